Context: an optimization exercise on an open-source flow, tuned for small area, a short achievable clock period and few clock cycles. The choices shown serve that exercise and are no tape-out recipe.
In this exercise RTL edits were held to simulation tests only and were not proved equivalent to the original.
The runs stand in the order in which they began. Some may have run side by side, so a run need not build on the results above it, and the first need not be the original design.
The series may have gaps, and a smaller design here may also do less where the tests do not look.
Power is estimated from default activity; no workload was simulated.

$ cat design/flow/run.sh
#!/bin/bash
# synth_recipe.tcl (not shown) runs the flow's synth.tcl, then flattens the netlist and writes it again
# the make line also repeats each setting of config.mk as NAME=value (left out here)
make -C /OpenROAD-flow-scripts/flow DESIGN_CONFIG=/design/flow/config.mk WORK_HOME=/design/flow/orfs CLKGATE_MAP_FILE= SYNTH_SCRIPT=/design/flow/synth_recipe.tcl finish
$ cat design/flow/config.mk
export PLATFORM = sky130hd
export DESIGN_NAME = fs_codec
export DESIGN_NICKNAME = fs_codec
export VERILOG_FILES = /design/flow/design.v
export SDC_FILE = /design/flow/constraint.sdc
export NUM_CORES = 4
export LEC_CHECK = 0
export CAP_MARGIN = 20
export CORE_MARGIN = 2
export CORE_UTILIZATION = 40
export SLEW_MARGIN = 20
$ cat design/flow/constraint.sdc
create_clock -name core_clock -period 10.0 [get_ports {clk}]
set_input_delay 2.0000 -clock core_clock [delete_from_list [all_inputs] [get_ports {clk}]]
set_output_delay 2.0000 -clock core_clock [all_outputs]
set_load 0.01 [all_outputs]
$ cat design/flow/design.v
module fs_crc32_byte (
    input  wire [31:0] crc_in,
    input  wire [7:0]  data,
    output wire [31:0] crc_out
);
    reg [31:0] s;
    integer k;
    always @(*) begin
        s = crc_in ^ {24'd0, data};
        for (k = 0; k < 8; k = k + 1) begin
            if (s[0])
                s = (s >> 1) ^ 32'hEDB88320;
            else
                s = s >> 1;
        end
    end
    assign crc_out = s;
endmodule
module fs_codec (
    input  wire        clk,
    input  wire        rst,
    input  wire        cmd_valid,
    output wire        cmd_ready,
    input  wire [31:0] cmd_word,
    input  wire [15:0] cmd_len,
    input  wire        in_valid,
    output wire        in_ready,
    input  wire [7:0]  in_data,
    output wire        out_valid,
    input  wire        out_ready,
    output wire [7:0]  out_data,
    output wire        rsp_valid,
    input  wire        rsp_ready,
    output wire [7:0]  rsp_status,
    output wire [31:0] rsp_rval
);
    localparam [7:0] ST_OK          = 8'h00;
    localparam [7:0] ST_INVALID_LEN = 8'h02;
    localparam [7:0] ST_DECODE_ERR  = 8'h03;
    localparam [7:0] ST_INVALID_CRC = 8'h04;
    localparam [7:0] ST_ILLEGAL     = 8'h06;
    localparam [1:0] OP_CRC = 2'd0;
    localparam [1:0] OP_ENC = 2'd1;
    localparam [1:0] OP_DEC = 2'd2;
    localparam [1:0] OP_ILL = 2'd3;
    localparam [2:0] W_HDR  = 3'd0;    
    localparam [2:0] W_DATA = 3'd1;    
    localparam [2:0] W_CRC  = 3'd2;    
    localparam [2:0] W_FIN  = 3'd3;    
    localparam [2:0] W_IDLE = 3'd4;
    localparam [1:0] R_IDLE = 2'd0;
    localparam [1:0] R_CODE = 2'd1;    
    localparam [1:0] R_DATA = 2'd2;    
    localparam [1:0] R_TERM = 2'd3;    
    reg         cmd_rdy;
    reg         busy;        
    reg         fin;         
    reg  [1:0]  op;
    reg  [15:0] type_r;
    reg  [15:0] len_r;
    reg  [15:0] rem_in;      
    reg         rsp_v;
    reg  [7:0]  st_r;
    reg  [31:0] rval_r;
    wire cmd_fire = cmd_valid && cmd_rdy;
    wire rsp_fire = rsp_v && rsp_ready;
    wire w_hi0   = (cmd_word[31:16] == 16'd0);
    wire w_is1   = w_hi0 && (cmd_word[15:0] == 16'h0001);
    wire w_is3   = w_hi0 && (cmd_word[15:0] == 16'h0003);
    wire w_isenc = (cmd_word[15:0] == 16'h0002);
    wire [1:0] w_op = w_is1 ? OP_CRC : w_isenc ? OP_ENC : w_is3 ? OP_DEC : OP_ILL;
    wire len0    = (cmd_len == 16'd0);
    reg         in_rdy;
    reg  [7:0]  ib, sk;
    reg         ib_v, sk_v, ib_l, sk_l;
    wire        in_fire = in_valid && in_rdy;
    wire        in_last = (rem_in == 16'd1);
    wire        pop;                        
    wire ib_v_n = pop ? (sk_v || in_fire) : (ib_v || in_fire);
    wire sk_v_n = pop ? (sk_v && in_fire) : (sk_v || (ib_v && in_fire));
    wire [15:0] rem_n = rem_in - {15'd0, in_fire};
    always @(posedge clk) begin
        if (pop || !ib_v) begin
            ib   <= sk_v ? sk   : in_data;
            ib_l <= sk_v ? sk_l : in_last;
        end
        if (in_fire) begin
            sk   <= in_data;
            sk_l <= in_last;
        end
        if (rst) begin
            ib_v   <= 1'b0;
            sk_v   <= 1'b0;
            in_rdy <= 1'b0;
        end else begin
            ib_v <= ib_v_n;
            sk_v <= sk_v_n;
            if (cmd_fire) begin
                rem_in <= cmd_len;
                in_rdy <= !len0;
            end else begin
                rem_in <= rem_n;
                in_rdy <= (rem_n != 16'd0) && !sk_v_n;
            end
        end
    end
    reg         out_v;
    reg  [7:0]  out_d;
    reg         os_v;
    reg  [7:0]  os_d;
    wire        out_space = !os_v;
    reg         pv;                         
    reg  [7:0]  pd;
    wire        head_free = !out_v || out_ready;
    always @(posedge clk) begin
        if (rst) begin
            out_v <= 1'b0;
            os_v  <= 1'b0;
        end else if (head_free) begin
            out_v <= os_v || pv;
            out_d <= os_v ? os_d : pd;
            os_v  <= 1'b0;
        end else if (pv) begin
            os_v  <= 1'b1;
            os_d  <= pd;
        end
    end
    assign cmd_ready  = cmd_rdy;
    assign in_ready   = in_rdy;
    assign out_valid  = out_v;
    assign out_data   = out_d;
    assign rsp_valid  = rsp_v;
    assign rsp_status = st_r;
    assign rsp_rval   = rval_r;
    reg  [31:0] crc;
    reg  [7:0]  crc_byte;
    wire [31:0] crc_next;
    fs_crc32_byte u_crc (.crc_in(crc), .data(crc_byte), .crc_out(crc_next));
    reg  [7:0]  drem;        
    reg         dff;         
    reg         dstarted;    
    reg         derr;        
    reg         dend;        
    reg  [15:0] dn;          
    reg  [31:0] dl;          
    reg  [15:0] dtyp;
    reg  [15:0] dlen;
    wire dec_run  = busy && (op == OP_DEC) && !dend;
    wire dec_pop  = dec_run && ib_v && out_space;
    wire dskip    = ib_l && (ib == 8'h00);      
    reg        push_v;
    reg  [7:0] push_d;
    always @(*) begin
        push_v = 1'b0;
        push_d = ib;
        if (!derr && !dskip) begin
            if (drem == 8'd0) begin
                if (ib != 8'h00 && dstarted && !dff) begin
                    push_v = 1'b1;
                    push_d = 8'h00;
                end
            end else if (ib != 8'h00) begin
                push_v = 1'b1;
            end
        end
    end
    wire dec_push = dec_pop && push_v;
    wire dec_emit = dec_push && (dn[15:3] != 13'd0);    
    reg  [2:0]  wph;
    reg  [1:0]  widx;
    reg  [7:0]  wcnt;        
    reg         wfz;         
    reg  [7:0]  rb;
    always @(*) begin
        case (wph)
            W_HDR: begin
                case (widx)
                    2'd0:    rb = type_r[7:0];
                    2'd1:    rb = type_r[15:8];
                    2'd2:    rb = len_r[7:0];
                    default: rb = len_r[15:8];
                endcase
            end
            W_DATA: rb = ib;
            default: begin
                case (widx)
                    2'd0:    rb = ~crc[7:0];
                    2'd1:    rb = ~crc[15:8];
                    2'd2:    rb = ~crc[23:16];
                    default: rb = ~crc[31:24];
                endcase
            end
        endcase
    end
    reg  [9:0]  cq [0:3];
    reg  [1:0]  cq_wp, cq_rp;
    reg  [2:0]  cq_n;
    wire        cq_space = !cq_n[2];
    wire        cq_v     = (cq_n != 3'd0);
    reg  [7:0]  ring [0:255];
    reg  [7:0]  r_wp, r_rp;
    reg  [8:0]  r_n;
    wire        r_space = !r_n[8];
    wire enc_on   = busy && (op == OP_ENC);
    wire w_raw    = enc_on && (wph == W_HDR || wph == W_CRC || (wph == W_DATA && ib_v));
    wire w_step   = w_raw && r_space && cq_space;
    wire w_fin    = enc_on && (wph == W_FIN) && cq_space;
    wire raw_last = (wph == W_CRC) && (widx == 2'd3);
    wire rb_zero  = (rb == 8'h00);
    reg         cq_push;
    reg  [9:0]  cq_in;
    always @(*) begin
        cq_push = 1'b0;
        cq_in   = {2'b10, wcnt + 8'd1};
        if (w_step) begin
            if (rb_zero) begin
                cq_push = 1'b1;
                cq_in   = {2'b10, wcnt + 8'd1};
            end else if (wcnt == 8'd253) begin
                cq_push = 1'b1;
                cq_in   = {1'b0, raw_last, 8'hFF};
            end
        end else if (w_fin) begin
            cq_push = (wcnt != 8'd0) || wfz;
            cq_in   = {2'b01, wcnt + 8'd1};
        end
    end
    reg  [1:0]  rs;
    reg  [7:0]  rcnt;        
    reg         rz;          
    reg         rlast;       
    wire [9:0]  cq_out = cq[cq_rp];
    wire [7:0]  r_data = ring[r_rp];
    wire        r_code = enc_on && (rs == R_CODE) && cq_v && out_space;
    wire        r_dat  = enc_on && (rs == R_DATA) && out_space;
    wire        r_term = enc_on && (rs == R_TERM) && out_space;
    wire        r_adv  = r_dat || (r_code && rz);
    assign pop = busy && ((op == OP_CRC || op == OP_ILL) ? ib_v :
                          (op == OP_DEC) ? dec_pop :
                          (w_step && wph == W_DATA));
    always @(*) begin
        pv = 1'b0;
        pd = dl[7:0];
        if (dec_emit) begin
            pv = 1'b1;
            pd = dl[7:0];
        end else if (r_code) begin
            pv = 1'b1;
            pd = cq_out[7:0];
        end else if (r_dat) begin
            pv = 1'b1;
            pd = r_data;
        end else if (r_term) begin
            pv = 1'b1;
            pd = 8'h00;
        end
    end
    always @(*) begin
        case (op)
            OP_DEC:  crc_byte = dl[7:0];
            OP_ENC:  crc_byte = rb;
            default: crc_byte = ib;
        endcase
    end
    always @(posedge clk) begin
        if (w_step)
            ring[r_wp] <= rb;
        if (cq_push)
            cq[cq_wp] <= cq_in;
    end
    always @(posedge clk) begin
        if (rst) begin
            cmd_rdy <= 1'b1;
            busy    <= 1'b0;
            fin     <= 1'b0;
            rsp_v   <= 1'b0;
            dend    <= 1'b0;
            wph     <= W_IDLE;
            rs      <= R_IDLE;
        end else begin
            if (fin && head_free && !os_v) begin
                fin   <= 1'b0;
                rsp_v <= 1'b1;
            end
            if (rsp_fire) begin
                rsp_v   <= 1'b0;
                cmd_rdy <= 1'b1;
            end
            if (cmd_fire) begin
                cmd_rdy  <= 1'b0;
                op       <= w_op;
                type_r   <= cmd_word[31:16];
                len_r    <= cmd_len;
                crc      <= 32'hFFFF_FFFF;
                drem     <= 8'd0;
                dff      <= 1'b0;
                dstarted <= 1'b0;
                derr     <= 1'b0;
                dend     <= 1'b0;
                dn       <= 16'd0;
                wph      <= (w_op == OP_ENC) ? W_HDR : W_IDLE;
                widx     <= 2'd0;
                wcnt     <= 8'd0;
                wfz      <= 1'b1;
                rs       <= (w_op == OP_ENC) ? R_CODE : R_IDLE;
                rz       <= 1'b0;
                cq_wp    <= 2'd0;
                cq_rp    <= 2'd0;
                cq_n     <= 3'd0;
                r_wp     <= 8'd0;
                r_rp     <= 8'd0;
                r_n      <= 9'd0;
                rval_r   <= 32'd0;
                if (len0 && w_op != OP_ENC) begin
                    fin  <= 1'b1;
                    st_r <= (w_op == OP_CRC) ? ST_OK :
                            (w_op == OP_DEC) ? ST_INVALID_LEN : ST_ILLEGAL;
                end else begin
                    busy <= 1'b1;
                end
            end else if (busy) begin
                case (op)
                    OP_CRC: begin
                        if (pop) begin
                            crc <= crc_next;
                            if (ib_l) begin
                                busy   <= 1'b0;
                                fin    <= 1'b1;
                                st_r   <= ST_OK;
                                rval_r <= ~crc_next;
                            end
                        end
                    end
                    OP_ILL: begin
                        if (pop && ib_l) begin
                            busy <= 1'b0;
                            fin  <= 1'b1;
                            st_r <= ST_ILLEGAL;
                        end
                    end
                    OP_DEC: begin
                        if (dend) begin
                            busy <= 1'b0;
                            fin  <= 1'b1;
                            if (derr || drem != 8'd0)
                                st_r <= ST_DECODE_ERR;
                            else if (dn < 16'd8)
                                st_r <= ST_INVALID_LEN;
                            else if (~crc != dl)
                                st_r <= ST_INVALID_CRC;
                            else if (dlen != dn - 16'd8)
                                st_r <= ST_INVALID_LEN;
                            else begin
                                st_r   <= ST_OK;
                                rval_r <= {16'd0, dtyp};
                            end
                        end else if (dec_pop) begin
                            if (!derr && !dskip) begin
                                if (drem == 8'd0) begin
                                    if (ib == 8'h00) begin
                                        derr <= 1'b1;               
                                    end else begin
                                        dstarted <= 1'b1;
                                        dff      <= (ib == 8'hFF);
                                        drem     <= ib - 8'd1;
                                    end
                                end else begin
                                    if (ib == 8'h00)
                                        derr <= 1'b1;               
                                    else
                                        drem <= drem - 8'd1;
                                end
                            end
                            if (push_v) begin
                                dn <= dn + 16'd1;
                                dl <= {push_d, dl[31:8]};
                                case (dn)
                                    16'd0: dtyp[7:0]  <= push_d;
                                    16'd1: dtyp[15:8] <= push_d;
                                    16'd2: dlen[7:0]  <= push_d;
                                    16'd3: dlen[15:8] <= push_d;
                                    default: ;
                                endcase
                                if (dn[15:2] != 14'd0)
                                    crc <= crc_next;
                            end
                            if (ib_l)
                                dend <= 1'b1;
                        end
                    end
                    default: begin   
                        if (w_step) begin
                            if (wph != W_CRC)
                                crc <= crc_next;
                            r_wp <= r_wp + 8'd1;
                            if (rb_zero) begin
                                wcnt <= 8'd0;
                                wfz  <= 1'b1;
                            end else if (wcnt == 8'd253) begin
                                wcnt <= 8'd0;
                                wfz  <= 1'b0;
                            end else begin
                                wcnt <= wcnt + 8'd1;
                            end
                            case (wph)
                                W_HDR: begin
                                    widx <= widx + 2'd1;
                                    if (widx == 2'd3)
                                        wph <= (len_r == 16'd0) ? W_CRC : W_DATA;
                                end
                                W_DATA: begin
                                    if (ib_l)
                                        wph <= W_CRC;
                                end
                                default: begin
                                    widx <= widx + 2'd1;
                                    if (widx == 2'd3)
                                        wph <= W_FIN;
                                end
                            endcase
                        end else if (w_fin) begin
                            wph <= W_IDLE;
                        end
                        if (r_code) begin
                            cq_rp <= cq_rp + 2'd1;
                            rcnt  <= cq_out[7:0] - 8'd1;
                            rz    <= cq_out[9];
                            rlast <= cq_out[8];
                            if (cq_out[7:0] != 8'd1)
                                rs <= R_DATA;
                            else if (cq_out[8])
                                rs <= R_TERM;
                        end else if (r_dat) begin
                            r_rp <= r_rp + 8'd1;
                            rcnt <= rcnt - 8'd1;
                            if (rcnt == 8'd1)
                                rs <= rlast ? R_TERM : R_CODE;
                        end else if (r_term) begin
                            rs     <= R_IDLE;
                            busy   <= 1'b0;
                            fin    <= 1'b1;
                            st_r   <= ST_OK;
                        end
                        if (r_code && rz)
                            r_rp <= r_rp + 8'd1;
                        if (cq_push)
                            cq_wp <= cq_wp + 2'd1;
                        cq_n <= cq_n + {2'd0, cq_push} - {2'd0, r_code};
                        r_n  <= r_n + {8'd0, w_step} - {8'd0, r_adv};
                    end
                endcase
            end
        end
    end
endmodule
==> results of run 1 <==
[per-stage QoR]
stage	cells	util	power, mW
final	8791	0.454	21.7
after global placement	8325	0.421	12.9
after floorplan	5216	-	12.4
after global routing	8780	0.454	22.3
after detailed placement	8327	0.422	12.9
after CTS	8777	0.454	21.8
[worst reg2reg max path, cell delays in order (launching register included)]
cell	delay [ns]
dfxtp_4	0.56
buf_4	0.54
buf_4	0.57
buf_4	0.72
nor2_4	0.28
buf_4	0.35
a22oi_1	0.22
a21oi_1	0.20
a2111oi_1	0.82
a22o_1	0.38
nor4b_1	0.16
a211oi_1	0.32
a21oi_1	0.11
[power groups by stage]
stage,logic [mW],registers [mW],clock network [mW]
2_1_floorplan,0.880,11.6,0
3_3_place_gp,1.36,11.6,0
3_5_place_dp,1.38,11.6,0
4_1_cts,1.39,11.3,9.10
5_1_grt,1.48,11.3,9.49
6_report,1.39,11.3,8.97
[flip-flops by register name, indices dropped and copies added (netlist names), 9 cells and up, named ones only]
signal and flops:
r_n 9, cq 40, rem_in 16, dn 16, crc 32, dl 32, rval_r 32, dlen 16
len_r 16, ring 2048, type_r 16, dtyp 16
[cell usage after synthesis (55+ instances only)]
library cell,n,area [µm²]
edfxtp_1,2383,71600
mux4_2,532,12000
nor2_1,441,1660
nand2_1,223,837
clkbuf_1,142,533
xnor2_1,114,998
a21oi_1,109,546
a22oi_1,92,691
o21ai_0,74,370
buf_2,73,365
mux2i_1,72,721
nor3_1,69,345
inv_1,67,251
nor2b_1,66,413
xor2_1,55,482
[path summary, 6_finish.rpt]
path | slack (ns) | depth (start not counted) | endpoint
max | 4.51 | 12 | out_d[2]
min | 0.48 | 0 | dl[12]
max reg2reg | 4.51 | 12 | out_d[2]
min reg2reg | 0.48 | 0 | dl[12]
[layer usage]
metal  GRT usage  up-vias
met5           0        -
met1       0.288    27400
met4      0.0721        6
met3      0.0516      402
li1            -    21400
met2       0.331     2441
[cell type report]
cell class	count	area, µm²
Fill cell	20600	133000
Sequential cell	2408	72100
Multi-Input combinational cell	2443	24200
Clock buffer	303	6330
Tap cell	3202	4010
Timing Repair Buffer	207	2030
Clock inverter	147	1520
Inverter	68	255
Antenna cell	13	32.5
[kinds of logic (layout without fill, tap and decap cells)]
family | Yosys count | after routing | share of synthesized area
AOI/OAI and AO/OA | 530 | 530 | 0.0385
xor gates and xnor gates | 182 | 182 | 0.0178
adders and majority gates | 48 | 48 | 0.00629
buffers and inverters | 365 | 725 | 0.0180
DFF | 2408 | 2408 | 0.737
muxes | 637 | 637 | 0.134
other | 1 | 18 | 0.0000383
and+or+nand+nor | 1041 | 1041 | 0.0490
==> impl_results.md, run 1 <==
* Run status: complete, but fails checks
* SO Faults: antenna rules
* Initial antenna violation count at 9
* Final hold viol count at 0
* CTS tree: built
* Largest stage delay, worst path at just over 0.8 ns
* Fmax at between 0.15 and 0.2 GHz
* M1 WL at around 110000 µm
* Clk sinks at around 2400
* Largest delay share family, worst path: buffers and inverters
* Post-Syn Area at between 0.09 and 0.1 mm²
* Post-Place Cell Area at 0.103 mm²
* WP data required at 10.61 ns
* Die width at roughly 500 µm
* Final ANT Viol Nets at 1
* Clk_skew at 0.0516 ns
* Initial Util at 0.402
* Commonest non-fill, non-tap cell in the layout: edfxtp_1
* RD Place Congestion at roughly 0.9
* Hold WS at 0.476 ns
* Post-Place Setup Slack at between 4 and 5 ns
* Crit path kind: reg2reg
* Sw Share at 0.225
* Vias in the first global route at 51500
* Largest net degree at the start of global routing at about 190
* Io pins at ~110
* Top layer reached by signal wires: met5
* CTS Hold Bufs at 0
* Setup TNS at 0 ns
* Cell with the most instances on the worst path: buf_4
* Asr flop ratio synth at 0
* Metal3 WL at 23500 µm
* # rows at around 180
* Min-delay src: dl[20]
* Share of cells above drive strength 1 at 0.195
* CP cell instances: buf_4 > buf_4 > buf_4 > nor2_4 > buf_4 > a22oi_1 > a21oi_1 > a2111oi_1 > a22o_1 > nor4b_1 > a211oi_1 > a21oi_1
* Die Height at between 400 and 500 µm
* Final WL at between 200000 and 300000 µm
* GRT Residual Overflow at 0
* DR iter-0 viols at 5825
* Worst Tran Pin Value at about 1.3 ns
* Wire per inst at between 30 and 40 µm
* Fin nets at about 5500
* Remaining DRCs at 0
* Critical-path maximum fanout at 46
* Number of synthesized flops with an enable pin at roughly 2400
* Sequential fraction of the synthesis area at 0.737
* Final instance area at around 0.11 mm²
* Most frequent cells in the layout: edfxtp_1 (2383), mux4_2 (532), nor2_1 (430)
* Worst setup EP type: register
* CTS root buffer: clkbuf_16
* HPWL Detailed at 166000 µm
* HP Class: reg2reg
* Worst skew pair latency at 0.89 ns
* Flop pwr share at 0.523
* Gr usage total at 0.211
* Critical Path Slowest Stage Cell: a2111oi_1
* Yosys cell types at 96
* Syn-to-layout area delta at 13.0%
* Leakage at 34.3 nW
* Htree depth at 4
* Slew Limit Headroom at 0.134
* Warnings, synthesis at 2
* Worst path bufs/invs at 4
* PnR worst setup slack at around 4.5 ns
* Number of port buffers at 108
* Die Area at 0.249 mm²
* Fin. max-slew vios at 0
* Mean post-synth cell area at ~19 µm²
* Cts repair resizes at 0
* Worst-path clk slew at 0.07 ns
* Crit start category: register
* MaxCap Viol Count at 0
* Final setup fails at 0
* Postcts setup bufs at 0
* PwrDens at 196 mW/mm²
* Combinational power share at 0.064
* RSZ-0062 raised after global routing: no
* Core Box Area at ~0.24 mm²
* Cells after Synth at ~5200
* First-pass GRT wire length at 379000 µm
* Worst EP arrival at 6.10 ns
* Min Tclk post-route at ~5.5 ns
* Synth Flop Type: edfxtp_1
* Vias/cell at slightly below 6
* Routed wire length on met2 at around 130000 µm
* Via count at 51700
* Clk network pwr share at 0.413
* Drt pass-1 iters at 7
* Final worst path period share at 0.549
* Int Power at 16.8 mW
* FF+latch count, synth at approximately 2400
* VDD IR max at approximately 0.18 mV
* CTS Buf Count at between 200 and 250
* Switching Power at 4.89 mW
* Deepest clock path buffer count at 3
Testbench counts, summed over its fixed seeds: cycles 190,468.
==> run 2: changes to the inputs <==
--- a/design/flow/design.v
+++ b/design/flow/design.v
@@ -45,11 +45,9 @@
     localparam [1:0] OP_ILL = 2'd3;
-    localparam [2:0] W_HDR  = 3'd0;    
-    localparam [2:0] W_DATA = 3'd1;    
-    localparam [2:0] W_CRC  = 3'd2;    
-    localparam [2:0] W_FIN  = 3'd3;    
-    localparam [2:0] W_IDLE = 3'd4;
-    localparam [1:0] R_IDLE = 2'd0;
-    localparam [1:0] R_CODE = 2'd1;    
-    localparam [1:0] R_DATA = 2'd2;    
-    localparam [1:0] R_TERM = 2'd3;    
+    localparam [2:0] W_Z0   = 3'd0;    
+    localparam [2:0] W_HDR  = 3'd1;    
+    localparam [2:0] W_DATA = 3'd2;    
+    localparam [2:0] W_CRC  = 3'd3;    
+    localparam [2:0] W_TERM = 3'd4;    
+    localparam [2:0] W_TEND = 3'd5;    
+    localparam [2:0] W_IDLE = 3'd6;
     reg         cmd_rdy;
@@ -172,2 +170,3 @@
     reg         wfz;         
+    reg         wsplit;      
     reg  [7:0]  rb;
@@ -194,48 +193,54 @@
     end
-    reg  [9:0]  cq [0:3];
-    reg  [1:0]  cq_wp, cq_rp;
-    reg  [2:0]  cq_n;
-    wire        cq_space = !cq_n[2];
-    wire        cq_v     = (cq_n != 3'd0);
-    reg  [7:0]  ring [0:255];
-    reg  [7:0]  r_wp, r_rp;
-    reg  [8:0]  r_n;
-    wire        r_space = !r_n[8];
+    localparam CQB = 4;                  
+    reg  [7:0]  cq [0:(1<<CQB)-1];
+    reg  [CQB-1:0] cq_wp, cq_rp;
+    reg  [CQB:0]   cq_n;
+    wire        cq_space = !cq_n[CQB];
+    wire        cq_v     = (cq_n != {(CQB+1){1'b0}});
+    wire [7:0]  cq_out   = cq[cq_rp];
+    localparam RC = 264;                 
+    localparam TB = 3;                   
+    reg  [7:0]  ring [0:RC-1];
+    reg  [8:0]  w_nx;        
+    reg  [8:0]  r_tap;       
+    reg  [8:0]  r_n;         
+    wire        r_space = (r_n != RC) && (w_nx == RC - 1);
     wire enc_on   = busy && (op == OP_ENC);
-    wire w_raw    = enc_on && (wph == W_HDR || wph == W_CRC || (wph == W_DATA && ib_v));
-    wire w_step   = w_raw && r_space && cq_space;
-    wire w_fin    = enc_on && (wph == W_FIN) && cq_space;
+    wire raw_ph   = (wph == W_HDR) || (wph == W_DATA) || (wph == W_CRC);
+    wire zslot    = wsplit || (wph == W_Z0) || (wph == W_TERM);
+    wire w_want   = enc_on && (zslot || (raw_ph && (wph != W_DATA || ib_v)));
+    wire w_step   = w_want && r_space && cq_space;       
+    wire w_raw    = w_step && !zslot;                    
+    wire w_tend   = enc_on && (wph == W_TEND) && cq_space;
     wire raw_last = (wph == W_CRC) && (widx == 2'd3);
     wire rb_zero  = (rb == 8'h00);
+    wire [7:0] slot_in = zslot ? 8'h00 : rb;
     reg         cq_push;
-    reg  [9:0]  cq_in;
+    reg  [7:0]  cq_in;
     always @(*) begin
         cq_push = 1'b0;
-        cq_in   = {2'b10, wcnt + 8'd1};
-        if (w_step) begin
+        cq_in   = wcnt + 8'd1;
+        if (w_raw) begin
             if (rb_zero) begin
                 cq_push = 1'b1;
-                cq_in   = {2'b10, wcnt + 8'd1};
             end else if (wcnt == 8'd253) begin
                 cq_push = 1'b1;
-                cq_in   = {1'b0, raw_last, 8'hFF};
+                cq_in   = 8'hFF;
             end
-        end else if (w_fin) begin
-            cq_push = (wcnt != 8'd0) || wfz;
-            cq_in   = {2'b01, wcnt + 8'd1};
+        end else if (w_step && wph == W_TERM) begin
+            cq_push = (wcnt != 8'd0) || wfz;    
+        end else if (w_tend) begin
+            cq_push = 1'b1;
+            cq_in   = 8'h00;                    
         end
     end
-    reg  [1:0]  rs;
-    reg  [7:0]  rcnt;        
-    reg         rz;          
-    reg         rlast;       
-    wire [9:0]  cq_out = cq[cq_rp];
-    wire [7:0]  r_data = ring[r_rp];
-    wire        r_code = enc_on && (rs == R_CODE) && cq_v && out_space;
-    wire        r_dat  = enc_on && (rs == R_DATA) && out_space;
-    wire        r_term = enc_on && (rs == R_TERM) && out_space;
-    wire        r_adv  = r_dat || (r_code && rz);
+    wire [7:0]  r_data = ring[{r_tap[8:TB], {TB{1'b1}}}];
+    wire        r_zero = (r_data == 8'h00);
+    wire        r_rd   = enc_on && (r_tap[TB-1:0] == {TB{1'b1}}) && (r_n != 9'd0) &&
+                         out_space && (!r_zero || cq_v);
+    wire        r_pop  = r_rd && r_zero;
+    wire        r_end  = r_pop && (cq_out == 8'h00);
     assign pop = busy && ((op == OP_CRC || op == OP_ILL) ? ib_v :
                           (op == OP_DEC) ? dec_pop :
-                          (w_step && wph == W_DATA));
+                          (w_raw && wph == W_DATA));
     always @(*) begin
@@ -246,11 +251,5 @@
             pd = dl[7:0];
-        end else if (r_code) begin
+        end else if (r_rd) begin
             pv = 1'b1;
-            pd = cq_out[7:0];
-        end else if (r_dat) begin
-            pv = 1'b1;
-            pd = r_data;
-        end else if (r_term) begin
-            pv = 1'b1;
-            pd = 8'h00;
+            pd = r_zero ? cq_out : r_data;
         end
@@ -264,5 +263,7 @@
     end
+    integer ri;
     always @(posedge clk) begin
-        if (w_step)
-            ring[r_wp] <= rb;
+        ring[0] <= w_step ? slot_in : ring[RC-1];
+        for (ri = 1; ri < RC; ri = ri + 1)
+            ring[ri] <= ring[ri-1];
         if (cq_push)
@@ -278,3 +279,2 @@
             wph     <= W_IDLE;
-            rs      <= R_IDLE;
         end else begin
@@ -300,3 +300,4 @@
                 dn       <= 16'd0;
-                wph      <= (w_op == OP_ENC) ? W_HDR : W_IDLE;
+                wph      <= (w_op == OP_ENC) ? W_Z0 : W_IDLE;
+                wsplit   <= 1'b0;
                 widx     <= 2'd0;
@@ -304,9 +305,7 @@
                 wfz      <= 1'b1;
-                rs       <= (w_op == OP_ENC) ? R_CODE : R_IDLE;
-                rz       <= 1'b0;
-                cq_wp    <= 2'd0;
-                cq_rp    <= 2'd0;
-                cq_n     <= 3'd0;
-                r_wp     <= 8'd0;
-                r_rp     <= 8'd0;
+                cq_wp    <= {CQB{1'b0}};
+                cq_rp    <= {CQB{1'b0}};
+                cq_n     <= {(CQB+1){1'b0}};
+                w_nx     <= RC - 1;
+                r_tap    <= RC - 1;
                 r_n      <= 9'd0;
@@ -391,6 +390,5 @@
                     default: begin   
-                        if (w_step) begin
+                        if (w_raw) begin
                             if (wph != W_CRC)
                                 crc <= crc_next;
-                            r_wp <= r_wp + 8'd1;
                             if (rb_zero) begin
@@ -399,4 +397,5 @@
                             end else if (wcnt == 8'd253) begin
-                                wcnt <= 8'd0;
-                                wfz  <= 1'b0;
+                                wcnt   <= 8'd0;
+                                wfz    <= 1'b0;
+                                wsplit <= !raw_last;
                             end else begin
@@ -417,34 +416,29 @@
                                     if (widx == 2'd3)
-                                        wph <= W_FIN;
+                                        wph <= W_TERM;
                                 end
                             endcase
-                        end else if (w_fin) begin
+                        end else if (w_step) begin
+                            if (wsplit)
+                                wsplit <= 1'b0;
+                            else if (wph == W_Z0)
+                                wph <= W_HDR;
+                            else
+                                wph <= W_TEND;
+                        end else if (w_tend) begin
                             wph <= W_IDLE;
                         end
-                        if (r_code) begin
-                            cq_rp <= cq_rp + 2'd1;
-                            rcnt  <= cq_out[7:0] - 8'd1;
-                            rz    <= cq_out[9];
-                            rlast <= cq_out[8];
-                            if (cq_out[7:0] != 8'd1)
-                                rs <= R_DATA;
-                            else if (cq_out[8])
-                                rs <= R_TERM;
-                        end else if (r_dat) begin
-                            r_rp <= r_rp + 8'd1;
-                            rcnt <= rcnt - 8'd1;
-                            if (rcnt == 8'd1)
-                                rs <= rlast ? R_TERM : R_CODE;
-                        end else if (r_term) begin
-                            rs     <= R_IDLE;
-                            busy   <= 1'b0;
-                            fin    <= 1'b1;
-                            st_r   <= ST_OK;
+                        if (r_end) begin
+                            busy <= 1'b0;
+                            fin  <= 1'b1;
+                            st_r <= ST_OK;
                         end
-                        if (r_code && rz)
-                            r_rp <= r_rp + 8'd1;
                         if (cq_push)
-                            cq_wp <= cq_wp + 2'd1;
-                        cq_n <= cq_n + {2'd0, cq_push} - {2'd0, r_code};
-                        r_n  <= r_n + {8'd0, w_step} - {8'd0, r_adv};
+                            cq_wp <= cq_wp + 1'b1;
+                        if (r_pop)
+                            cq_rp <= cq_rp + 1'b1;
+                        cq_n  <= cq_n + {{CQB{1'b0}}, cq_push} - {{CQB{1'b0}}, r_pop};
+                        r_n   <= r_n + {8'd0, w_step} - {8'd0, r_rd};
+                        w_nx  <= w_step ? RC - 1 : (w_nx == RC - 1) ? 9'd0 : w_nx + 9'd1;
+                        if (!r_rd)
+                            r_tap <= (r_tap == RC - 1) ? 9'd0 : r_tap + 9'd1;
                     end
==> run 2 against run 1 <==
  * The run now finishes clean
  * Final area is 29% lower
  * Worst hold slack worse by 0.19 ns
  * Die area is 32% lower
  * Synthesized area is 32% lower
==> impl_results.md, run 2 <==
* Die Height at 412 µm (was 499 µm)
* Postcts setup bufs at 0 (unchanged)
* Initial antenna violation count at 7 (was 9)
* Cells after Synth at 4237 (was 5212)
* Worst skew pair latency at 0.83 ns (was 0.89 ns)
* Count leader, synth: dfxtp_1 (was edfxtp_1)
* Remaining DRCs at 0 (unchanged)
* Wire per inst at 19.0 µm (was 30.3 µm)
* Core Box Area at 0.165 mm² (was 0.243 mm²)
* Synth area leader: dfxtp_1 (was edfxtp_1)
* Worst setup EP type: register (unchanged)
* Htree depth at 4 (unchanged)
* Largest reg by FF count: ring (unchanged)
* RD Place Congestion at 0.874 (was 0.895)
* # rows at 149 (was 181)
* GRT Residual Overflow at 0 (unchanged)
* Run status: timing/DRC/antenna clean (was complete, but fails checks)
* Final worst path period share at 0.633 (was 0.549)
* Number of synthesized flops with an enable pin at 422 (was 2383)
* Clk sinks at 2551 (was 2408)
* Io pins at 114 (unchanged)
* Vias in the first global route at 31000 (was 51500)
* Slew Limit Headroom at 0.177 (was 0.134)
* Post-Place Setup Slack at 3.84 ns (was 4.31 ns)
* Synth Flop Type: dfxtp_1 (was edfxtp_1)
* Fin. max-slew vios at 0 (unchanged)
* Warnings, synthesis at 3 (was 2)
* Stages on worst setup path at 22 (was 12)
* Fmax at 0.158 GHz (was 0.182 GHz)
* Die Area at 0.170 mm² (was 0.249 mm²)
* Setup TNS at 0 ns (unchanged)
* Drt pass-1 iters at 6 (was 7)
* Mean post-synth cell area at 15.7 µm² (was 18.8 µm²)
* Critical path origin: r_tap[8]
* Die width at 412 µm (was 499 µm)
* MaxCap Viol Count at 0 (unchanged)
* Initial Util at 0.403 (was 0.402)
* Largest delay share family, worst path: compound AO/OA/AOI/OAI gates (was buffers and inverters)
* Number of port buffers at 108 (unchanged)
* Vias/cell at 4.68 (was 5.88)
* Share of cells above drive strength 1 at 0.109 (was 0.195)
* Commonest non-fill, non-tap cell in the layout: dfxtp_1 (was edfxtp_1)
* PwrDens at 259 mW/mm² (was 196 mW/mm²)
* Crit path kind: reg2reg (unchanged)
* Worst Tran Pin Value at 1.23 ns (was 1.30 ns)
* HPWL Detailed at 88600 µm (was 166000 µm)
* CTS tree: built (unchanged)
* Most frequent cells in the layout: dfxtp_1 (2127), edfxtp_1 (422), clkbuf_16 (225) (was edfxtp_1 (2383), mux4_2 (532), nor2_1 (430))
* Final WL at 130000 µm (was 266000 µm)
* Final hold viol count at 0 (unchanged)
* Worst-path clk slew at 0.07 ns (about the same)
* Synth top area cells: dfxtp_1 (64%), edfxtp_1 (19%), xnor2_1 (1.4%), mux4_2 (1.4%), nand3_1 (1.1%) (was edfxtp_1 (73%), mux4_2 (12%), nor2_1 (1.7%), xnor2_1 (1.0%), nand2_1 (0.86%))
* Fill cells at 14100 (was 20600)
* VDD IR max at 0.187 mV (was 0.175 mV)
* WP data required at 10.52 ns (was 10.61 ns)
* Worst path bufs/invs at 4 (unchanged)
* CTS Hold Bufs at 0 (unchanged)
* Final ANT Viol Nets at 0 (was 1)
* Post-Syn Area at 0.0666 mm² (was 0.0978 mm²)
* Reg2reg end: r_n[8] (was out_d[2])
* Deepest clock path buffer count at 3 (unchanged)
* Storage cell area at 0.0553 mm² (was 0.0721 mm²)
* Gr usage total at 0.152 (was 0.211)
* Internal reg-to-reg setup slack at 3.67 ns (was 4.51 ns)
* Cell with the most instances on the worst path: a21oi_1 (was buf_4)
* Reg2reg start: r_tap[8]
* Yosys top cell area share at 0.640 (was 0.732)
* Max FFs per register at 2112 (was 2048)
* Largest net degree at the start of global routing at 68 (was 191)
* Asr flop ratio synth at 0 (unchanged)
* Min Tclk post-route at 6.33 ns (was 5.49 ns)
* Leakage at 29.5 nW (was 34.3 nW)
* First-pass GRT wire length at 194000 µm (was 379000 µm)
* Via count at 32100 (was 51700)
* Largest stage delay, worst path at 0.93 ns (was 0.82 ns)
* Crit start category: register (unchanged)
* Post-synth top cells: dfxtp_1 (2129), edfxtp_1 (422), nor2_1 (166) (was edfxtp_1 (2383), mux4_2 (532), nor2_1 (441))
* Fin nets at 4581 (was 5478)
* Cts repair resizes at 0 (unchanged)
* Worst Setup EP: r_n[8] (was out_d[2])
* FF+latch count, synth at 2551 (was 2408)
* HP Class: reg2reg (unchanged)
* Critical Path Slowest Stage Cell: edfxtp_1 (was a2111oi_1)
* CTS root buffer: clkbuf_16 (unchanged)
* Cells on worst reg2reg path at 22 (was 12)
* Sequential fraction of the synthesis area at 0.831 (was 0.737)
* Critical-path maximum fanout at 26 (was 46)
* Clk_skew at 0.0587 ns (was 0.0516 ns)
* DR iter-0 viols at 2858 (was 5825)
* Worst EP arrival at 6.86 ns (was 6.10 ns)
* Area of the multi-input gates at 0.0106 mm² (was 0.0242 mm²)
* PnR worst setup slack at 3.67 ns (was 4.51 ns)
* RSZ-0062 raised after global routing: no (unchanged)
* Yosys cell types at 88 (was 96)
* CP cell instances: and4b_1 > and2_1 > a2111oi_0 > nand4_1 > o32a_1 > nor4_2 > buf_4 > a31o_2 > inv_1 > ha_1 > inv_1 > ha_1 > inv_1 > fa_1 > nand2b_1 > a21oi_1 > o21ai_0 > a21oi_1 > o21ai_0 > a21oi_1 > or3_1 > a21oi_1 (was buf_4 > buf_4 > buf_4 > nor2_4 > buf_4 > a22oi_1 > a21oi_1 > a2111oi_1 > a22o_1 > nor4b_1 > a211oi_1 > a21oi_1)
* CTS Buf Count at 223 (was 240)
* Syn-to-layout area delta at 17.5% (was 13.0%)
* Final setup fails at 0 (unchanged)
[run 2: logic make-up after synthesis]
group,Yosys count,synth area share
AND/OR/NAND/NOR,828,0.0654
multiplexers,74,0.0191
flip-flops,2551,0.831
adder cells (fa/ha/maj),51,0.00977
other,1,0.0000563
AO/OA/AOI/OAI,351,0.0384
XOR/XNOR,172,0.0241
buffers and inverters,209,0.0126
[run 2: through the flow]
| stage | area, µm² | util | cells | hold WS [ns] | total power, mW |
|---|---|---|---|---|---|
| global placement | 70200 | 0.425 | 6430 | 0.310 | 11.6 |
| finish | 78200 | 0.474 | 6853 | 0.282 | 20.3 |
| detailed placement | 70200 | 0.425 | 6431 | 0.312 | 11.6 |
| floorplan | 66600 | - | 4241 | 0.310 | 11.3 |
| global route | 78200 | 0.473 | 6849 | 0.281 | 20.9 |
| CTS | 78200 | 0.473 | 6847 | 0.275 | 20.5 |
[run 2: area by class of cell]
type	instances	area share
Clock buffer	315	0.0820
Sequential cell	2551	0.707
Clock inverter	101	0.0194
Multi-Input combinational cell	1481	0.136
Antenna cell	4	0.000128
Tap cell	2189	0.0350
Inverter	72	0.00347
Timing Repair Buffer	140	0.0174
[run 2: worst min-delay path by stage]
stage                         to  cells after the start    startpoint  slack, ns
floorplan           ring[100][0]                      0   ring[99][0]       0.31
global placement    ring[210][7]                      0  ring[209][7]       0.31
detailed placement  ring[111][7]                      0  ring[110][7]       0.31
CTS                 ring[188][7]                      0  ring[187][7]       0.27
global route        ring[188][7]                      0  ring[187][7]       0.28
finish              ring[140][7]                      0  ring[139][7]       0.28
[run 2: where the power goes]
part	switching, mW	leakage, nW	total, mW	internal (mW)
combinational	0.432	4.66	0.748	0.316
sequential	0.0944	21.0	10.6	10.5
clock	3.72	3.86	8.88	5.16
[run 2: metal layers]
| layer | wire length, µm | global-route usage | vias to the layer above |
|---|---|---|---|
| met5 | 0 | 0 | - |
| met4 | 3800 | 0.0539 | 0 |
| met3 | 7670 | 0.0314 | 252 |
| met2 | 57600 | 0.232 | 1028 |
| met1 | 61200 | 0.214 | 15700 |
| li1 | - | - | 15100 |
Testbench counts for the RTL of run 2, summed over its fixed seeds: cycles 189,119.
==> run 3: changes to the inputs <==
==> design/flow/design.v (replaced) <==
module fs_crc32_byte (
    input  wire [31:0] crc_in,
    input  wire [7:0]  data,
    output wire [31:0] crc_out
);
    reg [31:0] s;
    integer k;
    always @(*) begin
        s = crc_in ^ {24'd0, data};
        for (k = 0; k < 8; k = k + 1) begin
            if (s[0])
                s = (s >> 1) ^ 32'hEDB88320;
            else
                s = s >> 1;
        end
    end
    assign crc_out = s;
endmodule
module fs_codec (
    input  wire        clk,
    input  wire        rst,
    input  wire        cmd_valid,
    output wire        cmd_ready,
    input  wire [31:0] cmd_word,
    input  wire [15:0] cmd_len,
    input  wire        in_valid,
    output wire        in_ready,
    input  wire [7:0]  in_data,
    output wire        out_valid,
    input  wire        out_ready,
    output wire [7:0]  out_data,
    output wire        rsp_valid,
    input  wire        rsp_ready,
    output wire [7:0]  rsp_status,
    output wire [31:0] rsp_rval
);
    localparam [7:0] ST_OK          = 8'h00;
    localparam [7:0] ST_INVALID_LEN = 8'h02;
    localparam [7:0] ST_DECODE_ERR  = 8'h03;
    localparam [7:0] ST_INVALID_CRC = 8'h04;
    localparam [7:0] ST_ILLEGAL     = 8'h06;
    localparam [2:0] W_Z0   = 3'd0;    
    localparam [2:0] W_HDR  = 3'd1;    
    localparam [2:0] W_DATA = 3'd2;    
    localparam [2:0] W_CRC  = 3'd3;    
    localparam [2:0] W_TERM = 3'd4;    
    localparam [2:0] W_TEND = 3'd5;    
    localparam [2:0] W_IDLE = 3'd6;
    reg         cmd_rdy;
    reg         m_crc;       
    reg         m_ill;       
    reg         m_dec;       
    reg         m_enc;       
    reg         crc_fin;     
    reg         fin;         
    reg  [15:0] rem_in;      
    reg         rsp_v;
    reg  [7:0]  st_r;
    reg  [31:0] rval_r;
    wire cmd_fire = cmd_valid && cmd_rdy;
    wire rsp_fire = rsp_v && rsp_ready;
    wire w_hi0   = (cmd_word[31:16] == 16'd0);
    wire w_is1   = w_hi0 && (cmd_word[15:0] == 16'h0001);
    wire w_is3   = w_hi0 && (cmd_word[15:0] == 16'h0003);
    wire w_isenc = (cmd_word[15:0] == 16'h0002);
    wire w_isill = !w_is1 && !w_is3 && !w_isenc;
    wire len0    = (cmd_len == 16'd0);
    reg         in_rdy;
    reg  [7:0]  ib, sk;
    reg         ib_v, sk_v, ib_l, sk_l, ib_z, sk_z;
    wire        in_fire = in_valid && in_rdy;
    wire        rem_ne0 = (rem_in != 16'd0);
    wire        rem_ne1 = (rem_in != 16'd1);
    wire        in_last = !rem_ne1;
    wire        in_zero = (in_data == 8'h00);
    wire        pop;                        
    wire ib_v_n = pop ? (sk_v || in_fire) : (ib_v || in_fire);
    wire sk_v_n = pop ? (sk_v && in_fire) : (sk_v || (ib_v && in_fire));
    always @(posedge clk) begin
        if (pop || !ib_v) begin
            ib   <= sk_v ? sk   : in_data;
            ib_l <= sk_v ? sk_l : in_last;
            ib_z <= sk_v ? sk_z : in_zero;
        end
        if (in_fire) begin
            sk   <= in_data;
            sk_l <= in_last;
            sk_z <= in_zero;
        end
        if (rst) begin
            ib_v   <= 1'b0;
            sk_v   <= 1'b0;
            in_rdy <= 1'b0;
        end else begin
            ib_v <= ib_v_n;
            sk_v <= sk_v_n;
            if (cmd_fire) begin
                rem_in <= cmd_len;
                in_rdy <= !len0;
            end else begin
                if (in_fire)
                    rem_in <= rem_in - 16'd1;
                in_rdy <= (in_fire ? rem_ne1 : rem_ne0) && !sk_v_n;
            end
        end
    end
    reg         out_v;
    reg  [7:0]  out_d;
    reg         os_v;
    reg  [7:0]  os_d;
    wire        out_space = !os_v;
    wire        pv;                         
    wire [7:0]  pd;
    wire        head_free = !out_v || out_ready;
    always @(posedge clk) begin
        if (rst) begin
            out_v <= 1'b0;
            os_v  <= 1'b0;
        end else if (head_free) begin
            out_v <= os_v || pv;
            out_d <= os_v ? os_d : pd;
            os_v  <= 1'b0;
        end else if (pv) begin
            os_v  <= 1'b1;
            os_d  <= pd;
        end
    end
    assign cmd_ready  = cmd_rdy;
    assign in_ready   = in_rdy;
    assign out_valid  = out_v;
    assign out_data   = out_d;
    assign rsp_valid  = rsp_v;
    assign rsp_status = st_r;
    assign rsp_rval   = rval_r;
    reg  [31:0] crc;
    wire [7:0]  crc_byte;
    wire [31:0] crc_next;
    fs_crc32_byte u_crc (.crc_in(crc), .data(crc_byte), .crc_out(crc_next));
    reg  [7:0]  drem;        
    reg         drem_z;      
    reg         dff;         
    reg         dstarted;    
    reg         derr;        
    reg         dend;        
    reg         dchk;        
    reg  [15:0] dn;          
    reg         dn_ge4, dn_ge8;
    reg  [31:0] dl;          
    reg  [15:0] dtyp;
    reg  [15:0] dlen;
    reg         c_crc_bad, c_len_bad;
    wire dec_pop  = m_dec && ib_v && out_space;
    wire dskip    = ib_l && ib_z;                   
    wire push_v   = !derr && !dskip && !ib_z && (!drem_z || (dstarted && !dff));
    wire [7:0] push_d = drem_z ? 8'h00 : ib;
    wire dec_push = dec_pop && push_v;
    wire dec_emit = dec_push && dn_ge8;             
    always @(posedge clk) begin
        if (dec_pop) begin
            if (!derr && !dskip) begin
                if (ib_z) begin
                    derr <= 1'b1;                   
                end else if (drem_z) begin
                    dstarted <= 1'b1;
                    dff      <= (ib == 8'hFF);
                    drem     <= ib - 8'd1;
                    drem_z   <= (ib == 8'h01);
                end else begin
                    drem     <= drem - 8'd1;
                    drem_z   <= (drem == 8'd1);
                end
            end
            if (push_v) begin
                dn <= dn + 16'd1;
                dl <= {push_d, dl[31:8]};
                if (!dn_ge4) begin
                    case (dn[1:0])
                        2'd0: dtyp[7:0]  <= push_d;
                        2'd1: dtyp[15:8] <= push_d;
                        2'd2: dlen[7:0]  <= push_d;
                        default: dlen[15:8] <= push_d;
                    endcase
                end
                if (dn == 16'd3)
                    dn_ge4 <= 1'b1;
                if (dn == 16'd7)
                    dn_ge8 <= 1'b1;
            end
        end
        c_crc_bad <= (~crc != dl);
        c_len_bad <= (dlen != dn - 16'd8);
        if (cmd_rdy) begin
            drem     <= 8'd0;
            drem_z   <= 1'b1;
            dff      <= 1'b0;
            dstarted <= 1'b0;
            derr     <= 1'b0;
            dn       <= 16'd0;
            dn_ge4   <= 1'b0;
            dn_ge8   <= 1'b0;
        end
    end
    reg  [2:0]  wph;
    reg  [1:0]  widx;
    reg  [31:0] hdr;         
    reg  [3:0]  hdr_z;       
    reg  [7:0]  wcnt;        
    reg         w253;        
    reg         wfz;         
    reg         wsplit;      
    reg         lz;          
    wire ph_hdr  = (wph == W_HDR);
    wire ph_data = (wph == W_DATA);
    wire ph_crc  = (wph == W_CRC);
    wire [7:0] rb      = ph_data ? ib   : ph_hdr ? hdr[7:0] : ~crc[7:0];
    wire       rb_zero = ph_data ? ib_z : ph_hdr ? hdr_z[0] : (crc[7:0] == 8'hFF);
    localparam CQB = 4;                  
    reg  [7:0]  cq [0:(1<<CQB)-1];
    reg  [CQB:0] cq_wp, cq_rp;
    wire        cq_v     = (cq_wp != cq_rp);
    wire        cq_space = !((cq_wp[CQB-1:0] == cq_rp[CQB-1:0]) && (cq_wp[CQB] != cq_rp[CQB]));
    wire [7:0]  cq_out   = cq[cq_rp[CQB-1:0]];
    localparam RC = 264;                 
    localparam TB = 3;                   
    reg  [7:0]  ring [0:RC-1];
    reg  [8:0]  w_nx;        
    reg  [8:0]  r_tap;       
    reg  [8:0]  w_seq, r_seq;            
    wire [8:0]  r_n     = w_seq - r_seq;
    wire        r_space = (r_n != RC) && (w_nx == RC - 1);
    wire raw_ph   = ph_hdr || ph_data || ph_crc;
    wire zslot    = wsplit || (wph == W_Z0) || (wph == W_TERM);
    wire w_want   = m_enc && (zslot || (raw_ph && (!ph_data || ib_v)));
    wire w_step   = w_want && r_space && cq_space;   
    wire w_raw    = w_step && !zslot;                
    wire w_tend   = m_enc && (wph == W_TEND) && cq_space;
    wire raw_last = ph_crc && (widx == 2'd3);
    wire [7:0] slot_in = zslot ? 8'h00 : rb;
    wire        cq_push = (w_raw && (rb_zero || w253)) ||
                          (w_step && wph == W_TERM && (wcnt != 8'd0 || wfz)) ||
                          w_tend;
    wire [7:0]  cq_in   = w_tend ? 8'h00 :                     
                          (w_raw && !rb_zero) ? 8'hFF :        
                          wcnt + 8'd1;
    reg  [7:0]  r_data;
    reg         r_zero;
    wire [7:0]  r_pre  = ring[{r_tap[8:TB], {(TB-1){1'b1}}, 1'b0}];
    always @(posedge clk) begin
        r_data <= r_pre;
        r_zero <= (r_pre == 8'h00);
    end
    wire        r_rd   = m_enc && (r_tap[TB-1:0] == {TB{1'b1}}) && (w_seq != r_seq) &&
                         out_space && (!r_zero || cq_v);
    wire        r_pop  = r_rd && r_zero;
    wire        r_end  = r_pop && (cq_out == 8'h00);
    integer ri;
    always @(posedge clk) begin
        ring[0] <= w_step ? slot_in : ring[RC-1];
        for (ri = 1; ri < RC; ri = ri + 1)
            ring[ri] <= ring[ri-1];
        if (cq_push)
            cq[cq_wp[CQB-1:0]] <= cq_in;
    end
    always @(posedge clk) begin
        if (cmd_fire) begin
            hdr   <= {cmd_len, cmd_word[31:16]};
            hdr_z <= {cmd_len[15:8] == 8'd0, cmd_len[7:0] == 8'd0,
                      cmd_word[31:24] == 8'd0, cmd_word[23:16] == 8'd0};
            lz    <= len0;
        end else if (w_raw && ph_hdr) begin
            hdr   <= {8'd0, hdr[31:8]};
            hdr_z <= {1'b0, hdr_z[3:1]};
        end
        if (cmd_rdy) begin
            widx   <= 2'd0;
            wcnt   <= 8'd0;
            w253   <= 1'b0;
            wfz    <= 1'b1;
            wsplit <= 1'b0;
            cq_wp  <= {(CQB+1){1'b0}};
            cq_rp  <= {(CQB+1){1'b0}};
            w_nx   <= RC - 1;
            r_tap  <= RC - 1;
            w_seq  <= 9'd0;
            r_seq  <= 9'd0;
        end else begin
            if (w_raw) begin
                if (rb_zero || w253) begin
                    wcnt <= 8'd0;
                    w253 <= 1'b0;
                    wfz  <= rb_zero;
                    if (!rb_zero)
                        wsplit <= !raw_last;
                end else begin
                    wcnt <= wcnt + 8'd1;
                    w253 <= (wcnt == 8'd252);
                end
                if (!ph_data)
                    widx <= widx + 2'd1;
            end else if (w_step) begin
                wsplit <= 1'b0;
            end
            if (cq_push)
                cq_wp <= cq_wp + 1'b1;
            if (r_pop)
                cq_rp <= cq_rp + 1'b1;
            if (w_step)
                w_seq <= w_seq + 9'd1;
            if (r_rd)
                r_seq <= r_seq + 9'd1;
            w_nx <= w_step ? RC - 1 : (w_nx == RC - 1) ? 9'd0 : w_nx + 9'd1;
            if (!r_rd)
                r_tap <= (r_tap == RC - 1) ? 9'd0 : r_tap + 9'd1;
        end
    end
    assign pop = ((m_crc || m_ill) && ib_v) || dec_pop || (w_raw && ph_data);
    assign pv  = dec_emit || r_rd;
    assign pd  = m_dec ? dl[7:0] : r_zero ? cq_out : r_data;
    wire enc_crc = m_enc && !ph_crc;
    assign crc_byte = m_dec ? dl[7:0] : (enc_crc && ph_hdr) ? hdr[7:0] : ib;
    wire crc_en = (m_crc && ib_v) || (dec_push && dn_ge4) || (w_raw && enc_crc);
    always @(posedge clk) begin
        if (cmd_fire) begin
            crc <= 32'hFFFF_FFFF;
        end else if (crc_en) begin
            crc <= crc_next;
        end else if (w_raw && ph_crc) begin
            crc <= {8'd0, crc[31:8]};       
        end
        if (rst) begin
            cmd_rdy <= 1'b1;
            m_crc   <= 1'b0;
            m_ill   <= 1'b0;
            m_dec   <= 1'b0;
            m_enc   <= 1'b0;
            crc_fin <= 1'b0;
            fin     <= 1'b0;
            rsp_v   <= 1'b0;
            dend    <= 1'b0;
            dchk    <= 1'b0;
            wph     <= W_IDLE;
        end else begin
            if (fin && head_free && !os_v) begin
                fin   <= 1'b0;
                rsp_v <= 1'b1;
            end
            if (rsp_fire) begin
                rsp_v   <= 1'b0;
                cmd_rdy <= 1'b1;
            end
            if (cmd_fire) begin
                cmd_rdy <= 1'b0;
                m_crc   <= w_is1 && !len0;
                m_ill   <= w_isill && !len0;
                m_dec   <= w_is3 && !len0;
                m_enc   <= w_isenc;
                wph     <= w_isenc ? W_Z0 : W_IDLE;
                rval_r  <= 32'd0;
                if (len0 && !w_isenc) begin
                    fin  <= 1'b1;
                    st_r <= w_is1 ? ST_OK : w_is3 ? ST_INVALID_LEN : ST_ILLEGAL;
                end
            end
            if ((m_crc || m_ill) && ib_v && ib_l) begin
                m_crc   <= 1'b0;
                m_ill   <= 1'b0;
                crc_fin <= m_crc;
                fin     <= m_ill;
                st_r    <= ST_ILLEGAL;
            end
            if (crc_fin) begin
                crc_fin <= 1'b0;
                fin     <= 1'b1;
                st_r    <= ST_OK;
                rval_r  <= ~crc;
            end
            if (dec_pop && ib_l) begin
                m_dec <= 1'b0;
                dend  <= 1'b1;
            end
            if (dend) begin
                dend <= 1'b0;
                dchk <= 1'b1;
            end
            if (dchk) begin
                dchk <= 1'b0;
                fin  <= 1'b1;
                if (derr || !drem_z)
                    st_r <= ST_DECODE_ERR;
                else if (!dn_ge8)
                    st_r <= ST_INVALID_LEN;
                else if (c_crc_bad)
                    st_r <= ST_INVALID_CRC;
                else if (c_len_bad)
                    st_r <= ST_INVALID_LEN;
                else begin
                    st_r   <= ST_OK;
                    rval_r <= {16'd0, dtyp};
                end
            end
            if (w_step) begin
                case (wph)
                    W_Z0:   wph <= wsplit ? W_Z0 : W_HDR;
                    W_HDR:  if (!wsplit && widx == 2'd3)
                                wph <= lz ? W_CRC : W_DATA;
                    W_DATA: if (!wsplit && ib_l)
                                wph <= W_CRC;
                    W_CRC:  if (!wsplit && widx == 2'd3)
                                wph <= W_TERM;
                    W_TERM: wph <= W_TEND;
                    default: ;
                endcase
            end else if (w_tend) begin
                wph <= W_IDLE;
            end
            if (r_end) begin
                m_enc <= 1'b0;
                fin   <= 1'b1;
                st_r  <= ST_OK;
            end
        end
    end
endmodule
--- a/design/flow/config.mk
+++ b/design/flow/config.mk
@@ -10,2 +10,3 @@
 export CORE_UTILIZATION = 40
+export SETUP_SLACK_MARGIN = 5
 export SLEW_MARGIN = 20
==> run 3 against run 2 <==
  * Clock power down 2%
  * Highest routed layer is now met5
  * Combinational power fell by 48%
  * Critical path type unchanged
  * Worst hold slack improved by 0.00099 ns
  * Final area about the same
  * Sequential cell count rose by 31
  * Clock-buffer cell count up 4
  * Critical endpoint is now hdr[8]
==> impl_results.md, run 3 <==
* Run status: timing/DRC/antenna clean (unchanged)
* Number of synthesized flops with an enable pin at 316 (was 422)
* Post-Place Cell Area at 0.0705 mm² (was 0.0702 mm²)
* Clk network pwr share at 0.442 (was 0.438)
* Asr flop ratio synth at 0 (unchanged)
* GRT Residual Overflow at 0 (unchanged)
* CTS tree: built (unchanged)
* Synth Flop Type: dfxtp_1 (unchanged)
* Min Tclk post-route at 4.20 ns (was 6.33 ns)
* Commonest non-fill, non-tap cell in the layout: dfxtp_1 (unchanged)
* Fin. max-slew vios at 0 (unchanged)
* Via count at 32800 (was 32100)
* Int Power at 15.7 mW (was 16.0 mW)
* Worst EP arrival at 4.65 ns (was 6.86 ns)
* Sw Share at 0.204 (was 0.209)
* Synth area leader: dfxtp_1 (unchanged)
* M1 WL at 63900 µm (was 61200 µm)
* Core Box Area at 0.165 mm² (unchanged)
* Metal3 WL at 8910 µm (was 7670 µm)
* Fin nets at 4735 (was 4581)
* Post-Syn Area at 0.0667 mm² (was 0.0666 mm²)
* Warnings, synthesis at 3 (unchanged)
* Syn-to-layout area delta at 17.3% (was 17.5%)
* Slew Limit Headroom at 0.301 (was 0.177)
* Htree depth at 4 (unchanged)
* Final worst path period share at 0.420 (was 0.633)
* Final ANT Viol Nets at 0 (unchanged)
* Cell with the most instances on the worst path: nand3_1 (was a21oi_1)
* Combinational power share at 0.020 (was 0.037)
* Yosys cell types at 76 (was 88)
* MaxCap Viol Count at 0 (unchanged)
* Vias in the first global route at 31900 (was 31000)
* Util after Layout at 0.473 (was 0.474)
* Gr usage total at 0.157 (was 0.152)
* First-pass GRT wire length at 200000 µm (was 194000 µm)
* Worst path bufs/invs at 2 (was 4)
* Switching Power at 4.02 mW (was 4.25 mW)
* CTS root buffer: clkbuf_16 (unchanged)
* Postcts setup bufs at 0 (unchanged)
* Clk_skew at 0.0492 ns (was 0.0587 ns)
* Synth top area cells: dfxtp_1 (68%), edfxtp_1 (14%), nand2_1 (1.4%), mux4_2 (1.4%), xor2_1 (1.3%) (was dfxtp_1 (64%), edfxtp_1 (19%), xnor2_1 (1.4%), mux4_2 (1.4%), nand3_1 (1.1%))
* Largest stage delay, worst path at 0.77 ns (was 0.93 ns)
* Crit start category: register (unchanged)
* FF+latch count, synth at 2582 (was 2551)
* Max FFs per register at 2112 (unchanged)
* Critical-path maximum fanout at 36 (was 26)
* Post-Place Setup Slack at 5.49 ns (was 3.84 ns)
* Top layer reached by signal wires: met5 (was met4)
* # rows at 149 (unchanged)
* Worst-path clk slew at 0.06 ns (was 0.07 ns)
* PnR worst setup slack at 5.80 ns (was 3.67 ns)
* Crit path kind: reg2reg (unchanged)
* Largest net degree at the start of global routing at 85 (was 68)
* DR iter-0 viols at 2546 (was 2858)
* Sequential fraction of the synthesis area at 0.823 (was 0.831)
* Final hold viol count at 0 (unchanged)
* Cells after Synth at 4390 (was 4237)
* Die width at 412 µm (about the same)
* Die Height at 412 µm (about the same)
* Setup TNS at 0 ns (unchanged)
* Initial Util at 0.404 (was 0.403)
* Yosys top cell area share at 0.680 (was 0.640)
* Flop pwr share at 0.538 (was 0.525)
* Die Area at 0.170 mm² (about the same)
* Post-synth top cells: dfxtp_1 (2266), edfxtp_1 (316), nand2_1 (253) (was dfxtp_1 (2129), edfxtp_1 (422), nor2_1 (166))
* Drt pass-1 iters at 6 (unchanged)
* HP Class: reg2reg (unchanged)
* Vias/cell at 4.67 (was 4.68)
* Count leader, synth: dfxtp_1 (unchanged)
* Final WL at 134000 µm (was 130000 µm)
* Deepest clock path buffer count at 3 (unchanged)
* Worst skew pair latency at 0.82 ns (was 0.83 ns)
* Routed wire length on met2 at 57500 µm (was 57600 µm)
* Largest delay share family, worst path: simple AND/OR/NAND/NOR gates (was compound AO/OA/AOI/OAI gates)
* RD Place Congestion at 0.889 (was 0.874)
* Largest reg by FF count: ring (unchanged)
* CTS Hold Bufs at 0 (unchanged)
* Fmax at 0.238 GHz (was 0.158 GHz)
* Clk sinks at 2582 (was 2551)
* Initial antenna violation count at 11 (was 7)
* RSZ-0062 raised after global routing: no (unchanged)
* Number of port buffers at 108 (unchanged)
* Worst setup EP type: register (unchanged)
* HPWL Detailed at 85900 µm (was 88600 µm)
* Cts repair resizes at 0 (unchanged)
* Worst Tran Pin Value at 1.05 ns (was 1.23 ns)
* CTS Buf Count at 227 (was 223)
* Io pins at 114 (unchanged)
* Final setup fails at 0 (unchanged)
* Critical Path Slowest Stage Cell: nand3_1 (was edfxtp_1)
* Remaining DRCs at 0 (unchanged)
* VDD IR max at 0.172 mV (was 0.187 mV)
* CP cell instances: inv_1 > ha_1 > nand4_1 > or2_2 > o2111ai_1 > xor2_1 > nand3_1 > nand3_1 > o41ai_4 > buf_4 (was and4b_1 > and2_1 > a2111oi_0 > nand4_1 > o32a_1 > nor4_2 > buf_4 > a31o_2 > inv_1 > ha_1 > inv_1 > ha_1 > inv_1 > fa_1 > nand2b_1 > a21oi_1 > o21ai_0 > a21oi_1 > o21ai_0 > a21oi_1 > or3_1 > a21oi_1)
* Wire per inst at 19.1 µm (was 19.0 µm)
* PwrDens at 252 mW/mm² (was 259 mW/mm²)
* Leakage at 29.5 nW (about the same)
* WP data required at 10.45 ns (was 10.52 ns)
* Most frequent cells in the layout: dfxtp_1 (2263), edfxtp_1 (316), nand2_1 (252) (was dfxtp_1 (2127), edfxtp_1 (422), clkbuf_16 (225))
* Share of cells above drive strength 1 at 0.114 (was 0.109)
* Mean post-synth cell area at 15.2 µm² (was 15.7 µm²)
* Final instance area at 0.0782 mm² (about the same)
[run 3: cell types whose count changed after synthesis, moves of 39 or more]
| cell | delta |
|---|---|
| dfxtp_1 | +137 |
| edfxtp_1 | -106 |
| nand3_1 | -101 |
| nand2_1 | +91 |
| a22oi_1 | +79 |
| xnor2_1 | -44 |
| xor2_1 | +43 |
| and3_1 | -39 |
[run 3: kinds of logic after synthesis]
logic type               after synthesis  share of synthesized area
flip-flops                          2582                      0.823
AND/OR/NAND/NOR                      829                     0.0614
AO/OA/AOI/OAI                        461                     0.0499
buffers and inverters                208                     0.0124
XOR/XNOR                             170                     0.0231
multiplexers                         104                     0.0239
adder cells (fa/ha/maj)               35                    0.00657
other                                  1                  0.0000562
[run 3: worst reg2reg max path, cell delays in order, from the launching register on]
cell and delay (ns):
dfxtp_1 0.34, inv_1 0.08, ha_1 0.36, nand4_1 0.19
or2_2 0.34, o2111ai_1 0.13, xor2_1 0.19, nand3_1 0.51
nand3_1 0.77, o41ai_4 0.47, buf_4 0.46
[run 3: cell type report]
| type | count | area [µm²] |
|---|---|---|
| Sequential cell | 2582 | 54900 |
| Tap cell | 2189 | 2740 |
| Timing Repair Buffer | 173 | 1580 |
| Multi-Input combinational cell | 1604 | 11100 |
| Inverter | 50 | 188 |
| Fill cell | 14200 | 87000 |
| Antenna cell | 6 | 15.0 |
| Clock buffer | 319 | 6560 |
| Clock inverter | 91 | 1130 |
[run 3: final timing paths]
kind,slack (ns),to,from,depth (start not counted)
max reg2reg,5.80,hdr[8],r_seq[6],10
min reg2reg,0.28,ring[229][0],ring[228][0],0
min,0.28,ring[229][0],ring[228][0],0
max,5.80,hdr[8],r_seq[6],10
[run 3: metal layers]
layer / global-route usage / vias to the layer above
met5: 0 / -
met4: 0.0547 / 6
met3: 0.0357 / 261
met2: 0.233 / 1045
met1: 0.225 / 15900
li1: - / 15500
[run 3: power by group through the flow]
stage	logic [mW]	registers, mW	clock network (mW)
6_report	0.392	10.6	8.70
5_1_grt	0.426	10.6	9.31
4_1_cts	0.393	10.6	8.89
3_5_place_dp	0.390	10.8	0
3_3_place_gp	0.387	10.8	0
2_1_floorplan	0.239	10.8	0
[run 3: metrics by stage]
step	hold slack [ns]	std cells	total power, mW
2_1_floorplan	0.310	4394	11.0
3_3_place_gp	0.310	6597	11.2
3_5_place_dp	0.312	6598	11.2
4_1_cts	0.272	7008	19.9
5_1_grt	0.279	7008	20.3
6_report	0.283	7014	19.7
Testbench counts for the RTL of run 3, summed over its fixed seeds: cycles 189,344.
==> run 4: changes to the inputs <==
==> design/flow/flow/run.sh (new file) <==
#!/bin/bash
# Layout flow: the standard ORFS layout, with the port buffers made
# from buf_4 cells and timing repair aiming below the clock period.
# make's output (every tool it runs) goes to make.log here; each ORFS step
# also keeps its own log under orfs/logs/.
set -euo pipefail
bash standard.sh \
    SETUP_SLACK_MARGIN=6.6 \
    "BUFFER_PORTS_ARGS=-buffer_cell sky130_fd_sc_hd__buf_4" \
    finish > make.log 2>&1
==> design/flow/standard.sh (new file) <==
#!/bin/bash
# synth_recipe.tcl (not shown) runs the flow's synth.tcl, then flattens the netlist and writes it again
# the make line also repeats each setting of config.mk as NAME=value (left out here)
make -C /OpenROAD-flow-scripts/flow DESIGN_CONFIG=/design/flow/config.mk WORK_HOME=/design/flow/orfs CLKGATE_MAP_FILE= SYNTH_SCRIPT=/design/flow/synth_recipe.tcl "${@:-finish}"
--- a/design/flow/config.mk
+++ b/design/flow/config.mk
@@ -10,3 +10,2 @@
 export CORE_UTILIZATION = 40
-export SETUP_SLACK_MARGIN = 5
 export SLEW_MARGIN = 20
removed: design/flow/run.sh
==> run 4 against run 3 <==
  * Still clean
  * Utilization rose by 0.47 points
  * Non-clock buffer count up 15
  * Largest cell class unchanged
  * Cell count up 0.56%
  * Maximum frequency up 22%
==> impl_results.md, run 4 <==
* Worst Tran Pin Value at 0.981 ns (was 1.05 ns)
* Worst skew pair latency at 0.83 ns (was 0.82 ns)
* HP Class: reg2reg (unchanged)
* Yosys cell types at 76 (unchanged)
* Slew Limit Headroom at 0.341 (was 0.301)
* Compound-cell area share of the yosys netlist at 0.0499 (unchanged)
* Largest family of logic cells by synthesized area: simple AND/OR/NAND/NOR gates (unchanged)
* Reg2reg start: r_tap[7] (was r_seq[6])
* Warnings, synthesis at 3 (unchanged)
* Core Box Area at 0.165 mm² (unchanged)
* CTS root buffer: clkbuf_16 (unchanged)
* Min-delay src: ring[72][3] (was ring[228][0])
* Final setup fails at 0 (unchanged)
* Fmax at 0.290 GHz (was 0.238 GHz)
* Number of port buffers at 108 (unchanged)
* Clk_skew at 0.0574 ns (was 0.0492 ns)
* Cells after Synth at 4390 (unchanged)
* PwrDens at 253 mW/mm² (was 252 mW/mm²)
* WP data required at 8.00 ns (was 10.45 ns)
* Initial Util at 0.404 (unchanged)
* Number of synthesized flops with an enable pin at 316 (unchanged)
* CTS Hold Bufs at 0 (unchanged)
* Asr flop ratio synth at 0 (unchanged)
* Worst-path clk slew at 0.06 ns (about the same)
* Largest delay share family, worst path: flip-flops (was simple AND/OR/NAND/NOR gates)
* Reg2reg end: r_zero (was hdr[8])
* XOR/XNOR Fraction of Synth Area at 0.0231 (unchanged)
* Cells on worst reg2reg path at 10 (unchanged)
* Final hold viol count at 0 (unchanged)
* Count leader, synth: dfxtp_1 (unchanged)
* RD Place Congestion at 0.895 (was 0.889)
* Worst setup EP type: primary output (was register)
* Vias in the first global route at 31800 (was 31900)
* Share of cells above drive strength 1 at 0.153 (was 0.114)
* Commonest non-fill, non-tap cell in the layout: dfxtp_1 (unchanged)
* Final ANT Viol Nets at 0 (unchanged)
* Yosys top cell area share at 0.680 (unchanged)
* Internal reg-to-reg setup slack at 6.56 ns (was 5.80 ns)
* Via count at 33200 (was 32800)
* Synth area leader: dfxtp_1 (unchanged)
* Die Height at 412 µm (unchanged)
* Wire per inst at 19.5 µm (was 19.1 µm)
* Largest stage delay, worst path at 0.46 ns (was 0.77 ns)
* Non-filler cells, final at 7053 (was 7014)
* Dpl cells at 6585 (was 6598)
* Mean post-synth cell area at 15.2 µm² (unchanged)
* Fill cells at 14100 (was 14200)
* Stages on worst setup path at 1 (was 10)
* # rows at 149 (unchanged)
* Max FFs per register at 2112 (unchanged)
* Critical path origin: rval_r[12] (was r_seq[6])
* Setup TNS at 0 ns (unchanged)
* VDD IR max at 0.192 mV (was 0.172 mV)
* Initial antenna violation count at 14 (was 11)
* Deepest clock path buffer count at 3 (unchanged)
* MaxCap Viol Count at 0 (unchanged)
* CTS tree: built (unchanged)
* First-pass GRT wire length at 202000 µm (was 200000 µm)
* Largest reg by FF count: ring (unchanged)
* Crit path kind: reg2out (was reg2reg)
* Simple-Gate Fraction of Synth Area at 0.0614 (unchanged)
* HPWL Detailed at 92400 µm (was 85900 µm)
* Largest net degree at the start of global routing at 74 (was 85)
* Critical Path Slowest Stage Cell: edfxtp_1 (was nand3_1)
* Worst path bufs/invs at 1 (was 2)
* Critical-path maximum fanout at 2 (was 36)
* Vias/cell at 4.70 (was 4.67)
* Multiplexer share of the synthesized area at 0.0239 (unchanged)
* Synth top area cells: dfxtp_1 (68%), edfxtp_1 (14%), nand2_1 (1.4%), mux4_2 (1.4%), xor2_1 (1.3%) (unchanged)
* Remaining DRCs at 0 (unchanged)
* Clk sinks at 2582 (unchanged)
* Die width at 412 µm (unchanged)
* Min Tclk post-route at 3.44 ns (was 4.20 ns)
* Sequential fraction of the synthesis area at 0.823 (unchanged)
* Post-Syn Area at 0.0667 mm² (unchanged)
* FF+latch count, synth at 2582 (unchanged)
* Crit start category: register (unchanged)
* Htree depth at 4 (unchanged)
* Final WL at 138000 µm (was 134000 µm)
* Gr usage total at 0.160 (was 0.157)
* DR iter-0 viols at 2650 (was 2546)
* Drt pass-1 iters at 6 (unchanged)
* Most frequent cells in the layout: dfxtp_1 (2259), edfxtp_1 (316), nand2_1 (251) (was dfxtp_1 (2263), edfxtp_1 (316), nand2_1 (252))
* Synth Flop Type: dfxtp_1 (unchanged)
* Io pins at 114 (unchanged)
* Die Area at 0.170 mm² (unchanged)
* Post-synth top cells: dfxtp_1 (2266), edfxtp_1 (316), nand2_1 (253) (unchanged)
* Worst Setup EP: rsp_rval[12] (was hdr[8])
* Fin. max-slew vios at 0 (unchanged)
* Worst EP arrival at 1.44 ns (was 4.65 ns)
* Fin nets at 4754 (was 4735)
* CTS Buf Count at 230 (was 227)
* Leakage at 30.0 nW (was 29.5 nW)
* RSZ-0062 raised after global routing: yes (was no)
* Syn-to-layout area delta at 18.4% (was 17.3%)
* Final worst path period share at 0.344 (was 0.420)
* Post-synthesis adder-cell area fraction at 0.00657 (unchanged)
* GRT Residual Overflow at 0 (unchanged)
* CP cell instances: buf_6 (was inv_1 > ha_1 > nand4_1 > or2_2 > o2111ai_1 > xor2_1 > nand3_1 > nand3_1 > o41ai_4 > buf_4)
* Run status: timing/DRC/antenna clean (unchanged)
-- run 4: changes by cell type in the layout (fill, tap and decap cells not counted), moves of 5 or more --
cell	delta
nor2_1	-13
nor2_2	+5
clkinv_2	+17
nor2_4	+8
buf_12	+6
buf_4	+73
buf_6	+40
ha_1	-5
bufinv_16	+9
clkbuf_16	+6
nor3_1	-6
clkdlybuf4s50_1	-108
-- run 4: final cells by class --
type	count	area, µm²	area share
Clock inverter	110	1330	0.0168
Inverter	50	188	0.00238
Sequential cell	2582	54900	0.695
Timing Repair Buffer	188	1680	0.0213
Antenna cell	8	20.0	0.000254
Clock buffer	321	6630	0.0840
Tap cell	2189	2740	0.0347
Multi-Input combinational cell	1605	11500	0.146
-- run 4: worst min-delay path by stage --
stage               slack (ns)           end  depth (start not counted)
global route              0.30  ring[150][5]                          0
floorplan                 0.31  ring[100][0]                          0
global placement          0.31   ring[18][2]                          0
finish                    0.29   ring[73][3]                          0
CTS                       0.29  ring[252][0]                          0
detailed placement        0.31  ring[142][2]                          0
-- run 4: routing by layer --
metal	GRT usage	routed length [µm]	vias to the layer above
li1	-	-	15600
met1	0.225	64000	16100
met2	0.237	58700	1185
met3	0.0377	9890	306
met4	0.0611	4970	2
met5	0	11	-
-- run 4: logic make-up (layout without fill, tap and decap cells) --
group	after synthesis	after routing
flops	2582	2582
simple gates	829	830
compound gates	461	461
buf+inv	208	669
xor+xnor	170	170
mux	104	104
fa+ha+maj	35	35
other cells	1	13
-- run 4: timing repair --
action,in CTS,in global routing
pin swaps,5,4
gates cloned,1,1
setup endpoints to repair,428,361
setup buffers,11,16
gates resized for setup,77,35
hold endpoints to repair,0,0
-- run 4: stage by stage --
stage	area [µm²]	utilization	total power, mW	hold WS [ns]	worst slack [ns]
CTS	78600	0.476	20.1	0.295	6.43
finish	79000	0.478	20.0	0.295	6.56
global placement	70200	0.425	11.2	0.310	5.66
floorplan	66900	-	11.0	0.310	6.32
detailed placement	70200	0.425	11.2	0.312	5.64
global route	78900	0.478	20.6	0.302	6.47
-- run 4: power by group --
group	internal [mW]	switching (mW)	leakage, nW
combinational	0.166	0.227	4.76
sequential	10.5	0.0695	21.3
clock	5.24	3.73	3.91
total	15.9	4.03	30.0
==> run 5: changes to the inputs <==
--- a/design/flow/design.v
+++ b/design/flow/design.v
@@ -138,2 +138,3 @@
     fs_crc32_byte u_crc (.crc_in(crc), .data(crc_byte), .crc_out(crc_next));
+    reg  [31:0] hdr;
     reg  [7:0]  drem;        
@@ -148,4 +149,2 @@
     reg  [31:0] dl;          
-    reg  [15:0] dtyp;
-    reg  [15:0] dlen;
     reg         c_crc_bad, c_len_bad;
@@ -175,10 +174,2 @@
                 dl <= {push_d, dl[31:8]};
-                if (!dn_ge4) begin
-                    case (dn[1:0])
-                        2'd0: dtyp[7:0]  <= push_d;
-                        2'd1: dtyp[15:8] <= push_d;
-                        2'd2: dlen[7:0]  <= push_d;
-                        default: dlen[15:8] <= push_d;
-                    endcase
-                end
                 if (dn == 16'd3)
@@ -190,3 +181,3 @@
         c_crc_bad <= (~crc != dl);
-        c_len_bad <= (dlen != dn - 16'd8);
+        c_len_bad <= (hdr[31:16] != dn - 16'd8);
         if (cmd_rdy) begin
@@ -204,3 +195,2 @@
     reg  [1:0]  widx;
-    reg  [31:0] hdr;         
     reg  [3:0]  hdr_z;       
@@ -244,6 +234,6 @@
                           wcnt + 8'd1;
-    reg  [7:0]  r_data;
+    reg  [7:0]  r_pre, r_data;
     reg         r_zero;
-    wire [7:0]  r_pre  = ring[{r_tap[8:TB], {(TB-1){1'b1}}, 1'b0}];
     always @(posedge clk) begin
+        r_pre  <= ring[{r_tap[8:TB], {(TB-2){1'b1}}, 2'b01}];
         r_data <= r_pre;
@@ -272,2 +262,4 @@
             hdr_z <= {1'b0, hdr_z[3:1]};
+        end else if (dec_push && !dn_ge4) begin
+            hdr   <= {push_d, hdr[31:8]};
         end
@@ -397,3 +389,3 @@
                     st_r   <= ST_OK;
-                    rval_r <= {16'd0, dtyp};
+                    rval_r <= {16'd0, hdr[15:0]};
                 end
==> design/flow/flow/run.sh (replaced) <==
#!/bin/bash
# Layout flow: the standard ORFS layout, with the port buffers made
# from buf_4 cells, timing repair aiming below the clock period, and
# larger clock-tree sink clusters.
# make's output (every tool it runs) goes to make.log here; each ORFS step
# also keeps its own log under orfs/logs/.
set -euo pipefail
bash standard.sh \
    SETUP_SLACK_MARGIN=6.6 \
    "BUFFER_PORTS_ARGS=-buffer_cell sky130_fd_sc_hd__buf_4" \
    CTS_CLUSTER_SIZE=24 \
    CTS_CLUSTER_DIAMETER=150 \
    finish > make.log 2>&1
==> run 5 against run 4 <==
  * Critical path depth did not move
  * Cell count fell by 5.0%
  * Clock power fell by 43%
  * Largest power group unchanged
  * Final area fell by 7.3%
==> impl_results.md, run 5 <==
* Run status: timing/DRC/antenna clean (unchanged)
* Hold WS at 0.277 ns (was 0.295 ns)
* RSZ-0062 raised after global routing: yes (unchanged)
* PwrDens at 217 mW/mm² (was 253 mW/mm²)
* Critical path origin: rval_r[9] (was rval_r[12])
* Clk network pwr share at 0.321 (was 0.449)
* Drt pass-1 iters at 5 (was 6)
* Fin nets at 4592 (was 4754)
* Slew Limit Headroom at 0.247 (was 0.341)
* Die Height at 409 µm (was 412 µm)
* Fill cells at 14300 (was 14100)
* Count leader, synth: dfxtp_1 (unchanged)
* Final ANT Viol Nets at 0 (unchanged)
* First-pass GRT wire length at 189000 µm (was 202000 µm)
* Htree depth at 3 (was 4)
* Cells after Synth at 4299 (was 4390)
* Min Tclk post-route at 3.40 ns (was 3.44 ns)
* GRT Residual Overflow at 0 (unchanged)
* Largest family of logic cells by synthesized area: simple AND/OR/NAND/NOR gates (unchanged)
* Asr flop ratio synth at 0 (unchanged)
* Die width at 409 µm (was 412 µm)
* CTS root buffer: clkbuf_16 (unchanged)
* Via count at 31100 (was 33200)
* Switching Power at 3.24 mW (was 4.03 mW)
* Yosys cell types at 84 (was 76)
* Worst-path clk slew at 0.10 ns (was 0.06 ns)
* Deepest clock path buffer count at 3 (unchanged)
* Crit start category: register (unchanged)
* WP data required at 8.00 ns (about the same)
* Storage cell area at 0.0541 mm² (was 0.0549 mm²)
* Final hold viol count at 0 (unchanged)
* Synth Flop Type: dfxtp_1 (unchanged)
* CTS Buf Count at 116 (was 230)
* Share of cells above drive strength 1 at 0.115 (was 0.153)
* Largest stage delay, worst path at 0.47 ns (was 0.46 ns)
* CTS tree: built (unchanged)
* Mean post-synth cell area at 15.2 µm² (about the same)
* Vias in the first global route at 29700 (was 31800)
* Initial antenna violation count at 4 (was 14)
* Multiplexer share of the synthesized area at 0.0252 (was 0.0239)
* Critical-path maximum fanout at 2 (unchanged)
* Synth area leader: dfxtp_1 (unchanged)
* Worst EP arrival at 1.40 ns (was 1.44 ns)
* Max FFs per register at 2112 (unchanged)
* Initial Util at 0.403 (was 0.404)
* VDD IR max at 0.168 mV (was 0.192 mV)
* Combinational power share at 0.022 (was 0.020)
* Fin. max-slew vios at 0 (unchanged)
* FF+latch count, synth at 2558 (was 2582)
* Gr usage total at 0.150 (was 0.160)
* Most frequent cells in the layout: dfxtp_1 (2263), edfxtp_1 (284), nand2_1 (238) (was dfxtp_1 (2259), edfxtp_1 (316), nand2_1 (251))
* Final WL at 129000 µm (was 138000 µm)
* Sw Share at 0.204 (was 0.202)
* Yosys top cell area share at 0.694 (was 0.680)
* Final setup fails at 0 (unchanged)
* HP Class: reg2reg (unchanged)
* Post-Syn Area at 0.0655 mm² (was 0.0667 mm²)
* Io pins at 114 (unchanged)
* Int Power at 12.7 mW (was 15.9 mW)
* Largest delay share family, worst path: flip-flops (unchanged)
* XOR/XNOR Fraction of Synth Area at 0.0246 (was 0.0231)
* Critical Path Slowest Stage Cell: edfxtp_1 (unchanged)
* Number of synthesized flops with an enable pin at 284 (was 316)
* Remaining DRCs at 0 (unchanged)
* Number of port buffers at 108 (unchanged)
* Fmax at 0.294 GHz (was 0.290 GHz)
* Min-delay src: ring[108][5] (was ring[72][3])
* Warnings, synthesis at 3 (unchanged)
* RD Place Congestion at 0.859 (was 0.895)
* Syn-to-layout area delta at 11.6% (was 18.4%)
* Setup TNS at 0 ns (unchanged)
* Worst setup EP type: primary output (unchanged)
* Sequential fraction of the synthesis area at 0.825 (was 0.823)
* Crit path kind: reg2out (unchanged)
* Commonest non-fill, non-tap cell in the layout: dfxtp_1 (unchanged)
* Leakage at 27.2 nW (was 30.0 nW)
* Core Box Area at 0.163 mm² (was 0.165 mm²)
* Vias/cell at 4.64 (was 4.70)
* Simple-Gate Fraction of Synth Area at 0.0578 (was 0.0614)
* Worst skew pair latency at 0.79 ns (was 0.83 ns)
* DR iter-0 viols at 2219 (was 2650)
* Area of the multi-input gates at 0.0113 mm² (was 0.0115 mm²)
* Worst Tran Pin Value at 1.13 ns (was 0.981 ns)
* Flop pwr share at 0.657 (was 0.531)
* HPWL Detailed at 85100 µm (was 92400 µm)
* Clk sinks at 2558 (was 2582)
* Final worst path period share at 0.340 (was 0.344)
* Synth top area cells: dfxtp_1 (69%), edfxtp_1 (13%), nand2_1 (1.4%), mux4_2 (1.2%), xor2_1 (1.2%) (was dfxtp_1 (68%), edfxtp_1 (14%), nand2_1 (1.4%), mux4_2 (1.4%), xor2_1 (1.3%))
* Largest net degree at the start of global routing at 83 (was 74)
* Compound-cell area share of the yosys netlist at 0.0512 (was 0.0499)
* CTS Hold Bufs at 0 (unchanged)
* Post-synth top cells: dfxtp_1 (2274), edfxtp_1 (284), nand2_1 (242) (was dfxtp_1 (2266), edfxtp_1 (316), nand2_1 (253))
* CP cell instances: buf_6 (unchanged)
* # rows at 148 (was 149)
* Wire per inst at 19.2 µm (was 19.5 µm)
* Post-synthesis adder-cell area fraction at 0.00592 (was 0.00657)
* Clk_skew at 0.0702 ns (was 0.0574 ns)
* Largest reg by FF count: ring (unchanged)
* MaxCap Viol Count at 0 (unchanged)
* Reg2reg start: r_seq[1] (was r_tap[7])
* Worst path bufs/invs at 1 (unchanged)
* Die Area at 0.167 mm² (was 0.170 mm²)
-- run 5: area by class of cell --
type                            count  share of cell area
Sequential cell                  2558               0.739
Multi-Input combinational cell   1577               0.154
Clock buffer                      132              0.0405
Tap cell                         2175              0.0372
Timing Repair Buffer              199              0.0241
Clock inverter                      9             0.00258
Inverter                           47             0.00245
Antenna cell                        1           0.0000342
-- run 5: worst paths after layout --
kind	end	slack [ns]	cells past startpoint
max	rsp_rval[9]	6.60	1
min	ring[109][5]	0.28	0
max reg2reg	cq[8][1]	6.66	10
min reg2reg	ring[109][5]	0.28	0
-- run 5: routing by layer --
metal  up-vias  GRT usage  part of all wire
li1      15000          -                 -
met1     15200      0.219              0.49
met2       661      0.232              0.45
met3       184     0.0228             0.041
met4         2     0.0416             0.026
met5         -          0          0.000054
-- run 5: worst register-to-register path: cells and delay by family (launching register included) --
| kind | cells | cell delay [ns] |
|---|---|---|
| AND/OR/NAND/NOR | 3 | 1.31 |
| AO/OA/AOI/OAI | 4 | 0.75 |
| flip-flops | 1 | 0.37 |
| buffers and inverters | 2 | 0.34 |
| adder cells (fa/ha/maj) | 1 | 0.30 |
-- run 5: stage by stage --
step / worst slack (ns) / utilization / power, mW / instances / cell area [µm²]
after floorplan: 6.64 / - / 10.9 / 4303 / 65600
after global placement: 5.00 / 0.425 / 11.0 / 6512 / 69100
after detailed placement: 4.95 / 0.425 / 11.0 / 6512 / 69200
after CTS: 6.55 / 0.448 / 16.0 / 6681 / 72900
after global routing: 6.44 / 0.450 / 16.4 / 6697 / 73200
final: 6.60 / 0.450 / 15.9 / 6698 / 73200
-- run 5: logic make-up (layout without fill, tap and decap cells) --
family / after synthesis / count (layout)
adder cells (fa/ha/maj): 31 / 31
AND/OR/NAND/NOR: 779 / 780
buffers and inverters: 170 / 387
other: 1 / 6
AO/OA/AOI/OAI: 470 / 471
flip-flops: 2558 / 2558
XOR/XNOR: 176 / 176
multiplexers: 114 / 114
-- run 5: power groups by stage --
| stage | Clock (mW) | Sequential (mW) | Combinational, mW |
|---|---|---|---|
| final | 5.11 | 10.4 | 0.358 |
| after global routing | 5.59 | 10.5 | 0.386 |
| after CTS | 5.23 | 10.4 | 0.351 |
| after detailed placement | 0 | 10.7 | 0.331 |
| after global placement | 0 | 10.7 | 0.327 |
| after floorplan | 0 | 10.7 | 0.215 |
-- run 5: repair_timing --
action / 4_1_cts / 5_1_grt
pin swaps: 10 / 6
cloned: 1 / 2
setup endpoints to repair: 370 / 370
setup buffers: 27 / 14
resized for setup: 61 / 36
Testbench counts for the RTL of run 5, summed over its fixed seeds: cycles 189,344.
==> run 6: changes to the inputs <==
--- a/design/flow/design.v
+++ b/design/flow/design.v
@@ -54,2 +54,4 @@
     reg         crc_fin;     
+    reg         dend;        
+    reg         dchk;        
     reg         fin;         
@@ -57,5 +59,10 @@
     reg         rsp_v;
+    reg  [7:0]  st_q;        
+    reg         rv_crc;      
+    reg         rv_typ;      
     reg  [7:0]  st_r;
     reg  [31:0] rval_r;
-    wire cmd_fire = cmd_valid && cmd_rdy;
+    wire idle     = !(m_crc || m_ill || m_dec || m_enc || crc_fin || dend || dchk ||
+                      fin || rsp_v);
+    wire cmd_fire = cmd_valid && idle;
     wire rsp_fire = rsp_v && rsp_ready;
@@ -108,2 +115,3 @@
     reg  [7:0]  out_d;
+    reg  [7:0]  oq_d;
     reg         os_v;
@@ -114,3 +122,7 @@
     wire        head_free = !out_v || out_ready;
+    wire [7:0]  head_in = os_v ? os_d : pd;
     always @(posedge clk) begin
+        out_d <= head_free ? head_in : oq_d;
+        if (head_free)
+            oq_d <= head_in;
         if (rst) begin
@@ -120,3 +132,2 @@
             out_v <= os_v || pv;
-            out_d <= os_v ? os_d : pd;
             os_v  <= 1'b0;
@@ -144,4 +155,2 @@
     reg         derr;        
-    reg         dend;        
-    reg         dchk;        
     reg  [15:0] dn;          
@@ -182,3 +191,3 @@
         c_len_bad <= (hdr[31:16] != dn - 16'd8);
-        if (cmd_rdy) begin
+        if (idle) begin
             drem     <= 8'd0;
@@ -265,3 +274,3 @@
         end
-        if (cmd_rdy) begin
+        if (idle) begin
             widx   <= 2'd0;
@@ -314,2 +323,6 @@
     always @(posedge clk) begin
+        st_r   <= st_q;
+        rval_r <= rv_crc ? ~crc : rv_typ ? {16'd0, hdr[15:0]} : 32'd0;
+    end
+    always @(posedge clk) begin
         if (cmd_fire) begin
@@ -349,6 +362,7 @@
                 wph     <= w_isenc ? W_Z0 : W_IDLE;
-                rval_r  <= 32'd0;
+                rv_crc  <= 1'b0;
+                rv_typ  <= 1'b0;
                 if (len0 && !w_isenc) begin
                     fin  <= 1'b1;
-                    st_r <= w_is1 ? ST_OK : w_is3 ? ST_INVALID_LEN : ST_ILLEGAL;
+                    st_q <= w_is1 ? ST_OK : w_is3 ? ST_INVALID_LEN : ST_ILLEGAL;
                 end
@@ -360,3 +374,3 @@
                 fin     <= m_ill;
-                st_r    <= ST_ILLEGAL;
+                st_q    <= ST_ILLEGAL;
             end
@@ -365,4 +379,4 @@
                 fin     <= 1'b1;
-                st_r    <= ST_OK;
-                rval_r  <= ~crc;
+                st_q    <= ST_OK;
+                rv_crc  <= 1'b1;
             end
@@ -380,12 +394,12 @@
                 if (derr || !drem_z)
-                    st_r <= ST_DECODE_ERR;
+                    st_q <= ST_DECODE_ERR;
                 else if (!dn_ge8)
-                    st_r <= ST_INVALID_LEN;
+                    st_q <= ST_INVALID_LEN;
                 else if (c_crc_bad)
-                    st_r <= ST_INVALID_CRC;
+                    st_q <= ST_INVALID_CRC;
                 else if (c_len_bad)
-                    st_r <= ST_INVALID_LEN;
+                    st_q <= ST_INVALID_LEN;
                 else begin
-                    st_r   <= ST_OK;
-                    rval_r <= {16'd0, hdr[15:0]};
+                    st_q   <= ST_OK;
+                    rv_typ <= 1'b1;
                 end
@@ -410,3 +424,3 @@
                 fin   <= 1'b1;
-                st_r  <= ST_OK;
+                st_q  <= ST_OK;
             end
==> design/flow/flow/run.sh (replaced) <==
#!/bin/bash
set -euo pipefail
bash standard.sh \
    SETUP_SLACK_MARGIN=6.7 \
    "BUFFER_PORTS_ARGS=-buffer_cell sky130_fd_sc_hd__buf_4" \
    finish > make.log 2>&1
--- a/design/flow/config.mk
+++ b/design/flow/config.mk
@@ -9,3 +9,5 @@
 export CORE_MARGIN = 2
-export CORE_UTILIZATION = 40
+export CORE_UTILIZATION = 55
+export CTS_CLUSTER_DIAMETER = 150
+export CTS_CLUSTER_SIZE = 24
 export SLEW_MARGIN = 20
==> run 6 against run 5 <==
  * Utilization up 16 points
  * Total power fell by 0.87%
  * Via count shrank 2.7%
  * Clock power down 2%
  * Global-route usage is 5.5 points higher
  * Synthesized cell count fell by 1.3%
  * Die area shrank 28%
  * Clock-buffer cell count rose by 4
==> impl_results.md, run 6 <==
* Commonest non-fill, non-tap cell in the layout: dfxtp_1 (unchanged)
* Combinational power share at 0.020 (was 0.022)
* Die width at 347 µm (was 409 µm)
* Hold WS at 0.310 ns (was 0.277 ns)
* Worst path bufs/invs at 1 (unchanged)
* Leakage at 27.4 nW (was 27.2 nW)
* CTS Buf Count at 116 (unchanged)
* PwrDens at 220 mW/mm² (was 217 mW/mm²)
* Count leader, synth: dfxtp_1 (unchanged)
* Max FFs per register at 2112 (unchanged)
* Core Box Area at 0.117 mm² (was 0.163 mm²)
* Initial antenna violation count at 6 (was 4)
* Io pins at 114 (unchanged)
* Worst Tran Pin Value at 1.23 ns (was 1.13 ns)
* Worst EP arrival at 1.25 ns (was 1.40 ns)
* Final hold viol count at 0 (unchanged)
* MaxCap Viol Count at 0 (unchanged)
* Largest net degree at the start of global routing at 75 (was 83)
* Remaining DRCs at 0 (unchanged)
* Final WL at 125000 µm (was 129000 µm)
* Worst-path clk slew at 0.10 ns (about the same)
* Flop pwr share at 0.661 (was 0.657)
* Yosys cell types at 86 (was 84)
* Final ANT Viol Nets at 0 (unchanged)
* Post-Syn Area at 0.0648 mm² (was 0.0655 mm²)
* XOR/XNOR Fraction of Synth Area at 0.0257 (was 0.0246)
* Worst setup EP type: primary output (unchanged)
* Clk_skew at 0.0260 ns (was 0.0702 ns)
* Syn-to-layout area delta at 10.5% (was 11.6%)
* Int Power at 12.6 mW (was 12.7 mW)
* WP data required at 8.00 ns (about the same)
* Warnings, synthesis at 3 (unchanged)
* GRT Residual Overflow at 0 (unchanged)
* Final worst path period share at 0.325 (was 0.340)
* Fin nets at 4540 (was 4592)
* DR iter-0 viols at 2053 (was 2219)
* Share of cells above drive strength 1 at 0.115 (about the same)
* Cells after Synth at 4242 (was 4299)
* Largest family of logic cells by synthesized area: simple AND/OR/NAND/NOR gates (unchanged)
* Setup TNS at 0 ns (unchanged)
* Number of port buffers at 108 (unchanged)
* CTS root buffer: clkbuf_16 (unchanged)
* Crit start category: register (unchanged)
* Post-synth top cells: dfxtp_1 (2309), edfxtp_1 (254), nand2_1 (229) (was dfxtp_1 (2274), edfxtp_1 (284), nand2_1 (242))
* Htree depth at 3 (unchanged)
* Die Area at 0.121 mm² (was 0.167 mm²)
* Largest stage delay, worst path at 0.40 ns (was 0.47 ns)
* Synth Flop Type: dfxtp_1 (unchanged)
* Slew Limit Headroom at 0.181 (was 0.247)
* Via count at 30200 (was 31100)
* HPWL Detailed at 80500 µm (was 85100 µm)
* Final setup fails at 0 (unchanged)
* Fmax at 0.308 GHz (was 0.294 GHz)
* Simple-Gate Fraction of Synth Area at 0.0553 (was 0.0578)
* Yosys top cell area share at 0.713 (was 0.694)
* Min Tclk post-route at 3.25 ns (was 3.40 ns)
* VDD IR max at 0.175 mV (was 0.168 mV)
* # diodes at 0 (was 1)
* Vias/cell at 5.05 (was 4.64)
* Most frequent cells in the layout: dfxtp_1 (2298), edfxtp_1 (254), nand2_1 (226) (was dfxtp_1 (2263), edfxtp_1 (284), nand2_1 (238))
* Switching Power at 3.13 mW (was 3.24 mW)
* Crit path kind: reg2out (unchanged)
* Critical Path Slowest Stage Cell: edfxtp_1 (unchanged)
* Compound-cell area share of the yosys netlist at 0.0492 (was 0.0512)
* Worst skew pair latency at 0.73 ns (was 0.79 ns)
* Drt pass-1 iters at 5 (unchanged)
* CTS Hold Bufs at 0 (unchanged)
* RD Place Congestion at 0.887 (was 0.859)
* Sw Share at 0.198 (was 0.204)
* Sequential fraction of the synthesis area at 0.831 (was 0.825)
* FF+latch count, synth at 2563 (was 2558)
* RSZ-0062 raised after global routing: yes (unchanged)
* Fin. max-slew vios at 0 (unchanged)
* Wire per inst at 20.8 µm (was 19.2 µm)
* Clk network pwr share at 0.319 (was 0.321)
* Synth area leader: dfxtp_1 (unchanged)
* Post-synthesis adder-cell area fraction at 0.00599 (was 0.00592)
* Asr flop ratio synth at 0 (unchanged)
* CP cell instances: buf_6 (unchanged)
* CTS tree: built (unchanged)
* Internal reg-to-reg setup slack at 6.84 ns (was 6.66 ns)
* First-pass GRT wire length at 184000 µm (was 189000 µm)
* Run status: timing/DRC/antenna clean (unchanged)
* Clk sinks at 2563 (was 2558)
* Critical-path maximum fanout at 1 (was 2)
* Number of synthesized flops with an enable pin at 254 (was 284)
* HP Class: reg2reg (unchanged)
* Mean post-synth cell area at 15.3 µm² (was 15.2 µm²)
* Largest reg by FF count: ring (unchanged)
* Die Height at 347 µm (was 409 µm)
* Multiplexer share of the synthesized area at 0.0220 (was 0.0252)
* # rows at 125 (was 148)
* Deepest clock path buffer count at 3 (unchanged)
* Synth top area cells: dfxtp_1 (71%), edfxtp_1 (12%), nand2_1 (1.3%), mux4_2 (1.3%), xor2_1 (1.2%) (was dfxtp_1 (69%), edfxtp_1 (13%), nand2_1 (1.4%), mux4_2 (1.2%), xor2_1 (1.2%))
* Initial Util at 0.556 (was 0.403)
* Largest delay share family, worst path: flip-flops (unchanged)
* Gr usage total at 0.205 (was 0.150)
* Vias in the first global route at 29300 (was 29700)
* Fill cells at 8736 (was 14300)
[run 6: changes by cell type in the layout (fill, tap and decap cells not counted), moves of 17 or more]
cell / delta
nand4_1: +17
a221oi_1: -34
nor2_1: -24
dfxtp_1: +35
edfxtp_1: -30
a22o_1: -24
a22oi_1: +38
mux2_2: -28
[run 6: layout make-up]
cell class / instances / area (µm²) / share of cell area
clock inverter: 4 / 62.6 / 0.000874
inverter: 58 / 224 / 0.00313
timing repair buffer: 199 / 1660 / 0.0232
clock buffer: 136 / 3020 / 0.0422
tap: 1524 / 1910 / 0.0266
sequential: 2563 / 53900 / 0.753
multi-input combinational: 1509 / 10800 / 0.151
[run 6: final timing paths]
path / startpoint / to / cells past startpoint
setup / recovery: oq_d[1] / out_data[1] / 1
hold / removal: ring[0][3] / ring[1][3] / 0
setup reg to reg: cq_wp[2] / cq[9][5] / 9
hold reg to reg: ring[0][3] / ring[1][3] / 0
[run 6: through the flow]
stage / instances / power, mW / util / setup slack [ns] / instance area (µm²)
final: 5993 / 15.8 / 0.614 / 6.75 / 71600
after floorplan: 4246 / 10.8 / - / 6.41 / 64900
after global routing: 5993 / 16.3 / 0.614 / 6.68 / 71600
after detailed placement: 5812 / 11.0 / 0.581 / 5.66 / 67700
after CTS: 5977 / 15.9 / 0.612 / 6.68 / 71300
after global placement: 5811 / 11.0 / 0.581 / 5.73 / 67600
[run 6: metal layers]
layer  vias to the layer above  routed length, µm  track usage  part of all wire
met5                         -                 34            0           0.00027
met4                         6               3100       0.0592             0.025
met3                       202               5200       0.0253             0.042
met2                       619              57000        0.326              0.46
met1                     14700              59300        0.296              0.48
li1                      14700                  -            -                 -
[run 6: power by group through the flow]
stage                     Combinational [mW]  Sequential (mW)  Clock (mW)
after floorplan                        0.202             10.6           0
after global placement                 0.304             10.7           0
after detailed placement               0.306             10.7           0
after CTS                              0.311             10.4        5.18
after global routing                   0.343             10.4        5.54
final                                  0.316             10.4        5.03
[run 6: timing repair]
| action | in CTS | in global routing |
|---|---|---|
| setup buffers | 25 | 13 |
| resized for setup | 54 | 36 |
| pin swaps | 13 | 8 |
| setup endpoints to repair | 365 | 362 |
| cloned | 0 | 3 |
[run 6: kinds of logic (layout without fill, tap and decap cells)]
family          after synthesis  in the layout
flops                      2563           2563
fa+ha+maj                    31             31
compound gates              468            468
xor+xnor                    174            174
mux                          92             92
buf+inv                     176            397
simple gates                737            739
other cells                   1              5
Testbench counts for the RTL of run 6, summed over its fixed seeds: cycles 189,344.
==> run 7: changes to the inputs <==
--- a/design/flow/design.v
+++ b/design/flow/design.v
@@ -155,6 +155,7 @@
     reg         derr;        
-    reg  [15:0] dn;          
-    reg         dn_ge4, dn_ge8;
-    reg  [31:0] dl;          
+    reg  [3:0]  dn;          
+    reg         dem;         
     reg         c_crc_bad, c_len_bad;
+    wire        dn_ge4 = dn[3] || dn[2];
+    wire        dn_ge8 = dn[3];
     wire dec_pop  = m_dec && ib_v && out_space;
@@ -164,3 +165,3 @@
     wire dec_push = dec_pop && push_v;
-    wire dec_emit = dec_push && dn_ge8;             
+    wire dec_emit = dec_push && dn_ge4 && dem;      
     always @(posedge clk) begin
@@ -181,12 +182,12 @@
             if (push_v) begin
-                dn <= dn + 16'd1;
-                dl <= {push_d, dl[31:8]};
-                if (dn == 16'd3)
-                    dn_ge4 <= 1'b1;
-                if (dn == 16'd7)
-                    dn_ge8 <= 1'b1;
+                if (!dn_ge8)
+                    dn <= dn + 4'd1;
+                if (dn == 4'd3)
+                    dem <= ({push_d, hdr[31:24]} != 16'd0);
+                else if (dn_ge4 && hdr[31:16] == 16'd1)
+                    dem <= 1'b0;
             end
         end
-        c_crc_bad <= (~crc != dl);
-        c_len_bad <= (hdr[31:16] != dn - 16'd8);
+        c_crc_bad <= (crc != 32'hDEBB_20E3);
+        c_len_bad <= (hdr[31:16] != 16'hFFFC);
         if (idle) begin
@@ -197,5 +198,3 @@
             derr     <= 1'b0;
-            dn       <= 16'd0;
-            dn_ge4   <= 1'b0;
-            dn_ge8   <= 1'b0;
+            dn       <= 4'd0;
         end
@@ -217,6 +216,7 @@
     reg  [7:0]  cq [0:(1<<CQB)-1];
-    reg  [CQB:0] cq_wp, cq_rp;
-    wire        cq_v     = (cq_wp != cq_rp);
-    wire        cq_space = !((cq_wp[CQB-1:0] == cq_rp[CQB-1:0]) && (cq_wp[CQB] != cq_rp[CQB]));
-    wire [7:0]  cq_out   = cq[cq_rp[CQB-1:0]];
+    reg  [CQB-1:0] cq_wp, cq_rp;
+    reg  [CQB:0]   cq_n;
+    reg         cq_v;        
+    reg         cq_space;    
+    wire [7:0]  cq_out   = cq[cq_rp];
     localparam RC = 264;                 
@@ -226,5 +226,7 @@
     reg  [8:0]  r_tap;       
-    reg  [8:0]  w_seq, r_seq;            
-    wire [8:0]  r_n     = w_seq - r_seq;
-    wire        r_space = (r_n != RC) && (w_nx == RC - 1);
+    reg  [8:0]  r_n;         
+    reg         r_nz;        
+    reg         r_full;      
+    reg         w_al;        
+    wire        r_space = !r_full && w_al;
     wire raw_ph   = ph_hdr || ph_data || ph_crc;
@@ -240,4 +242,4 @@
                           w_tend;
-    wire [7:0]  cq_in   = w_tend ? 8'h00 :                     
-                          (w_raw && !rb_zero) ? 8'hFF :        
+    wire [7:0]  cq_in   = (wph == W_TEND) ? 8'h00 :             
+                          (raw_ph && !zslot && !rb_zero) ? 8'hFF :   
                           wcnt + 8'd1;
@@ -250,3 +252,3 @@
     end
-    wire        r_rd   = m_enc && (r_tap[TB-1:0] == {TB{1'b1}}) && (w_seq != r_seq) &&
+    wire        r_rd   = m_enc && (r_tap[TB-1:0] == {TB{1'b1}}) && r_nz &&
                          out_space && (!r_zero || cq_v);
@@ -259,4 +261,4 @@
             ring[ri] <= ring[ri-1];
-        if (cq_push)
-            cq[cq_wp[CQB-1:0]] <= cq_in;
+        if (cq_space)
+            cq[cq_wp] <= cq_in;
     end
@@ -273,2 +275,4 @@
             hdr   <= {push_d, hdr[31:8]};
+        end else if (dec_push) begin
+            hdr[31:16] <= hdr[31:16] - 16'd1;
         end
@@ -280,8 +284,13 @@
             wsplit <= 1'b0;
-            cq_wp  <= {(CQB+1){1'b0}};
-            cq_rp  <= {(CQB+1){1'b0}};
-            w_nx   <= RC - 1;
+            cq_wp    <= {CQB{1'b0}};
+            cq_rp    <= {CQB{1'b0}};
+            cq_n     <= {(CQB+1){1'b0}};
+            cq_v     <= 1'b0;
+            cq_space <= 1'b1;
+            w_nx     <= RC - 1;
+            w_al     <= 1'b1;
             r_tap  <= RC - 1;
-            w_seq  <= 9'd0;
-            r_seq  <= 9'd0;
+            r_n    <= 9'd0;
+            r_nz   <= 1'b0;
+            r_full <= 1'b0;
         end else begin
@@ -307,7 +316,22 @@
                 cq_rp <= cq_rp + 1'b1;
-            if (w_step)
-                w_seq <= w_seq + 9'd1;
-            if (r_rd)
-                r_seq <= r_seq + 9'd1;
+            if (cq_push && !r_pop) begin
+                cq_n     <= cq_n + 1'b1;
+                cq_v     <= 1'b1;
+                cq_space <= (cq_n != (1 << CQB) - 1);
+            end else if (r_pop && !cq_push) begin
+                cq_n     <= cq_n - 1'b1;
+                cq_v     <= (cq_n != 1);
+                cq_space <= 1'b1;
+            end
+            if (w_step && !r_rd) begin
+                r_n    <= r_n + 9'd1;
+                r_nz   <= 1'b1;
+                r_full <= (r_n == RC - 1);
+            end else if (r_rd && !w_step) begin
+                r_n    <= r_n - 9'd1;
+                r_nz   <= (r_n != 9'd1);
+                r_full <= 1'b0;
+            end
             w_nx <= w_step ? RC - 1 : (w_nx == RC - 1) ? 9'd0 : w_nx + 9'd1;
+            w_al <= w_step || (w_nx == RC - 2);
             if (!r_rd)
@@ -318,6 +342,6 @@
     assign pv  = dec_emit || r_rd;
-    assign pd  = m_dec ? dl[7:0] : r_zero ? cq_out : r_data;
+    assign pd  = m_dec ? push_d : r_zero ? cq_out : r_data;
     wire enc_crc = m_enc && !ph_crc;
-    assign crc_byte = m_dec ? dl[7:0] : (enc_crc && ph_hdr) ? hdr[7:0] : ib;
-    wire crc_en = (m_crc && ib_v) || (dec_push && dn_ge4) || (w_raw && enc_crc);
+    assign crc_byte = m_dec ? push_d : (enc_crc && ph_hdr) ? hdr[7:0] : ib;
+    wire crc_en = (m_crc && ib_v) || dec_push || (w_raw && enc_crc);
     always @(posedge clk) begin
==> run 7 against run 6 <==
  * Clock-buffer cell count down 2
  * Clock power decreased by 1%
  * Wire length is 6.8% lower
  * Critical path type unchanged
  * Sequential power about the same
  * Largest cell class unchanged
==> impl_results.md, run 7 <==
* Run status: timing/DRC/antenna clean (unchanged)
* Critical Path Slowest Stage Cell: edfxtp_1 (unchanged)
* HP Class: reg2reg (unchanged)
* Largest net degree at the start of global routing at 67 (was 75)
* Post-Place Cell Area at 0.0655 mm² (was 0.0677 mm²)
* Die Area at 0.117 mm² (was 0.121 mm²)
* CTS tree: built (unchanged)
* Syn-to-layout area delta at 9.43% (was 10.5%)
* Final setup fails at 0 (unchanged)
* Largest stage delay, worst path at 0.41 ns (was 0.40 ns)
* RD Place Congestion at 0.861 (was 0.887)
* CTS Hold Bufs at 0 (unchanged)
* Area of the multi-input gates at 0.00977 mm² (was 0.0108 mm²)
* Drt pass-1 iters at 5 (unchanged)
* Vias in the first global route at 27700 (was 29300)
* Min Tclk post-route at 3.26 ns (was 3.25 ns)
* Initial antenna violation count at 4 (was 6)
* HPWL Detailed at 76600 µm (was 80500 µm)
* GRT Residual Overflow at 0 (unchanged)
* WP data required at 8.00 ns (about the same)
* First-pass GRT wire length at 174000 µm (was 184000 µm)
* Final ANT Viol Nets at 0 (unchanged)
* Htree depth at 3 (unchanged)
* Yosys cell types at 78 (was 86)
* Commonest non-fill, non-tap cell in the layout: dfxtp_1 (unchanged)
* Post-synth top cells: dfxtp_1 (2294), edfxtp_1 (223), nand2_1 (213) (was dfxtp_1 (2309), edfxtp_1 (254), nand2_1 (229))
* Remaining DRCs at 0 (unchanged)
* Sequential fraction of the synthesis area at 0.838 (was 0.831)
* Via count at 29100 (was 30200)
* PwrDens at 226 mW/mm² (was 220 mW/mm²)
* MaxCap Viol Count at 0 (unchanged)
* Worst setup EP type: primary output (unchanged)
* Number of port buffers at 108 (unchanged)
* Die Height at 342 µm (was 347 µm)
* Io pins at 114 (unchanged)
* Worst EP arrival at 1.26 ns (was 1.25 ns)
* VDD IR max at 0.197 mV (was 0.175 mV)
* Worst path bufs/invs at 1 (unchanged)
* Final instance area at 0.0687 mm² (was 0.0716 mm²)
* Most frequent cells in the layout: dfxtp_1 (2283), edfxtp_1 (223), nand2_1 (210) (was dfxtp_1 (2298), edfxtp_1 (254), nand2_1 (226))
* Total power at 15.5 mW (was 15.8 mW)
* Storage cell area at 0.0526 mm² (was 0.0539 mm²)
* Clk sinks at 2517 (was 2563)
* CP cell instances: buf_6 (unchanged)
* Core Box Area at 0.113 mm² (was 0.117 mm²)
* Post-Place Setup Slack at 6.15 ns (was 5.66 ns)
* Clk_skew at 0.0436 ns (was 0.0260 ns)
* # rows at 123 (was 125)
* Share of cells above drive strength 1 at 0.102 (was 0.115)
* Setup TNS at 0 ns (unchanged)
* Initial Util at 0.556 (about the same)
* Final hold viol count at 0 (unchanged)
* Worst Tran Pin Value at 1.23 ns (about the same)
* Fin. max-slew vios at 0 (unchanged)
* Largest delay share family, worst path: flip-flops (unchanged)
* Wire per inst at 20.1 µm (was 20.8 µm)
* Mean post-synth cell area at 15.4 µm² (was 15.3 µm²)
* Max FFs per register at 2112 (unchanged)
* Die width at 342 µm (was 347 µm)
* Warnings, synthesis at 3 (unchanged)
* Crit path kind: reg2out (unchanged)
* Final WL at 116000 µm (was 125000 µm)
* Gr usage total at 0.198 (was 0.205)
* Slew Limit Headroom at 0.181 (about the same)
* PnR worst setup slack at 6.74 ns (was 6.75 ns)
* Final worst path period share at 0.326 (was 0.325)
* Largest reg by FF count: ring (unchanged)
* Leakage at 26.4 nW (was 27.4 nW)
* CTS Buf Count at 114 (was 116)
* DR iter-0 viols at 1937 (was 2053)
* CTS root buffer: clkbuf_16 (unchanged)
* Worst-path clk slew at 0.10 ns (about the same)
* Deepest clock path buffer count at 3 (unchanged)
* Vias/cell at 5.04 (was 5.05)
* Yosys top cell area share at 0.731 (was 0.713)
* Crit start category: register (unchanged)
* Post-Syn Area at 0.0628 mm² (was 0.0648 mm²)
* Util after Layout at 0.609 (was 0.614)
* Cells after Synth at 4076 (was 4242)
* Synth area leader: dfxtp_1 (unchanged)
* Fin nets at 4336 (was 4540)
* Critical-path maximum fanout at 1 (unchanged)
* Synth top area cells: dfxtp_1 (73%), edfxtp_1 (11%), mux4_2 (1.3%), nand2_1 (1.3%), nor2_1 (1.1%) (was dfxtp_1 (71%), edfxtp_1 (12%), nand2_1 (1.3%), mux4_2 (1.3%), xor2_1 (1.2%))
* Number of synthesized flops with an enable pin at 223 (was 254)
* Worst skew pair latency at 0.74 ns (was 0.73 ns)
* Fill cells at 8690 (was 8736)
* Count leader, synth: dfxtp_1 (unchanged)
* RSZ-0062 raised after global routing: yes (unchanged)
* Asr flop ratio synth at 0 (unchanged)
* Fmax at 0.307 GHz (was 0.308 GHz)
* FF+latch count, synth at 2517 (was 2563)
* Synth Flop Type: dfxtp_1 (unchanged)
-- run 7: changes by cell type after synthesis, moves of 15 or more --
cell      before   now
xor2_1        87    42
edfxtp_1     254   223
nand4_1       58    34
a221oi_1       8    29
xnor2_1       74    53
o211ai_1      25     5
a21oi_1       92    75
o31ai_1        9    26
inv_1         56    40
nand2_1      229   213
clkbuf_1      96    81
dfxtp_1     2309  2294
nand3_1       41    56
nor2b_1       45    30
-- run 7: stage by stage --
| step | std cells | hold WS, ns |
|---|---|---|
| after floorplan | 4080 | 0.310 |
| after global placement | 5623 | 0.310 |
| after detailed placement | 5623 | 0.312 |
| after CTS | 5763 | 0.311 |
| after global routing | 5766 | 0.318 |
| final | 5767 | 0.309 |
-- run 7: per-layer routing --
| layer | GRT usage | share of wire | vias up |
|---|---|---|---|
| li1 | - | - | 14100 |
| met1 | 0.283 | 0.47 | 14200 |
| met2 | 0.318 | 0.46 | 614 |
| met3 | 0.0268 | 0.038 | 183 |
| met4 | 0.0578 | 0.028 | 0 |
| met5 | 0 | 0 | - |
-- run 7: repair_timing --
action                     4_1_cts  5_1_grt
gates resized for setup         16       18
setup endpoints to repair      122       97
setup buffers                    0        3
pin swaps                        0        1
-- run 7: cells by family after synthesis --
group,Yosys count,share of synthesized area
fa+ha+maj,32,0.00637
flops,2517,0.838
simple gates,719,0.0553
buf+inv,152,0.0100
xor+xnor,115,0.0201
mux,83,0.0210
compound gates,457,0.0494
other cells,1,0.0000597
-- run 7: final timing paths --
path / from / to / slack [ns] / cells past startpoint
worst max-delay path: oq_d[7] / out_data[7] / 6.74 / 1
worst min-delay path: ring[167][5] / ring[168][5] / 0.31 / 0
worst max register to register: ib_v / os_d[5] / 6.80 / 6
worst min register to register: ring[167][5] / ring[168][5] / 0.31 / 0
-- run 7: area by class of cell --
class,count,share of cell area
multi-input cells,1411,0.142
well taps,1500,0.0273
flip-flops and latches,2517,0.766
inverters,42,0.00233
repair buffers,156,0.0174
clock inverters,6,0.00186
diodes,1,0.0000364
clock buffers,134,0.0432
-- run 7: power breakdown --
group	internal [mW]	total, mW	switching (mW)
logic	0.124	0.314	0.190
clock network	2.11	4.98	2.87
registers	10.2	10.2	0.0481
Testbench counts for the RTL of run 7, summed over its fixed seeds: cycles 189,344.
==> run 8: changes to the inputs <==
--- a/design/flow/design.v
+++ b/design/flow/design.v
@@ -221,7 +221,6 @@
     wire [7:0]  cq_out   = cq[cq_rp];
-    localparam RC = 264;                 
-    localparam TB = 3;                   
+    localparam RC = 256;                 
     reg  [7:0]  ring [0:RC-1];
-    reg  [8:0]  w_nx;        
-    reg  [8:0]  r_tap;       
+    reg  [7:0]  w_nx;        
+    reg  [7:0]  r_tap;       
     reg  [8:0]  r_n;         
@@ -248,3 +247,3 @@
     always @(posedge clk) begin
-        r_pre  <= ring[{r_tap[8:TB], {(TB-2){1'b1}}, 2'b01}];
+        r_pre  <= ring[{r_tap[7:3], 3'd4}];
         r_data <= r_pre;
@@ -252,3 +251,3 @@
     end
-    wire        r_rd   = m_enc && (r_tap[TB-1:0] == {TB{1'b1}}) && r_nz &&
+    wire        r_rd   = m_enc && (r_tap[2:0] == 3'd6) && r_nz &&
                          out_space && (!r_zero || cq_v);
@@ -334,6 +333,6 @@
             end
-            w_nx <= w_step ? RC - 1 : (w_nx == RC - 1) ? 9'd0 : w_nx + 9'd1;
+            w_nx <= w_step ? RC - 1 : w_nx + 8'd1;
             w_al <= w_step || (w_nx == RC - 2);
             if (!r_rd)
-                r_tap <= (r_tap == RC - 1) ? 9'd0 : r_tap + 9'd1;
+                r_tap <= r_tap + 8'd1;
         end
==> run 8 against run 7 <==
  * Via count grew 1.4%
  * Wire length grew 0.92%
  * Largest cell class unchanged
  * First-iteration DRC count grew 16%
  * Synthesized cell count grew 1.5%
  * Worst hold slack gained 0.0019 ns
  * Non-clock buffer count shrank 1
  * Final area shrank 1.5%
  * Die area shrank 1.4%
==> impl_results.md, run 8 <==
* Clk_skew at 0.0266 ns (was 0.0436 ns)
* Non-filler cells, final at 5811 (was 5767)
* Hold WS at 0.311 ns (was 0.309 ns)
* RSZ-0062 raised after global routing: yes (unchanged)
* MaxCap Viol Count at 0 (unchanged)
* Deepest clock path buffer count at 3 (unchanged)
* Final hold viol count at 0 (unchanged)
* Warnings, synthesis at 3 (unchanged)
* CTS Hold Bufs at 0 (unchanged)
* Count leader, synth: dfxtp_1 (unchanged)
* Wire per inst at 20.2 µm (was 20.1 µm)
* Most frequent cells in the layout: dfxtp_1 (2216), nand2_1 (237), edfxtp_1 (223) (was dfxtp_1 (2283), edfxtp_1 (223), nand2_1 (210))
* Final setup fails at 0 (unchanged)
* Worst setup EP type: primary output (unchanged)
* Largest reg by FF count: ring (unchanged)
* Final worst path period share at 0.325 (was 0.326)
* Worst Setup EP: out_data[3] (was out_data[7])
* Die Area at 0.115 mm² (was 0.117 mm²)
* Flop pwr share at 0.654 (was 0.659)
* Crit path kind: reg2out (unchanged)
* Worst EP arrival at 1.25 ns (was 1.26 ns)
* Vias in the first global route at 28000 (was 27700)
* Post-Syn Area at 0.0619 mm² (was 0.0628 mm²)
* HPWL Detailed at 78800 µm (was 76600 µm)
* Via count at 29500 (was 29100)
* Synth Flop Type: dfxtp_1 (unchanged)
* Stages on worst setup path at 1 (unchanged)
* Synth top area cells: dfxtp_1 (72%), edfxtp_1 (11%), nand2_1 (1.5%), mux4_2 (1.3%), nor2_1 (1.1%) (was dfxtp_1 (73%), edfxtp_1 (11%), mux4_2 (1.3%), nand2_1 (1.3%), nor2_1 (1.1%))
* Leakage at 25.5 nW (was 26.4 nW)
* Fin nets at 4376 (was 4336)
* Final ANT Viol Nets at 0 (unchanged)
* Number of port buffers at 108 (unchanged)
* Vias/cell at 5.07 (was 5.04)
* GRT Residual Overflow at 0 (unchanged)
* Htree depth at 3 (unchanged)
* RD Place Congestion at 0.857 (was 0.861)
* Initial antenna violation count at 5 (was 4)
* Run status: timing/DRC/antenna clean (unchanged)
* CP cell instances: buf_4 (was buf_6)
* Gr usage total at 0.201 (was 0.198)
* DR iter-0 viols at 2254 (was 1937)
* Util after Layout at 0.604 (was 0.609)
* Share of cells above drive strength 1 at 0.0960 (was 0.102)
* Largest delay share family, worst path: flip-flops (unchanged)
* First-pass GRT wire length at 174000 µm (about the same)
* Clk network pwr share at 0.315 (was 0.321)
* Sw Share at 0.206 (was 0.200)
* Final WL at 117000 µm (was 116000 µm)
* Number of synthesized flops with an enable pin at 223 (unchanged)
* VDD IR max at 0.170 mV (was 0.197 mV)
* Io pins at 114 (unchanged)
* Min Tclk post-route at 3.25 ns (was 3.26 ns)
* Cells on worst reg2reg path at 10 (was 6)
* Initial Util at 0.552 (was 0.556)
* Fin. max-slew vios at 0 (unchanged)
* Internal reg-to-reg setup slack at 6.85 ns (was 6.80 ns)
* Die width at 339 µm (was 342 µm)
* Switching Power at 3.15 mW (was 3.11 mW)
* Critical-path maximum fanout at 1 (unchanged)
* Asr flop ratio synth at 0 (unchanged)
* Fmax at 0.308 GHz (was 0.307 GHz)
* Yosys top cell area share at 0.721 (was 0.731)
* CTS tree: built (unchanged)
* CTS Buf Count at 112 (was 114)
* Syn-to-layout area delta at 9.35% (was 9.43%)
* Synth area leader: dfxtp_1 (unchanged)
* Largest stage delay, worst path at 0.39 ns (was 0.41 ns)
* HP Class: reg2reg (unchanged)
* CTS root buffer: clkbuf_16 (unchanged)
* Slew Limit Headroom at 0.289 (was 0.181)
* Die Height at 339 µm (was 342 µm)
* Sequential fraction of the synthesis area at 0.829 (was 0.838)
* Clk sinks at 2451 (was 2517)
* Dpl cells at 5655 (was 5623)
* Yosys cell types at 73 (was 78)
* Reg2reg start: r_tap[4] (was ib_v)
* Core Box Area at 0.112 mm² (was 0.113 mm²)
* Reg2reg end: r_pre[5] (was os_d[5])
* Cells after Synth at 4138 (was 4076)
* Worst skew pair latency at 0.71 ns (was 0.74 ns)
* PwrDens at 226 mW/mm² (about the same)
* Crit start category: register (unchanged)
* FF+latch count, synth at 2451 (was 2517)
* Critical Path Slowest Stage Cell: edfxtp_1 (unchanged)
* Int Power at 12.1 mW (was 12.4 mW)
* Worst-path clk slew at 0.09 ns (was 0.10 ns)
* # rows at 123 (unchanged)
* Critical path origin: oq_d[3] (was oq_d[7])
* Worst Tran Pin Value at 1.06 ns (was 1.23 ns)
* Commonest non-fill, non-tap cell in the layout: dfxtp_1 (unchanged)
* Worst path bufs/invs at 1 (unchanged)
* Post-synth top cells: dfxtp_1 (2228), nand2_1 (240), edfxtp_1 (223) (was dfxtp_1 (2294), edfxtp_1 (223), nand2_1 (213))
* Largest net degree at the start of global routing at 74 (was 67)
* Drt pass-1 iters at 6 (was 5)
* WP data required at 8.00 ns (about the same)
* Max FFs per register at 2048 (was 2112)
* Setup TNS at 0 ns (unchanged)
* Remaining DRCs at 0 (unchanged)
* Combinational power share at 0.032 (was 0.020)
* Mean post-synth cell area at 15.0 µm² (was 15.4 µm²)
run 8: final cells by class:
type                    instances  area [µm²]
diodes                          7        17.5
clock buffers                 133        2900
clock inverters                 4        71.3
fillers                      8683       44400
inverters                      41         154
multi-input cells            1520       10100
flip-flops and latches       2451       51300
well taps                    1500        1880
repair buffers                155        1200
run 8: cell families after synthesis:
| kind of cell | after synthesis | synth area share |
|---|---|---|
| xor+xnor | 110 | 0.0166 |
| fa+ha+maj | 33 | 0.00667 |
| other cells | 1 | 0.0000606 |
| flops | 2451 | 0.829 |
| simple gates | 797 | 0.0630 |
| buf+inv | 171 | 0.0112 |
| mux | 112 | 0.0259 |
| compound gates | 463 | 0.0477 |
run 8: worst min path at each step:
stage,startpoint,end,cells after the start
3_5_place_dp,ring[149][0],ring[150][0],0
2_1_floorplan,ring[99][0],ring[100][0],0
5_1_grt,ring[160][7],ring[161][7],0
4_1_cts,ring[58][0],ring[59][0],0
3_3_place_gp,ring[191][4],ring[192][4],0
6_report,ring[187][0],ring[188][0],0
run 8: what timing repair did:
action / 4_1_cts / 5_1_grt
setup endpoints to repair: 134 / 99
pin swaps: 2 / 3
hold endpoints to repair: 0 / 0
setup buffers: 1 / 11
resized for setup: 21 / 16
run 8: layer usage:
metal / track usage / up-vias / wire (µm)
li1: - / 14200 / -
met1: 0.287 / 14300 / 54000
met2: 0.322 / 777 / 53800
met3: 0.0264 / 206 / 5870
met4: 0.0656 / 0 / 3500
met5: 0 / - / 0
run 8: power groups by stage:
| stage | clock network [mW] | logic [mW] | registers (mW) |
|---|---|---|---|
| 2_1_floorplan | 0 | 0.291 | 10.2 |
| 3_3_place_gp | 0 | 0.472 | 10.2 |
| 3_5_place_dp | 0 | 0.476 | 10.2 |
| 4_1_cts | 4.96 | 0.478 | 10.0 |
| 5_1_grt | 5.33 | 0.514 | 10.0 |
| 6_report | 4.82 | 0.482 | 10.0 |
run 8: stage by stage:
| stage | worst slack, ns | area, µm² | total power, mW |
|---|---|---|---|
| final | 6.75 | 67700 | 15.3 |
| after CTS | 6.69 | 67500 | 15.4 |
| after detailed placement | 5.90 | 64400 | 10.7 |
| after floorplan | 6.74 | 62000 | 10.5 |
| after global placement | 5.92 | 64400 | 10.7 |
| after global routing | 6.68 | 67700 | 15.9 |
run 8: worst reg2reg max path: cells and delay by family, from the launching register on:
kind                   cells  cell delay, ns
flip-flops                 1            0.62
AO/OA/AOI/OAI              2            0.50
AND/OR/NAND/NOR            6            1.25
buffers and inverters      2            0.65
Testbench counts for the RTL of run 8, summed over its fixed seeds: cycles 189,290.
==> run 9: changes to the inputs <==
--- a/design/flow/design.v
+++ b/design/flow/design.v
@@ -103,9 +103,10 @@
             sk_v <= sk_v_n;
-            if (cmd_fire) begin
+            if (idle)
                 rem_in <= cmd_len;
+            else if (in_fire)
+                rem_in <= rem_in - 16'd1;
+            if (cmd_fire) begin
                 in_rdy <= !len0;
             end else begin
-                if (in_fire)
-                    rem_in <= rem_in - 16'd1;
-                in_rdy <= (in_fire ? rem_ne1 : rem_ne0) && !sk_v_n;
+                in_rdy <= !idle && (in_fire ? rem_ne1 : rem_ne0) && !sk_v_n;
             end
@@ -215,3 +216,4 @@
     localparam CQB = 4;                  
-    reg  [7:0]  cq [0:(1<<CQB)-1];
+    localparam CQD = 14;                 
+    reg  [7:0]  cq [0:CQD-1];
     reg  [CQB-1:0] cq_wp, cq_rp;
@@ -264,3 +266,3 @@
     always @(posedge clk) begin
-        if (cmd_fire) begin
+        if (idle) begin
             hdr   <= {cmd_len, cmd_word[31:16]};
@@ -312,5 +314,5 @@
             if (cq_push)
-                cq_wp <= cq_wp + 1'b1;
+                cq_wp <= (cq_wp == CQD - 1) ? {CQB{1'b0}} : cq_wp + 1'b1;
             if (r_pop)
-                cq_rp <= cq_rp + 1'b1;
+                cq_rp <= (cq_rp == CQD - 1) ? {CQB{1'b0}} : cq_rp + 1'b1;
             if (cq_push && !r_pop) begin
@@ -318,3 +320,3 @@
                 cq_v     <= 1'b1;
-                cq_space <= (cq_n != (1 << CQB) - 1);
+                cq_space <= (cq_n != CQD - 1);
             end else if (r_pop && !cq_push) begin
@@ -350,3 +352,3 @@
     always @(posedge clk) begin
-        if (cmd_fire) begin
+        if (idle) begin
             crc <= 32'hFFFF_FFFF;
--- a/design/flow/config.mk
+++ b/design/flow/config.mk
@@ -9,3 +9,3 @@
 export CORE_MARGIN = 2
-export CORE_UTILIZATION = 55
+export CORE_UTILIZATION = 68
 export CTS_CLUSTER_DIAMETER = 150
==> run 9 against run 8 <==
  * Clock power about the same
  * Register-to-register slack got worse by 0.02 ns
  * Utilization increased by 14 points
  * Global-route usage increased by 5.4 points
  * Non-clock buffer count increased by 6
  * Wire length decreased by 0.60%
  * Via count decreased by 2.6%
  * Largest power group unchanged
  * Critical path depth unchanged
  * Total power decreased by 1.2%
==> impl_results.md, run 9 <==
* Final hold viol count at 0 (unchanged)
* Initial Util at 0.686 (was 0.552)
* Util after Layout at 0.748 (was 0.604)
* Final WL at 117000 µm (about the same)
* MaxCap Viol Count at 0 (unchanged)
* Post-synth top cells: dfxtp_1 (2228), nand2_1 (231), edfxtp_1 (207) (was dfxtp_1 (2228), nand2_1 (240), edfxtp_1 (223))
* FF+latch count, synth at 2435 (was 2451)
* Fin. max-slew vios at 0 (unchanged)
* Largest net degree at the start of global routing at 73 (was 74)
* PnR worst setup slack at 6.76 ns (was 6.75 ns)
* Drt pass-1 iters at 26 (was 6)
* Worst Tran Pin Value at 1.14 ns (was 1.06 ns)
* Crit start category: register (unchanged)
* Total power at 15.1 mW (was 15.3 mW)
* Gr usage total at 0.255 (was 0.201)
* Final setup fails at 0 (unchanged)
* Asr flop ratio synth at 0 (unchanged)
* Vias/cell at 5.36 (was 5.07)
* # rows at 109 (was 123)
* VDD IR max at 0.195 mV (was 0.170 mV)
* CTS Hold Bufs at 0 (unchanged)
* Clk sinks at 2435 (was 2451)
* Final worst path period share at 0.324 (was 0.325)
* CTS Buf Count at 111 (was 112)
* Area of the multi-input gates at 0.00961 mm² (was 0.0101 mm²)
* HP Class: reg2reg (unchanged)
* Worst EP arrival at 1.24 ns (was 1.25 ns)
* RSZ-0062 raised after global routing: yes (unchanged)
* HPWL Detailed at 74600 µm (was 78800 µm)
* Crit path kind: reg2out (unchanged)
* CTS root buffer: clkbuf_16 (unchanged)
* Hold WS at 0.317 ns (was 0.311 ns)
* Worst-path clk slew at 0.10 ns (was 0.09 ns)
* Warnings, synthesis at 3 (unchanged)
* Number of synthesized flops with an enable pin at 207 (was 223)
* Most frequent cells in the layout: dfxtp_1 (2222), nand2_1 (230), edfxtp_1 (207) (was dfxtp_1 (2216), nand2_1 (237), edfxtp_1 (223))
* Min Tclk post-route at 3.24 ns (was 3.25 ns)
* Cells after Synth at 3994 (was 4138)
* Synth area leader: dfxtp_1 (unchanged)
* Post-Place Cell Area at 0.0631 mm² (was 0.0644 mm²)
* PwrDens at 228 mW/mm² (was 226 mW/mm²)
* Initial antenna violation count at 4 (was 5)
* CP cell instances: buf_4 (unchanged)
* RD Place Congestion at 0.877 (was 0.857)
* Yosys top cell area share at 0.734 (was 0.721)
* Leakage at 25.7 nW (was 25.5 nW)
* GRT Residual Overflow at 0 (unchanged)
* Fmax at 0.308 GHz (about the same)
* CTS tree: built (unchanged)
* DR iter-0 viols at 2487 (was 2254)
* Deepest clock path buffer count at 3 (unchanged)
* Die width at 303 µm (was 339 µm)
* Clk_skew at 0.0243 ns (was 0.0266 ns)
* Wire per inst at 21.8 µm (was 20.2 µm)
* Run status: timing/DRC/antenna clean (unchanged)
* Final instance area at 0.0662 mm² (was 0.0677 mm²)
* Vias in the first global route at 27700 (was 28000)
* Largest reg by FF count: ring (unchanged)
* Setup TNS at 0 ns (unchanged)
* Mean post-synth cell area at 15.2 µm² (was 15.0 µm²)
* Number of port buffers at 108 (unchanged)
* Worst skew pair latency at 0.71 ns (about the same)
* Via count at 28700 (was 29500)
* Critical Path Slowest Stage Cell: dfxtp_1 (was edfxtp_1)
* Die Height at 303 µm (was 339 µm)
* Largest stage delay, worst path at 0.40 ns (was 0.39 ns)
* First-pass GRT wire length at 173000 µm (was 174000 µm)
* Largest delay share family, worst path: flip-flops (unchanged)
* Slew Limit Headroom at 0.237 (was 0.289)
* Htree depth at 3 (unchanged)
* Remaining DRCs at 0 (unchanged)
* Critical-path maximum fanout at 1 (unchanged)
* Syn-to-layout area delta at 9.01% (was 9.35%)
* Worst setup EP type: primary output (unchanged)
* Synth top area cells: dfxtp_1 (73%), edfxtp_1 (10%), nand2_1 (1.4%), nor2_1 (1.1%), mux4_2 (0.89%) (was dfxtp_1 (72%), edfxtp_1 (11%), nand2_1 (1.5%), mux4_2 (1.3%), nor2_1 (1.1%))
* Storage cell area at 0.0508 mm² (was 0.0513 mm²)
* Synth Flop Type: dfxtp_1 (unchanged)
* Die Area at 0.0917 mm² (was 0.115 mm²)
* Dpl cells at 5201 (was 5655)
* Max FFs per register at 2048 (unchanged)
* Count leader, synth: dfxtp_1 (unchanged)
* Fin nets at 4253 (was 4376)
* Non-filler cells, final at 5352 (was 5811)
* Sequential fraction of the synthesis area at 0.837 (was 0.829)
* Commonest non-fill, non-tap cell in the layout: dfxtp_1 (unchanged)
* Fill cells at 5277 (was 8683)
* Yosys cell types at 83 (was 73)
* Worst path bufs/invs at 1 (unchanged)
* Post-Place Setup Slack at 5.99 ns (was 5.90 ns)
* Io pins at 114 (unchanged)
* Core Box Area at 0.0885 mm² (was 0.112 mm²)
* Post-Syn Area at 0.0607 mm² (was 0.0619 mm²)
* Share of cells above drive strength 1 at 0.101 (was 0.0960)
* WP data required at 8.00 ns (about the same)
* Final ANT Viol Nets at 0 (unchanged)
run 9: repair_timing:
item,CTS,global route
gates cloned,0,0
setup buffers,0,15
resized for setup,10,20
setup endpoints to repair,75,97
pin swaps,0,2
run 9: cell families after synthesis:
kind of cell | after synthesis | share of synthesized area
AO/OA/AOI/OAI | 450 | 0.0488
XOR/XNOR | 109 | 0.0199
adder cells (fa/ha/maj) | 27 | 0.00556
buffers and inverters | 145 | 0.00949
flip-flops | 2435 | 0.837
multiplexers | 95 | 0.0215
other | 1 | 0.0000617
AND/OR/NAND/NOR | 732 | 0.0582
run 9: worst reg2reg max path: stages, from the launching register on:
cell	delay, ns
dfxtp_1	0.57
and4_1	0.24
and3_1	0.39
inv_1	0.22
ha_1	0.50
nor4b_2	0.41
or3b_2	0.47
a31oi_1	0.19
nor2_1	0.06
run 9: report_power, final:
part / internal (mW) / switching (mW) / total, mW
clock network: 2.04 / 2.77 / 4.80
registers: 9.87 / 0.0667 / 9.93
logic: 0.141 / 0.246 / 0.386
run 9: worst paths after layout:
path / from / to / slack [ns] / depth (start not counted)
setup / recovery: rval_r[7] / rsp_rval[7] / 6.76 / 1
hold / removal: ring[200][7] / ring[201][7] / 0.32 / 0
hold reg to reg: ring[200][7] / ring[201][7] / 0.32 / 0
setup reg to reg: m_enc / r_n[8] / 6.83 / 8
run 9: final cells by class:
class / count / share of cell area
diodes: 1 / 0.0000378
clock buffers: 131 / 0.0434
clock inverters: 4 / 0.000982
inverters: 37 / 0.00229
multi-input cells: 1418 / 0.145
flip-flops and latches: 2435 / 0.768
well taps: 1165 / 0.0220
repair buffers: 161 / 0.0187
run 9: per-layer routing:
metal / vias to the layer above / part of all wire / track usage / routed length (µm)
li1: 13800 / - / - / -
met1: 13900 / 0.46 / 0.366 / 53100
met2: 817 / 0.47 / 0.413 / 54600
met3: 193 / 0.050 / 0.0306 / 5820
met4: 0 / 0.026 / 0.0776 / 3040
met5: - / 0 / 0 / 0
Testbench counts for the RTL of run 9, summed over its fixed seeds: cycles 189,514.
==> run 10: changes to the inputs <==
--- a/design/flow/design.v
+++ b/design/flow/design.v
@@ -126,3 +126,3 @@
         out_d <= head_free ? head_in : oq_d;
-        if (head_free)
+        if (head_free && (os_v || pv))
             oq_d <= head_in;
==> run 10 against run 9 <==
  * Synthesized cell count up 5.6%
  * Synthesized area up 1.6%
  * Critical path depth unchanged
  * Wire length up 4.2%
  * Largest power group unchanged
  * Global-route usage up 0.61 points
==> impl_results.md, run 10 <==
* Clk_skew at 0.0402 ns (was 0.0243 ns)
* Vias in the first global route at 29500 (was 27700)
* WP data required at 8.00 ns (about the same)
* Deepest clock path buffer count at 3 (unchanged)
* Yosys top cell area share at 0.725 (was 0.734)
* Htree depth at 3 (unchanged)
* Io pins at 114 (unchanged)
* Clk sinks at 2443 (was 2435)
* GRT Residual Overflow at 0 (unchanged)
* Final WL at 121000 µm (was 117000 µm)
* HP Class: reg2reg (unchanged)
* First-pass GRT wire length at 182000 µm (was 173000 µm)
* RSZ-0062 raised after global routing: no (was yes)
* Die width at 305 µm (was 303 µm)
* Worst Tran Pin Value at 1.09 ns (was 1.14 ns)
* Max FFs per register at 2048 (unchanged)
* Count leader, synth: dfxtp_1 (unchanged)
* Run status: timing/DRC/antenna clean (unchanged)
* Wire per inst at 21.9 µm (was 21.8 µm)
* Initial Util at 0.686 (about the same)
* Worst setup EP type: primary output (unchanged)
* Initial antenna violation count at 4 (unchanged)
* Syn-to-layout area delta at 8.42% (was 9.01%)
* Worst EP arrival at 1.24 ns (about the same)
* Drt pass-1 iters at 5 (was 26)
* Setup TNS at 0 ns (unchanged)
* Share of cells above drive strength 1 at 0.0885 (was 0.101)
* PwrDens at 230 mW/mm² (was 228 mW/mm²)
* Warnings, synthesis at 3 (unchanged)
* Synth area leader: dfxtp_1 (unchanged)
* Synth top area cells: dfxtp_1 (73%), edfxtp_1 (10%), nand2_1 (1.6%), nor2_1 (1.2%), o21ai_0 (1.2%) (was dfxtp_1 (73%), edfxtp_1 (10%), nand2_1 (1.4%), nor2_1 (1.1%), mux4_2 (0.89%))
* Commonest non-fill, non-tap cell in the layout: dfxtp_1 (unchanged)
* Number of port buffers at 108 (unchanged)
* Largest delay share family, worst path: flip-flops (unchanged)
* CTS root buffer: clkbuf_16 (unchanged)
* Leakage at 25.8 nW (was 25.7 nW)
* Largest stage delay, worst path at 0.38 ns (was 0.40 ns)
* Sequential fraction of the synthesis area at 0.826 (was 0.837)
* VDD IR max at 0.204 mV (was 0.195 mV)
* Critical-path maximum fanout at 5 (was 1)
* Number of synthesized flops with an enable pin at 207 (unchanged)
* Crit path kind: reg2out (unchanged)
* Asr flop ratio synth at 0 (unchanged)
* Synth Flop Type: dfxtp_1 (unchanged)
* Slew Limit Headroom at 0.270 (was 0.237)
* CTS Hold Bufs at 0 (unchanged)
* Yosys cell types at 76 (was 83)
* Vias/cell at 5.44 (was 5.36)
* HPWL Detailed at 77900 µm (was 74600 µm)
* Largest reg by FF count: ring (unchanged)
* Worst path bufs/invs at 1 (unchanged)
* Largest net degree at the start of global routing at 68 (was 73)
* Mean post-synth cell area at 14.6 µm² (was 15.2 µm²)
* Min Tclk post-route at 3.24 ns (about the same)
* Non-filler cells, final at 5538 (was 5352)
* Critical Path Slowest Stage Cell: dfxtp_2 (was dfxtp_1)
* Fin. max-slew vios at 0 (unchanged)
* # rows at 110 (was 109)
* CTS Buf Count at 111 (unchanged)
* MaxCap Viol Count at 0 (unchanged)
* Fmax at 0.309 GHz (was 0.308 GHz)
* Util after Layout at 0.743 (was 0.748)
* Final ANT Viol Nets at 0 (unchanged)
* Die Area at 0.0932 mm² (was 0.0917 mm²)
* Post-Syn Area at 0.0617 mm² (was 0.0607 mm²)
* Cells after Synth at 4217 (was 3994)
* Worst-path clk slew at 0.09 ns (was 0.10 ns)
* Final worst path period share at 0.324 (about the same)
* Fin nets at 4428 (was 4253)
* CTS tree: built (unchanged)
* Remaining DRCs at 0 (unchanged)
* DR iter-0 viols at 2486 (was 2487)
* Die Height at 305 µm (was 303 µm)
* Via count at 30100 (was 28700)
* Crit start category: register (unchanged)
* Worst skew pair latency at 0.73 ns (was 0.71 ns)
* Final setup fails at 0 (unchanged)
* Post-synth top cells: dfxtp_1 (2236), nand2_1 (271), edfxtp_1 (207) (was dfxtp_1 (2228), nand2_1 (231), edfxtp_1 (207))
* FF+latch count, synth at 2443 (was 2435)
* RD Place Congestion at 0.889 (was 0.877)
* Final hold viol count at 0 (unchanged)
* Core Box Area at 0.0900 mm² (was 0.0885 mm²)
* Gr usage total at 0.261 (was 0.255)
* Dpl cells at 5401 (was 5201)
* CP cell instances: buf_4 (unchanged)
* Most frequent cells in the layout: dfxtp_1 (2226), nand2_1 (270), edfxtp_1 (207) (was dfxtp_1 (2222), nand2_1 (230), edfxtp_1 (207))
-- run 10: through the flow --
stage	instance area, µm²	hold WS (ns)	worst slack [ns]	power (mW)
finish	66900	0.305	6.76	15.4
global route	66900	0.309	6.70	15.9
CTS	66800	0.307	6.61	15.5
detailed placement	63900	0.312	6.08	10.8
global placement	63900	0.310	6.12	10.8
floorplan	61800	0.310	6.60	10.5
-- run 10: kinds of logic (layout without fill, tap and decap cells) --
| group | Yosys count | after routing | synth area share |
|---|---|---|---|
| compound gates | 486 | 486 | 0.0510 |
| mux | 115 | 115 | 0.0239 |
| simple gates | 839 | 839 | 0.0654 |
| other cells | 1 | 6 | 0.0000608 |
| fa+ha+maj | 27 | 27 | 0.00547 |
| xor+xnor | 103 | 103 | 0.0150 |
| buf+inv | 203 | 343 | 0.0131 |
| flops | 2443 | 2443 | 0.826 |
-- run 10: layout make-up --
cell class | instances | area (µm²)
fill | 5549 | 23100
timing repair buffer | 159 | 1200
sequential | 2443 | 51000
tap | 1176 | 1470
multi-input combinational | 1575 | 10100
clock inverter | 5 | 50.0
inverter | 49 | 189
antenna | 1 | 2.50
clock buffer | 130 | 2870
-- run 10: worst reg2reg max path, cell delays in order, from the launching register on --
cell	delay [ns]
dfxtp_1	0.57
nand3_1	0.25
or4_1	0.61
a31oi_4	0.27
o21ai_1	0.09
nand2_1	0.18
ha_1	0.33
nand3_1	0.13
o32a_1	0.19
or3_1	0.31
a21oi_1	0.13
-- run 10: worst paths after layout --
check | from | end | slack, ns | depth (start not counted)
max | rsp_v | rsp_valid | 6.76 | 1
min | ring[83][1] | ring[84][1] | 0.31 | 0
max reg2reg | crc[0] | cq_n[4] | 6.85 | 10
min reg2reg | ring[83][1] | ring[84][1] | 0.31 | 0
-- run 10: power by group --
group,switching (mW),internal [mW]
combinational,0.384,0.193
clock,2.80,2.03
sequential,0.0806,9.93
total,3.26,12.2
-- run 10: metal layers --
| metal | GRT usage | up-vias | wire length [µm] |
|---|---|---|---|
| met5 | 0 | - | 0 |
| met4 | 0.0931 | 0 | 4070 |
| met3 | 0.0385 | 219 | 6350 |
| met2 | 0.427 | 822 | 57100 |
| met1 | 0.360 | 14700 | 53900 |
| li1 | - | 14400 | - |
-- run 10: repair_timing --
item / 4_1_cts / 5_1_grt
endpoints found under the hold margin: 0 / 0
endpoints found under the setup margin: 43 / 65
setup buffers: 0 / 1
resized for setup: 9 / 17
pin swaps: 0 / 1
Testbench counts for the RTL of run 10, summed over its fixed seeds: cycles 189,514.
==> run 11: changes to the inputs <==
--- a/design/flow/design.v
+++ b/design/flow/design.v
@@ -58,3 +58,5 @@
     reg  [15:0] rem_in;      
-    reg         rsp_v;
+    reg         rsp_v;       
+    reg         rsp_vi;      
+    reg         zl;          
     reg  [7:0]  st_q;        
@@ -65,5 +67,5 @@
     wire idle     = !(m_crc || m_ill || m_dec || m_enc || crc_fin || dend || dchk ||
-                      fin || rsp_v);
+                      fin || rsp_vi);
     wire cmd_fire = cmd_valid && idle;
-    wire rsp_fire = rsp_v && rsp_ready;
+    wire rsp_fire = rsp_vi && rsp_ready;
     wire w_hi0   = (cmd_word[31:16] == 16'd0);
@@ -114,3 +116,4 @@
     end
-    reg         out_v;
+    reg         out_v;       
+    reg         out_vi;      
     reg  [7:0]  out_d;
@@ -122,3 +125,3 @@
     wire [7:0]  pd;
-    wire        head_free = !out_v || out_ready;
+    wire        head_free = !out_vi || out_ready;
     wire [7:0]  head_in = os_v ? os_d : pd;
@@ -129,7 +132,10 @@
         if (rst) begin
-            out_v <= 1'b0;
-            os_v  <= 1'b0;
+            out_v  <= 1'b0;
+            out_vi <= 1'b0;
+            os_v   <= 1'b0;
         end else if (head_free) begin
-            out_v <= os_v || pv;
-            os_v  <= 1'b0;
+            if (!out_v || out_ready)
+                out_v <= os_v || pv;
+            out_vi <= os_v || pv;
+            os_v   <= 1'b0;
         end else if (pv) begin
@@ -368,2 +374,4 @@
             rsp_v   <= 1'b0;
+            rsp_vi  <= 1'b0;
+            zl      <= 1'b0;
             dend    <= 1'b0;
@@ -373,7 +381,10 @@
             if (fin && head_free && !os_v) begin
-                fin   <= 1'b0;
-                rsp_v <= 1'b1;
+                fin    <= 1'b0;
+                rsp_v  <= 1'b1;
+                rsp_vi <= 1'b1;
             end
+            if (rsp_v && rsp_ready)
+                rsp_v <= 1'b0;
             if (rsp_fire) begin
-                rsp_v   <= 1'b0;
+                rsp_vi  <= 1'b0;
                 cmd_rdy <= 1'b1;
@@ -382,6 +393,7 @@
                 cmd_rdy <= 1'b0;
-                m_crc   <= w_is1 && !len0;
-                m_ill   <= w_isill && !len0;
-                m_dec   <= w_is3 && !len0;
+                m_crc   <= w_is1;
+                m_ill   <= w_isill;
+                m_dec   <= w_is3;
                 m_enc   <= w_isenc;
+                zl      <= len0 && !w_isenc;
                 wph     <= w_isenc ? W_Z0 : W_IDLE;
@@ -389,6 +401,10 @@
                 rv_typ  <= 1'b0;
-                if (len0 && !w_isenc) begin
-                    fin  <= 1'b1;
-                    st_q <= w_is1 ? ST_OK : w_is3 ? ST_INVALID_LEN : ST_ILLEGAL;
-                end
+            end
+            if (zl) begin
+                zl    <= 1'b0;
+                m_crc <= 1'b0;
+                m_ill <= 1'b0;
+                m_dec <= 1'b0;
+                fin   <= 1'b1;
+                st_q  <= m_crc ? ST_OK : m_dec ? ST_INVALID_LEN : ST_ILLEGAL;
             end
==> design/flow/flow/run.sh (replaced) <==
#!/bin/bash
set -euo pipefail
bash standard.sh \
    SETUP_SLACK_MARGIN=6.9 \
    "BUFFER_PORTS_ARGS=-buffer_cell sky130_fd_sc_hd__buf_4" \
    finish > make.log 2>&1
==> run 11 against run 10 <==
  * Still clean
  * Worst hold slack gained 0.0050 ns
  * Maximum frequency is 1.2% higher
  * Total power decreased by 0.59%
  * Global-route usage down 0.29 points
  * Clock skew is 0.0057 ns lower
  * Die area down 0.58%
  * Clock-buffer cell count decreased by 1
  * Largest cell class unchanged
==> impl_results.md, run 11 <==
* Worst setup EP type: primary output (unchanged)
* Via count at 29700 (was 30100)
* Vias/cell at 5.44 (about the same)
* Fmax at 0.313 GHz (was 0.309 GHz)
* GRT Residual Overflow at 0 (unchanged)
* Final ANT Viol Nets at 0 (unchanged)
* Yosys top cell area share at 0.731 (was 0.725)
* Final WL at 120000 µm (was 121000 µm)
* WP data required at 8.00 ns (about the same)
* CTS tree: built (unchanged)
* Post-Place Setup Slack at 5.84 ns (was 6.08 ns)
* PnR worst setup slack at 6.80 ns (was 6.76 ns)
* HPWL Detailed at 76700 µm (was 77900 µm)
* Fill cells at 5505 (was 5549)
* Synth area leader: dfxtp_1 (unchanged)
* Number of port buffers at 108 (unchanged)
* Asr flop ratio synth at 0 (unchanged)
* Commonest non-fill, non-tap cell in the layout: dfxtp_1 (unchanged)
* Count leader, synth: dfxtp_1 (unchanged)
* PwrDens at 228 mW/mm² (was 230 mW/mm²)
* Final instance area at 0.0672 mm² (was 0.0669 mm²)
* VDD IR max at 0.189 mV (was 0.204 mV)
* Htree depth at 3 (unchanged)
* Die Height at 304 µm (was 305 µm)
* Run status: timing/DRC/antenna clean (unchanged)
* Critical-path maximum fanout at 1 (was 5)
* Die width at 304 µm (was 305 µm)
* Most frequent cells in the layout: dfxtp_1 (2182), nand2_1 (226), edfxtp_1 (207) (was dfxtp_1 (2226), nand2_1 (270), edfxtp_1 (207))
* Largest reg by FF count: ring (unchanged)
* Initial Util at 0.684 (was 0.686)
* Slew Limit Headroom at 0.224 (was 0.270)
* CTS root buffer: clkbuf_16 (unchanged)
* Drt pass-1 iters at 5 (unchanged)
* Hold WS at 0.310 ns (was 0.305 ns)
* Die Area at 0.0927 mm² (was 0.0932 mm²)
* Crit start category: register (unchanged)
* Number of synthesized flops with an enable pin at 207 (unchanged)
* Yosys cell types at 77 (was 76)
* Critical Path Slowest Stage Cell: dfxtp_2 (unchanged)
* Fin nets at 4362 (was 4428)
* RSZ-0062 raised after global routing: yes (was no)
* CTS Buf Count at 111 (unchanged)
* Vias in the first global route at 28600 (was 29500)
* Worst Tran Pin Value at 1.16 ns (was 1.09 ns)
* Worst skew pair latency at 0.74 ns (was 0.73 ns)
* Gr usage total at 0.258 (was 0.261)
* Final setup fails at 0 (unchanged)
* Wire per inst at 21.9 µm (about the same)
* Remaining DRCs at 0 (unchanged)
* Synth Flop Type: dfxtp_1 (unchanged)
* Synth top area cells: dfxtp_1 (73%), edfxtp_1 (10%), nand2_1 (1.4%), nor2_1 (1.2%), mux2i_1 (0.98%) (was dfxtp_1 (73%), edfxtp_1 (10%), nand2_1 (1.6%), nor2_1 (1.2%), o21ai_0 (1.2%))
* Largest net degree at the start of global routing at 74 (was 68)
* Sequential fraction of the synthesis area at 0.832 (was 0.826)
* Final worst path period share at 0.320 (was 0.324)
* Crit path kind: reg2out (unchanged)
* Clk_skew at 0.0345 ns (was 0.0402 ns)
* Worst path bufs/invs at 1 (unchanged)
* FF+latch count, synth at 2446 (was 2443)
* Worst EP arrival at 1.20 ns (was 1.24 ns)
* # rows at 110 (unchanged)
* Max FFs per register at 2048 (unchanged)
* Mean post-synth cell area at 14.9 µm² (was 14.6 µm²)
* MaxCap Viol Count at 0 (unchanged)
* HP Class: reg2reg (unchanged)
* Util after Layout at 0.749 (was 0.743)
* RD Place Congestion at 0.890 (was 0.889)
* Fin. max-slew vios at 0 (unchanged)
* Largest delay share family, worst path: flip-flops (unchanged)
* Post-Syn Area at 0.0614 mm² (was 0.0617 mm²)
* Core Box Area at 0.0897 mm² (was 0.0900 mm²)
* CTS Hold Bufs at 0 (unchanged)
* Warnings, synthesis at 3 (unchanged)
* DR iter-0 viols at 2890 (was 2486)
* Clk sinks at 2446 (was 2443)
* Worst-path clk slew at 0.10 ns (was 0.09 ns)
* First-pass GRT wire length at 179000 µm (was 182000 µm)
* Setup TNS at 0 ns (unchanged)
* Io pins at 114 (unchanged)
* Deepest clock path buffer count at 3 (unchanged)
* Syn-to-layout area delta at 9.54% (was 8.42%)
* Final hold viol count at 0 (unchanged)
* Post-synth top cells: dfxtp_1 (2239), nand2_1 (232), edfxtp_1 (207) (was dfxtp_1 (2236), nand2_1 (271), edfxtp_1 (207))
* Cells after Synth at 4112 (was 4217)
* Largest stage delay, worst path at 0.36 ns (was 0.38 ns)
* Initial antenna violation count at 8 (was 4)
* Share of cells above drive strength 1 at 0.110 (was 0.0885)
* Post-Place Cell Area at 0.0635 mm² (was 0.0639 mm²)
* CP cell instances: buf_6 (was buf_4)
* Leakage at 25.9 nW (was 25.8 nW)
* Min Tclk post-route at 3.20 ns (was 3.24 ns)
## run 11: cell count changes after synthesis, sizes merged, moves of 13 or more
| cell | change |
|---|---|
| clkbuf | -22 |
| o21ai | -34 |
| o31ai | +16 |
| nand2b | +14 |
| nand3 | -19 |
| o22ai | +13 |
| a21oi | -14 |
| nand2 | -39 |
## run 11: kinds of logic after synthesis
logic type / count (synthesis) / synth area share
muxes: 108 / 0.0230
adders and majority gates: 27 / 0.00551
and+or+nand+nor: 788 / 0.0621
other: 1 / 0.0000611
buffers and inverters: 169 / 0.0110
xor gates and xnor gates: 109 / 0.0169
AOI/OAI and AO/OA: 464 / 0.0496
DFF: 2446 / 0.832
## run 11: final cells by class
type	count	area [µm²]	area share
clock inverter	4	82.6	0.00123
antenna	3	7.51	0.000112
multi-input combinational	1501	9930	0.148
tap	1176	1470	0.0219
clock buffer	129	2920	0.0434
timing repair buffer	167	1480	0.0221
sequential	2446	51100	0.760
inverter	46	203	0.00302
## run 11: per-layer routing
| metal | global-route usage | share of wire |
|---|---|---|
| met1 | 0.400 | 0.48 |
| met2 | 0.384 | 0.44 |
| met3 | 0.0405 | 0.061 |
| met4 | 0.0637 | 0.023 |
| met5 | 0.00258 | 0 |
## run 11: where the power goes
part	total (mW)	internal [mW]	switching [mW]
Sequential	9.97	9.91	0.0627
Combinational	0.471	0.146	0.325
Clock	4.88	2.07	2.81
## run 11: stage by stage
| stage | total power [mW] | cells |
|---|---|---|
| finish | 15.3 | 5472 |
| detailed placement | 10.6 | 5315 |
| global route | 15.8 | 5469 |
| global placement | 10.6 | 5315 |
| floorplan | 10.4 | 4116 |
| CTS | 15.4 | 5456 |
## run 11: final timing paths
check / startpoint / end / slack, ns / cells past startpoint
worst max-delay path: rval_r[6] / rsp_rval[6] / 6.80 / 1
worst min-delay path: ring[169][2] / ring[170][2] / 0.31 / 0
worst max register to register: r_tap[7] / r_pre[1] / 6.87 / 9
worst min register to register: ring[169][2] / ring[170][2] / 0.31 / 0
## run 11: what timing repair did
item                       4_1_cts  5_1_grt
pin swaps                        4        7
setup endpoints to repair      309      221
setup buffers                    8       11
gates cloned                     0        1
gates resized for setup        118       52
Testbench counts for the RTL of run 11, summed over its fixed seeds: cycles 189,515.
==> run 12: changes to the inputs <==
--- a/design/flow/design.v
+++ b/design/flow/design.v
@@ -76,6 +76,7 @@
     wire len0    = (cmd_len == 16'd0);
-    reg         in_rdy;
+    reg         in_rdy;      
+    reg         in_rdyi;     
     reg  [7:0]  ib, sk;
     reg         ib_v, sk_v, ib_l, sk_l, ib_z, sk_z;
-    wire        in_fire = in_valid && in_rdy;
+    wire        in_fire = in_valid && in_rdyi;
     wire        rem_ne0 = (rem_in != 16'd0);
@@ -101,3 +102,4 @@
             sk_v   <= 1'b0;
-            in_rdy <= 1'b0;
+            in_rdy  <= 1'b0;
+            in_rdyi <= 1'b0;
         end else begin
@@ -110,5 +112,7 @@
             if (cmd_fire) begin
-                in_rdy <= !len0;
+                in_rdy  <= !len0;
+                in_rdyi <= !len0;
             end else begin
-                in_rdy <= !idle && (in_fire ? rem_ne1 : rem_ne0) && !sk_v_n;
+                in_rdy  <= !idle && ((in_valid && in_rdy) ? rem_ne1 : rem_ne0) && !sk_v_n;
+                in_rdyi <= !idle && (in_fire ? rem_ne1 : rem_ne0) && !sk_v_n;
             end
==> run 12 against run 11 <==
  * Still clean on timing, DRC and antenna
  * Combinational power shrank 6.8%
  * Clock-buffer cell count grew 4
  * Sequential share of layout area shrank 0.075 points
  * Wire length shrank 1.4%
  * Worst hold slack is essentially flat
  * Die area grew 0.30%
  * Via count is essentially flat
  * Clock skew shrank 0.0025 ns
  * Cell count grew 0.55%
  * Final area grew 0.12%
  * Sequential cell count grew 1
  * Critical path type unchanged
  * Critical endpoint is now in_ready
==> impl_results.md, run 12 <==
* Run status: timing/DRC/antenna clean (unchanged)
* Synth area leader: dfxtp_1 (unchanged)
* Share of cells above drive strength 1 at 0.105 (was 0.110)
* # rows at 110 (unchanged)
* Core Box Area at 0.0899 mm² (was 0.0897 mm²)
* Io pins at 114 (unchanged)
* HP Class: reg2reg (unchanged)
* Worst-path clk slew at 0.10 ns (about the same)
* Commonest non-fill, non-tap cell in the layout: dfxtp_1 (unchanged)
* Leakage at 25.7 nW (was 25.9 nW)
* Final setup fails at 0 (unchanged)
* Min Tclk post-route at 3.20 ns (about the same)
* Initial Util at 0.685 (was 0.684)
* CTS root buffer: clkbuf_16 (unchanged)
* Largest net degree at the start of global routing at 81 (was 74)
* Met3 usage at 0.0318 (was 0.0405)
* Post-synth top cells: dfxtp_1 (2240), nand2_1 (241), edfxtp_1 (207) (was dfxtp_1 (2239), nand2_1 (232), edfxtp_1 (207))
* Clk sinks at 2447 (was 2446)
* Final hold viol count at 0 (unchanged)
* Vias/cell at 5.40 (was 5.44)
* Deepest clock path buffer count at 3 (unchanged)
* CP cell instances: buf_6 (unchanged)
* CTS Hold Bufs at 0 (unchanged)
* Die Height at 305 µm (was 304 µm)
* Yosys cell types at 72 (was 77)
* Fmax at 0.313 GHz (about the same)
* Fin nets at 4392 (was 4362)
* Crit start category: register (unchanged)
* Mean post-synth cell area at 14.9 µm² (about the same)
* Wire per inst at 21.5 µm (was 21.9 µm)
* Final WL at 118000 µm (was 120000 µm)
* Worst path bufs/invs at 1 (unchanged)
* Worst setup EP type: primary output (unchanged)
* Sequential fraction of the synthesis area at 0.830 (was 0.832)
* GRT Residual Overflow at 0 (unchanged)
* MaxCap Viol Count at 0 (unchanged)
* Most frequent cells in the layout: dfxtp_1 (2188), nand2_1 (240), edfxtp_1 (207) (was dfxtp_1 (2182), nand2_1 (226), edfxtp_1 (207))
* Internal reg-to-reg setup slack at 6.98 ns (was 6.87 ns)
* Clk_skew at 0.0320 ns (was 0.0345 ns)
* RD Place Congestion at 0.882 (was 0.890)
* # diodes at 0 (was 3)
* GR Util met2 at 0.402 (was 0.384)
* Number of synthesized flops with an enable pin at 207 (unchanged)
* Post-Place Setup Slack at 6.30 ns (was 5.84 ns)
* Largest delay share family, worst path: flip-flops (unchanged)
* Setup TNS at 0 ns (unchanged)
* Synth Flop Type: dfxtp_1 (unchanged)
* Max FFs per register at 2048 (unchanged)
* Reg2reg start: r_tap[4] (was r_tap[7])
* Synth top area cells: dfxtp_1 (73%), edfxtp_1 (10%), nand2_1 (1.5%), nor2_1 (1.1%), mux2i_1 (0.98%) (was dfxtp_1 (73%), edfxtp_1 (10%), nand2_1 (1.4%), nor2_1 (1.2%), mux2i_1 (0.98%))
* Worst Tran Pin Value at 1.14 ns (was 1.16 ns)
* Worst EP arrival at 1.20 ns (about the same)
* Syn-to-layout area delta at 9.34% (was 9.54%)
* Crit path kind: reg2out (unchanged)
* Vias in the first global route at 28600 (about the same)
* Warnings, synthesis at 3 (unchanged)
* WP data required at 8.00 ns (about the same)
* Largest reg by FF count: ring (unchanged)
* GR Layer Usage met1 at 0.367 (was 0.400)
* Die width at 305 µm (was 304 µm)
* Die Area at 0.0929 mm² (was 0.0927 mm²)
* Drt pass-1 iters at 7 (was 5)
* Htree depth at 3 (unchanged)
* FF+latch count, synth at 2447 (was 2446)
* Critical Path Slowest Stage Cell: dfxtp_2 (unchanged)
* Slew Limit Headroom at 0.238 (was 0.224)
* Final ANT Viol Nets at 0 (unchanged)
* WHS Path Cells at 0 (unchanged)
* Yosys top cell area share at 0.729 (was 0.731)
* Worst skew pair latency at 0.72 ns (was 0.74 ns)
* Remaining DRCs at 0 (unchanged)
* PwrDens at 227 mW/mm² (was 228 mW/mm²)
* Initial antenna violation count at 3 (was 8)
* CTS tree: built (unchanged)
* Worst Hold End: ring[66][0] (was ring[170][2])
* Count leader, synth: dfxtp_1 (unchanged)
* Largest stage delay, worst path at 0.37 ns (was 0.36 ns)
* RSZ-0062 raised after global routing: yes (unchanged)
* Asr flop ratio synth at 0 (unchanged)
* Cells on worst reg2reg path at 7 (was 9)
* PnR worst setup slack at 6.80 ns (about the same)
* Critical-path maximum fanout at 2 (was 1)
* Fin. max-slew vios at 0 (unchanged)
* Final worst path period share at 0.320 (about the same)
* Gr busiest metal: met2 (was met1)
* First-pass GRT wire length at 177000 µm (was 179000 µm)
* Hold WS at 0.310 ns (about the same)
* Cells after Synth at 4140 (was 4112)
* Gr usage total at 0.255 (was 0.258)
* CTS Buf Count at 111 (unchanged)
* Number of port buffers at 108 (unchanged)
* Post-Syn Area at 0.0615 mm² (was 0.0614 mm²)
* Min-delay src: ring[65][0] (was ring[169][2])
* Reg2reg end: r_pre[4] (was r_pre[1])
* VDD IR max at 0.239 mV (was 0.189 mV)
* HPWL Detailed at 77000 µm (was 76700 µm)
* Via count at 29700 (about the same)
* DR iter-0 viols at 2636 (was 2890)
==> run 12: cell count changes after synthesis, sizes merged, moves of 11 or more <==
cell / change
nand3: +18
nor2: -13
a22oi: +20
a222oi: +11
nand3b: +11
a221oi: -12
nor2b: +17
nor3: -16
xnor2: -21
a21oi: +13
==> run 12: where the power goes <==
| part | switching, mW | internal, mW |
|---|---|---|
| combinational | 0.288 | 0.152 |
| clock | 2.76 | 2.08 |
| sequential | 0.0630 | 9.92 |
| total | 3.11 | 12.1 |
==> run 12: timing repair <==
item | 4_1_cts | 5_1_grt
gates resized for setup | 107 | 28
endpoints found under the setup margin | 210 | 139
pin swaps | 0 | 8
hold endpoints to repair | 0 | 0
setup buffers | 1 | 18
==> run 12: through the flow <==
stage               total power, mW  instances  area (µm²)  utilization
floorplan                      10.4       4144       61600            -
global placement               10.6       5347       63800        0.709
detailed placement             10.6       5347       63800        0.710
CTS                            15.3       5484       67100        0.746
global route                   15.7       5502       67300        0.749
finish                         15.3       5502       67300        0.749
==> run 12: how the worst max path moves through the flow <==
| stage | depth (start not counted) | end | slack [ns] | from |
|---|---|---|---|---|
| after global placement | 8 | crc[19] | 6.33 | wph[0] |
| after detailed placement | 8 | crc[19] | 6.30 | wph[0] |
| after global routing | 1 | in_ready | 6.77 | in_rdy |
| after CTS | 8 | crc[26] | 6.66 | m_dec |
| after floorplan | 8 | in_rdyi | 6.90 | in_valid |
| final | 1 | in_ready | 6.80 | in_rdy |
==> run 12: area by class of cell <==
type,instances,area [µm²]
Clock inverter,3,26.3
Inverter,50,191
Sequential cell,2447,51100
Timing Repair Buffer,175,1510
Tap cell,1176,1470
Multi-Input combinational cell,1518,10000
Fill cell,5510,22600
Clock buffer,133,2950
==> run 12: cells by family (layout without fill, tap and decap cells) <==
| family | after synthesis | count (layout) | share of synthesized area |
|---|---|---|---|
| xor gates and xnor gates | 99 | 99 | 0.0150 |
| AOI/OAI and AO/OA | 472 | 472 | 0.0508 |
| muxes | 113 | 113 | 0.0240 |
| buffers and inverters | 179 | 361 | 0.0114 |
| and+or+nand+nor | 802 | 802 | 0.0636 |
| adders and majority gates | 27 | 27 | 0.00549 |
| DFF | 2447 | 2447 | 0.830 |
| other | 1 | 5 | 0.0000609 |
==> run 12: metal layers <==
layer / up-vias / part of all wire
li1: 14200 / -
met1: 14400 / 0.45
met2: 889 / 0.46
met3: 194 / 0.052
met4: 0 / 0.033
met5: - / 0
Testbench counts for the RTL of run 12, summed over its fixed seeds: cycles 189,515.
==> run 13: changes to the inputs <==
--- a/design/flow/config.mk
+++ b/design/flow/config.mk
@@ -10,4 +10,4 @@
 export CORE_UTILIZATION = 68
-export CTS_CLUSTER_DIAMETER = 150
-export CTS_CLUSTER_SIZE = 24
+export CTS_CLUSTER_DIAMETER = 100
+export CTS_CLUSTER_SIZE = 28
 export SLEW_MARGIN = 20
==> run 13 against run 12 <==
  * Still clean on timing, DRC and antenna
  * First-iteration DRC count is 3.0% lower
  * Utilization is 0.36 points lower
  * Sequential power hardly changed
  * Clock skew hardly changed
  * Largest cell class unchanged
  * Largest power group unchanged
==> impl_results.md, run 13 <==
* Share of cells above drive strength 1 at 0.103 (was 0.105)
* Worst-path clk slew at 0.12 ns (was 0.10 ns)
* Final instance area at 0.0670 mm² (was 0.0673 mm²)
* Run status: timing/DRC/antenna clean (unchanged)
* RSZ-0062 raised after global routing: yes (unchanged)
* Worst Tran Pin Value at 1.15 ns (was 1.14 ns)
* Htree depth at 3 (unchanged)
* Vias in the first global route at 28300 (was 28600)
* Number of port buffers at 108 (unchanged)
* # rows at 110 (unchanged)
* Slew Limit Headroom at 0.233 (was 0.238)
* Remaining DRCs at 0 (unchanged)
* Post-Place Setup Slack at 6.30 ns (unchanged)
* Die Area at 0.0929 mm² (unchanged)
* Worst Setup EP: in_ready (unchanged)
* Stages on worst setup path at 1 (unchanged)
* Largest net degree at the start of global routing at 81 (unchanged)
* Most frequent cells in the layout: dfxtp_1 (2187), nand2_1 (240), edfxtp_1 (207) (was dfxtp_1 (2188), nand2_1 (240), edfxtp_1 (207))
* Crit start category: register (unchanged)
* Setup TNS at 0 ns (unchanged)
* Fin nets at 4381 (was 4392)
* Post-Place Cell Area at 0.0638 mm² (unchanged)
* WP data required at 8.00 ns (about the same)
* Initial antenna violation count at 2 (was 3)
* MaxCap Viol Count at 0 (unchanged)
* Max FFs per register at 2048 (unchanged)
* Leakage at 25.5 nW (was 25.7 nW)
* Yosys top cell area share at 0.729 (unchanged)
* Worst EP arrival at 1.19 ns (was 1.20 ns)
* Fin. max-slew vios at 0 (unchanged)
* VDD IR max at 0.229 mV (was 0.239 mV)
* Cells on worst reg2reg path at 9 (was 7)
* Wire per inst at 21.5 µm (about the same)
* Asr flop ratio synth at 0 (unchanged)
* CTS tree: built (unchanged)
* Largest reg by FF count: ring (unchanged)
* Min Tclk post-route at 3.19 ns (was 3.20 ns)
* RD Place Congestion at 0.882 (unchanged)
* CTS root buffer: clkbuf_16 (unchanged)
* Warnings, synthesis at 3 (unchanged)
* CP cell instances: buf_6 (unchanged)
* Largest delay share family, worst path: flip-flops (unchanged)
* Crit path kind: reg2out (unchanged)
* Via count at 29500 (was 29700)
* DR iter-0 viols at 2556 (was 2636)
* Post-synth top cells: dfxtp_1 (2240), nand2_1 (241), edfxtp_1 (207) (unchanged)
* Critical Path Slowest Stage Cell: dfxtp_2 (unchanged)
* Reg2reg end: cq_n[2] (was r_pre[4])
* Worst skew pair latency at 0.71 ns (was 0.72 ns)
* Initial Util at 0.685 (unchanged)
* Hold WS at 0.309 ns (was 0.310 ns)
* Deepest clock path buffer count at 3 (unchanged)
* Yosys cell types at 72 (unchanged)
* FF+latch count, synth at 2447 (unchanged)
* HPWL Detailed at 77000 µm (unchanged)
* Io pins at 114 (unchanged)
* Worst setup EP type: primary output (unchanged)
* Synth top area cells: dfxtp_1 (73%), edfxtp_1 (10%), nand2_1 (1.5%), nor2_1 (1.1%), mux2i_1 (0.98%) (unchanged)
* Gr usage total at 0.253 (was 0.255)
* Mean post-synth cell area at 14.9 µm² (unchanged)
* Clk sinks at 2447 (unchanged)
* Commonest non-fill, non-tap cell in the layout: dfxtp_1 (unchanged)
* Final worst path period share at 0.319 (was 0.320)
* Final setup fails at 0 (unchanged)
* PnR worst setup slack at 6.81 ns (was 6.80 ns)
* Worst path bufs/invs at 1 (unchanged)
* First-pass GRT wire length at 176000 µm (was 177000 µm)
* CTS Buf Count at 97 (was 111)
* # diodes at 0 (unchanged)
* Clk_skew at 0.0317 ns (was 0.0320 ns)
* PwrDens at 224 mW/mm² (was 227 mW/mm²)
* Core Box Area at 0.0899 mm² (unchanged)
* GRT Residual Overflow at 0 (unchanged)
* Post-Syn Area at 0.0615 mm² (unchanged)
* Drt pass-1 iters at 6 (was 7)
* Final hold viol count at 0 (unchanged)
* Synth area leader: dfxtp_1 (unchanged)
* HP Class: reg2reg (unchanged)
* Number of synthesized flops with an enable pin at 207 (unchanged)
* Count leader, synth: dfxtp_1 (unchanged)
* Synth Flop Type: dfxtp_1 (unchanged)
* Internal reg-to-reg setup slack at 7.02 ns (was 6.98 ns)
* Final ANT Viol Nets at 0 (unchanged)
* Final WL at 118000 µm (about the same)
* Total power at 15.0 mW (was 15.3 mW)
* Fmax at 0.314 GHz (was 0.313 GHz)
* Largest stage delay, worst path at 0.37 ns (about the same)
* Die width at 305 µm (unchanged)
* Cells after Synth at 4140 (unchanged)
* Vias/cell at 5.37 (was 5.40)
* Critical path origin: in_rdy (unchanged)
* Reg2reg start: wph[2] (was r_tap[4])
* Critical-path maximum fanout at 2 (unchanged)
* Syn-to-layout area delta at 8.81% (was 9.34%)
* Die Height at 305 µm (unchanged)
* Sequential fraction of the synthesis area at 0.830 (unchanged)
run 13: cell counts after synthesis:
Identical to the previous run, type by type.
run 13: power breakdown:
| group | switching [mW] | total, mW | internal, mW |
|---|---|---|---|
| logic | 0.287 | 0.437 | 0.150 |
| clock network | 2.72 | 4.58 | 1.86 |
| registers | 0.0628 | 9.98 | 9.92 |
run 13: area by class of cell:
cell class	instances	area, µm²
timing repair buffer	178	1550
fill	5566	22900
clock inverter	2	36.3
clock buffer	116	2610
multi-input combinational	1518	9990
inverter	50	191
sequential	2447	51100
tap	1176	1470
run 13: logic make-up (layout without fill, tap and decap cells):
kind of cell | count (synthesis) | in the layout | share of synthesized area
adders and majority gates | 27 | 27 | 0.00549
buffers and inverters | 179 | 346 | 0.0114
DFF | 2447 | 2447 | 0.830
and+or+nand+nor | 802 | 802 | 0.0636
AOI/OAI and AO/OA | 472 | 472 | 0.0508
xor gates and xnor gates | 99 | 99 | 0.0150
muxes | 113 | 113 | 0.0240
other | 1 | 5 | 0.0000609
run 13: how the worst min path moves through the flow:
stage	startpoint	endpoint	slack (ns)	cells after the start
after detailed placement	ring[123][3]	ring[124][3]	0.31	0
after floorplan	ring[99][0]	ring[100][0]	0.31	0
after global placement	ring[142][2]	ring[143][2]	0.31	0
after CTS	ring[243][6]	ring[244][6]	0.31	0
after global routing	ring[243][6]	ring[244][6]	0.32	0
final	ring[243][6]	ring[244][6]	0.31	0
run 13: stage by stage:
step,util,instances
floorplan,-,4144
global placement,0.709,5347
detailed placement,0.710,5347
CTS,0.743,5467
global route,0.745,5487
finish,0.745,5487
run 13: layer usage:
layer  global-route usage  part of all wire  up-vias
met5                    0                 0        -
met4               0.0936             0.035        0
met3               0.0307             0.049      214
met2                0.398              0.46      871
met1                0.365              0.46    14200
li1                     -                 -    14200
run 13: repair_timing:
item                                    CTS  global route
resized for setup                       106            25
pin swaps                                 0             8
setup buffers                             2            20
hold buffers                              0             0
endpoints found under the setup margin  203           197

-- afterwards: timing with drivers on the ports --
Ports are ideal in the flow. The routed layouts listed here were re-timed in OpenROAD. Step 1 sets driving cells, clkbuf_16 on the clock port and buf_2 on the other inputs (assumed; they add their load-dependent delay and slew). Step 2 times the ports against the registers' clock, not the clock port: input delays grow and output delays shrink by t, the midpoint of the rising clock arrivals with the driver on. Three values: no drivers, after step 1, after step 2; two values: the first two.
run | t, ns | setup WS [ns] | worst register clock-pin slew, ns
run 1 | 0.960 | 4.509 / 4.509 / 4.364 | 0.07 / 0.07
run 2 | 0.877 | 3.668 / 3.668 / 3.668 | 0.07 / 0.07
run 3 | 0.884 | 5.797 / 5.797 / 5.463 | 0.07 / 0.07
run 4 | 0.879 | 6.556 / 6.477 / 5.888 | 0.07 / 0.07
run 5 | 0.820 | 6.602 / 6.535 / 6.008 | 0.11 / 0.11
run 6 | 0.786 | 6.751 / 6.677 / 6.165 | 0.10 / 0.10
run 7 | 0.786 | 6.739 / 6.671 / 6.118 | 0.11 / 0.11
run 8 | 0.757 | 6.753 / 6.688 / 6.078 | 0.11 / 0.11
run 9 | 0.762 | 6.757 / 6.689 / 6.049 | 0.10 / 0.10
run 10 | 0.782 | 6.763 / 6.691 / 6.096 | 0.11 / 0.11
run 11 | 0.786 | 6.801 / 6.732 / 6.351 | 0.10 / 0.10
run 12 | 0.772 | 6.805 / 6.736 / 6.356 | 0.10 / 0.10
run 13 | 0.762 | 6.814 / 6.745 / 6.346 | 0.12 / 0.12
For run 9, which loses most, drivers alone change the setup slack by -0.068 ns; drivers and shift together by -0.708 ns.
